This is an optimization exercise on Yosys and OpenROAD, whose aim is small area, a short achievable clock period and few clock cycles per item, not a production implementation.
RTL that was checked went through simulation tests only; none was proved equivalent to the original.
Runs are listed by start time; runs that overlapped did not see each other's results, and the first one shown may already differ from the original design.
Some runs may be left out. An edit can pass the tests and still lose a function that they never use.
For runs 2 to 6, only the layout was checked, not whether the RTL still works.
Power figures rest on the tool's default switching activity, not on a simulated workload.

### flow/constraint.sdc
create_clock -name core_clock -period 10.0 [get_ports {clk}]
set_input_delay 2.0000 -clock core_clock [delete_from_list [all_inputs] [get_ports {clk}]]
set_output_delay 2.0000 -clock core_clock [all_outputs]
set_load 0.01 [all_outputs]
### flow/design.v
module pfor_unpack (
    input  wire        clk,
    input  wire        rst,           
    input  wire        cmd_valid,
    output wire        cmd_ready,
    input  wire [5:0]  cmd_b,         
    input  wire [7:0]  cmd_cexcept,   
    input  wire        cmd_delta,     
    input  wire        cmd_restart,   
    input  wire        w_valid,
    output wire        w_ready,
    input  wire [31:0] w_data,
    input  wire        x_valid,
    output wire        x_ready,
    input  wire [6:0]  x_pos,
    input  wire [31:0] x_res,
    output wire        o_valid,
    input  wire        o_ready,
    output wire [31:0] o_data
);
    localparam S_CMD = 1'b0;
    localparam S_RUN = 1'b1;
    reg         state;
    reg  [5:0]  b_q;
    reg  [7:0]  xleft;         
    reg         delta_q;
    reg  [31:0] acc;           
    reg  [6:0]  idx;           
    reg  [63:0] lane_buf [0:3];
    reg  [6:0]  lane_avail [0:3];
    reg         out_valid_q;
    reg  [31:0] out_data_q;
    wire [1:0]  lane      = idx[1:0];
    wire [63:0] buf_now   = lane_buf[lane];
    wire [6:0]  avail_now = lane_avail[lane];
    wire        need_word = avail_now < {1'b0, b_q};
    wire        need_x    = (xleft != 8'd0);
    wire        exc_hit   = need_x && (x_pos == idx);
    wire        out_free  = !out_valid_q || o_ready;
    wire        go        = (state == S_RUN) && out_free
                          && (!need_word || w_valid) && (!need_x || x_valid);
    wire [63:0] combined  = need_word ? (buf_now | ({32'd0, w_data} << avail_now)) : buf_now;
    wire [31:0] mask_b    = (b_q >= 6'd32) ? 32'hFFFFFFFF : ((32'd1 << b_q) - 32'd1);
    wire [31:0] raw       = combined[31:0] & mask_b;
    wire [31:0] patched   = exc_hit ? (raw | (x_res << b_q)) : raw;
    wire [31:0] value     = delta_q ? (acc + patched) : patched;
    assign cmd_ready = (state == S_CMD);
    assign w_ready   = go && need_word;
    assign x_ready   = go && exc_hit;
    assign o_valid   = out_valid_q;
    assign o_data    = out_data_q;
    integer i;
    always @(posedge clk) begin
        if (rst) begin
            state       <= S_CMD;
            b_q         <= 6'd0;
            xleft       <= 8'd0;
            delta_q     <= 1'b0;
            acc         <= 32'd0;
            idx         <= 7'd0;
            out_valid_q <= 1'b0;
            out_data_q  <= 32'd0;
            for (i = 0; i < 4; i = i + 1) begin
                lane_buf[i]   <= 64'd0;
                lane_avail[i] <= 7'd0;
            end
        end else begin
            if (o_ready)
                out_valid_q <= 1'b0;
            case (state)
            S_CMD: if (cmd_valid) begin
                b_q     <= cmd_b;
                xleft   <= cmd_cexcept;
                delta_q <= cmd_delta;
                if (cmd_restart)
                    acc <= 32'd0;
                idx     <= 7'd0;
                for (i = 0; i < 4; i = i + 1) begin
                    lane_buf[i]   <= 64'd0;
                    lane_avail[i] <= 7'd0;
                end
                state   <= S_RUN;
            end
            S_RUN: if (go) begin
                out_valid_q      <= 1'b1;
                out_data_q       <= value;
                if (delta_q)
                    acc <= value;
                lane_buf[lane]   <= combined >> b_q;
                lane_avail[lane] <= avail_now + (need_word ? 7'd32 : 7'd0) - {1'b0, b_q};
                if (exc_hit)
                    xleft <= xleft - 8'd1;
                idx <= idx + 7'd1;
                if (idx == 7'd127)
                    state <= S_CMD;
            end
            endcase
        end
    end
endmodule
### flow/config.mk
export PLATFORM = sky130hd
export DESIGN_NAME = pfor_unpack
export DESIGN_NICKNAME = pfor_unpack
export VERILOG_FILES = /design/flow/design.v
export SDC_FILE = /design/flow/constraint.sdc
export NUM_CORES = 4
export LEC_CHECK = 0
export CAP_MARGIN = 20
export CORE_MARGIN = 2
export CORE_UTILIZATION = 40
export PLACE_DENSITY = 0.6
export SLEW_MARGIN = 20
### flow/run.sh
#!/bin/bash
# synth_recipe.tcl (not shown) runs the flow's synth.tcl, then flattens the netlist and writes it again
# the make line also repeats each setting of config.mk as NAME=value (left out here)
make -C /OpenROAD-flow-scripts/flow DESIGN_CONFIG=/design/flow/config.mk WORK_HOME=/design/flow/orfs CLKGATE_MAP_FILE= SYNTH_SCRIPT=/design/flow/synth_recipe.tcl finish
==> results of run 1 <==
[logic make-up (layout without fill, tap and decap cells)]
logic type | after synthesis | after routing | share of synthesized area
flops | 374 | 374 | 0.3570
compound gates | 937 | 937 | 0.2332
fa+ha+maj | 54 | 54 | 0.02465
simple gates | 1115 | 1115 | 0.1726
buf+inv | 286 | 341 | 0.04044
other cells | 0 | 3 | 0
xor+xnor | 47 | 47 | 0.01423
mux | 296 | 296 | 0.1578
[registers in the layout, summed over array words and instances (netlist names), named ones only]
| register | count |
|---|---|
| b_q | 6 |
| delta_q | 1 |
| out_data_q | 32 |
| lane_buf | 256 |
| idx | 7 |
| state | 1 |
| xleft | 8 |
| out_valid_q | 1 |
| lane_avail | 28 |
| acc | 32 |
[routing by layer]
layer | up-vias | global-route usage | routed length, um
li1 | 12159 | - | -
met1 | 14466 | 0.5307 | 60620
met2 | 1909 | 0.5615 | 61980
met3 | 324 | 0.1027 | 16080
met4 | 2 | 0.1547 | 6794
met5 | - | 0.01669 | 175
[path summary, 6_finish.rpt]
check             depth (start not counted)  slack, ns                    endpoint                       start
setup / recovery                         19       2.28        acc[31]$_SDFFE_PP0P_                    register
setup reg to reg                         19       2.28        acc[31]$_SDFFE_PP0P_                    register
hold reg to reg                           2       0.47  out_data_q[7]$_SDFFE_PP0P_  out_data_q[7]$_SDFFE_PP0P_
hold / removal                            2       0.47  out_data_q[7]$_SDFFE_PP0P_  out_data_q[7]$_SDFFE_PP0P_
[worst max-delay path: cells and delay by family, from the launching register on]
family                     cells  cell delay, ns
muxes                          2            1.55
adders and majority gates      1            0.36
AOI/OAI and AO/OA             11            3.75
buffers and inverters          2            0.99
DFF                            1            0.44
and+or+nand+nor                3            0.39
[through the flow]
stage	instance area [um2]	cells	setup slack [ns]	utilization	total power, W
final	32620	4117	2.276	0.4555	0.006444
after detailed placement	31240	4037	2.069	0.4362	0.004774
after CTS	32590	4113	2.352	0.4552	0.006314
after global routing	32610	4114	1.820	0.4554	0.006592
after floorplan	28930	3109	3.090	-	0.003528
after global placement	31240	4037	2.297	0.4362	0.004786
[final cells by class]
type                    instances  area (um2)
flip-flops and latches        374       10360
multi-input cells            2449       17520
repair buffers                220        2017
inverters                      45       168.9
clock buffers                  46        1045
fillers                      7032       38990
clock inverters                30       311.5
diodes                          3       7.507
well taps                     950        1189
[Yosys cell counts, types with 19 or more instances]
master      n  area [um2]
buf_2      22       110.1
mux4_2    121        2725
o211ai_1   28       210.2
o31ai_1    28       210.2
inv_1      39       146.4
o221ai_1   31       271.5
o32ai_1    19       166.4
or2_2      20       125.1
a21o_1     40       300.3
nor3_1    100       500.5
ha_1       49       613.1
nand4_1    22       137.6
and2_1     39       244.0
a21oi_1   187       935.9
nand3_1    64       320.3
mux2i_1   130        1301
nand2_1   292        1096
o21ai_0    99       495.5
nor2_1    447        1678
and3_1     21       131.4
mux2_2     36       405.4
edfxtp_1  284        8528
buf_1      48       180.2
xnor2_1    32       280.3
a211oi_1   76       570.6
nor4_1     27       168.9
a32oi_1    22       192.7
a31oi_1    46       287.8
a22oi_1    82       615.6
dfxtp_1    90        1802
o22ai_1    59       369.1
clkbuf_1  159       596.8
[power by group]
group,internal (W),switching [W]
Combinational,0.000897,0.00217
Clock,0.000870,0.000671
Sequential,0.00177,0.0000584
Total,0.00354,0.00290
[cell usage in the layout (no fill, tap or decap), types with 40 or more instances in the layout]
cell type / synthesis / final
nand2_1: 292 / 284
dfxtp_1: 90 / 81
ha_1: 49 / 49
nand3_1: 64 / 64
mux2i_1: 130 / 130
mux4_2: 121 / 121
clkdlybuf4s50_1: 0 / 127
edfxtp_1: 284 / 284
o21ai_0: 99 / 99
a211oi_1: 76 / 76
nor2_1: 447 / 445
a31oi_1: 46 / 46
nor3_1: 100 / 100
buf_4: 5 / 87
a22oi_1: 82 / 82
a21oi_1: 187 / 187
clkbuf_16: 0 / 41
a21o_1: 40 / 40
o22ai_1: 59 / 59
==> flow_metrics.py, run 1 <==
metrics = {
    "clocking": {
        "clock-sinks": 374,
        "cts_tree": "done",
        "ctsResizeCount": 0,
        "cts-buffers-inserted": 41,
        "htree_levels": 2,
        "clk_pin_slew_worst_paths_ns": 0.06,
        "cts_hold_buf": 0,
        "postCtsSetupBuffers": 0,
        "ctsLongestPathBuffers": 3,
        "clkLatencyLatePin_ns": 0.60,
        "cts_root_buf": "clkbuf_16",
    },
    "power": {
        "vdd_drop_max_uv": 137.9,
        "power_leakage_nw": 11.66,
        "p_per_area_mw_per_mm2": 197.6,
    },
    "drt": {
        "wire_per_inst_um": 35.38,
        "drt-total-wl_um": 145600,
        "drcViolationCount": 0,
        "drt_first_pass_iters": 6,
        "viasPerCell": 7.010,
        "postRouteAntennaNets": 0,
        "dr.first_iter.drc_count": 4419,
        "vias": 28860,
    },
    "floorplan": {
        "ioPinCount": 129,
        "rows": 98,
        "start_util": 0.4040,
        "coreArea_mm2": 0.07161,
        "die_w_um": 272.9,
        "die_y_um": 272.9,
        "fp.dieArea_mm2": 0.07450,
    },
    "global_route": {
        "grt_pass1_wl_um": 204500,
        "grt_pass1_vias": 27251,
        "antenna_found_initial": 4,
        "globalRouteOverflowTotal": 0,
        "grt.total_usage": 0.3821,
        "grt_max_degree": 79,
    },
    "timing": {
        "slew_headroom": 0.1793,
        "fin_skew_ns": 0.02871,
        "fmax_mhz": 129.5,
        "finalHoldWorstSlack_ns": 0.4701,
        "setup_violations": 0,
        "finalHoldViolCount": 0,
        "rsz0062_at_grt": "no",
        "min_period_ns": 7.724,
        "tns_ns": 0,
        "worstMarginPinSlew_ns": 1.231,
        "post-route-period-util": 0.7724,
        "drv_slew": 0,
    },
    "yosys": {
        "syn-num-nets": 3256,
        "synth_area_mm2": 0.02893,
        "yosysWarnings": 1,
        "synthCells": 3109,
        "ys.flop_type": "edfxtp_1",
        "synth_edf_count": 284,
        "syn_avg_cell_area_um2": 9.306,
        "synthArstFlopShare": 0,
        "ys_seq_area_frac": 0.3570,
        "synth-seq-cells": 374,
        "synth.distinct_cells": 105,
    },
    "setup_path": {
        "end_kind": "register",
        "critPathRequiredTime_ns": 10.48,
        "timing.critical_path.mode_cell": "o21ai_0",
        "crit_slowest_cell": "mux2i_2",
        "cpPeakStageDelay_ns": 0.80,
        "arrival_ns": 8.20,
        "crit_type": "register to register",
        "start_kind": "register",
        "crit_chain": "buf_4 -> mux4_2 -> buf_4 -> mux2i_2 -> o221ai_1 -> a31oi_1 -> o21ai_0 -> ha_1 -> o21a_1 -> o21ai_0 -> nor2_1 -> a22oi_1 -> o21ai_0 -> a21oi_1 -> o211ai_1 -> nand2_1 -> o311ai_0 -> nor4_1 -> a221o_1",
        "critical_path.max_fanout": 29,
    },
    "placement": {
        "port_buffers": 128,
        "place_hpwl_um": 109600,
        "place_congestion": 1.022,
    },
    "layout": {
        "area_growth_pct": 12.74,
        "nets": 3278,
        "drive_above_1_share": 0.1312,
    },
    "worst_hold_path": {
        "hold_class": "register to register",
    },
    "outcome": {
        "status": "finished clean",
    },
    "job": {
        "cap_violations": 0,
    },
}
Testbench counts, summed over its fixed seeds: cycles 49,544, items 384.
==> inputs of run 2 (changes only) <==
==> flow/design.v (replaced) <==
module pfor_unpack (
    input  wire        clk,
    input  wire        rst,           
    input  wire        cmd_valid,
    output wire        cmd_ready,
    input  wire [5:0]  cmd_b,         
    input  wire [7:0]  cmd_cexcept,   
    input  wire        cmd_delta,     
    input  wire        cmd_restart,   
    input  wire        w_valid,
    output wire        w_ready,
    input  wire [31:0] w_data,
    input  wire        x_valid,
    output wire        x_ready,
    input  wire [6:0]  x_pos,
    input  wire [31:0] x_res,
    output wire        o_valid,
    input  wire        o_ready,
    output wire [31:0] o_data
);
    reg  [31:0] wd;              
    reg         wf;
    reg  [31:0] xr;              
    reg  [6:0]  xp;
    reg         xf;
    reg         act;             
    reg  [5:0]  bq;
    reg  [7:0]  xl;              
    reg         xnz;             
    reg         dq;
    reg         rq;              
    reg         pz;              
    reg  [6:0]  idx;
    reg  [5:0]  off;             
    reg         nw;              
    reg  [31:0] r0, r1, r2, r3;  
    reg  [31:0] u;
    reg         uv, ud, ur;
    reg  [31:0] acc;             
    reg  [31:0] out;
    reg         ov;
    reg  [31:0] sk;              
    reg         sv;
    wire        hit   = xnz & xf & (xp == idx);
    wire        fa    = act & (!nw | wf) & (!xnz | xf) & (!uv | !sv);
    wire [63:0] cat   = {wd, r0} >> off;
    wire [31:0] mask  = bq[5] ? 32'hFFFFFFFF : ~(32'hFFFFFFFF << bq[4:0]);
    wire [31:0] patch = hit ? (xr << bq[4:0]) : 32'd0;
    wire [31:0] uval  = (cat[31:0] & mask) | patch;
    wire [6:0]  s     = {1'b0, off} + {1'b0, bq};            
    wire        s_gt  = (s > 7'd32);
    wire [5:0]  off_n = s_gt ? (s[5:0] - 6'd32) : s[5:0];
    wire [6:0]  s2    = {1'b0, off_n} + {1'b0, bq};
    wire        nw_n  = (s2 > 7'd32);
    wire        fb    = uv & !sv;
    wire [31:0] base  = ur ? 32'd0 : acc;
    wire [31:0] sum   = base + u;
    wire [31:0] v     = ud ? sum : u;
    wire        ofree = !ov | o_ready;
    assign cmd_ready = !act;
    assign w_ready   = !wf | (fa & nw);
    assign x_ready   = !xf | (fa & hit);
    assign o_valid   = ov;
    assign o_data    = out;
    always @(posedge clk) begin
        if (w_valid & w_ready) wd <= w_data;
        if (x_valid & x_ready) begin
            xr <= x_res;
            xp <= x_pos;
        end
        if (cmd_valid & cmd_ready) begin
            bq  <= cmd_b;
            xl  <= cmd_cexcept;
            xnz <= (cmd_cexcept != 8'd0);
            dq  <= cmd_delta;
            idx <= 7'd0;
            off <= 6'd32;
            nw  <= (cmd_b != 6'd0);
        end else if (fa) begin
            idx <= idx + 7'd1;
            if (hit) begin
                xl  <= xl - 8'd1;
                xnz <= (xl != 8'd1);
            end
            if (idx[1:0] == 2'd3) begin
                off <= off_n;
                nw  <= nw_n;
            end
        end
        if (fa) begin
            r0 <= r1;
            r1 <= r2;
            r2 <= r3;
            r3 <= nw ? wd : r0;
            u  <= uval;
            ud <= dq;
            ur <= rq;
        end
        if (fb) begin
            if (ud)      acc <= sum;
            else if (ur) acc <= 32'd0;
        end
        if (ofree) begin
            if (sv) out <= sk;
            else if (fb) out <= v;
        end else if (fb) begin
            sk <= v;
        end
        if (rst) begin
            wf  <= 1'b0;
            xf  <= 1'b0;
            act <= 1'b0;
            pz  <= 1'b1;
            uv  <= 1'b0;
            ov  <= 1'b0;
            sv  <= 1'b0;
        end else begin
            if (w_valid & w_ready) wf <= 1'b1;
            else if (fa & nw)      wf <= 1'b0;
            if (x_valid & x_ready) xf <= 1'b1;
            else if (fa & hit)     xf <= 1'b0;
            if (cmd_valid & cmd_ready) begin
                act <= 1'b1;
                rq  <= cmd_restart | pz;
                pz  <= 1'b0;
            end else if (fa) begin
                rq  <= 1'b0;
                if (idx == 7'd127) act <= 1'b0;
            end
            if (fa)      uv <= 1'b1;
            else if (fb) uv <= 1'b0;
            if (ofree) begin
                ov <= sv | fb;
                sv <= 1'b0;
            end else if (fb) begin
                sv <= 1'b1;
            end
        end
    end
endmodule
==> flow_metrics.py, run 2 <==
metrics = {
    "outcome": {
        "status": "finished clean",
    },
    "clocking": {
        "postCtsSetupBuffers": 0,
        "clkLatencyLatePin_ns": 0.57,
        "htree_levels": 2,
        "cts_hold_buf": 0,
        "clk_pin_slew_worst_paths_ns": 0.05,
        "ctsResizeCount": 0,
        "cts_root_buf": "clkbuf_16",
        "clock-sinks": 367,
        "cts-buffers-inserted": 41,
        "cts_tree": "done",
        "ctsLongestPathBuffers": 3,
    },
    "global_route": {
        "globalRouteOverflowTotal": 0,
        "antenna_found_initial": 0,
        "grt_pass1_wl_um": 84080,
        "grt.total_usage": 0.1922,
        "grt_pass1_vias": 14490,
        "grt_max_degree": 86,
    },
    "setup_path": {
        "start_kind": "register",
        "crit_chain": "nand2_1 -> nand2b_1 -> inv_6 -> a21boi_0 -> inv_1 -> clkdlybuf4s50_1",
        "cpPeakStageDelay_ns": 0.79,
        "crit_slowest_cell": "dfxtp_1",
        "end_kind": "primary output",
        "critPathRequiredTime_ns": 8.00,
        "critical_path.max_fanout": 85,
        "arrival_ns": 3.44,
        "crit_type": "register to primary output",
    },
    "timing": {
        "worstMarginPinSlew_ns": 1.036,
        "fin_skew_ns": 0.02966,
        "setup_violations": 0,
        "drv_slew": 0,
        "finalHoldWorstSlack_ns": 0.4160,
        "slew_headroom": 0.3095,
        "finalHoldViolCount": 0,
        "tns_ns": 0,
        "min_period_ns": 5.438,
        "fmax_mhz": 183.9,
        "rsz0062_at_grt": "no",
        "post-route-period-util": 0.5438,
    },
    "power": {
        "power_leakage_nw": 8.661,
        "vdd_drop_max_uv": 118.6,
        "p_per_area_mw_per_mm2": 146.9,
    },
    "floorplan": {
        "start_util": 0.4023,
        "fp.dieArea_mm2": 0.05579,
        "die_w_um": 236.2,
        "die_y_um": 236.2,
        "coreArea_mm2": 0.05360,
        "ioPinCount": 129,
        "rows": 85,
    },
    "placement": {
        "port_buffers": 128,
        "place_congestion": 0.9022,
        "place_hpwl_um": 38830,
    },
    "yosys": {
        "ys_seq_area_frac": 0.5017,
        "yosys.area.top_type_share": 0.4832,
        "synth_area_leaders": "edfxtp_1 (48%), mux4_2 (5.6%), mux2_2 (5.1%), mux2i_1 (4.4%), nand2_1 (3.8%)",
        "syn_avg_cell_area_um2": 11.73,
        "syn-num-nets": 1981,
        "synthTopCellsByCount": "edfxtp_1 (347), nand2_1 (216), o21ai_0 (139)",
        "ys.flop_type": "edfxtp_1",
        "synth_area_mm2": 0.02157,
        "synth.distinct_cells": 79,
        "synth-seq-cells": 367,
        "yosysWarnings": 1,
        "synthCells": 1839,
        "synth.largest_area_cell": "edfxtp_1",
        "synthArstFlopShare": 0,
        "synth_edf_count": 347,
        "synth_most_common_cell": "edfxtp_1",
    },
    "worst_hold_path": {
        "hold_class": "register to register",
    },
    "drt": {
        "vias": 14859,
        "viasPerCell": 5.635,
        "drt_first_pass_iters": 5,
        "wire_per_inst_um": 20.55,
        "drt-total-wl_um": 54180,
        "drcViolationCount": 0,
        "dr.first_iter.drc_count": 1213,
        "postRouteAntennaNets": 0,
    },
    "layout": {
        "drive_above_1_share": 0.1479,
        "nets": 2051,
        "final_common_cell": "edfxtp_1",
        "final_cell_mix": "edfxtp_1 (347), nand2_1 (216), o21ai_0 (139), clkdlybuf4s50_1 (128), a21oi_1 (113)",
        "utilization": 0.4575,
        "antenna_cells": 0,
        "area_growth_pct": 13.71,
    },
    "job": {
        "cap_violations": 0,
    },
}
[run 2: changes by cell type after synthesis, sizes merged, moves of 46 or more]
cell and change:
nand3 -46, nand2 -75, mux4 -48, a21oi -74, dfxtp -70, nor2 -342, a22oi -76, a211oi -53
edfxtp +63, o21ai +47, clkbuf -94, mux2 +59, nor3 -86
[run 2: worst max-delay path, delay by kind of cell (launching register included)]
kind / cells / cell delay (ns)
buf+inv: 3 / 0.90
flops: 1 / 0.79
simple gates: 2 / 0.67
compound gates: 1 / 0.50
[run 2: area by class of cell]
type                            count  area, um2
Clock buffer                       48       1074
Clock inverter                     27      239.0
Fill cell                        4974      29080
Inverter                           60      231.5
Multi-Input combinational cell   1291       9823
Sequential cell                   367      10830
Tap cell                          696      870.8
Timing Repair Buffer              148       1451
[run 2: cell families after synthesis]
logic type | synth area share
AO/OA/AOI/OAI | 0.1315
XOR/XNOR | 0.02187
adder cells (fa/ha/maj) | 0.02947
buffers and inverters | 0.04328
flip-flops | 0.5017
multiplexers | 0.1748
AND/OR/NAND/NOR | 0.09730
[run 2: routing by layer]
| metal | track usage | wire (um) | part of all wire |
|---|---|---|---|
| met1 | 0.2671 | 24830 | 0.46 |
| met2 | 0.3180 | 25820 | 0.48 |
| met3 | 0.02668 | 2392 | 0.044 |
| met4 | 0.04852 | 1133 | 0.021 |
| met5 | 0 | 0 | 0 |
[run 2: path summary, 6_finish.rpt]
path                       start               to  slack, ns  depth (start not counted)
max              sv$_SDFFE_PP0P_          w_ready       4.56                          6
min reg2reg      r1[5]$_DFFE_PP_  r0[5]$_DFFE_PP_       0.42                          0
min              r1[5]$_DFFE_PP_  r0[5]$_DFFE_PP_       0.42                          0
max reg2reg  off[0]$_SDFFE_PP0P_     nw$_DFFE_PP_       6.03                         10
[run 2: through the flow]
step | total power (W) | instances | worst slack [ns] | area [um2]
detailed placement | 0.002173 | 2561 | 5.123 | 23180
global route | 0.003746 | 2637 | 4.300 | 24520
floorplan | 0.002035 | 1839 | 4.648 | 21570
finish | 0.003602 | 2637 | 4.562 | 24520
global placement | 0.002166 | 2561 | 5.237 | 23180
CTS | 0.003644 | 2636 | 4.505 | 24490
[run 2: where the power goes]
part | total, W | internal (W) | switching (W)
clock | 0.00146 | 0.000833 | 0.000624
combinational | 0.000376 | 0.000169 | 0.000207
sequential | 0.00177 | 0.00173 | 0.0000343
total | 0.00360 | 0.00274 | 0.000865
==> inputs of run 3 (changes only) <==
==> flow/design.v (replaced) <==
module pfor_unpack (
    input  wire        clk,
    input  wire        rst,           
    input  wire        cmd_valid,
    output wire        cmd_ready,
    input  wire [5:0]  cmd_b,         
    input  wire [7:0]  cmd_cexcept,   
    input  wire        cmd_delta,     
    input  wire        cmd_restart,   
    input  wire        w_valid,
    output wire        w_ready,
    input  wire [31:0] w_data,
    input  wire        x_valid,
    output wire        x_ready,
    input  wire [6:0]  x_pos,
    input  wire [31:0] x_res,
    output wire        o_valid,
    input  wire        o_ready,
    output wire [31:0] o_data
);
    reg         crdy, wrdy, xrdy;
    reg  [31:0] wd;              
    reg         wf;
    reg  [31:0] xr;              
    reg  [6:0]  xp;
    reg         xf;
    reg         act;             
    reg         fa;              
    reg  [5:0]  bq;
    reg  [7:0]  xl;              
    reg         xnz;             
    reg         hit;             
    reg         dq;
    reg         rq;              
    reg         pz;              
    reg  [6:0]  idx;
    reg         last;            
    reg  [5:0]  off;             
    reg         nw;              
    reg  [1:0]  slip;            
    reg         al;              
    reg  [31:0] r0, r1, r2, r3;
    reg  [31:0] u;
    reg         uv, ub, ua, ud;
    reg  [31:0] acc;             
    reg  [31:0] out;
    reg         ov;
    reg  [31:0] sk;              
    reg         sv;
    wire [62:0] f5    = {wd[30:0], r0};
    wire [46:0] f4    = off[4] ? f5[62:16] : f5[46:0];
    wire [38:0] f3    = off[3] ? f4[46:8]  : f4[38:0];
    wire [34:0] f2    = off[2] ? f3[38:4]  : f3[34:0];
    wire [32:0] f1    = off[1] ? f2[34:2]  : f2[32:0];
    wire [31:0] f0    = off[0] ? f1[32:1]  : f1[31:0];
    wire [31:0] field = off[5] ? wd : f0;
    wire [31:0] mask  = bq[5] ? 32'hFFFFFFFF : ~(32'hFFFFFFFF << bq[4:0]);
    wire [31:0] p0    = bq[0] ? {xr[30:0], 1'b0}  : xr;
    wire [31:0] p1    = bq[1] ? {p0[29:0], 2'b0}  : p0;
    wire [31:0] p2    = bq[2] ? {p1[27:0], 4'b0}  : p1;
    wire [31:0] p3    = bq[3] ? {p2[23:0], 8'b0}  : p2;
    wire [31:0] p4    = bq[4] ? {p3[15:0], 16'b0} : p3;
    wire [31:0] uval  = (field & mask) | (hit ? p4 : 32'd0);
    wire [6:0]  s     = {1'b0, off} + {1'b0, bq};            
    wire        s_gt  = (s > 7'd32);
    wire [5:0]  off_n = s_gt ? (s[5:0] - 6'd32) : s[5:0];
    wire [6:0]  s2    = {1'b0, off_n} + {1'b0, bq};
    wire        nw_n  = (s2 > 7'd32);
    wire        fb    = uv & !sv;
    wire [31:0] sum   = (acc & {32{ub}}) + u;
    wire        ofree = !ov | o_ready;
    wire        nb     = cmd_valid & crdy;
    wire        wtake  = w_valid & wrdy;
    wire        xtake  = x_valid & xrdy;
    wire        lane3  = fa & (idx[1:0] == 2'd3);
    wire        xuse   = fa & hit;
    wire        d_wf   = wtake | (wf & !(fa & nw));
    wire        d_xf   = xtake | (xf & !xuse);
    wire        d_act  = nb | (act & !(fa & last));
    wire [6:0]  d_idx  = nb ? 7'd0 : fa ? idx + 7'd1 : idx;
    wire        d_last = nb ? 1'b0 : fa ? (idx == 7'd126) : last;
    wire [7:0]  d_xl   = nb ? cmd_cexcept : xuse ? xl - 8'd1 : xl;
    wire        d_xnz  = nb ? (cmd_cexcept != 8'd0) : xuse ? (xl != 8'd1) : xnz;
    wire [5:0]  d_off  = nb ? 6'd32 : lane3 ? off_n : off;
    wire        d_nw   = nb ? (cmd_b != 6'd0) : lane3 ? nw_n : nw;
    wire [1:0]  d_slip = nb ? 2'd0 : (act & !fa) ? slip + 2'd1 : slip;
    wire        d_al   = (d_slip == 2'd0);
    wire [6:0]  d_xp   = xtake ? x_pos : xp;
    wire        d_hit  = d_xnz & d_xf & (d_xp == d_idx);
    wire        d_uv   = fa | (uv & sv);
    wire        d_sv   = !ofree & (sv | uv);
    wire        d_fa   = d_act & d_al & (!d_nw | d_wf) & (!d_xnz | d_xf) & !(d_uv & d_sv);
    assign cmd_ready = crdy;
    assign w_ready   = wrdy;
    assign x_ready   = xrdy;
    assign o_valid   = ov;
    assign o_data    = out;
    always @(posedge clk) begin
        if (wtake) wd <= w_data;
        if (xtake) begin
            xr <= x_res;
            xp <= x_pos;
        end
        if (nb) begin
            bq <= cmd_b;
            dq <= cmd_delta;
        end
        idx  <= d_idx;
        xl   <= d_xl;
        xnz  <= d_xnz;
        off  <= d_off;
        nw   <= d_nw;
        slip <= d_slip;
        al   <= d_al;
        last <= d_last;
        r0 <= r1;
        r1 <= r2;
        r2 <= r3;
        r3 <= (fa & nw) ? wd : r0;
        if (fa) begin
            u  <= uval;
            ub <= dq & !rq;
            ua <= dq | rq;
            ud <= dq;
        end
        if (fb & ua) acc <= sum & {32{ud}};
        if (ofree) begin
            if (sv) out <= sk;
            else if (fb) out <= sum;
        end else if (fb) begin
            sk <= sum;
        end
        if (rst) begin
            crdy <= 1'b1;
            wrdy <= 1'b1;
            xrdy <= 1'b1;
            wf   <= 1'b0;
            xf   <= 1'b0;
            act  <= 1'b0;
            fa   <= 1'b0;
            hit  <= 1'b0;
            pz   <= 1'b1;
            uv   <= 1'b0;
            ov   <= 1'b0;
            sv   <= 1'b0;
        end else begin
            crdy <= !d_act | (d_last & d_fa);
            wrdy <= !d_wf | (d_nw & d_fa);
            xrdy <= !d_xf | (d_hit & d_fa);
            wf   <= d_wf;
            xf   <= d_xf;
            act  <= d_act;
            fa   <= d_fa;
            hit  <= d_hit;
            if (nb) begin
                rq <= cmd_restart | pz;
                pz <= 1'b0;
            end else if (fa) begin
                rq <= 1'b0;
            end
            uv <= d_uv;
            sv <= d_sv;
            if (ofree) ov <= sv | fb;
        end
    end
endmodule
==> flow_metrics.py, run 3 <==
metrics = {
    "yosys": {
        "synth-seq-cells": 376,
        "synthArstFlopShare": 0,
        "synth_most_common_cell": "nand2_1",
        "synth.distinct_cells": 69,
        "syn-num-nets": 1764,
        "yosys.area.top_type_share": 0.3461,
        "ys_seq_area_frac": 0.5265,
        "synth_area_mm2": 0.01831,
        "synthCells": 1621,
        "synth_area_leaders": "edfxtp_1 (35%), dfxtp_1 (18%), mux4_2 (5.9%), mux2_2 (5.4%), mux2i_1 (4.6%)",
        "yosysWarnings": 1,
        "synthTopCellsByCount": "nand2_1 (222), edfxtp_1 (211), dfxtp_1 (165)",
        "ys.flop_type": "edfxtp_1",
        "synth_edf_count": 211,
        "syn_avg_cell_area_um2": 11.29,
        "synth.largest_area_cell": "edfxtp_1",
    },
    "clocking": {
        "clk_pin_slew_worst_paths_ns": 0.07,
        "ctsLongestPathBuffers": 3,
        "postCtsSetupBuffers": 0,
        "clock-sinks": 376,
        "htree_levels": 2,
        "ctsResizeCount": 0,
        "cts_root_buf": "clkbuf_16",
        "cts_hold_buf": 0,
        "cts-buffers-inserted": 40,
        "clkLatencyLatePin_ns": 0.57,
        "cts_tree": "done",
    },
    "setup_path": {
        "start_kind": "register",
        "ff2ff_path_depth": 14,
        "crit_type": "register to register",
        "critPathRequiredTime_ns": 10.48,
        "arrival_ns": 5.45,
        "critical_path.max_fanout": 43,
        "end_kind": "register",
    },
    "drt": {
        "postRouteAntennaNets": 0,
        "viasPerCell": 5.372,
        "drt-total-wl_um": 44340,
        "dr.first_iter.drc_count": 1030,
        "vias": 12640,
        "drt_first_pass_iters": 5,
        "wire_per_inst_um": 18.84,
        "drcViolationCount": 0,
    },
    "placement": {
        "place_hpwl_um": 32550,
        "place_congestion": 0.9192,
        "port_buffers": 128,
        "placedInstanceArea_mm2": 0.02014,
    },
    "layout": {
        "area_growth_pct": 17.11,
        "antenna_cells": 0,
        "final_cell_mix": "nand2_1 (221), edfxtp_1 (211), dfxtp_1 (161), clkdlybuf4s50_1 (128), nor2_1 (113)",
        "n_fill_cell": 4203,
        "drive_above_1_share": 0.1386,
        "nets": 1864,
        "final_area_mm2": 0.02144,
        "final_common_cell": "nand2_1",
    },
    "power": {
        "p_sw_frac": 0.2636,
        "switching_power_w": 0.001089,
        "pwr-share-clk": 0.349,
        "pwr-share-comb": 0.168,
        "p_per_area_mw_per_mm2": 192.7,
        "power_leakage_nw": 7.945,
        "vdd_drop_max_uv": 125.4,
        "p_int_w": 0.003042,
        "seq_power_share": 0.483,
    },
    "global_route": {
        "antenna_found_initial": 0,
        "grt_pass1_vias": 12370,
        "grt.total_usage": 0.1887,
        "grt_pass1_wl_um": 69950,
        "grt_max_degree": 52,
        "globalRouteOverflowTotal": 0,
    },
    "timing": {
        "worstMarginPinSlew_ns": 0.9920,
        "rsz0062_at_grt": "no",
        "fin_skew_ns": 0.01751,
        "tns_ns": 0,
        "post-route-period-util": 0.4966,
        "setup_violations": 0,
        "slew_headroom": 0.3379,
        "min_period_ns": 4.966,
        "drv_slew": 0,
        "finalHoldViolCount": 0,
        "fmax_mhz": 201.4,
    },
    "outcome": {
        "status": "finished clean",
    },
    "floorplan": {
        "coreArea_mm2": 0.04528,
        "start_util": 0.4043,
        "ioPinCount": 129,
        "die_w_um": 217.9,
        "fp.dieArea_mm2": 0.04750,
        "rows": 78,
        "die_y_um": 217.9,
    },
    "worst_hold_path": {
        "hold_depth": 0,
        "hold_class": "register to register",
    },
    "job": {
        "cap_violations": 0,
    },
}
==> run 3: area by class of cell <==
type                       instances  area (um2)  share of cell area
inverter                          38       142.6            0.006653
clock buffer                      55        1140             0.05317
sequential                       376        9644              0.4498
clock inverter                    19       162.7            0.007587
multi-input combinational       1121        8198              0.3824
tap                              600       750.7             0.03502
timing repair buffer             144        1401             0.06536
==> run 3: worst paths after layout <==
kind              startpoint              end  slack (ns)
max          bq[0]$_DFFE_PP_  xrdy$_SDFF_PP1_        5.03
min           r1[23]$_DFF_P_   r0[23]$_DFF_P_        0.32
min reg2reg   r1[23]$_DFF_P_   r0[23]$_DFF_P_        0.32
max reg2reg  bq[0]$_DFFE_PP_  xrdy$_SDFF_PP1_        5.03
==> run 3: cells by family (layout without fill, tap and decap cells) <==
family,Yosys count,count (layout),synth area share
adder cells (fa/ha/maj),51,51,0.03595
buffers and inverters,124,256,0.02638
XOR/XNOR,42,42,0.02009
AO/OA/AOI/OAI,312,312,0.1086
flip-flops,376,376,0.5265
multiplexers,220,220,0.1590
AND/OR/NAND/NOR,496,496,0.1234
==> run 3: through the flow <==
step / total power (W) / setup WS (ns) / hold slack, ns / cells / util
CTS: 0.004174 / 4.867 / 0.3156 / 2353 / 0.4734
floorplan: 0.002468 / 5.614 / 0.3096 / 1621 / -
finish: 0.004130 / 5.034 / 0.3158 / 2353 / 0.4734
detailed placement: 0.002714 / 4.926 / 0.3121 / 2279 / 0.4447
global placement: 0.002702 / 5.148 / 0.3098 / 2279 / 0.4447
global route: 0.004328 / 4.686 / 0.3203 / 2353 / 0.4734
==> run 3: worst max-delay path, cell delays in order (launching register included) <==
cell	delay, ns
edfxtp_1	0.32
buf_4	0.51
ha_1	0.30
fa_1	0.50
or4b_2	0.71
nor3_1	0.28
nand2_1	0.11
a32oi_1	0.23
o32a_1	0.20
ha_1	0.27
a211oi_1	0.24
a211oi_1	0.07
a2111oi_0	0.69
o21ai_0	0.26
o21ai_0	0.21
==> run 3: power by group through the flow <==
stage / registers (W) / clock network, W / logic (W)
detailed placement: 0.00203 / 0 / 0.000686
finish: 0.00200 / 0.00144 / 0.000692
floorplan: 0.00198 / 0 / 0.000486
global placement: 0.00202 / 0 / 0.000684
global route: 0.00202 / 0.00154 / 0.000764
CTS: 0.00200 / 0.00148 / 0.000692
==> run 3: per-layer routing <==
metal / wire (um) / global-route usage / vias to the layer above
li1: - / - / 6125
met1: 19900 / 0.2553 / 6126
met2: 21230 / 0.3134 / 320
met3: 1959 / 0.02190 / 69
met4: 1245 / 0.06621 / 0
met5: 0 / 0 / -
==> inputs of run 4 (changes only) <==
==> flow/flow/run.sh (new file) <==
#!/bin/bash
# Standard ORFS layout, with timing repair aimed below the clock period.
set -euo pipefail
bash standard.sh SETUP_SLACK_MARGIN=6.5 finish > standard.log 2>&1
==> flow/standard.sh (new file) <==
#!/bin/bash
# synth_recipe.tcl (not shown) runs the flow's synth.tcl, then flattens the netlist and writes it again
# the make line also repeats each setting of config.mk as NAME=value (left out here)
make -C /OpenROAD-flow-scripts/flow DESIGN_CONFIG=/design/flow/config.mk WORK_HOME=/design/flow/orfs CLKGATE_MAP_FILE= SYNTH_SCRIPT=/design/flow/synth_recipe.tcl "${@:-finish}"
removed: flow/run.sh
==> flow_metrics.py, run 4 <==
metrics = {
    "setup_path": {
        "crit_type": "register to register",
        "end_kind": "register",
        "start_kind": "register",
        "critical_path.max_fanout": 4,
        "r2r_setup_slack_ns": 6.33,
        "critPathRequiredTime_ns": 10.44,
        "ff2ff_path_depth": 16,
        "r2r-start": "bq[0]$_DFFE_PP_",
        "arrival_ns": 4.12,
        "timing.rr.end": "crdy$_SDFF_PP1_",
    },
    "drt": {
        "postRouteAntennaNets": 0,
        "drcViolationCount": 0,
        "dr.first_iter.drc_count": 773,
        "viasPerCell": 5.377,
        "wire_per_inst_um": 19.38,
        "drt-total-wl_um": 46240,
        "vias": 12830,
        "drt_first_pass_iters": 5,
    },
    "job": {
        "cap_violations": 0,
    },
    "clocking": {
        "cts_root_buf": "clkbuf_16",
        "htree_levels": 2,
        "clock-sinks": 376,
        "cts_hold_buf": 0,
        "clk_pin_slew_worst_paths_ns": 0.06,
        "cts-buffers-inserted": 41,
        "cts_tree": "done",
        "ctsLongestPathBuffers": 3,
        "clkLatencyLatePin_ns": 0.56,
    },
    "layout": {
        "multi_input_area_mm2": 0.008438,
        "n_fill_cell": 4134,
        "final_cell_mix": "nand2_1 (220), edfxtp_1 (211), dfxtp_1 (159), clkdlybuf4s50_1 (122), nor2_1 (112)",
        "fin_cells": 2386,
        "ff_latch_area_mm2": 0.009652,
        "drive_above_1_share": 0.1730,
        "antenna_cells": 0,
        "final_common_cell": "nand2_1",
        "nets": 1896,
        "area_growth_pct": 20.55,
    },
    "floorplan": {
        "coreArea_mm2": 0.04528,
        "start_util": 0.4043,
        "rows": 78,
        "fp.dieArea_mm2": 0.04750,
        "die_y_um": 217.9,
        "die_w_um": 217.9,
        "ioPinCount": 129,
    },
    "timing": {
        "setup_violations": 0,
        "tns_ns": 0,
        "min_period_ns": 3.674,
        "post-route-period-util": 0.3674,
        "fin_skew_ns": 0.01077,
        "slew_headroom": 0.3454,
        "fmax_mhz": 272.2,
        "finalHoldViolCount": 0,
        "worstMarginPinSlew_ns": 0.9808,
        "drv_slew": 0,
        "rsz0062_at_grt": "yes",
    },
    "yosys": {
        "synthArstFlopShare": 0,
        "synthTopCellsByCount": "nand2_1 (222), edfxtp_1 (211), dfxtp_1 (165)",
        "synth_area_mm2": 0.01831,
        "synthMuxAreaShare": 0.1590,
        "synth_compound_area_frac": 0.1086,
        "synth_comb_area_leader": "multiplexers",
        "ys.flop_type": "edfxtp_1",
        "ys_seq_area_frac": 0.5265,
        "synth_most_common_cell": "nand2_1",
        "yosys.area.top_type_share": 0.3461,
        "yosysWarnings": 1,
        "synthCells": 1621,
        "synth.distinct_cells": 69,
        "synthAdderAreaFrac": 0.03595,
        "syn-num-nets": 1764,
        "synthSimpleGateAreaFrac": 0.1234,
        "synth-xor-area-share": 0.02009,
        "synth_area_leaders": "edfxtp_1 (35%), dfxtp_1 (18%), mux4_2 (5.9%), mux2_2 (5.4%), mux2i_1 (4.6%)",
        "synth-seq-cells": 376,
        "syn_avg_cell_area_um2": 11.29,
        "synth_edf_count": 211,
        "synth.largest_area_cell": "edfxtp_1",
    },
    "worst_hold_path": {
        "hold_depth": 0,
        "min_from": "r2[30]$_DFF_P_",
        "hold_class": "register to register",
        "hold_end": "r1[30]$_DFF_P_",
    },
    "power": {
        "vdd_drop_max_uv": 143.3,
        "power_leakage_nw": 8.219,
        "p_per_area_mw_per_mm2": 191.0,
    },
    "global_route": {
        "globalRouteOverflowTotal": 0,
        "grt_max_degree": 52,
        "grt_pass1_vias": 12871,
        "antenna_found_initial": 1,
        "grt_pass1_wl_um": 72600,
        "grt.total_usage": 0.1964,
    },
    "placement": {
        "place_hpwl_um": 32620,
        "port_buffers": 128,
        "place_congestion": 0.9136,
        "post-place-cells": 2280,
    },
    "outcome": {
        "status": "finished clean",
    },
}
[run 4: critical path: stages (launching register included)]
cell and delay, ns:
edfxtp_1 0.42, buf_12 0.15, ha_4 0.15, fa_2 0.38, xor2_2 0.17, or4b_4 0.50
nor3_4 0.14, nand2_1 0.08, a32oi_1 0.18, o32a_1 0.21, ha_4 0.23, a32o_1 0.22
a211oi_2 0.26, a2111oi_4 0.07, buf_4 0.15, o211ai_1 0.16, nand2_1 0.07
[run 4: worst max path at each step]
stage                          startpoint              end  slack (ns)  cells past startpoint
after global routing      bq[0]$_DFFE_PP_  crdy$_SDFF_PP1_        6.15                     16
final                     bq[0]$_DFFE_PP_  crdy$_SDFF_PP1_        6.33                     16
after CTS                 bq[0]$_DFFE_PP_  xrdy$_SDFF_PP1_        6.24                     15
after global placement            x_valid  xrdy$_SDFF_PP1_        5.54                      9
after detailed placement          x_valid  xrdy$_SDFF_PP1_        5.50                      9
after floorplan                   w_valid  xrdy$_SDFF_PP1_        6.47                      5
[run 4: kinds of logic (layout without fill, tap and decap cells)]
logic type               Yosys count  after routing
AND/OR/NAND/NOR                  496            498
AO/OA/AOI/OAI                    312            312
flip-flops                       376            376
XOR/XNOR                          42             42
adder cells (fa/ha/maj)           51             51
buffers and inverters            124            287
multiplexers                     220            220
[run 4: routing by layer]
| metal | wire length (um) | GRT usage | up-vias |
|---|---|---|---|
| li1 | - | - | 6206 |
| met1 | 20700 | 0.2634 | 6257 |
| met2 | 22490 | 0.3296 | 295 |
| met3 | 2032 | 0.03082 | 72 |
| met4 | 1028 | 0.05442 | 0 |
| met5 | 0 | 0 | - |
[run 4: power by group]
part / leakage, nW / internal [W] / switching (W)
Combinational: 4.23 / 0.000346 / 0.000382
Clock: 0.652 / 0.000881 / 0.000613
Sequential: 3.34 / 0.00188 / 0.000111
Total: 8.22 / 0.00311 / 0.00111
[run 4: layout make-up]
class                           instances  share of cell area
Sequential cell                       376              0.4373
Multi-Input combinational cell       1123              0.3823
Timing Repair Buffer                  173             0.07903
Clock buffer                           59             0.05346
Tap cell                              600             0.03402
Clock inverter                         17            0.007370
Inverter                               38            0.006463
[run 4: what timing repair did]
action                                  in CTS  in global routing
pin swaps                                   22                 19
cloned                                       4                  1
setup buffers                               18                  7
endpoints found under the setup margin      57                 30
resized for setup                           22                 42
[run 4: metrics by stage]
step | util | setup slack (ns) | power, W | area [um2] | hold slack [ns]
4_1_cts | 0.4827 | 6.236 | 0.004246 | 21860 | 0.3251
5_1_grt | 0.4874 | 6.150 | 0.004414 | 22070 | 0.3279
3_3_place_gp | 0.4456 | 5.540 | 0.002705 | 20180 | 0.3097
2_1_floorplan | - | 6.468 | 0.002471 | 18360 | 0.3096
3_5_place_dp | 0.4456 | 5.495 | 0.002717 | 20180 | 0.3121
6_report | 0.4874 | 6.326 | 0.004216 | 22070 | 0.3223
==> inputs of run 5 (changes only) <==
--- a/flow/design.v
+++ b/flow/design.v
@@ -37,6 +37,9 @@
     reg         last;            
     reg  [5:0]  off;             
     reg         nw;              
+    reg  [5:0]  offn;            
+    reg         nwn;             
+    reg  [6:0]  idx1;            
     reg  [1:0]  slip;            
     reg         al;              
     reg  [31:0] r0, r1, r2, r3;
@@ -62,33 +65,28 @@
     wire [31:0] p4    = bq[4] ? {p3[15:0], 16'b0} : p3;
     wire [31:0] uval  = (field & mask) | (hit ? p4 : 32'd0);
     wire [6:0]  s     = {1'b0, off} + {1'b0, bq};            
-    wire        s_gt  = (s > 7'd32);
-    wire [5:0]  off_n = s_gt ? (s[5:0] - 6'd32) : s[5:0];
-    wire [6:0]  s2    = {1'b0, off_n} + {1'b0, bq};
-    wire        nw_n  = (s2 > 7'd32);
+    wire [5:0]  s_off = (s > 7'd32) ? (s[5:0] - 6'd32) : s[5:0];
+    wire [6:0]  s2    = {1'b0, offn} + {1'b0, bq};
     wire        fb    = uv & !sv;
     wire [31:0] sum   = (acc & {32{ub}}) + u;
     wire        ofree = !ov | o_ready;
     wire        nb     = cmd_valid & crdy;
-    wire        wtake  = w_valid & wrdy;
-    wire        xtake  = x_valid & xrdy;
     wire        lane3  = fa & (idx[1:0] == 2'd3);
     wire        xuse   = fa & hit;
-    wire        d_wf   = wtake | (wf & !(fa & nw));
-    wire        d_xf   = xtake | (xf & !xuse);
-    wire        d_act  = nb | (act & !(fa & last));
-    wire [6:0]  d_idx  = nb ? 7'd0 : fa ? idx + 7'd1 : idx;
-    wire        d_last = nb ? 1'b0 : fa ? (idx == 7'd126) : last;
-    wire [7:0]  d_xl   = nb ? cmd_cexcept : xuse ? xl - 8'd1 : xl;
-    wire        d_xnz  = nb ? (cmd_cexcept != 8'd0) : xuse ? (xl != 8'd1) : xnz;
-    wire [5:0]  d_off  = nb ? 6'd32 : lane3 ? off_n : off;
-    wire        d_nw   = nb ? (cmd_b != 6'd0) : lane3 ? nw_n : nw;
-    wire [1:0]  d_slip = nb ? 2'd0 : (act & !fa) ? slip + 2'd1 : slip;
+    wire        d_wf   = !wrdy | w_valid;
+    wire        d_xf   = !xrdy | x_valid;
+    wire        d_act  = !crdy | cmd_valid;
+    wire [6:0]  d_idx  = crdy ? 7'd0 : fa ? idx1 : idx;
+    wire        d_last = crdy ? 1'b0 : fa ? (idx == 7'd126) : last;
+    wire [7:0]  d_xl   = crdy ? cmd_cexcept : xuse ? xl - 8'd1 : xl;
+    wire        d_xnz  = crdy ? (cmd_cexcept != 8'd0) : xuse ? (xl != 8'd1) : xnz;
+    wire [5:0]  d_off  = crdy ? 6'd32 : lane3 ? offn : off;
+    wire        d_nw   = crdy ? (cmd_b != 6'd0) : lane3 ? nwn : nw;
+    wire [1:0]  d_slip = crdy ? 2'd0 : (act & !fa) ? slip + 2'd1 : slip;
     wire        d_al   = (d_slip == 2'd0);
-    wire [6:0]  d_xp   = xtake ? x_pos : xp;
-    wire        d_hit  = d_xnz & d_xf & (d_xp == d_idx);
+    wire        d_hit  = d_xnz & (xrdy ? (x_valid & (x_pos == d_idx)) : (xp == d_idx));
     wire        d_uv   = fa | (uv & sv);
-    wire        d_sv   = !ofree & (sv | uv);
+    wire        d_sv   = ov & !o_ready & (sv | uv);
     wire        d_fa   = d_act & d_al & (!d_nw | d_wf) & (!d_xnz | d_xf) & !(d_uv & d_sv);
     assign cmd_ready = crdy;
     assign w_ready   = wrdy;
@@ -96,16 +94,17 @@
     assign o_valid   = ov;
     assign o_data    = out;
     always @(posedge clk) begin
-        if (wtake) wd <= w_data;
-        if (xtake) begin
+        if (wrdy) wd <= w_data;
+        if (xrdy) begin
             xr <= x_res;
             xp <= x_pos;
         end
-        if (nb) begin
+        if (crdy) begin
             bq <= cmd_b;
             dq <= cmd_delta;
         end
         idx  <= d_idx;
+        idx1 <= crdy ? 7'd1 : fa ? idx1 + 7'd1 : idx1;
         xl   <= d_xl;
         xnz  <= d_xnz;
         off  <= d_off;
@@ -113,6 +112,8 @@
         slip <= d_slip;
         al   <= d_al;
         last <= d_last;
+        offn <= s_off;
+        nwn  <= (s2 > 7'd32);
         r0 <= r1;
         r1 <= r2;
         r2 <= r3;
==> flow/flow/run.sh (replaced) <==
#!/bin/bash
# Standard ORFS layout (standard.sh), with two knobs changed:
#  - timing repair aims at a setup slack of 6.8 ns, i.e. paths of about 3.2 ns
#    instead of the 10 ns clock, so the resizer actually speeds the design up;
#  - ports are buffered with buf_2 instead of the default delay-cell buffer.
# The make output goes to standard.log; ORFS writes each step's log under orfs/logs.
set -euo pipefail
bash standard.sh SETUP_SLACK_MARGIN=6.8 'BUFFER_PORTS_ARGS=-buffer_cell sky130_fd_sc_hd__buf_2' finish > standard.log 2>&1
==> flow_metrics.py, run 5 <==
metrics = {
    "timing": {
        "setup_violations": 0,
        "min_period_ns": 3.172,
        "slew_headroom": 0.2783,
        "drv_slew": 0,
        "worstMarginPinSlew_ns": 1.083,
        "fin_skew_ns": 0.01559,
        "setup_slack_ns": 6.828,
        "tns_ns": 0,
        "post-route-period-util": 0.3172,
        "fmax_mhz": 315.3,
        "rsz0062_at_grt": "yes",
        "finalHoldViolCount": 0,
    },
    "clocking": {
        "clk_pin_slew_worst_paths_ns": 0.07,
        "cts-buffers-inserted": 41,
        "clock-sinks": 388,
        "clkLatencyLatePin_ns": 0.56,
        "ctsLongestPathBuffers": 3,
        "cts_root_buf": "clkbuf_16",
        "htree_levels": 2,
        "cts_tree": "done",
    },
    "global_route": {
        "grt_pass1_wl_um": 72620,
        "grtUsageMet2": 0.2963,
        "met1_usage": 0.2706,
        "antenna_found_initial": 2,
        "globalRouteOverflowTotal": 0,
        "grt.total_usage": 0.1905,
        "grt_max_degree": 59,
        "grt_pass1_vias": 12292,
        "grtUsageMet3": 0.03625,
        "busiest_layer": "met2",
    },
    "setup_path": {
        "cp_num_buf_inv": 1,
        "arrival_ns": 3.48,
        "r2r-start": "ub$_DFFE_PP_",
        "timing.rr.end": "out[22]$_DFFE_PP_",
        "critPathRequiredTime_ns": 10.31,
        "crit_type": "register to register",
        "r2r_setup_slack_ns": 6.83,
        "crit_slowest_cell": "edfxtp_1",
        "cpPeakStageDelay_ns": 0.43,
        "end_kind": "register",
        "start_kind": "register",
        "critical_path.max_fanout": 13,
        "ff2ff_path_depth": 11,
        "cp-endpoint": "out[22]$_DFFE_PP_",
        "cp.depth": 11,
        "path_delay_family": "compound AO/OA/AOI/OAI gates",
        "crit_chain": "buf_12 -> and2_1 -> ha_2 -> fa_2 -> a21o_1 -> a311o_1 -> a211oi_4 -> o21ai_4 -> o21ai_2 -> xnor2_2 -> mux2_2",
        "cp-startpoint": "ub$_DFFE_PP_",
    },
    "drt": {
        "postRouteAntennaNets": 0,
        "drt-total-wl_um": 47100,
        "wire_per_inst_um": 20.20,
        "drcViolationCount": 0,
        "drt_first_pass_iters": 5,
        "viasPerCell": 5.413,
        "dr.first_iter.drc_count": 841,
        "vias": 12624,
    },
    "outcome": {
        "status": "finished clean",
    },
    "yosys": {
        "syn-num-nets": 1714,
        "synthArstFlopShare": 0,
        "synth_area_leaders": "edfxtp_1 (35%), dfxtp_1 (18%), mux4_2 (7.5%), mux2_2 (5.7%), mux2i_1 (4.1%)",
        "ys_seq_area_frac": 0.5288,
        "synth-seq-cells": 388,
        "synth.largest_area_cell": "edfxtp_1",
        "syn_avg_cell_area_um2": 11.97,
        "yosysWarnings": 1,
        "ys.flop_type": "edfxtp_1",
        "synth_area_mm2": 0.01882,
        "yosys.area.top_type_share": 0.3479,
        "synthCells": 1572,
        "synth_most_common_cell": "edfxtp_1",
        "synthTopCellsByCount": "edfxtp_1 (218), dfxtp_1 (170), nand2_1 (152)",
        "synth.distinct_cells": 77,
        "synth_edf_count": 218,
    },
    "floorplan": {
        "fp.dieArea_mm2": 0.04879,
        "ioPinCount": 129,
        "die_w_um": 220.9,
        "coreArea_mm2": 0.04646,
        "rows": 79,
        "start_util": 0.4050,
        "die_y_um": 220.9,
    },
    "placement": {
        "post-place-cells": 2243,
        "port_buffers": 128,
        "place_ws_ns": 6.339,
        "place_hpwl_um": 33580,
        "place_congestion": 0.9050,
    },
    "layout": {
        "fin_cells": 2332,
        "antenna_cells": 0,
        "final_cell_mix": "edfxtp_1 (218), dfxtp_1 (164), nand2_1 (150), buf_2 (127)",
        "area_growth_pct": 15.85,
        "drive_above_1_share": 0.2591,
        "utilization": 0.4692,
        "nets": 1834,
        "final_common_cell": "edfxtp_1",
    },
    "power": {
        "power_leakage_nw": 8.384,
        "p_per_area_mw_per_mm2": 192.2,
        "vdd_drop_max_uv": 125.5,
        "power_w": 0.004190,
    },
    "job": {
        "cap_violations": 0,
    },
    "worst_hold_path": {
        "hold_class": "register to register",
    },
}
## run 5: changes by cell type in the layout (fill, tap and decap cells not counted), sizes merged, moves of 8 or more
cell,previous run,this run
xor2,14,25
nand2,222,152
mux2,87,98
nor2,114,98
inv,43,35
a21o,24,10
buf,42,159
mux4,48,64
o221ai,1,10
clkdlybuf4s50,122,0
a21oi,88,104
o31ai,10,1
xnor2,28,36
## run 5: through the flow
stage | area [um2] | hold slack [ns]
after floorplan | 18840 | 0.3096
after global placement | 20010 | 0.3096
after detailed placement | 20010 | 0.3121
after CTS | 21600 | 0.3170
after global routing | 21800 | 0.3196
final | 21800 | 0.3148
## run 5: worst min path at each step
| stage | from | endpoint | slack (ns) | cells past startpoint |
|---|---|---|---|---|
| floorplan | r1[0]$_DFF_P_ | r0[0]$_DFF_P_ | 0.31 | 0 |
| global placement | r3[1]$_DFF_P_ | r2[1]$_DFF_P_ | 0.31 | 0 |
| detailed placement | r2[25]$_DFF_P_ | r1[25]$_DFF_P_ | 0.31 | 0 |
| CTS | r2[27]$_DFF_P_ | r1[27]$_DFF_P_ | 0.32 | 0 |
| global route | r3[3]$_DFF_P_ | r2[3]$_DFF_P_ | 0.32 | 0 |
| finish | r2[27]$_DFF_P_ | r1[27]$_DFF_P_ | 0.31 | 0 |
## run 5: power by group
group,switching [W],leakage [nW],total [W],internal (W)
sequential,0.000106,3.50,0.00201,0.00191
clock,0.000620,0.693,0.00156,0.000936
combinational,0.000328,4.19,0.000622,0.000294
total,0.00105,8.38,0.00419,0.00314
## run 5: cells by family after synthesis
family | after synthesis | share of synthesized area
xor+xnor | 61 | 0.02839
flops | 388 | 0.5288
fa+ha+maj | 49 | 0.03378
buf+inv | 120 | 0.02733
simple gates | 411 | 0.1021
mux | 240 | 0.1778
compound gates | 303 | 0.1017
## run 5: layer usage
| layer | up-vias | part of all wire |
|---|---|---|
| met2 | 350 | 0.45 |
| li1 | 6092 | - |
| met5 | - | 0.00051 |
| met4 | 4 | 0.026 |
| met3 | 75 | 0.050 |
| met1 | 6103 | 0.47 |
## run 5: final cells by class
class                           count  area (um2)
Clock buffer                       59        1229
Multi-Input combinational cell   1064        8536
Timing Repair Buffer              161        1001
Clock inverter                     17       167.7
Tap cell                          607       759.5
Fill cell                        4231       24660
Inverter                           36       142.6
Sequential cell                   388        9962
## run 5: timing repair
action | CTS | global route
pin swaps | 4 | 7
gates resized for setup | 16 | 41
setup buffers | 6 | 5
endpoints found under the setup margin | 23 | 48
hold buffers | 0 | 0
gates cloned | 2 | 0
==> inputs of run 6 (changes only) <==
--- a/flow/design.v
+++ b/flow/design.v
@@ -35,14 +35,14 @@
     reg         pz;              
     reg  [6:0]  idx;
     reg         last;            
-    reg  [5:0]  off;             
+    reg  [4:0]  om;
     reg         nw;              
-    reg  [5:0]  offn;            
+    reg  [4:0]  omn;             
     reg         nwn;             
     reg  [6:0]  idx1;            
     reg  [1:0]  slip;            
     reg         al;              
-    reg  [31:0] r0, r1, r2, r3;
+    reg  [31:1] r0, r1, r2, r3;
     reg  [31:0] u;
     reg         uv, ub, ua, ud;
     reg  [31:0] acc;             
@@ -50,13 +50,12 @@
     reg         ov;
     reg  [31:0] sk;              
     reg         sv;
-    wire [62:0] f5    = {wd[30:0], r0};
-    wire [46:0] f4    = off[4] ? f5[62:16] : f5[46:0];
-    wire [38:0] f3    = off[3] ? f4[46:8]  : f4[38:0];
-    wire [34:0] f2    = off[2] ? f3[38:4]  : f3[34:0];
-    wire [32:0] f1    = off[1] ? f2[34:2]  : f2[32:0];
-    wire [31:0] f0    = off[0] ? f1[32:1]  : f1[31:0];
-    wire [31:0] field = off[5] ? wd : f0;
+    wire [62:0] f5    = {wd, r0};
+    wire [46:0] f4    = om[4] ? f5[62:16] : f5[46:0];
+    wire [38:0] f3    = om[3] ? f4[46:8]  : f4[38:0];
+    wire [34:0] f2    = om[2] ? f3[38:4]  : f3[34:0];
+    wire [32:0] f1    = om[1] ? f2[34:2]  : f2[32:0];
+    wire [31:0] field = om[0] ? f1[32:1]  : f1[31:0];
     wire [31:0] mask  = bq[5] ? 32'hFFFFFFFF : ~(32'hFFFFFFFF << bq[4:0]);
     wire [31:0] p0    = bq[0] ? {xr[30:0], 1'b0}  : xr;
     wire [31:0] p1    = bq[1] ? {p0[29:0], 2'b0}  : p0;
@@ -64,9 +63,8 @@
     wire [31:0] p3    = bq[3] ? {p2[23:0], 8'b0}  : p2;
     wire [31:0] p4    = bq[4] ? {p3[15:0], 16'b0} : p3;
     wire [31:0] uval  = (field & mask) | (hit ? p4 : 32'd0);
-    wire [6:0]  s     = {1'b0, off} + {1'b0, bq};            
-    wire [5:0]  s_off = (s > 7'd32) ? (s[5:0] - 6'd32) : s[5:0];
-    wire [6:0]  s2    = {1'b0, offn} + {1'b0, bq};
+    wire [4:0]  s_om  = om + bq[4:0];                        
+    wire [5:0]  s2    = {1'b0, omn} + {1'b0, bq[4:0]};
     wire        fb    = uv & !sv;
     wire [31:0] sum   = (acc & {32{ub}}) + u;
     wire        ofree = !ov | o_ready;
@@ -80,7 +78,7 @@
     wire        d_last = crdy ? 1'b0 : fa ? (idx == 7'd126) : last;
     wire [7:0]  d_xl   = crdy ? cmd_cexcept : xuse ? xl - 8'd1 : xl;
     wire        d_xnz  = crdy ? (cmd_cexcept != 8'd0) : xuse ? (xl != 8'd1) : xnz;
-    wire [5:0]  d_off  = crdy ? 6'd32 : lane3 ? offn : off;
+    wire [4:0]  d_om   = crdy ? 5'd31 : lane3 ? omn : om;
     wire        d_nw   = crdy ? (cmd_b != 6'd0) : lane3 ? nwn : nw;
     wire [1:0]  d_slip = crdy ? 2'd0 : (act & !fa) ? slip + 2'd1 : slip;
     wire        d_al   = (d_slip == 2'd0);
@@ -107,17 +105,17 @@
         idx1 <= crdy ? 7'd1 : fa ? idx1 + 7'd1 : idx1;
         xl   <= d_xl;
         xnz  <= d_xnz;
-        off  <= d_off;
+        om   <= d_om;
         nw   <= d_nw;
         slip <= d_slip;
         al   <= d_al;
         last <= d_last;
-        offn <= s_off;
-        nwn  <= (s2 > 7'd32);
+        omn  <= s_om;
+        nwn  <= s2[5] | bq[5];
         r0 <= r1;
         r1 <= r2;
         r2 <= r3;
-        r3 <= (fa & nw) ? wd : r0;
+        r3 <= (fa & nw) ? wd[31:1] : r0;
         if (fa) begin
             u  <= uval;
             ub <= dq & !rq;
--- a/flow/config.mk
+++ b/flow/config.mk
@@ -8,5 +8,7 @@
 export CAP_MARGIN = 20
 export CORE_MARGIN = 2
 export CORE_UTILIZATION = 40
+export CTS_CLUSTER_DIAMETER = 60
+export CTS_CLUSTER_SIZE = 30
 export PLACE_DENSITY = 0.6
 export SLEW_MARGIN = 20
==> flow_metrics.py, run 6 <==
metrics = {
    "outcome": {
        "status": "finished clean",
    },
    "job": {
        "cap_violations": 0,
    },
    "yosys": {
        "synthTopCellsByCount": "edfxtp_1 (218), nand2_1 (211), dfxtp_1 (164)",
        "yosysWarnings": 1,
        "syn_avg_cell_area_um2": 11.76,
        "synthArstFlopShare": 0,
        "yosys.area.top_type_share": 0.3576,
        "synth.distinct_cells": 75,
        "synth_area_leaders": "edfxtp_1 (36%), dfxtp_1 (18%), mux4_2 (6.2%), mux2_2 (5.8%), mux2i_1 (4.8%)",
        "synth_area_mm2": 0.01831,
        "ys_seq_area_frac": 0.5370,
        "synth_edf_count": 218,
        "syn-num-nets": 1693,
        "synth_most_common_cell": "edfxtp_1",
        "synthCells": 1556,
        "synth-seq-cells": 382,
        "synth.largest_area_cell": "edfxtp_1",
        "ys.flop_type": "edfxtp_1",
    },
    "drt": {
        "drcViolationCount": 0,
        "drt-total-wl_um": 43170,
        "vias": 12111,
        "postRouteAntennaNets": 0,
        "wire_per_inst_um": 18.90,
        "drt_first_pass_iters": 5,
        "dr.first_iter.drc_count": 892,
        "viasPerCell": 5.303,
    },
    "floorplan": {
        "fp.dieArea_mm2": 0.04749,
        "die_w_um": 217.9,
        "rows": 78,
        "ioPinCount": 129,
        "start_util": 0.4042,
        "die_y_um": 217.9,
        "coreArea_mm2": 0.04528,
    },
    "power": {
        "vdd_drop_max_uv": 157.0,
        "p_int_w": 0.002755,
        "seq_power_share": 0.522,
        "p_per_area_mw_per_mm2": 181.2,
        "p_sw_frac": 0.2720,
        "power_leakage_nw": 8.147,
        "switching_power_w": 0.001029,
        "pwr-share-clk": 0.341,
        "pwr-share-comb": 0.137,
    },
    "global_route": {
        "antenna_found_initial": 0,
        "grtUsageMet2": 0.3002,
        "globalRouteOverflowTotal": 0,
        "grt_pass1_vias": 11976,
        "met1_usage": 0.2526,
        "grt_pass1_wl_um": 67990,
        "grt.total_usage": 0.1821,
        "grt_max_degree": 60,
        "busiest_layer": "met2",
        "grtUsageMet3": 0.02315,
    },
    "timing": {
        "rsz0062_at_grt": "yes",
        "worstMarginPinSlew_ns": 0.9097,
        "finalHoldViolCount": 0,
        "tns_ns": 0,
        "setup_violations": 0,
        "drv_slew": 0,
        "fin_skew_ns": 0.03562,
        "slew_headroom": 0.3929,
        "finalHoldWorstSlack_ns": 0.3124,
        "fmax_mhz": 314.1,
        "post-route-period-util": 0.3184,
        "min_period_ns": 3.184,
    },
    "clocking": {
        "ctsLongestPathBuffers": 3,
        "clk_pin_slew_worst_paths_ns": 0.10,
        "cts_tree": "done",
        "cts_root_buf": "clkbuf_16",
        "cts_hold_buf": 0,
        "clock-sinks": 382,
        "cts-buffers-inserted": 30,
        "clkLatencyLatePin_ns": 0.61,
        "htree_levels": 1,
    },
    "placement": {
        "port_buffers": 128,
        "place_hpwl_um": 30600,
        "place_congestion": 0.9023,
        "placedInstanceArea_mm2": 0.01943,
    },
    "setup_path": {
        "arrival_ns": 1.18,
        "start_kind": "register",
        "end_kind": "primary output",
        "crit_type": "register to primary output",
        "critical_path.max_fanout": 2,
        "critPathRequiredTime_ns": 8.00,
    },
    "layout": {
        "final_cell_mix": "edfxtp_1 (218), nand2_1 (211), dfxtp_1 (158), buf_2 (126), mux2_2 (95)",
        "nets": 1797,
        "utilization": 0.4613,
        "antenna_cells": 0,
        "drive_above_1_share": 0.2399,
        "area_growth_pct": 14.11,
        "final_area_mm2": 0.02089,
        "final_common_cell": "edfxtp_1",
    },
    "worst_hold_path": {
        "hold_class": "register to register",
    },
}
## run 6: logic make-up (layout without fill, tap and decap cells)
kind of cell,count (synthesis),after routing,synth area share
mux,234,234,0.1689
xor+xnor,56,56,0.02679
buf+inv,120,248,0.02857
compound gates,260,260,0.09098
fa+ha+maj,44,44,0.03090
flops,382,382,0.5370
simple gates,460,460,0.1169
## run 6: power by group through the flow
stage,Combinational (W),Sequential [W],Clock (W)
5_1_grt,0.000571,0.00200,0.00140
6_report,0.000520,0.00197,0.00129
2_1_floorplan,0.000356,0.00198,0
3_3_place_gp,0.000480,0.00201,0
4_1_cts,0.000515,0.00198,0.00133
3_5_place_dp,0.000485,0.00202,0
## run 6: timing repair
| item | 4_1_cts | 5_1_grt |
|---|---|---|
| setup buffers | 14 | 5 |
| gates resized for setup | 16 | 13 |
| setup endpoints to repair | 64 | 20 |
| hold endpoints to repair | 0 | 0 |
| cloned | 1 | 0 |
| pin swaps | 2 | 8 |
## run 6: worst max-delay path, stage by stage (launching register included)
cell     delay (ns)
dfxtp_4        0.36
buf_12         0.13
buf_6          0.11
## run 6: area by class of cell
class | instances | area [um2]
fillers | 4169 | 24400
flip-flops and latches | 382 | 9844
multi-input cells | 1054 | 8069
repair buffers | 166 | 1015
clock buffers | 34 | 797.0
well taps | 600 | 750.7
clock inverters | 22 | 314.1
inverters | 26 | 97.59
## run 6: path summary, 6_finish.rpt
check             slack [ns]           endpoint  cells after the start       startpoint
setup reg to reg        6.82  out[31]$_DFFE_PP_                     11     ub$_DFFE_PP_
hold reg to reg         0.31     r1[11]$_DFF_P_                      0   r2[11]$_DFF_P_
hold / removal          0.31     r1[11]$_DFF_P_                      0   r2[11]$_DFF_P_
setup / recovery        6.82            w_ready                      2  wrdy$_SDFF_PP1_
## run 6: metrics by stage
stage / setup WS, ns / power, W / instances
6_report: 6.816 / 0.003784 / 2284
5_1_grt: 6.744 / 0.003964 / 2284
4_1_cts: 6.759 / 0.003821 / 2279
3_5_place_dp: 6.350 / 0.002505 / 2208
3_3_place_gp: 6.439 / 0.002493 / 2208
2_1_floorplan: 6.558 / 0.002338 / 1556
## run 6: routing by layer
metal	routed length [um]	part of all wire
met1	20260	0.47
met5	0	0
met4	1031	0.024
met3	1535	0.036
met2	20340	0.47
==> inputs of run 7 (changes only) <==
--- a/flow/design.v
+++ b/flow/design.v
@@ -92,8 +92,8 @@
     assign o_valid   = ov;
     assign o_data    = out;
     always @(posedge clk) begin
-        if (wrdy) wd <= w_data;
-        if (xrdy) begin
+        if (!wf | (fa & nw)) wd <= w_data;
+        if (!xf | xuse) begin
             xr <= x_res;
             xp <= x_pos;
         end
==> flow_metrics.py, run 7 <==
metrics = {
    "global_route": {
        "grt_pass1_vias": 11884,
        "grt_max_degree": 56,
        "grt_pass1_wl_um": 67540,
        "globalRouteOverflowTotal": 0,
        "antenna_found_initial": 0,
        "grt.total_usage": 0.1825,
    },
    "power": {
        "vdd_drop_max_uv": 122.9,
        "p_per_area_mw_per_mm2": 188.1,
        "power_leakage_nw": 8.078,
    },
    "setup_path": {
        "cp_num_buf_inv": 1,
        "end_kind": "primary output",
        "critPathRequiredTime_ns": 8.00,
        "crit_slowest_cell": "edfxtp_1",
        "critical_path.max_fanout": 1,
        "path_delay_family": "flip-flops",
        "crit_chain": "buf_2",
        "arrival_ns": 1.10,
        "start_kind": "register",
        "crit_type": "register to primary output",
        "cpPeakStageDelay_ns": 0.41,
    },
    "yosys": {
        "synth_edf_count": 218,
        "syn_avg_cell_area_um2": 11.88,
        "synth-seq-cells": 384,
        "synthCells": 1552,
        "synth.distinct_cells": 78,
        "synth_area_leaders": "edfxtp_1 (36%), dfxtp_1 (18%), mux4_2 (7.0%), mux2_2 (5.4%), nand2_1 (4.5%)",
        "synthTopCellsByCount": "nand2_1 (222), edfxtp_1 (218), dfxtp_1 (166)",
        "synth_area_mm2": 0.01844,
        "ys_seq_area_frac": 0.5353,
        "yosys.area.top_type_share": 0.3551,
        "ys.flop_type": "edfxtp_1",
        "synth.largest_area_cell": "edfxtp_1",
        "yosysWarnings": 1,
        "synth_most_common_cell": "nand2_1",
        "synthArstFlopShare": 0,
        "syn-num-nets": 1689,
    },
    "layout": {
        "area_growth_pct": 13.74,
        "utilization": 0.4611,
        "final_common_cell": "nand2_1",
        "final_cell_mix": "nand2_1 (221), edfxtp_1 (218), dfxtp_1 (163), buf_2 (128), mux2_2 (88)",
        "nets": 1787,
        "drive_above_1_share": 0.2405,
    },
    "clocking": {
        "htree_levels": 2,
        "cts_hold_buf": 0,
        "cts-buffers-inserted": 34,
        "clk_pin_slew_worst_paths_ns": 0.09,
        "ctsLongestPathBuffers": 3,
        "cts_root_buf": "clkbuf_16",
        "clkLatencyLatePin_ns": 0.55,
        "clock-sinks": 384,
        "cts_tree": "done",
    },
    "drt": {
        "drt-total-wl_um": 43370,
        "viasPerCell": 5.357,
        "wire_per_inst_um": 19.05,
        "dr.first_iter.drc_count": 799,
        "drcViolationCount": 0,
        "vias": 12199,
        "drt_first_pass_iters": 5,
        "postRouteAntennaNets": 0,
    },
    "floorplan": {
        "die_w_um": 218.7,
        "start_util": 0.4054,
        "die_y_um": 218.7,
        "rows": 78,
        "fp.dieArea_mm2": 0.04783,
        "coreArea_mm2": 0.04548,
        "ioPinCount": 129,
    },
    "timing": {
        "drv_slew": 0,
        "finalHoldViolCount": 0,
        "post-route-period-util": 0.3102,
        "min_period_ns": 3.102,
        "fmax_mhz": 322.3,
        "slew_headroom": 0.4290,
        "setup_violations": 0,
        "tns_ns": 0,
        "worstMarginPinSlew_ns": 0.8512,
        "finalHoldWorstSlack_ns": 0.3291,
        "rsz0062_at_grt": "no",
        "fin_skew_ns": 0.02712,
    },
    "outcome": {
        "status": "finished clean",
    },
    "placement": {
        "port_buffers": 128,
        "place_congestion": 0.9316,
        "place_hpwl_um": 31460,
    },
    "worst_hold_path": {
        "hold_class": "register to register",
    },
    "job": {
        "cap_violations": 0,
    },
}
run 7: cell count changes after synthesis, sizes merged, moves of 7 or more:
cell   delta
nand2    +11
mux4      +7
inv       -7
o21a     +12
mux2i     -8
o22ai     +8
mux2      -7
nor2     -14
run 7: per-stage QoR:
stage	instances	instance area (um2)	worst slack, ns	total power (W)
2_1_floorplan	1552	18460	6.558	0.002349
3_3_place_gp	2206	19560	6.393	0.002508
3_5_place_dp	2206	19560	6.329	0.002520
4_1_cts	2272	20870	6.818	0.003985
5_1_grt	2276	20970	6.807	0.004116
6_report	2277	20970	6.898	0.003944
run 7: power by group:
group          total (W)  internal, W  switching [W]
registers        0.00198      0.00189      0.0000946
clock network    0.00145     0.000782       0.000668
logic           0.000510     0.000238       0.000272
run 7: cell families after synthesis:
group	Yosys count	synth area share
compound gates	260	0.09196
simple gates	470	0.1206
mux	226	0.1674
flops	384	0.5353
buf+inv	111	0.02654
xor+xnor	57	0.02749
fa+ha+maj	44	0.03068
run 7: repair_timing:
action | CTS | global route
setup buffers | 4 | 2
pin swaps | 3 | 5
gates resized for setup | 2 | 21
gates cloned | 0 | 0
endpoints found under the setup margin | 59 | 24
run 7: final timing paths:
check                 endpoint               from  cells after the start  slack [ns]
max reg2reg  out[16]$_DFFE_PP_       ub$_DFFE_PP_                     10        6.92
min             r0[26]$_DFF_P_     r1[26]$_DFF_P_                      0        0.33
max                 o_data[30]  out[30]$_DFFE_PP_                      1        6.90
min reg2reg     r0[26]$_DFF_P_     r1[26]$_DFF_P_                      0        0.33
run 7: layout make-up:
| type | instances | area, um2 |
|---|---|---|
| Sequential cell | 384 | 9873 |
| Tap cell | 600 | 750.7 |
| Timing Repair Buffer | 152 | 839.6 |
| Antenna cell | 1 | 2.502 |
| Fill cell | 4176 | 24510 |
| Clock inverter | 22 | 315.3 |
| Clock buffer | 40 | 947.2 |
| Multi-Input combinational cell | 1057 | 8162 |
| Inverter | 21 | 78.83 |
run 7: routing by layer:
metal  GRT usage  vias up  wire length, um
met3     0.02338       82             1572
met4     0.06599        0             1384
li1            -     5917                -
met5           0        -                0
met1      0.2469     5944            19710
met2      0.3007      256            20700
Testbench counts for the RTL of run 7, summed over its fixed seeds: cycles 49,176, items 384.
==> inputs of run 8 (changes only) <==
--- a/flow/design.v
+++ b/flow/design.v
@@ -39,12 +39,11 @@
     reg         nw;              
     reg  [4:0]  omn;             
     reg         nwn;             
-    reg  [6:0]  idx1;            
     reg  [1:0]  slip;            
     reg         al;              
     reg  [31:1] r0, r1, r2, r3;
     reg  [31:0] u;
-    reg         uv, ub, ua, ud;
+    reg         uv, ub, ud;
     reg  [31:0] acc;             
     reg  [31:0] out;
     reg         ov;
@@ -74,7 +73,7 @@
     wire        d_wf   = !wrdy | w_valid;
     wire        d_xf   = !xrdy | x_valid;
     wire        d_act  = !crdy | cmd_valid;
-    wire [6:0]  d_idx  = crdy ? 7'd0 : fa ? idx1 : idx;
+    wire [6:0]  d_idx  = crdy ? 7'd0 : fa ? idx + 7'd1 : idx;
     wire        d_last = crdy ? 1'b0 : fa ? (idx == 7'd126) : last;
     wire [7:0]  d_xl   = crdy ? cmd_cexcept : xuse ? xl - 8'd1 : xl;
     wire        d_xnz  = crdy ? (cmd_cexcept != 8'd0) : xuse ? (xl != 8'd1) : xnz;
@@ -102,7 +101,6 @@
             dq <= cmd_delta;
         end
         idx  <= d_idx;
-        idx1 <= crdy ? 7'd1 : fa ? idx1 + 7'd1 : idx1;
         xl   <= d_xl;
         xnz  <= d_xnz;
         om   <= d_om;
@@ -119,10 +117,9 @@
         if (fa) begin
             u  <= uval;
             ub <= dq & !rq;
-            ua <= dq | rq;
             ud <= dq;
         end
-        if (fb & ua) acc <= sum & {32{ud}};
+        if (fb & ud) acc <= sum;
         if (ofree) begin
             if (sv) out <= sk;
             else if (fb) out <= sum;
@@ -153,7 +150,7 @@
             hit  <= d_hit;
             if (nb) begin
                 rq <= cmd_restart | pz;
-                pz <= 1'b0;
+                pz <= !cmd_delta & (cmd_restart | pz);
             end else if (fa) begin
                 rq <= 1'b0;
             end
==> flow/flow/run.sh (replaced) <==
#!/bin/bash
# Standard ORFS layout (standard.sh), with these knobs changed:
#  - timing repair aims at a setup slack of 6.8 ns, i.e. paths of about 3.2 ns
#    instead of the 10 ns clock, so the resizer actually speeds the design up;
#  - ports are buffered with buf_1 instead of the default delay-cell buffer;
#  - clock tree: clkbuf_8 sink-cluster buffers, clusters of at most 20 sinks
#    within 40 um, no dummy loads.
# The make output goes to standard.log; ORFS writes each step's log under orfs/logs.
set -euo pipefail
bash standard.sh SETUP_SLACK_MARGIN=6.8 \
  'BUFFER_PORTS_ARGS=-buffer_cell sky130_fd_sc_hd__buf_1' \
  'CTS_ARGS=-sink_clustering_enable -repair_clock_nets -sink_clustering_size 20 -sink_clustering_max_diameter 40 -dont_use_dummy_load -sink_clustering_buffer sky130_fd_sc_hd__clkbuf_8' \
  finish > standard.log 2>&1
--- a/flow/config.mk
+++ b/flow/config.mk
@@ -8,7 +8,5 @@
 export CAP_MARGIN = 20
 export CORE_MARGIN = 2
 export CORE_UTILIZATION = 40
-export CTS_CLUSTER_DIAMETER = 60
-export CTS_CLUSTER_SIZE = 30
 export PLACE_DENSITY = 0.6
 export SLEW_MARGIN = 20
==> flow_metrics.py, run 8 <==
metrics = {
    "worst_hold_path": {
        "hold_class": "register to register",
    },
    "global_route": {
        "grt_pass1_vias": 11808,
        "grt.total_usage": 0.1816,
        "grt_pass1_wl_um": 66520,
        "globalRouteOverflowTotal": 0,
        "antenna_found_initial": 0,
        "grt_max_degree": 51,
    },
    "drt": {
        "dr.first_iter.drc_count": 649,
        "viasPerCell": 5.362,
        "drt-total-wl_um": 41810,
        "drcViolationCount": 0,
        "postRouteAntennaNets": 0,
        "vias": 11758,
        "drt_first_pass_iters": 5,
        "wire_per_inst_um": 19.06,
    },
    "yosys": {
        "synth.largest_area_cell": "edfxtp_1",
        "ys_seq_area_frac": 0.5396,
        "syn_avg_cell_area_um2": 12.09,
        "synth.distinct_cells": 87,
        "syn-num-nets": 1625,
        "synth_area_leaders": "edfxtp_1 (36%), dfxtp_1 (18%), mux4_2 (7.0%), mux2_2 (5.0%), nand2_1 (4.2%)",
        "yosysWarnings": 1,
        "synth_edf_count": 217,
        "synth_most_common_cell": "edfxtp_1",
        "synthTopCellsByCount": "edfxtp_1 (217), nand2_1 (200), dfxtp_1 (159)",
        "ys.flop_type": "edfxtp_1",
        "synth_area_mm2": 0.01797,
        "synthArstFlopShare": 0,
        "synthCells": 1487,
        "synth-seq-cells": 376,
        "yosys.area.top_type_share": 0.3625,
    },
    "timing": {
        "min_period_ns": 3.132,
        "fmax_mhz": 319.3,
        "tns_ns": 0,
        "rsz0062_at_grt": "no",
        "setup_violations": 0,
        "drv_slew": 0,
        "fin_skew_ns": 0.05256,
        "slew_headroom": 0.3260,
        "setup_slack_ns": 6.868,
        "post-route-period-util": 0.3132,
        "finalHoldViolCount": 0,
        "worstMarginPinSlew_ns": 1.011,
    },
    "clocking": {
        "clock-sinks": 376,
        "ctsLongestPathBuffers": 3,
        "clk_pin_slew_worst_paths_ns": 0.07,
        "cts_tree": "done",
        "cts_root_buf": "clkbuf_16",
        "clkLatencyLatePin_ns": 0.55,
        "htree_levels": 2,
        "cts-buffers-inserted": 53,
    },
    "power": {
        "power_leakage_nw": 7.404,
        "p_int_w": 0.002595,
        "seq_power_share": 0.565,
        "p_per_area_mw_per_mm2": 175.0,
        "p_sw_frac": 0.2495,
        "pwr-share-clk": 0.295,
        "vdd_drop_max_uv": 120.2,
        "switching_power_w": 0.0008630,
        "pwr-share-comb": 0.141,
    },
    "placement": {
        "place_ws_ns": 6.473,
        "place_hpwl_um": 30400,
        "placedInstanceArea_mm2": 0.01891,
        "place_congestion": 0.9183,
        "port_buffers": 128,
    },
    "setup_path": {
        "crit_slowest_cell": "edfxtp_1",
        "path_delay_family": "flip-flops",
        "start_kind": "register",
        "cpPeakStageDelay_ns": 0.43,
        "end_kind": "primary output",
        "crit_chain": "buf_1",
        "critPathRequiredTime_ns": 8.00,
        "arrival_ns": 1.13,
        "crit_type": "register to primary output",
        "cp_num_buf_inv": 1,
        "critical_path.max_fanout": 1,
    },
    "floorplan": {
        "fp.dieArea_mm2": 0.04665,
        "coreArea_mm2": 0.04432,
        "ioPinCount": 129,
        "die_w_um": 216.0,
        "die_y_um": 216.0,
        "rows": 77,
        "start_util": 0.4056,
    },
    "outcome": {
        "status": "finished clean",
    },
    "layout": {
        "area_growth_pct": 9.962,
        "final_area_mm2": 0.01976,
        "final_common_cell": "edfxtp_1",
        "utilization": 0.4460,
        "drive_above_1_share": 0.1543,
        "nets": 1741,
        "final_cell_mix": "edfxtp_1 (217), nand2_1 (199), dfxtp_1 (155), buf_1 (128), mux2_2 (80)",
        "antenna_cells": 0,
    },
    "job": {
        "cap_violations": 0,
    },
}
[run 8: cell count changes in the layout (fill, tap and decap cells not counted), moves of 9 or more]
cell,before,now
a211oi_1,3,16
o21ai_0,56,47
clkbuf_16,37,5
buf_2,128,0
nand3_1,22,10
o21a_1,17,7
and2_1,65,35
mux2i_1,80,71
nor2_1,60,79
buf_1,0,128
clkbuf_8,1,48
nand2_1,221,199
[run 8: cells by family after synthesis]
logic type / synth area share
flops: 0.5396
fa+ha+maj: 0.03216
xor+xnor: 0.02819
simple gates: 0.1053
buf+inv: 0.03042
mux: 0.1598
compound gates: 0.1045
[run 8: power groups by stage]
stage	registers [W]	logic, W	clock network, W
5_1_grt	0.00198	0.000535	0.00112
6_report	0.00195	0.000486	0.00102
3_3_place_gp	0.00198	0.000480	0
4_1_cts	0.00196	0.000488	0.00106
2_1_floorplan	0.00195	0.000355	0
3_5_place_dp	0.00199	0.000483	0
[run 8: final timing paths]
check	from	slack (ns)	to	cells past startpoint
max	out[31]$_DFFE_PP_	6.87	o_data[31]	1
max reg2reg	ub$_DFFE_PP_	6.98	out[20]$_DFFE_PP_	10
min	r3[16]$_DFF_P_	0.28	r2[16]$_DFF_P_	0
min reg2reg	r3[16]$_DFF_P_	0.28	r2[16]$_DFF_P_	0
[run 8: per-stage QoR]
step	total power [W]	instances	hold slack, ns
2_1_floorplan	0.002307	1487	0.3096
3_3_place_gp	0.002460	2135	0.3097
3_5_place_dp	0.002470	2135	0.3121
4_1_cts	0.003506	2192	0.2821
5_1_grt	0.003634	2193	0.2806
6_report	0.003458	2193	0.2825
[run 8: routing by layer]
metal,GRT usage,part of all wire
met3,0.03228,0.044
met5,0,0
met1,0.2353,0.44
met2,0.3040,0.49
met4,0.06895,0.031
[run 8: final cells by class]
cell class                 count  area, um2
inverter                      28      106.4
tap                          592      740.7
sequential                   376       9704
clock buffer                  53      785.8
timing repair buffer         150      656.9
fill                        4179      24550
multi-input combinational    994       7770
[run 8: what timing repair did]
action | 4_1_cts | 5_1_grt
setup buffers | 4 | 0
resized for setup | 1 | 3
setup endpoints to repair | 67 | 4
hold buffers | 0 | 0
pin swaps | 0 | 1
Testbench counts for the RTL of run 8, summed over its fixed seeds: cycles 49,176, items 384.
==> inputs of run 9 (changes only) <==
--- a/flow/design.v
+++ b/flow/design.v
@@ -65,26 +65,75 @@
     wire [4:0]  s_om  = om + bq[4:0];                        
     wire [5:0]  s2    = {1'b0, omn} + {1'b0, bq[4:0]};
     wire        fb    = uv & !sv;
-    wire [31:0] sum   = (acc & {32{ub}}) + u;
+    wire [31:0] sa    = acc & {32{ub}};
+    wire [31:0] kg0 = sa & u, kp0 = sa ^ u;
+    wire [31:0] kg1, kp1, kg2, kp2, kg3, kp3, kg4, kp4, kg5, kp5;
+    genvar gi;
+    generate
+        for (gi = 0; gi < 32; gi = gi + 1) begin : pfx
+            if (gi % 2 == 1) begin
+                assign kg1[gi] = kg0[gi] | (kp0[gi] & kg0[gi-1]);
+                assign kp1[gi] = kp0[gi] & kp0[gi-1];
+            end else begin
+                assign kg1[gi] = kg0[gi];
+                assign kp1[gi] = kp0[gi];
+            end
+            if (gi % 4 >= 2) begin
+                assign kg2[gi] = kg1[gi] | (kp1[gi] & kg1[gi - gi%4 + 1]);
+                assign kp2[gi] = kp1[gi] & kp1[gi - gi%4 + 1];
+            end else begin
+                assign kg2[gi] = kg1[gi];
+                assign kp2[gi] = kp1[gi];
+            end
+            if (gi % 8 >= 4) begin
+                assign kg3[gi] = kg2[gi] | (kp2[gi] & kg2[gi - gi%8 + 3]);
+                assign kp3[gi] = kp2[gi] & kp2[gi - gi%8 + 3];
+            end else begin
+                assign kg3[gi] = kg2[gi];
+                assign kp3[gi] = kp2[gi];
+            end
+            if (gi % 16 >= 8) begin
+                assign kg4[gi] = kg3[gi] | (kp3[gi] & kg3[gi - gi%16 + 7]);
+                assign kp4[gi] = kp3[gi] & kp3[gi - gi%16 + 7];
+            end else begin
+                assign kg4[gi] = kg3[gi];
+                assign kp4[gi] = kp3[gi];
+            end
+            if (gi >= 16) begin
+                assign kg5[gi] = kg4[gi] | (kp4[gi] & kg4[15]);
+            end else begin
+                assign kg5[gi] = kg4[gi];
+            end
+        end
+    endgenerate
+    wire [31:0] sum   = kp0 ^ {kg5[30:0], 1'b0};
     wire        ofree = !ov | o_ready;
     wire        nb     = cmd_valid & crdy;
     wire        lane3  = fa & (idx[1:0] == 2'd3);
     wire        xuse   = fa & hit;
+    wire        c_last = fa ? (idx == 7'd126) : last;
+    wire        c_xnz  = xuse ? (xl != 8'd1) : xnz;
+    wire        c_nw   = lane3 ? nwn : nw;
+    wire [1:0]  c_slip = (act & !fa) ? slip + 2'd1 : slip;
     wire        d_wf   = !wrdy | w_valid;
-    wire        d_xf   = !xrdy | x_valid;
+    wire        d_xf   = (xrdy & x_valid) | (xf & !xuse);
     wire        d_act  = !crdy | cmd_valid;
     wire [6:0]  d_idx  = crdy ? 7'd0 : fa ? idx + 7'd1 : idx;
-    wire        d_last = crdy ? 1'b0 : fa ? (idx == 7'd126) : last;
+    wire        d_last = !crdy & c_last;
     wire [7:0]  d_xl   = crdy ? cmd_cexcept : xuse ? xl - 8'd1 : xl;
-    wire        d_xnz  = crdy ? (cmd_cexcept != 8'd0) : xuse ? (xl != 8'd1) : xnz;
+    wire        d_xnz  = crdy ? (cmd_cexcept != 8'd0) : c_xnz;
     wire [4:0]  d_om   = crdy ? 5'd31 : lane3 ? omn : om;
-    wire        d_nw   = crdy ? (cmd_b != 6'd0) : lane3 ? nwn : nw;
-    wire [1:0]  d_slip = crdy ? 2'd0 : (act & !fa) ? slip + 2'd1 : slip;
+    wire        d_nw   = crdy ? (cmd_b != 6'd0) : c_nw;
+    wire [1:0]  d_slip = crdy ? 2'd0 : c_slip;
     wire        d_al   = (d_slip == 2'd0);
-    wire        d_hit  = d_xnz & (xrdy ? (x_valid & (x_pos == d_idx)) : (xp == d_idx));
+    wire        d_hit  = d_xnz & (xrdy ? (x_valid & (x_pos == d_idx))
+                                       : (xf & !xuse & (xp == d_idx)));
     wire        d_uv   = fa | (uv & sv);
     wire        d_sv   = ov & !o_ready & (sv | uv);
-    wire        d_fa   = d_act & d_al & (!d_nw | d_wf) & (!d_xnz | d_xf) & !(d_uv & d_sv);
+    wire        d_go   = !(d_uv & d_sv);
+    wire        d_fa   = crdy ? (cmd_valid & (d_wf | (cmd_b == 6'd0))
+                                  & (d_xf | (cmd_cexcept == 8'd0)) & d_go)
+                              : ((c_slip == 2'd0) & (!c_nw | d_wf) & (!c_xnz | d_xf) & d_go);
     assign cmd_ready = crdy;
     assign w_ready   = wrdy;
     assign x_ready   = xrdy;
@@ -120,12 +169,8 @@
             ud <= dq;
         end
         if (fb & ud) acc <= sum;
-        if (ofree) begin
-            if (sv) out <= sk;
-            else if (fb) out <= sum;
-        end else if (fb) begin
-            sk <= sum;
-        end
+        if (ofree) out <= sv ? sk : sum;
+        if (ov & !sv & !o_ready) sk <= sum;
         if (rst) begin
             crdy <= 1'b1;
             wrdy <= 1'b1;
@@ -140,7 +185,7 @@
             ov   <= 1'b0;
             sv   <= 1'b0;
         end else begin
-            crdy <= !d_act | (d_last & d_fa);
+            crdy <= crdy ? !cmd_valid : (c_last & d_fa);
             wrdy <= !d_wf | (d_nw & d_fa);
             xrdy <= !d_xf | (d_hit & d_fa);
             wf   <= d_wf;
==> flow_metrics.py, run 9 <==
metrics = {
    "timing": {
        "slew_headroom": 0.4406,
        "setup_slack_ns": 6.890,
        "drv_slew": 0,
        "rsz0062_at_grt": "yes",
        "worstMarginPinSlew_ns": 0.8339,
        "setup_violations": 0,
        "fmax_mhz": 321.6,
        "tns_ns": 0,
        "fin_skew_ns": 0.05913,
        "finalHoldViolCount": 0,
        "post-route-period-util": 0.3110,
        "min_period_ns": 3.110,
    },
    "outcome": {
        "status": "finished clean",
    },
    "worst_hold_path": {
        "hold_class": "register to register",
        "hold_end": "r2[22]$_DFF_P_",
        "min_from": "r3[22]$_DFF_P_",
        "hold_depth": 0,
    },
    "clocking": {
        "cts_root_buf": "clkbuf_16",
        "htree_levels": 2,
        "clk_pin_slew_worst_paths_ns": 0.08,
        "clkLatencyLatePin_ns": 0.56,
        "clock-sinks": 376,
        "cts-buffers-inserted": 52,
        "ctsLongestPathBuffers": 3,
        "cts_tree": "done",
        "cts_hold_buf": 0,
    },
    "layout": {
        "n_fill_cell": 3954,
        "utilization": 0.4509,
        "antenna_cells": 0,
        "fin_cells": 2132,
        "area_growth_pct": 11.42,
        "drive_above_1_share": 0.1752,
        "final_cell_mix": "edfxtp_1 (217), nand2_1 (209), dfxtp_1 (156), buf_1 (128), mux2_2 (83)",
        "nets": 1690,
        "final_common_cell": "edfxtp_1",
    },
    "yosys": {
        "synth_comb_area_leader": "multiplexers",
        "ys.flop_type": "edfxtp_1",
        "yosysWarnings": 1,
        "synth_edf_count": 217,
        "syn_avg_cell_area_um2": 12.30,
        "synth_compound_area_frac": 0.08606,
        "synth.distinct_cells": 76,
        "syn-num-nets": 1558,
        "synthSimpleGateAreaFrac": 0.1038,
        "synthTopCellsByCount": "edfxtp_1 (217), nand2_1 (210), dfxtp_1 (159)",
        "synth_area_leaders": "edfxtp_1 (37%), dfxtp_1 (18%), mux4_2 (7.2%), mux2_2 (5.4%), nand2_1 (4.5%)",
        "synthArstFlopShare": 0,
        "synth.largest_area_cell": "edfxtp_1",
        "synthAdderAreaFrac": 0.03704,
        "synth_most_common_cell": "edfxtp_1",
        "synth-xor-area-share": 0.02211,
        "synth_area_mm2": 0.01743,
        "ys_seq_area_frac": 0.5564,
        "synth-seq-cells": 376,
        "synthMuxAreaShare": 0.1670,
        "synthCells": 1417,
        "yosys.area.top_type_share": 0.3738,
    },
    "setup_path": {
        "crit_chain": "buf_1",
        "critical_path.max_fanout": 1,
        "start_kind": "register",
        "end_kind": "primary output",
        "path_delay_family": "flip-flops",
        "cp_num_buf_inv": 1,
        "cpPeakStageDelay_ns": 0.43,
        "ff2ff_path_depth": 11,
        "timing.rr.end": "acc[27]$_DFFE_PP_",
        "r2r_setup_slack_ns": 6.90,
        "crit_type": "register to primary output",
        "arrival_ns": 1.11,
        "critPathRequiredTime_ns": 8.00,
        "crit_slowest_cell": "edfxtp_1",
        "r2r-start": "ub$_DFFE_PP_",
    },
    "global_route": {
        "antenna_found_initial": 0,
        "grt.total_usage": 0.1734,
        "grt_pass1_vias": 10937,
        "grt_pass1_wl_um": 60650,
        "grt_max_degree": 57,
        "globalRouteOverflowTotal": 0,
    },
    "power": {
        "power_leakage_nw": 7.229,
        "seq_power_share": 0.571,
        "pwr-share-clk": 0.293,
        "vdd_drop_max_uv": 116.8,
        "pwr-share-comb": 0.136,
        "p_int_w": 0.002601,
        "switching_power_w": 0.0008576,
        "p_sw_frac": 0.2480,
        "p_per_area_mw_per_mm2": 178.1,
        "power_w": 0.003459,
    },
    "floorplan": {
        "ioPinCount": 129,
        "start_util": 0.4047,
        "coreArea_mm2": 0.04308,
        "fp.dieArea_mm2": 0.04526,
        "rows": 76,
        "die_y_um": 212.8,
        "die_w_um": 212.8,
    },
    "drt": {
        "drt_first_pass_iters": 5,
        "vias": 11160,
        "viasPerCell": 5.235,
        "drt-total-wl_um": 38340,
        "wire_per_inst_um": 17.98,
        "postRouteAntennaNets": 0,
        "drcViolationCount": 0,
        "dr.first_iter.drc_count": 576,
    },
    "placement": {
        "place_ws_ns": 6.064,
        "post-place-cells": 2070,
        "port_buffers": 128,
        "place_hpwl_um": 27080,
        "place_congestion": 0.8875,
    },
    "job": {
        "cap_violations": 0,
    },
}
-- run 9: cell families after synthesis --
kind of cell	count (synthesis)
simple gates	395
mux	210
compound gates	234
xor+xnor	44
flops	376
buf+inv	110
fa+ha+maj	48
-- run 9: power groups by stage --
stage | sequential, W | clock, W | combinational, W
final | 0.00197 | 0.00101 | 0.000471
after global routing | 0.00200 | 0.00112 | 0.000521
after CTS | 0.00198 | 0.00106 | 0.000467
after detailed placement | 0.00201 | 0 | 0.000460
after global placement | 0.00200 | 0 | 0.000455
after floorplan | 0.00198 | 0 | 0.000328
-- run 9: per-stage QoR --
step,area [um2],hold WS [ns]
3_5_place_dp,18440,0.3121
6_report,19420,0.2641
5_1_grt,19420,0.2679
2_1_floorplan,17450,0.3096
4_1_cts,19270,0.2579
3_3_place_gp,18440,0.3098
-- run 9: timing repair --
action | CTS | global route
hold endpoints to repair | 0 | 0
setup buffers | 4 | 5
pin swaps | 1 | 16
setup endpoints to repair | 97 | 49
resized for setup | 2 | 29
cloned | 1 | 0
-- run 9: cell type report --
| cell class | instances | area (um2) | area share |
|---|---|---|---|
| timing repair buffer | 153 | 679.4 | 0.03498 |
| clock buffer | 52 | 772.0 | 0.03975 |
| multi-input combinational | 932 | 7408 | 0.3814 |
| sequential | 376 | 9703 | 0.4996 |
| inverter | 34 | 127.6 | 0.006571 |
| tap | 585 | 732.0 | 0.03769 |
-- run 9: worst max-delay path by stage --
stage                            from                end  slack, ns  depth (start not counted)
floorplan                     o_ready    sk[0]$_DFFE_PP_       6.72                          2
global placement              o_ready   sk[19]$_DFFE_PP_       6.11                          3
detailed placement            o_ready   sk[13]$_DFFE_PP_       6.06                          3
CTS                      ub$_DFFE_PP_   out[9]$_DFFE_PN_       6.73                         10
finish              out[14]$_DFFE_PN_         o_data[14]       6.89                          1
global route             ub$_DFFE_PP_  out[24]$_DFFE_PN_       6.75                         11
-- run 9: per-layer routing --
metal	vias up	GRT usage	wire length [um]
met5	-	0	0
met3	77	0.03324	1674
met1	5394	0.2336	17450
met4	0	0.06077	1039
met2	231	0.2805	18170
li1	5458	-	-
Testbench counts for the RTL of run 9, summed over its fixed seeds: cycles 49,176, items 384.
==> inputs of run 10 (changes only) <==
==> flow/flow/run.sh (replaced) <==
#!/bin/bash
# Standard ORFS layout (standard.sh), with these knobs changed:
#  - timing repair aims at a setup slack of 6.95 ns, i.e. paths of about 3.05 ns
#    instead of the 10 ns clock, so the resizer actually speeds the design up;
#  - ports are buffered with buf_1 instead of the default delay-cell buffer;
#  - clock tree: clkbuf_8 sink-cluster buffers, clusters of at most 20 sinks
#    within 40 um, no dummy loads.
# The make output goes to standard.log; ORFS writes each step's log under orfs/logs.
set -euo pipefail
bash standard.sh SETUP_SLACK_MARGIN=6.95 \
  'BUFFER_PORTS_ARGS=-buffer_cell sky130_fd_sc_hd__buf_1' \
  'CTS_ARGS=-sink_clustering_enable -repair_clock_nets -sink_clustering_size 20 -sink_clustering_max_diameter 40 -dont_use_dummy_load -sink_clustering_buffer sky130_fd_sc_hd__clkbuf_8' \
  finish > standard.log 2>&1
==> flow_metrics.py, run 10 <==
metrics = {
    "outcome": {
        "status": "finished clean",
    },
    "yosys": {
        "yosys.area.top_type_share": 0.3738,
        "yosysWarnings": 1,
        "synthCells": 1417,
        "synth-seq-cells": 376,
        "synth_most_common_cell": "edfxtp_1",
        "synth.largest_area_cell": "edfxtp_1",
        "synth_edf_count": 217,
        "syn_avg_cell_area_um2": 12.30,
        "synth.distinct_cells": 76,
        "syn-num-nets": 1558,
        "synth_area_mm2": 0.01743,
        "synthArstFlopShare": 0,
        "ys_seq_area_frac": 0.5564,
        "ys.flop_type": "edfxtp_1",
        "synthTopCellsByCount": "edfxtp_1 (217), nand2_1 (210), dfxtp_1 (159)",
        "synth_area_leaders": "edfxtp_1 (37%), dfxtp_1 (18%), mux4_2 (7.2%), mux2_2 (5.4%), nand2_1 (4.5%)",
    },
    "global_route": {
        "antenna_found_initial": 0,
        "grt_pass1_wl_um": 60490,
        "globalRouteOverflowTotal": 0,
        "grt_max_degree": 55,
        "grt_pass1_vias": 10986,
        "grt.total_usage": 0.1736,
    },
    "setup_path": {
        "arrival_ns": 1.15,
        "critPathRequiredTime_ns": 8.00,
        "r2r_setup_slack_ns": 6.89,
        "crit_slowest_cell": "edfxtp_1",
        "critical_path.max_fanout": 1,
        "cpPeakStageDelay_ns": 0.46,
        "start_kind": "register",
        "crit_chain": "buf_6",
        "cp_num_buf_inv": 1,
        "end_kind": "primary output",
        "path_delay_family": "flip-flops",
        "crit_type": "register to primary output",
    },
    "clocking": {
        "htree_levels": 2,
        "ctsLongestPathBuffers": 3,
        "clkLatencyLatePin_ns": 0.56,
        "cts_root_buf": "clkbuf_16",
        "clock-sinks": 376,
        "clk_pin_slew_worst_paths_ns": 0.10,
        "cts_tree": "done",
        "cts-buffers-inserted": 50,
    },
    "power": {
        "p_per_area_mw_per_mm2": 172.7,
        "vdd_drop_max_uv": 139.2,
        "power_leakage_nw": 7.502,
    },
    "timing": {
        "fmax_mhz": 317.6,
        "rsz0062_at_grt": "yes",
        "worstMarginPinSlew_ns": 1.032,
        "drv_slew": 0,
        "tns_ns": 0,
        "setup_violations": 0,
        "finalHoldViolCount": 0,
        "slew_headroom": 0.3079,
        "post-route-period-util": 0.3149,
        "fin_skew_ns": 0.06914,
        "min_period_ns": 3.149,
        "finalHoldWorstSlack_ns": 0.2769,
    },
    "job": {
        "cap_violations": 0,
    },
    "floorplan": {
        "die_y_um": 212.8,
        "start_util": 0.4047,
        "ioPinCount": 129,
        "coreArea_mm2": 0.04308,
        "rows": 76,
        "die_w_um": 212.8,
        "fp.dieArea_mm2": 0.04526,
    },
    "placement": {
        "place_hpwl_um": 26880,
        "placedInstanceArea_mm2": 0.01844,
        "post-place-cells": 2069,
        "port_buffers": 128,
        "place_congestion": 0.8974,
    },
    "layout": {
        "utilization": 0.4658,
        "final_area_mm2": 0.02007,
        "area_growth_pct": 15.11,
        "final_common_cell": "edfxtp_1",
        "nets": 1707,
        "final_cell_mix": "edfxtp_1 (217), nand2_1 (206), dfxtp_1 (152), buf_1 (98), mux2_2 (83)",
        "fin_cells": 2149,
        "antenna_cells": 0,
        "drive_above_1_share": 0.2385,
    },
    "drt": {
        "drt_first_pass_iters": 5,
        "viasPerCell": 5.260,
        "wire_per_inst_um": 18.03,
        "postRouteAntennaNets": 0,
        "dr.first_iter.drc_count": 707,
        "drcViolationCount": 0,
        "drt-total-wl_um": 38750,
        "vias": 11304,
    },
    "worst_hold_path": {
        "hold_class": "register to register",
    },
}
-- run 10: cell counts after synthesis --
No cell type changed its count.
-- run 10: final cells by class --
type                       count  area (um2)
fill                        3847       23010
sequential                   376        9713
timing repair buffer         172       963.4
multi-input combinational    932        7785
tap                          585       732.0
clock buffer                  50       744.5
inverter                      34       127.6
-- run 10: timing repair --
item | CTS | global route
setup buffers | 15 | 13
cloned | 2 | 0
gates resized for setup | 59 | 85
endpoints found under the setup margin | 104 | 73
pin swaps | 26 | 34
hold buffers | 0 | 0
-- run 10: worst paths after layout --
check,from,to,depth (start not counted)
max,out[17]$_DFFE_PN_,o_data[17],1
min,r3[18]$_DFF_P_,r2[18]$_DFF_P_,0
max reg2reg,ub$_DFFE_PP_,out[27]$_DFFE_PN_,13
min reg2reg,r3[18]$_DFF_P_,r2[18]$_DFF_P_,0
-- run 10: metrics by stage --
| stage | setup WS (ns) | power (W) |
|---|---|---|
| 2_1_floorplan | 6.716 | 0.002309 |
| 3_3_place_gp | 6.155 | 0.002455 |
| 3_5_place_dp | 6.115 | 0.002471 |
| 4_1_cts | 6.786 | 0.003489 |
| 5_1_grt | 6.782 | 0.003637 |
| 6_report | 6.851 | 0.003465 |
-- run 10: kinds of logic (layout without fill, tap and decap cells) --
group / after synthesis / after routing / share of synthesized area
DFF: 376 / 376 / 0.5564
xor gates and xnor gates: 44 / 44 / 0.02211
buffers and inverters: 110 / 256 / 0.02756
and+or+nand+nor: 395 / 396 / 0.1038
AOI/OAI and AO/OA: 234 / 234 / 0.08606
adders and majority gates: 48 / 48 / 0.03704
muxes: 210 / 210 / 0.1670
-- run 10: per-layer routing --
metal  up-vias  global-route usage  share of wire
li1       5503                   -              -
met4         0             0.05715          0.026
met2       267              0.2903           0.49
met1      5468              0.2287           0.44
met3        66             0.03103          0.043
met5         -                   0              0
-- run 10: power by group --
| group | internal [W] | switching (W) |
|---|---|---|
| Sequential | 0.00188 | 0.0000995 |
| Combinational | 0.000242 | 0.000260 |
| Clock | 0.000487 | 0.000497 |
-- run 10: worst reg2reg max path: stages, from the launching register on --
cell      delay (ns)
edfxtp_1        0.43
buf_4           0.16
buf_6           0.12
buf_16          0.15
and2_4          0.15
ha_4            0.31
nand3_4         0.10
nor4_4          0.33
and4b_2         0.35
buf_6           0.12
nor2_4          0.04
a21oi_4         0.15
a311oi_2        0.14
o41ai_2         0.38
==> inputs of run 11 (changes only) <==
==> flow/flow/run.sh (replaced) <==
#!/bin/bash
# Standard ORFS layout (standard.sh), with these knobs changed:
#  - timing repair aims at a setup slack of 7.05 ns, i.e. paths of about 2.95 ns
#    instead of the 10 ns clock, so the resizer actually speeds the design up;
#  - ports are buffered with buf_1 instead of the default delay-cell buffer;
#  - clock tree: clkbuf_8 sink-cluster buffers, clusters of at most 20 sinks
#    within 40 um, no dummy loads.
# The make output goes to standard.log; ORFS writes each step's log under orfs/logs.
set -euo pipefail
bash standard.sh SETUP_SLACK_MARGIN=7.05 \
  'BUFFER_PORTS_ARGS=-buffer_cell sky130_fd_sc_hd__buf_1' \
  'CTS_ARGS=-sink_clustering_enable -repair_clock_nets -sink_clustering_size 20 -sink_clustering_max_diameter 40 -dont_use_dummy_load -sink_clustering_buffer sky130_fd_sc_hd__clkbuf_8' \
  finish > standard.log 2>&1
==> flow_metrics.py, run 11 <==
metrics = {
    "timing": {
        "rsz0062_at_grt": "yes",
        "fin_skew_ns": 0.06377,
        "fmax_mhz": 320.3,
        "drv_slew": 0,
        "min_period_ns": 3.123,
        "finalHoldViolCount": 0,
        "setup_violations": 0,
        "finalHoldWorstSlack_ns": 0.2931,
        "setup_slack_ns": 6.877,
        "tns_ns": 0,
        "worstMarginPinSlew_ns": 0.8373,
        "slew_headroom": 0.4383,
        "post-route-period-util": 0.3123,
    },
    "power": {
        "power_leakage_nw": 7.743,
        "p_per_area_mw_per_mm2": 173.4,
        "vdd_drop_max_uv": 143.9,
    },
    "placement": {
        "placedInstanceArea_mm2": 0.01845,
        "port_buffers": 128,
        "place_hpwl_um": 27170,
        "place_ws_ns": 6.130,
        "place_congestion": 0.9047,
    },
    "layout": {
        "final_common_cell": "edfxtp_1",
        "ff_latch_area_mm2": 0.009713,
        "antenna_cells": 0,
        "multi_input_area_mm2": 0.007965,
        "drive_above_1_share": 0.2611,
        "area_growth_pct": 17.76,
        "nets": 1736,
        "final_area_mm2": 0.02053,
        "final_cell_mix": "edfxtp_1 (217), nand2_1 (205), dfxtp_1 (152), buf_1 (92), mux2_2 (78)",
        "utilization": 0.4766,
        "n_fill_cell": 3872,
    },
    "floorplan": {
        "die_w_um": 212.8,
        "ioPinCount": 129,
        "rows": 76,
        "die_y_um": 212.8,
        "start_util": 0.4047,
        "fp.dieArea_mm2": 0.04526,
        "coreArea_mm2": 0.04308,
    },
    "drt": {
        "drt-total-wl_um": 40320,
        "wire_per_inst_um": 18.51,
        "vias": 11481,
        "drcViolationCount": 0,
        "viasPerCell": 5.271,
        "drt_first_pass_iters": 5,
        "dr.first_iter.drc_count": 678,
        "postRouteAntennaNets": 0,
    },
    "clocking": {
        "cts_hold_buf": 0,
        "clock-sinks": 376,
        "clkLatencyLatePin_ns": 0.55,
        "clk_pin_slew_worst_paths_ns": 0.08,
        "cts_root_buf": "clkbuf_16",
        "cts_tree": "done",
        "htree_levels": 2,
        "ctsLongestPathBuffers": 3,
        "cts-buffers-inserted": 56,
    },
    "yosys": {
        "synth.distinct_cells": 76,
        "ys.flop_type": "edfxtp_1",
        "synthArstFlopShare": 0,
        "syn-num-nets": 1558,
        "synth_edf_count": 217,
        "yosys.area.top_type_share": 0.3738,
        "ys_seq_area_frac": 0.5564,
        "synth.largest_area_cell": "edfxtp_1",
        "synth_most_common_cell": "edfxtp_1",
        "synthTopCellsByCount": "edfxtp_1 (217), nand2_1 (210), dfxtp_1 (159)",
        "synth_area_leaders": "edfxtp_1 (37%), dfxtp_1 (18%), mux4_2 (7.2%), mux2_2 (5.4%), nand2_1 (4.5%)",
        "syn_avg_cell_area_um2": 12.30,
        "yosysWarnings": 1,
        "synth-seq-cells": 376,
        "synthCells": 1417,
        "synth_area_mm2": 0.01743,
    },
    "setup_path": {
        "path_delay_family": "flip-flops",
        "end_kind": "primary output",
        "crit_slowest_cell": "edfxtp_1",
        "start_kind": "register",
        "r2r-start": "ub$_DFFE_PP_",
        "cp_num_buf_inv": 1,
        "critPathRequiredTime_ns": 8.00,
        "cpPeakStageDelay_ns": 0.42,
        "crit_chain": "clkbuf_2",
        "crit_type": "register to primary output",
        "cp-startpoint": "out[14]$_DFFE_PN_",
        "critical_path.max_fanout": 1,
        "arrival_ns": 1.12,
    },
    "worst_hold_path": {
        "hold_class": "register to register",
        "min_from": "r3[17]$_DFF_P_",
    },
    "global_route": {
        "grt.total_usage": 0.1776,
        "grt_pass1_wl_um": 62070,
        "globalRouteOverflowTotal": 0,
        "grt_max_degree": 55,
        "antenna_found_initial": 0,
        "grt_pass1_vias": 11208,
    },
    "outcome": {
        "status": "finished clean",
    },
    "job": {
        "cap_violations": 0,
    },
}
## run 11: area by class of cell
type / instances / share of cell area
flip-flops and latches: 376 / 0.4732
multi-input cells: 932 / 0.3880
repair buffers: 195 / 0.05668
clock buffers: 56 / 0.04029
well taps: 585 / 0.03566
inverters: 34 / 0.006217
## run 11: cells by family after synthesis
kind of cell	Yosys count	share of synthesized area
AO/OA/AOI/OAI	234	0.08606
XOR/XNOR	44	0.02211
adder cells (fa/ha/maj)	48	0.03704
buffers and inverters	110	0.02756
flip-flops	376	0.5564
multiplexers	210	0.1670
AND/OR/NAND/NOR	395	0.1038
## run 11: where the power goes
| part | internal (W) | switching (W) | total (W) | leakage, nW |
|---|---|---|---|---|
| logic | 0.000254 | 0.000268 | 0.000522 | 3.87 |
| clock network | 0.000537 | 0.000523 | 0.00106 | 0.428 |
| registers | 0.00188 | 0.0000989 | 0.00198 | 3.44 |
| total | 0.00267 | 0.000890 | 0.00356 | 7.74 |
## run 11: worst register-to-register path, cell delays in order (launching register included)
cell	delay (ns)
edfxtp_1	0.38
buf_6	0.16
and2_4	0.15
ha_4	0.15
fa_2	0.36
a211oi_4	0.26
o211ai_2	0.18
a41oi_4	0.32
buf_6	0.15
buf_6	0.09
o21bai_4	0.07
a21oi_4	0.22
xnor2_2	0.10
mux2_4	0.26
## run 11: worst paths after layout
path	slack, ns	cells past startpoint	to
worst max-delay path	6.88	1	o_data[14]
worst min-delay path	0.29	0	r2[17]$_DFF_P_
worst max register to register	6.91	13	out[14]$_DFFE_PN_
worst min register to register	0.29	0	r2[17]$_DFF_P_
## run 11: what timing repair did
action,in CTS,in global routing
endpoints found under the setup margin,138,101
setup buffers,30,22
pin swaps,24,36
resized for setup,72,99
cloned,1,0
## run 11: routing by layer
layer	wire, um	track usage	vias to the layer above
met5	0	0	-
met4	1066	0.06897	0
li1	-	-	5543
met2	19820	0.2932	273
met3	1618	0.02603	70
met1	17820	0.2368	5595
## run 11: per-stage QoR
| step | instances | power (W) |
|---|---|---|
| 2_1_floorplan | 1417 | 0.002309 |
| 3_3_place_gp | 2069 | 0.002457 |
| 3_5_place_dp | 2069 | 0.002471 |
| 4_1_cts | 2156 | 0.003570 |
| 5_1_grt | 2178 | 0.003733 |
| 6_report | 2178 | 0.003560 |
==> inputs of run 12 (changes only) <==
==> flow/flow/run.sh (replaced) <==
#!/bin/bash
# Standard ORFS layout (standard.sh), with these knobs changed:
#  - timing repair aims at a setup slack of 6.8 ns, i.e. paths of about 3.2 ns
#    instead of the 10 ns clock, so the resizer actually speeds the design up;
#  - ports are buffered with buf_1 instead of the default delay-cell buffer;
#  - clock tree: clusters of at most 30 sinks
#    within 60 um, no dummy loads.
# The make output goes to standard.log; ORFS writes each step's log under orfs/logs.
set -euo pipefail
bash standard.sh SETUP_SLACK_MARGIN=6.8 \
  'BUFFER_PORTS_ARGS=-buffer_cell sky130_fd_sc_hd__buf_1' \
  'CTS_ARGS=-sink_clustering_enable -repair_clock_nets -sink_clustering_size 30 -sink_clustering_max_diameter 60 -dont_use_dummy_load' \
  finish > standard.log 2>&1
==> flow_metrics.py, run 12 <==
metrics = {
    "outcome": {
        "status": "finished clean",
    },
    "clocking": {
        "clock-sinks": 376,
        "cts-buffers-inserted": 29,
        "cts_root_buf": "clkbuf_16",
        "clk_pin_slew_worst_paths_ns": 0.08,
        "htree_levels": 1,
        "cts_tree": "done",
        "clkLatencyLatePin_ns": 0.59,
        "cts_hold_buf": 0,
        "ctsLongestPathBuffers": 3,
    },
    "layout": {
        "nets": 1671,
        "final_common_cell": "edfxtp_1",
        "final_cell_mix": "edfxtp_1 (217), nand2_1 (209), dfxtp_1 (155), buf_1 (126), mux2_2 (82)",
        "area_growth_pct": 11.98,
        "drive_above_1_share": 0.1787,
        "n_fill_cell": 3946,
        "antenna_cells": 0,
    },
    "setup_path": {
        "crit_chain": "clkbuf_2",
        "end_kind": "primary output",
        "r2r_setup_slack_ns": 6.86,
        "cp_num_buf_inv": 1,
        "ff2ff_path_depth": 11,
        "start_kind": "register",
        "arrival_ns": 1.18,
        "crit_slowest_cell": "edfxtp_1",
        "path_delay_family": "flip-flops",
        "cpPeakStageDelay_ns": 0.44,
        "critical_path.max_fanout": 1,
        "critPathRequiredTime_ns": 8.00,
        "cp.depth": 1,
        "crit_type": "register to primary output",
    },
    "timing": {
        "slew_headroom": 0.4473,
        "drv_slew": 0,
        "setup_violations": 0,
        "rsz0062_at_grt": "yes",
        "fin_skew_ns": 0.05922,
        "finalHoldViolCount": 0,
        "min_period_ns": 3.178,
        "post-route-period-util": 0.3178,
        "tns_ns": 0,
        "fmax_mhz": 314.7,
        "worstMarginPinSlew_ns": 0.8239,
    },
    "drt": {
        "drcViolationCount": 0,
        "wire_per_inst_um": 18.24,
        "postRouteAntennaNets": 0,
        "dr.first_iter.drc_count": 611,
        "drt-total-wl_um": 38530,
        "viasPerCell": 5.258,
        "vias": 11110,
        "drt_first_pass_iters": 5,
    },
    "global_route": {
        "antenna_found_initial": 0,
        "grt_max_degree": 57,
        "globalRouteOverflowTotal": 0,
        "grt_pass1_wl_um": 59860,
        "grt_pass1_vias": 10734,
        "grt.total_usage": 0.1698,
    },
    "yosys": {
        "yosys.area.top_type_share": 0.3738,
        "synthArstFlopShare": 0,
        "ys_seq_area_frac": 0.5564,
        "synth_edf_count": 217,
        "synth_area_mm2": 0.01743,
        "syn-num-nets": 1558,
        "synth.largest_area_cell": "edfxtp_1",
        "synth.distinct_cells": 76,
        "yosysWarnings": 1,
        "synthCells": 1417,
        "syn_avg_cell_area_um2": 12.30,
        "ys.flop_type": "edfxtp_1",
        "synth_area_leaders": "edfxtp_1 (37%), dfxtp_1 (18%), mux4_2 (7.2%), mux2_2 (5.4%), nand2_1 (4.5%)",
        "synthTopCellsByCount": "edfxtp_1 (217), nand2_1 (210), dfxtp_1 (159)",
        "synth_most_common_cell": "edfxtp_1",
        "synth-seq-cells": 376,
    },
    "power": {
        "vdd_drop_max_uv": 146.0,
        "p_per_area_mw_per_mm2": 176.5,
        "power_w": 0.003446,
        "power_leakage_nw": 7.241,
    },
    "floorplan": {
        "fp.dieArea_mm2": 0.04526,
        "rows": 76,
        "start_util": 0.4047,
        "die_y_um": 212.8,
        "ioPinCount": 129,
        "coreArea_mm2": 0.04308,
        "die_w_um": 212.8,
    },
    "placement": {
        "place_hpwl_um": 27080,
        "place_congestion": 0.8875,
        "port_buffers": 128,
    },
    "worst_hold_path": {
        "hold_depth": 0,
        "hold_class": "register to register",
    },
    "job": {
        "cap_violations": 0,
    },
}
## run 12: cell counts after synthesis
No cell type changed its count.
## run 12: final cells by class
| class | count | area [um2] | share of cell area |
|---|---|---|---|
| timing repair buffer | 157 | 706.9 | 0.03622 |
| multi-input combinational | 932 | 7523 | 0.3854 |
| clock buffer | 29 | 725.7 | 0.03718 |
| tap | 585 | 732.0 | 0.03750 |
| sequential | 376 | 9704 | 0.4971 |
| inverter | 34 | 127.6 | 0.006538 |
## run 12: power breakdown
part	total [W]	switching (W)	leakage (nW)	internal [W]
sequential	0.00197	0.0000957	3.44	0.00188
combinational	0.000479	0.000257	3.44	0.000222
clock	0.000994	0.000488	0.357	0.000507
## run 12: worst paths after layout
kind | startpoint | to
max | out[14]$_DFFE_PN_ | o_data[14]
min | r2[19]$_DFF_P_ | r1[19]$_DFF_P_
max reg2reg | ub$_DFFE_PP_ | out[20]$_DFFE_PN_
min reg2reg | r2[19]$_DFF_P_ | r1[19]$_DFF_P_
## run 12: repair_timing
action,in CTS,in global routing
resized for setup,9,48
setup buffers,4,8
cloned,1,1
pin swaps,3,24
endpoints found under the setup margin,101,39
## run 12: per-layer routing
layer	global-route usage	vias up	share of wire
met5	0	-	0
met1	0.2315	5381	0.45
li1	-	5420	-
met3	0.02206	67	0.038
met4	0.04775	0	0.028
met2	0.2850	242	0.48
## run 12: metrics by stage
step	cell area, um2	utilization	hold WS, ns	setup slack, ns	std cells
final	19520	0.4531	0.2947	6.822	2113
after global routing	19520	0.4531	0.2945	6.717	2113
after CTS	19240	0.4467	0.2932	6.735	2104
after detailed placement	18440	0.4280	0.3121	6.064	2070
after global placement	18440	0.4280	0.3098	6.107	2070
after floorplan	17450	-	0.3096	6.716	1417
## run 12: kinds of logic after synthesis
kind of cell               Yosys count  synth area share
AOI/OAI and AO/OA                  234           0.08606
xor gates and xnor gates            44           0.02211
and+or+nand+nor                    395            0.1038
muxes                              210            0.1670
adders and majority gates           48           0.03704
buffers and inverters              110           0.02756
DFF                                376            0.5564
==> inputs of run 13 (changes only) <==
==> flow/flow/run.sh (replaced) <==
#!/bin/bash
# Standard ORFS layout (standard.sh), with these knobs changed:
#  - timing repair aims at a setup slack of 6.8 ns, i.e. paths of about 3.2 ns
#    instead of the 10 ns clock, so the resizer actually speeds the design up;
#  - ports are buffered with buf_1 instead of the default delay-cell buffer;
#  - clock tree: default clusters
#    no dummy loads.
# The make output goes to standard.log; ORFS writes each step's log under orfs/logs.
set -euo pipefail
bash standard.sh SETUP_SLACK_MARGIN=6.8 \
  'BUFFER_PORTS_ARGS=-buffer_cell sky130_fd_sc_hd__buf_1' \
  'CTS_ARGS=-sink_clustering_enable -repair_clock_nets -dont_use_dummy_load' \
  finish > standard.log 2>&1
==> flow_metrics.py, run 13 <==
metrics = {
    "yosys": {
        "synth_area_mm2": 0.01743,
        "synthMuxAreaShare": 0.1670,
        "ys_seq_area_frac": 0.5564,
        "yosysWarnings": 1,
        "syn-num-nets": 1558,
        "synth_comb_area_leader": "multiplexers",
        "synthArstFlopShare": 0,
        "synth_most_common_cell": "edfxtp_1",
        "synth-seq-cells": 376,
        "ys.flop_type": "edfxtp_1",
        "synthSimpleGateAreaFrac": 0.1038,
        "synth_edf_count": 217,
        "synthTopCellsByCount": "edfxtp_1 (217), nand2_1 (210), dfxtp_1 (159)",
        "synth.largest_area_cell": "edfxtp_1",
        "synth_area_leaders": "edfxtp_1 (37%), dfxtp_1 (18%), mux4_2 (7.2%), mux2_2 (5.4%), nand2_1 (4.5%)",
        "synth_compound_area_frac": 0.08606,
        "synthAdderAreaFrac": 0.03704,
        "synthCells": 1417,
        "syn_avg_cell_area_um2": 12.30,
        "synth-xor-area-share": 0.02211,
        "synth.distinct_cells": 76,
        "yosys.area.top_type_share": 0.3738,
    },
    "clocking": {
        "cts-buffers-inserted": 40,
        "ctsLongestPathBuffers": 3,
        "cts_root_buf": "clkbuf_16",
        "clk_pin_slew_worst_paths_ns": 0.05,
        "clkLatencyLatePin_ns": 0.55,
        "cts_tree": "done",
        "clock-sinks": 376,
        "htree_levels": 2,
    },
    "job": {
        "cap_violations": 0,
    },
    "timing": {
        "tns_ns": 0,
        "min_period_ns": 3.125,
        "fin_skew_ns": 0.03386,
        "post-route-period-util": 0.3125,
        "setup_slack_ns": 6.875,
        "finalHoldViolCount": 0,
        "slew_headroom": 0.4501,
        "fmax_mhz": 320.0,
        "drv_slew": 0,
        "rsz0062_at_grt": "yes",
        "worstMarginPinSlew_ns": 0.8197,
        "setup_violations": 0,
    },
    "setup_path": {
        "ff2ff_path_depth": 11,
        "arrival_ns": 1.13,
        "r2r-start": "ub$_DFFE_PP_",
        "critical_path.max_fanout": 1,
        "r2r_setup_slack_ns": 6.92,
        "crit_type": "register to primary output",
        "crit_slowest_cell": "edfxtp_1",
        "critPathRequiredTime_ns": 8.00,
        "timing.rr.end": "out[20]$_DFFE_PN_",
        "path_delay_family": "flip-flops",
        "end_kind": "primary output",
        "cp_num_buf_inv": 1,
        "cpPeakStageDelay_ns": 0.42,
        "crit_chain": "buf_1",
        "start_kind": "register",
    },
    "layout": {
        "final_area_mm2": 0.01974,
        "antenna_cells": 0,
        "final_cell_mix": "edfxtp_1 (217), nand2_1 (209), dfxtp_1 (156), buf_1 (128), mux2_2 (83)",
        "final_common_cell": "edfxtp_1",
        "area_growth_pct": 13.24,
        "nets": 1678,
        "drive_above_1_share": 0.1739,
    },
    "worst_hold_path": {
        "min_from": "r3[3]$_DFF_P_",
        "hold_end": "r2[3]$_DFF_P_",
        "hold_depth": 0,
        "hold_class": "register to register",
    },
    "drt": {
        "dr.first_iter.drc_count": 601,
        "vias": 11126,
        "drcViolationCount": 0,
        "drt_first_pass_iters": 5,
        "viasPerCell": 5.248,
        "postRouteAntennaNets": 0,
        "drt-total-wl_um": 38560,
        "wire_per_inst_um": 18.19,
    },
    "global_route": {
        "grt_pass1_wl_um": 60430,
        "grt.total_usage": 0.1733,
        "globalRouteOverflowTotal": 0,
        "grt_max_degree": 57,
        "grt_pass1_vias": 10910,
        "antenna_found_initial": 0,
    },
    "floorplan": {
        "ioPinCount": 129,
        "fp.dieArea_mm2": 0.04526,
        "die_y_um": 212.8,
        "rows": 76,
        "start_util": 0.4047,
        "coreArea_mm2": 0.04308,
        "die_w_um": 212.8,
    },
    "power": {
        "p_per_area_mw_per_mm2": 186.5,
        "vdd_drop_max_uv": 124.7,
        "power_leakage_nw": 7.326,
    },
    "placement": {
        "port_buffers": 128,
        "place_ws_ns": 6.064,
        "placedInstanceArea_mm2": 0.01844,
        "place_congestion": 0.8875,
        "place_hpwl_um": 27080,
    },
    "outcome": {
        "status": "finished clean",
    },
}
==> run 13: per-layer routing <==
layer / up-vias / GRT usage / wire length (um)
met5: - / 0 / 0
met4: 0 / 0.06945 / 1083
met3: 61 / 0.02706 / 1448
met2: 229 / 0.2822 / 18450
met1: 5406 / 0.2325 / 17580
li1: 5430 / - / -
==> run 13: worst max-delay path by stage <==
stage	start	endpoint	slack, ns	cells after the start
global route	ub$_DFFE_PP_	out[20]$_DFFE_PN_	6.77	11
finish	out[18]$_DFFE_PN_	o_data[18]	6.87	1
global placement	o_ready	sk[19]$_DFFE_PP_	6.11	3
detailed placement	o_ready	sk[13]$_DFFE_PP_	6.06	3
CTS	ub$_DFFE_PP_	out[9]$_DFFE_PN_	6.78	11
floorplan	o_ready	sk[0]$_DFFE_PP_	6.72	2
==> run 13: cell families (layout without fill, tap and decap cells) <==
kind of cell	after synthesis	after routing
XOR/XNOR	44	44
flip-flops	376	376
adder cells (fa/ha/maj)	48	48
AND/OR/NAND/NOR	395	396
AO/OA/AOI/OAI	234	234
buffers and inverters	110	227
multiplexers	210	210
==> run 13: repair_timing <==
item | in CTS | in global routing
hold buffers | 0 | 0
pin swaps | 7 | 15
gates resized for setup | 10 | 35
endpoints found under the setup margin | 97 | 23
gates cloned | 1 | 0
setup buffers | 6 | 3
==> run 13: per-stage QoR <==
stage / instances / hold slack, ns / total power [W] / utilization
floorplan: 1417 / 0.3096 / 0.002308 / -
global placement: 2070 / 0.3098 / 0.002456 / 0.4280
detailed placement: 2070 / 0.3121 / 0.002469 / 0.4280
CTS: 2117 / 0.3133 / 0.003717 / 0.4536
global route: 2120 / 0.3166 / 0.003854 / 0.4583
finish: 2120 / 0.3162 / 0.003682 / 0.4583
==> run 13: layout make-up <==
| cell class | instances | area, um2 |
|---|---|---|
| Clock buffer | 40 | 1001 |
| Fill cell | 3933 | 23340 |
| Inverter | 34 | 127.6 |
| Multi-Input combinational cell | 932 | 7501 |
| Sequential cell | 376 | 9703 |
| Tap cell | 585 | 732.0 |
| Timing Repair Buffer | 153 | 675.6 |
==> run 13: worst reg2reg max path, cell delays in order (launching register included) <==
cell and delay, ns:
edfxtp_1 0.40, buf_6 0.16, and2_1 0.14, ha_2 0.17, fa_2 0.37, a211oi_4 0.28, o211ai_2 0.18, a41oi_4 0.26
o211ai_2 0.18, a31oi_4 0.31, xnor2_2 0.13, mux2_2 0.27
==> run 13: report_power, final <==
part           internal, W  switching (W)
Clock             0.000700       0.000529
Sequential         0.00188      0.0000966
Combinational     0.000221       0.000255
Total              0.00280       0.000881
==> inputs of run 14 (changes only) <==
==> flow/flow/run.sh (replaced) <==
#!/bin/bash
# Standard ORFS layout (standard.sh), with these knobs changed:
#  - timing repair aims at a setup slack of 6.8 ns, i.e. paths of about 3.2 ns
#    instead of the 10 ns clock, so the resizer actually speeds the design up;
#  - ports are buffered with buf_1 instead of the default delay-cell buffer;
#  - clock tree: clkbuf_8 sink-cluster buffers, clusters of at most 20 sinks
#    within 40 um, no dummy loads.
# The make output goes to standard.log; ORFS writes each step's log under orfs/logs.
set -euo pipefail
bash standard.sh SETUP_SLACK_MARGIN=6.8 \
  'BUFFER_PORTS_ARGS=-buffer_cell sky130_fd_sc_hd__buf_1' \
  'CTS_ARGS=-sink_clustering_enable -repair_clock_nets -sink_clustering_size 20 -sink_clustering_max_diameter 40 -dont_use_dummy_load -sink_clustering_buffer sky130_fd_sc_hd__clkbuf_8' \
  finish > standard.log 2>&1
--- a/flow/config.mk
+++ b/flow/config.mk
@@ -7,6 +7,6 @@
 export LEC_CHECK = 0
 export CAP_MARGIN = 20
 export CORE_MARGIN = 2
-export CORE_UTILIZATION = 40
-export PLACE_DENSITY = 0.6
+export CORE_UTILIZATION = 30
+export PLACE_DENSITY = 0.5
 export SLEW_MARGIN = 20
==> flow_metrics.py, run 14 <==
metrics = {
    "clocking": {
        "ctsLongestPathBuffers": 3,
        "clock-sinks": 376,
        "htree_levels": 2,
        "cts-buffers-inserted": 60,
        "cts_tree": "done",
        "clk_pin_slew_worst_paths_ns": 0.07,
        "cts_root_buf": "clkbuf_16",
        "clkLatencyLatePin_ns": 0.58,
    },
    "setup_path": {
        "crit_chain": "buf_1",
        "arrival_ns": 1.16,
        "crit_slowest_cell": "edfxtp_1",
        "start_kind": "register",
        "cp_num_buf_inv": 1,
        "cp-startpoint": "out[14]$_DFFE_PN_",
        "critPathRequiredTime_ns": 8.00,
        "critical_path.max_fanout": 1,
        "cpPeakStageDelay_ns": 0.44,
        "end_kind": "primary output",
        "path_delay_family": "flip-flops",
        "r2r-start": "ub$_DFFE_PP_",
        "crit_type": "register to primary output",
    },
    "yosys": {
        "yosys.area.top_type_share": 0.3738,
        "synthMuxAreaShare": 0.1670,
        "synth_area_leaders": "edfxtp_1 (37%), dfxtp_1 (18%), mux4_2 (7.2%), mux2_2 (5.4%), nand2_1 (4.5%)",
        "synth_area_mm2": 0.01743,
        "synthAdderAreaFrac": 0.03704,
        "synthTopCellsByCount": "edfxtp_1 (217), nand2_1 (210), dfxtp_1 (159)",
        "synth_compound_area_frac": 0.08606,
        "synthSimpleGateAreaFrac": 0.1038,
        "synth-xor-area-share": 0.02211,
        "synth_comb_area_leader": "multiplexers",
        "synth.distinct_cells": 76,
        "syn-num-nets": 1558,
        "synth.largest_area_cell": "edfxtp_1",
        "synth_most_common_cell": "edfxtp_1",
        "syn_avg_cell_area_um2": 12.30,
        "synth_edf_count": 217,
        "synthCells": 1417,
        "synth-seq-cells": 376,
        "synthArstFlopShare": 0,
        "ys_seq_area_frac": 0.5564,
        "ys.flop_type": "edfxtp_1",
        "yosysWarnings": 1,
    },
    "drt": {
        "drcViolationCount": 0,
        "wire_per_inst_um": 17.73,
        "drt_first_pass_iters": 6,
        "vias": 11170,
        "postRouteAntennaNets": 0,
        "drt-total-wl_um": 41120,
        "viasPerCell": 4.817,
        "dr.first_iter.drc_count": 522,
    },
    "timing": {
        "min_period_ns": 3.156,
        "slew_headroom": 0.4333,
        "finalHoldWorstSlack_ns": 0.2927,
        "drv_slew": 0,
        "rsz0062_at_grt": "yes",
        "setup_violations": 0,
        "finalHoldViolCount": 0,
        "fmax_mhz": 316.9,
        "worstMarginPinSlew_ns": 0.8449,
        "tns_ns": 0,
        "post-route-period-util": 0.3156,
        "setup_slack_ns": 6.844,
        "fin_skew_ns": 0.06951,
    },
    "placement": {
        "place_hpwl_um": 29130,
        "port_buffers": 128,
        "place_congestion": 0.8577,
        "placedInstanceArea_mm2": 0.01866,
        "place_ws_ns": 6.071,
    },
    "power": {
        "p_per_area_mw_per_mm2": 180.0,
        "vdd_drop_max_uv": 105.0,
        "power_leakage_nw": 7.288,
    },
    "layout": {
        "area_growth_pct": 13.41,
        "nets": 1697,
        "final_area_mm2": 0.01977,
        "utilization": 0.3433,
        "final_common_cell": "edfxtp_1",
        "antenna_cells": 0,
        "drive_above_1_share": 0.1770,
        "final_cell_mix": "edfxtp_1 (217), nand2_1 (209), dfxtp_1 (155), buf_1 (128), mux2_2 (83)",
    },
    "floorplan": {
        "die_w_um": 245.1,
        "die_y_um": 245.1,
        "coreArea_mm2": 0.05759,
        "start_util": 0.3027,
        "rows": 88,
        "ioPinCount": 129,
        "fp.dieArea_mm2": 0.06005,
    },
    "global_route": {
        "antenna_found_initial": 0,
        "grt_pass1_vias": 11106,
        "globalRouteOverflowTotal": 0,
        "grt_max_degree": 55,
        "grt.total_usage": 0.1360,
        "grt_pass1_wl_um": 63560,
    },
    "job": {
        "cap_violations": 0,
    },
    "worst_hold_path": {
        "hold_class": "register to register",
        "min_from": "r3[22]$_DFF_P_",
    },
    "outcome": {
        "status": "finished clean",
    },
}
run 14: power by group:
part / internal, W / switching, W
Sequential: 0.00188 / 0.0000969
Clock: 0.000570 / 0.000535
Combinational: 0.000220 / 0.000257
run 14: timing repair:
action | in CTS | in global routing
setup buffers | 2 | 4
resized for setup | 10 | 14
gates cloned | 1 | 1
pin swaps | 4 | 8
hold buffers | 0 | 0
setup endpoints to repair | 48 | 26
run 14: through the flow:
step,instances,total power (W)
CTS,2313,0.003616
global placement,2250,0.002468
floorplan,1417,0.002308
detailed placement,2250,0.002479
global route,2319,0.003743
finish,2319,0.003559
run 14: logic make-up after synthesis:
kind of cell / Yosys count
AND/OR/NAND/NOR: 395
flip-flops: 376
AO/OA/AOI/OAI: 234
multiplexers: 210
buffers and inverters: 110
adder cells (fa/ha/maj): 48
XOR/XNOR: 44
run 14: worst paths after layout:
path,to,slack (ns),cells past startpoint
worst max-delay path,o_data[14],6.84,1
worst min register to register,r2[22]$_DFF_P_,0.29,0
worst min-delay path,r2[22]$_DFF_P_,0.29,0
worst max register to register,out[9]$_DFFE_PN_,6.91,11
run 14: area by class of cell:
| type | instances | area [um2] |
|---|---|---|
| fillers | 5704 | 37820 |
| flip-flops and latches | 376 | 9707 |
| multi-input cells | 932 | 7368 |
| well taps | 765 | 957.2 |
| clock buffers | 60 | 882.1 |
| repair buffers | 152 | 726.9 |
| inverters | 34 | 127.6 |
run 14: layer usage:
metal / vias up / global-route usage / part of all wire
met5: - / 0 / 0
met4: 0 / 0.05308 / 0.037
met3: 83 / 0.02602 / 0.043
met2: 225 / 0.2257 / 0.47
met1: 5386 / 0.1745 / 0.45
li1: 5476 / - / -
==> inputs of run 15 (changes only) <==
--- a/flow/config.mk
+++ b/flow/config.mk
@@ -7,6 +7,6 @@
 export LEC_CHECK = 0
 export CAP_MARGIN = 20
 export CORE_MARGIN = 2
-export CORE_UTILIZATION = 30
-export PLACE_DENSITY = 0.5
+export CORE_UTILIZATION = 50
+export PLACE_DENSITY = 0.7
 export SLEW_MARGIN = 20
==> flow_metrics.py, run 15 <==
metrics = {
    "outcome": {
        "status": "finished clean",
    },
    "worst_hold_path": {
        "hold_depth": 0,
        "hold_class": "register to register",
    },
    "drt": {
        "drt-total-wl_um": 38130,
        "drt_first_pass_iters": 7,
        "wire_per_inst_um": 19.11,
        "postRouteAntennaNets": 0,
        "drcViolationCount": 0,
        "vias": 11510,
        "viasPerCell": 5.769,
        "dr.first_iter.drc_count": 775,
    },
    "placement": {
        "port_buffers": 128,
        "place_hpwl_um": 26780,
        "place_congestion": 0.9538,
        "placedInstanceArea_mm2": 0.01827,
    },
    "clocking": {
        "clock-sinks": 376,
        "ctsLongestPathBuffers": 3,
        "cts_root_buf": "clkbuf_16",
        "clk_pin_slew_worst_paths_ns": 0.09,
        "cts_tree": "done",
        "clkLatencyLatePin_ns": 0.55,
        "htree_levels": 2,
        "cts-buffers-inserted": 48,
    },
    "setup_path": {
        "start_kind": "primary input",
        "critical_path.max_fanout": 4,
        "crit_chain": "buf_1 -> or4_4 -> nor3_4 -> o22ai_2 -> o21ai_4 -> o21ai_4 -> o31ai_2",
        "end_kind": "register",
        "cpPeakStageDelay_ns": 0.55,
        "crit_type": "primary input to register",
        "ff2ff_path_depth": 11,
        "arrival_ns": 3.57,
        "crit_slowest_cell": "or4_4",
        "timing.critical_path.mode_cell": "o21ai_4",
        "critPathRequiredTime_ns": 10.44,
    },
    "power": {
        "pwr-share-comb": 0.138,
        "seq_power_share": 0.579,
        "p_per_area_mw_per_mm2": 178.3,
        "power_leakage_nw": 7.183,
        "vdd_drop_max_uv": 141.8,
        "pwr-share-clk": 0.284,
        "p_sw_frac": 0.2501,
        "p_int_w": 0.002567,
        "switching_power_w": 0.0008559,
    },
    "timing": {
        "rsz0062_at_grt": "yes",
        "finalHoldViolCount": 0,
        "min_period_ns": 3.136,
        "slew_headroom": 0.3953,
        "post-route-period-util": 0.3136,
        "setup_violations": 0,
        "worstMarginPinSlew_ns": 0.9015,
        "fmax_mhz": 318.9,
        "tns_ns": 0,
        "fin_skew_ns": 0.05440,
        "drv_slew": 0,
    },
    "layout": {
        "final_cell_mix": "edfxtp_1 (217), nand2_1 (210), dfxtp_1 (155), buf_1 (128), mux2_2 (83)",
        "final_area_mm2": 0.01920,
        "n_fill_cell": 2943,
        "ff_latch_area_mm2": 0.009704,
        "nets": 1683,
        "area_growth_pct": 10.13,
        "drive_above_1_share": 0.1740,
        "final_common_cell": "edfxtp_1",
        "antenna_cells": 0,
        "multi_input_area_mm2": 0.007431,
    },
    "job": {
        "cap_violations": 0,
    },
    "yosys": {
        "ys.flop_type": "edfxtp_1",
        "synth_edf_count": 217,
        "ys_seq_area_frac": 0.5564,
        "syn_avg_cell_area_um2": 12.30,
        "synth-seq-cells": 376,
        "synth_area_mm2": 0.01743,
        "synth_most_common_cell": "edfxtp_1",
        "synthTopCellsByCount": "edfxtp_1 (217), nand2_1 (210), dfxtp_1 (159)",
        "synth.distinct_cells": 76,
        "synthArstFlopShare": 0,
        "synth_area_leaders": "edfxtp_1 (37%), dfxtp_1 (18%), mux4_2 (7.2%), mux2_2 (5.4%), nand2_1 (4.5%)",
        "yosysWarnings": 1,
        "yosys.area.top_type_share": 0.3738,
        "synth.largest_area_cell": "edfxtp_1",
        "syn-num-nets": 1558,
        "synthCells": 1417,
    },
    "floorplan": {
        "die_y_um": 190.7,
        "start_util": 0.5059,
        "fp.dieArea_mm2": 0.03637,
        "rows": 68,
        "die_w_um": 190.7,
        "ioPinCount": 129,
        "coreArea_mm2": 0.03446,
    },
    "global_route": {
        "antenna_found_initial": 0,
        "grt_pass1_vias": 11296,
        "grt_pass1_wl_um": 60040,
        "grt.total_usage": 0.2120,
        "grt_max_degree": 57,
        "globalRouteOverflowTotal": 0,
    },
}
run 15: cell counts after synthesis:
No cell type changed its count.
run 15: area by class of cell:
| type | count | area share |
|---|---|---|
| Timing Repair Buffer | 150 | 0.03382 |
| Inverter | 34 | 0.006648 |
| Clock buffer | 48 | 0.03734 |
| Tap cell | 455 | 0.02965 |
| Multi-Input combinational cell | 932 | 0.3871 |
| Sequential cell | 376 | 0.5055 |
run 15: repair_timing:
action,4_1_cts,5_1_grt
cloned,1,0
pin swaps,1,9
resized for setup,6,27
setup endpoints to repair,102,30
setup buffers,3,3
hold buffers,0,0
hold endpoints to repair,0,0
run 15: kinds of logic (layout without fill, tap and decap cells):
kind of cell	after synthesis	after routing	share of synthesized area
adders and majority gates	48	48	0.03704
AOI/OAI and AO/OA	234	234	0.08606
xor gates and xnor gates	44	44	0.02211
buffers and inverters	110	232	0.02756
muxes	210	210	0.1670
and+or+nand+nor	395	396	0.1038
DFF	376	376	0.5564
run 15: worst max-delay path: cells and delay by family:
| family | cells | cell delay, ns |
|---|---|---|
| compound gates | 4 | 0.73 |
| buf+inv | 1 | 0.08 |
| simple gates | 2 | 0.75 |
run 15: power by group through the flow:
stage / clock [W] / sequential, W / combinational (W)
after floorplan: 0 / 0.00198 / 0.000328
after global placement: 0 / 0.00200 / 0.000446
after detailed placement: 0 / 0.00201 / 0.000454
after CTS: 0.00100 / 0.00198 / 0.000461
after global routing: 0.00106 / 0.00200 / 0.000515
final: 0.000972 / 0.00198 / 0.000471
run 15: per-layer routing:
layer	GRT usage	wire length, um	up-vias
met5	0	0	-
met2	0.3344	17680	391
met4	0.09392	1399	0
met1	0.2883	16760	5573
met3	0.03681	2293	97
li1	-	-	5449
run 15: final timing paths:
kind / slack (ns) / end / from
setup reg to reg: 6.87 / out[28]$_DFFE_PN_ / ub$_DFFE_PP_
hold / removal: 0.30 / r0[20]$_DFF_P_ / r1[20]$_DFF_P_
setup / recovery: 6.86 / crdy$_SDFF_PP1_ / cmd_b[3]
hold reg to reg: 0.30 / r0[20]$_DFF_P_ / r1[20]$_DFF_P_
run 15: metrics by stage:
stage / hold slack [ns] / instances / setup slack (ns) / utilization / power, W
floorplan: 0.3096 / 1417 / 6.716 / - / 0.002308
global placement: 0.3098 / 1940 / 5.954 / 0.5303 / 0.002448
detailed placement: 0.3121 / 1940 / 5.977 / 0.5303 / 0.002469
CTS: 0.2976 / 1992 / 6.745 / 0.5528 / 0.003446
global route: 0.3017 / 1995 / 6.711 / 0.5572 / 0.003579
finish: 0.3014 / 1995 / 6.864 / 0.5572 / 0.003423
==> inputs of run 16 (changes only) <==
==> flow/flow/run.sh (replaced) <==
#!/bin/bash
# Standard ORFS layout (standard.sh), with these knobs changed:
#  - timing repair aims at a setup slack of 6.8 ns, i.e. paths of about 3.2 ns
#    instead of the 10 ns clock, so the resizer actually speeds the design up;
#  - ports are buffered with buf_1 instead of the default delay-cell buffer;
#  - clock tree: clkbuf_8 sink-cluster buffers, clusters of at most 20 sinks
#    within 60 um, no dummy loads.
# The make output goes to standard.log; ORFS writes each step's log under orfs/logs.
set -euo pipefail
bash standard.sh SETUP_SLACK_MARGIN=6.8 \
  'BUFFER_PORTS_ARGS=-buffer_cell sky130_fd_sc_hd__buf_1' \
  'CTS_ARGS=-sink_clustering_enable -repair_clock_nets -sink_clustering_size 20 -sink_clustering_max_diameter 60 -dont_use_dummy_load -sink_clustering_buffer sky130_fd_sc_hd__clkbuf_8' \
  finish > standard.log 2>&1
--- a/flow/config.mk
+++ b/flow/config.mk
@@ -7,6 +7,6 @@
 export LEC_CHECK = 0
 export CAP_MARGIN = 20
 export CORE_MARGIN = 2
-export CORE_UTILIZATION = 50
-export PLACE_DENSITY = 0.7
+export CORE_UTILIZATION = 40
+export PLACE_DENSITY = 0.6
 export SLEW_MARGIN = 20
==> flow_metrics.py, run 16 <==
metrics = {
    "outcome": {
        "status": "finished clean",
    },
    "placement": {
        "post-place-cells": 2070,
        "place_congestion": 0.8875,
        "place_hpwl_um": 27080,
        "placedInstanceArea_mm2": 0.01844,
        "port_buffers": 128,
        "place_ws_ns": 6.064,
    },
    "clocking": {
        "clkLatencyLatePin_ns": 0.55,
        "htree_levels": 1,
        "cts_root_buf": "clkbuf_16",
        "cts_hold_buf": 0,
        "clk_pin_slew_worst_paths_ns": 0.12,
        "ctsLongestPathBuffers": 3,
        "clock-sinks": 376,
        "cts_tree": "done",
        "cts-buffers-inserted": 30,
    },
    "yosys": {
        "synth_area_leaders": "edfxtp_1 (37%), dfxtp_1 (18%), mux4_2 (7.2%), mux2_2 (5.4%), nand2_1 (4.5%)",
        "syn_avg_cell_area_um2": 12.30,
        "ys.flop_type": "edfxtp_1",
        "synth-seq-cells": 376,
        "synthTopCellsByCount": "edfxtp_1 (217), nand2_1 (210), dfxtp_1 (159)",
        "synth.largest_area_cell": "edfxtp_1",
        "yosys.area.top_type_share": 0.3738,
        "yosysWarnings": 1,
        "synth.distinct_cells": 76,
        "synth_edf_count": 217,
        "synth_most_common_cell": "edfxtp_1",
        "synthArstFlopShare": 0,
        "synth_area_mm2": 0.01743,
        "synthCells": 1417,
        "ys_seq_area_frac": 0.5564,
        "syn-num-nets": 1558,
    },
    "global_route": {
        "antenna_found_initial": 0,
        "grt_pass1_vias": 10782,
        "grt_pass1_wl_um": 59780,
        "grt_max_degree": 57,
        "grt.total_usage": 0.1694,
        "globalRouteOverflowTotal": 0,
    },
    "drt": {
        "drcViolationCount": 0,
        "postRouteAntennaNets": 0,
        "drt-total-wl_um": 38260,
        "wire_per_inst_um": 18.12,
        "vias": 11088,
        "drt_first_pass_iters": 5,
        "viasPerCell": 5.252,
        "dr.first_iter.drc_count": 630,
    },
    "timing": {
        "setup_violations": 0,
        "rsz0062_at_grt": "yes",
        "tns_ns": 0,
        "drv_slew": 0,
        "slew_headroom": 0.4523,
        "min_period_ns": 3.155,
        "fmax_mhz": 316.9,
        "setup_slack_ns": 6.845,
        "post-route-period-util": 0.3155,
        "finalHoldViolCount": 0,
        "fin_skew_ns": 0.05922,
        "worstMarginPinSlew_ns": 0.8165,
    },
    "setup_path": {
        "crit_slowest_cell": "edfxtp_1",
        "start_kind": "register",
        "critPathRequiredTime_ns": 8.00,
        "cp_num_buf_inv": 1,
        "cpPeakStageDelay_ns": 0.45,
        "arrival_ns": 1.16,
        "critical_path.max_fanout": 1,
        "path_delay_family": "flip-flops",
        "crit_chain": "clkbuf_2",
        "end_kind": "primary output",
        "crit_type": "register to primary output",
    },
    "layout": {
        "utilization": 0.4459,
        "area_growth_pct": 10.18,
        "final_area_mm2": 0.01921,
        "nets": 1669,
        "drive_above_1_share": 0.1723,
        "final_common_cell": "edfxtp_1",
        "fin_cells": 2111,
        "antenna_cells": 0,
        "final_cell_mix": "edfxtp_1 (217), nand2_1 (209), dfxtp_1 (155), buf_1 (126), mux2_2 (82)",
    },
    "floorplan": {
        "start_util": 0.4047,
        "die_w_um": 212.8,
        "coreArea_mm2": 0.04308,
        "rows": 76,
        "ioPinCount": 129,
        "die_y_um": 212.8,
        "fp.dieArea_mm2": 0.04526,
    },
    "power": {
        "power_leakage_nw": 7.091,
        "p_per_area_mw_per_mm2": 166.6,
        "vdd_drop_max_uv": 127.3,
    },
    "worst_hold_path": {
        "hold_class": "register to register",
    },
    "job": {
        "cap_violations": 0,
    },
}
## run 16: worst reg2reg max path, stage by stage (launching register included)
cell and delay, ns:
edfxtp_1 0.40, buf_6 0.16, and2_4 0.15, ha_4 0.15
fa_2 0.37, a211oi_4 0.28, o211ai_2 0.17, and4b_2 0.31
nor2_1 0.26, a21oi_2 0.13, a311oi_2 0.34, nor3_1 0.10
## run 16: area by class of cell
class / instances / area, um2
fill: 3976 / 23870
sequential: 376 / 9704
multi-input combinational: 932 / 7502
tap: 585 / 732.0
timing repair buffer: 154 / 693.2
clock buffer: 30 / 446.7
inverter: 34 / 127.6
## run 16: routing by layer
layer | vias up | share of wire | track usage
met4 | 0 | 0.026 | 0.05257
met2 | 246 | 0.48 | 0.2839
li1 | 5410 | - | -
met5 | - | 0 | 0
met1 | 5369 | 0.46 | 0.2310
met3 | 63 | 0.039 | 0.01941
## run 16: power by group
part | internal (W) | switching (W)
logic | 0.000221 | 0.000255
clock network | 0.000296 | 0.000456
registers | 0.00188 | 0.0000961
total | 0.00239 | 0.000806
## run 16: kinds of logic after synthesis
kind of cell    after synthesis  synth area share
compound gates              234           0.08606
xor+xnor                     44           0.02211
fa+ha+maj                    48           0.03704
buf+inv                     110           0.02756
flops                       376            0.5564
mux                         210            0.1670
simple gates                395            0.1038
## run 16: through the flow
stage                     power, W  hold WS [ns]
final                     0.003199        0.2815
after global routing      0.003360        0.2938
after CTS                 0.003231        0.2811
after detailed placement  0.002469        0.3121
after global placement    0.002456        0.3098
after floorplan           0.002308        0.3096
## run 16: path summary, 6_finish.rpt
| path | startpoint | end | slack (ns) | cells past startpoint |
|---|---|---|---|---|
| worst max-delay path | out[14]$_DFFE_PN_ | o_data[14] | 6.84 | 1 |
| worst min-delay path | r3[1]$_DFF_P_ | r2[1]$_DFF_P_ | 0.28 | 0 |
| worst max register to register | ub$_DFFE_PP_ | acc[27]$_DFFE_PP_ | 6.90 | 11 |
| worst min register to register | r3[1]$_DFF_P_ | r2[1]$_DFF_P_ | 0.28 | 0 |
## run 16: timing repair
item / CTS / global route
setup buffers: 5 / 5
setup endpoints to repair: 100 / 28
resized for setup: 12 / 39
pin swaps: 6 / 21
cloned: 1 / 0
==> inputs of run 17 (changes only) <==
--- a/flow/design.v
+++ b/flow/design.v
@@ -50,11 +50,23 @@
     reg  [31:0] sk;              
     reg         sv;
     wire [62:0] f5    = {wd, r0};
-    wire [46:0] f4    = om[4] ? f5[62:16] : f5[46:0];
-    wire [38:0] f3    = om[3] ? f4[46:8]  : f4[38:0];
-    wire [34:0] f2    = om[2] ? f3[38:4]  : f3[34:0];
-    wire [32:0] f1    = om[1] ? f2[34:2]  : f2[32:0];
-    wire [31:0] field = om[0] ? f1[32:1]  : f1[31:0];
+    reg  [38:0] f3;
+    reg  [32:0] f1;
+    always @* begin
+        case (om[4:3])
+            2'd0: f3 = f5[38:0];
+            2'd1: f3 = f5[46:8];
+            2'd2: f3 = f5[54:16];
+            default: f3 = f5[62:24];
+        endcase
+        case (om[2:1])
+            2'd0: f1 = f3[32:0];
+            2'd1: f1 = f3[34:2];
+            2'd2: f1 = f3[36:4];
+            default: f1 = f3[38:6];
+        endcase
+    end
+    wire [31:0] field = om[0] ? f1[32:1] : f1[31:0];
     wire [31:0] mask  = bq[5] ? 32'hFFFFFFFF : ~(32'hFFFFFFFF << bq[4:0]);
     wire [31:0] p0    = bq[0] ? {xr[30:0], 1'b0}  : xr;
     wire [31:0] p1    = bq[1] ? {p0[29:0], 2'b0}  : p0;
@@ -170,7 +182,7 @@
         end
         if (fb & ud) acc <= sum;
         if (ofree) out <= sv ? sk : sum;
-        if (ov & !sv & !o_ready) sk <= sum;
+        if (!sv) sk <= sum;
         if (rst) begin
             crdy <= 1'b1;
             wrdy <= 1'b1;
==> flow/flow/run.sh (replaced) <==
#!/bin/bash
# Standard ORFS layout (standard.sh), with these knobs changed:
#  - timing repair aims at a setup slack of 6.8 ns, i.e. paths of about 3.2 ns
#    instead of the 10 ns clock, so the resizer actually speeds the design up;
#  - ports are buffered with buf_1 instead of the default delay-cell buffer;
#  - clock tree: clkbuf_8 sink-cluster buffers, clusters of at most 20 sinks
#    within 40 um, no dummy loads.
# The make output goes to standard.log; ORFS writes each step's log under orfs/logs.
set -euo pipefail
bash standard.sh SETUP_SLACK_MARGIN=6.8 \
  'BUFFER_PORTS_ARGS=-buffer_cell sky130_fd_sc_hd__buf_1' \
  'CTS_ARGS=-sink_clustering_enable -repair_clock_nets -sink_clustering_size 20 -sink_clustering_max_diameter 40 -dont_use_dummy_load -sink_clustering_buffer sky130_fd_sc_hd__clkbuf_8' \
  finish > standard.log 2>&1
==> flow_metrics.py, run 17 <==
metrics = {
    "yosys": {
        "syn-num-nets": 1446,
        "synthTopCellsByCount": "dfxtp_1 (191), edfxtp_1 (185), mux2_2 (112)",
        "syn_avg_cell_area_um2": 12.85,
        "yosysWarnings": 1,
        "synth-seq-cells": 376,
        "yosys.area.top_type_share": 0.3312,
        "synth_area_mm2": 0.01677,
        "synth.largest_area_cell": "edfxtp_1",
        "synth.distinct_cells": 66,
        "synthArstFlopShare": 0,
        "synth_area_leaders": "edfxtp_1 (33%), dfxtp_1 (23%), mux2_2 (7.5%), mux4_2 (7.0%), mux2i_1 (4.8%)",
        "ys.flop_type": "dfxtp_1",
        "ys_seq_area_frac": 0.5592,
        "synth_most_common_cell": "dfxtp_1",
        "synth_edf_count": 185,
        "synthCells": 1305,
    },
    "timing": {
        "drv_slew": 0,
        "worstMarginPinSlew_ns": 0.8626,
        "post-route-period-util": 0.3250,
        "tns_ns": 0,
        "setup_violations": 0,
        "fin_skew_ns": 0.06838,
        "slew_headroom": 0.4229,
        "finalHoldViolCount": 0,
        "fmax_mhz": 307.7,
        "min_period_ns": 3.250,
        "rsz0062_at_grt": "yes",
    },
    "setup_path": {
        "crit_type": "register to register",
        "start_kind": "register",
        "critical_path.max_fanout": 8,
        "arrival_ns": 3.52,
        "end_kind": "register",
        "critPathRequiredTime_ns": 10.27,
    },
    "floorplan": {
        "coreArea_mm2": 0.04167,
        "die_w_um": 208.8,
        "start_util": 0.4026,
        "rows": 75,
        "ioPinCount": 129,
        "fp.dieArea_mm2": 0.04359,
        "die_y_um": 208.8,
    },
    "power": {
        "pwr-share-comb": 0.133,
        "switching_power_w": 0.0008397,
        "power_leakage_nw": 7.100,
        "vdd_drop_max_uv": 100.4,
        "p_int_w": 0.002566,
        "seq_power_share": 0.576,
        "p_per_area_mw_per_mm2": 181.6,
        "p_sw_frac": 0.2466,
        "pwr-share-clk": 0.291,
    },
    "drt": {
        "wire_per_inst_um": 18.85,
        "postRouteAntennaNets": 0,
        "dr.first_iter.drc_count": 711,
        "viasPerCell": 5.329,
        "drt-total-wl_um": 37290,
        "drcViolationCount": 0,
        "vias": 10541,
        "drt_first_pass_iters": 5,
    },
    "layout": {
        "ff_latch_area_mm2": 0.009385,
        "nets": 1582,
        "drive_above_1_share": 0.1974,
        "final_area_mm2": 0.01875,
        "antenna_cells": 0,
        "multi_input_area_mm2": 0.007151,
        "n_fill_cell": 3832,
        "area_growth_pct": 11.79,
        "final_cell_mix": "dfxtp_1 (188), edfxtp_1 (185), buf_1 (128), mux2_2 (110), nand2_1 (107)",
        "final_common_cell": "dfxtp_1",
    },
    "global_route": {
        "globalRouteOverflowTotal": 0,
        "grt_pass1_wl_um": 58130,
        "grt_max_degree": 57,
        "antenna_found_initial": 0,
        "grt.total_usage": 0.1710,
        "grt_pass1_vias": 10553,
    },
    "clocking": {
        "cts_tree": "done",
        "htree_levels": 2,
        "cts-buffers-inserted": 50,
        "cts_hold_buf": 0,
        "cts_root_buf": "clkbuf_16",
        "clock-sinks": 376,
        "clkLatencyLatePin_ns": 0.55,
        "clk_pin_slew_worst_paths_ns": 0.07,
        "ctsLongestPathBuffers": 3,
    },
    "outcome": {
        "status": "finished clean",
    },
    "placement": {
        "placedInstanceArea_mm2": 0.01777,
        "place_congestion": 0.9022,
        "place_hpwl_um": 26570,
        "port_buffers": 128,
    },
    "job": {
        "cap_violations": 0,
    },
    "worst_hold_path": {
        "hold_class": "register to register",
    },
}
==> run 17: layer usage <==
layer	track usage	wire length, um
met5	0	0
met4	0.06281	1229
met3	0.03336	1962
met2	0.2710	16970
met1	0.2336	17130
==> run 17: power groups by stage <==
stage	Sequential (W)	Combinational, W	Clock, W
floorplan	0.00196	0.000313	0
global placement	0.00199	0.000435	0
detailed placement	0.00200	0.000441	0
CTS	0.00196	0.000447	0.00104
global route	0.00199	0.000496	0.00109
finish	0.00196	0.000453	0.000992
==> run 17: cell families (layout without fill, tap and decap cells) <==
logic type      count (synthesis)  after routing  share of synthesized area
compound gates                213            213                    0.07989
xor+xnor                       52             52                    0.02715
fa+ha+maj                      48             48                    0.03849
buf+inv                        98            232                    0.02402
flops                         376            376                     0.5592
mux                           245            245                     0.1936
simple gates                  273            273                    0.07765
==> run 17: critical path: stages, from the launching register on <==
cell	delay, ns
edfxtp_1	0.51
and2_4	0.22
ha_4	0.15
fa_2	0.38
a211o_4	0.36
a221o_1	0.35
a21oi_2	0.15
o21bai_1	0.09
fa_2	0.35
xor2_2	0.16
mux2_4	0.26
==> run 17: timing repair <==
action / 4_1_cts / 5_1_grt
resized for setup: 1 / 27
endpoints found under the setup margin: 53 / 26
pin swaps: 1 / 16
hold endpoints to repair: 0 / 0
setup buffers: 4 / 6
==> run 17: metrics by stage <==
step / total power, W / utilization / cells / hold slack (ns) / worst slack, ns
3_5_place_dp: 0.002437 / 0.4265 / 1917 / 0.3121 / 6.364
5_1_grt: 0.003575 / 0.4501 / 1978 / 0.3031 / 6.640
2_1_floorplan: 0.002277 / - / 1305 / 0.3096 / 6.679
3_3_place_gp: 0.002423 / 0.4265 / 1917 / 0.3096 / 6.397
6_report: 0.003406 / 0.4501 / 1978 / 0.2995 / 6.750
4_1_cts: 0.003446 / 0.4452 / 1971 / 0.2976 / 6.743
==> run 17: worst paths after layout <==
kind         slack [ns]      startpoint          endpoint  cells after the start
min                0.30  r3[24]$_DFF_P_    r2[24]$_DFF_P_                      0
max reg2reg        6.75    ub$_DFFE_PP_  out[9]$_DFFE_PN_                     10
max                6.75    ub$_DFFE_PP_  out[9]$_DFFE_PN_                     10
min reg2reg        0.30  r3[24]$_DFF_P_    r2[24]$_DFF_P_                      0
==> run 17: cell type report <==
type | count | share of cell area
inverter | 28 | 0.005605
timing repair buffer | 154 | 0.03690
multi-input combinational | 831 | 0.3813
sequential | 376 | 0.5005
tap | 539 | 0.03596
clock buffer | 50 | 0.03970
Testbench counts for the RTL of run 17, summed over its fixed seeds: cycles 49,176, items 384.
==> inputs of run 18 (changes only) <==
==> flow/flow/run.sh (replaced) <==
#!/bin/bash
# Standard ORFS layout (standard.sh), with these knobs changed:
#  - timing repair aims at a setup slack of 7.0 ns, i.e. paths of about 3.0 ns
#    instead of the 10 ns clock, so the resizer actually speeds the design up;
#  - ports are buffered with buf_1 instead of the default delay-cell buffer;
#  - clock tree: clkbuf_8 sink-cluster buffers, clusters of at most 20 sinks
#    within 40 um, no dummy loads.
# The make output goes to standard.log; ORFS writes each step's log under orfs/logs.
set -euo pipefail
bash standard.sh SETUP_SLACK_MARGIN=7.00 \
  'BUFFER_PORTS_ARGS=-buffer_cell sky130_fd_sc_hd__buf_1' \
  'CTS_ARGS=-sink_clustering_enable -repair_clock_nets -sink_clustering_size 20 -sink_clustering_max_diameter 40 -dont_use_dummy_load -sink_clustering_buffer sky130_fd_sc_hd__clkbuf_8' \
  finish > standard.log 2>&1
==> flow_metrics.py, run 18 <==
metrics = {
    "outcome": {
        "status": "finished clean",
    },
    "layout": {
        "area_growth_pct": 12.14,
        "fin_cells": 1976,
        "final_common_cell": "edfxtp_1",
        "n_fill_cell": 3838,
        "final_cell_mix": "edfxtp_1 (185), dfxtp_1 (184), mux2_2 (111), nand2_1 (107), buf_1 (95)",
        "antenna_cells": 0,
        "nets": 1580,
        "drive_above_1_share": 0.2227,
    },
    "setup_path": {
        "crit_type": "register to register",
        "critPathRequiredTime_ns": 10.28,
        "end_kind": "register",
        "cp_num_buf_inv": 0,
        "start_kind": "register",
        "crit_slowest_cell": "edfxtp_1",
        "crit_chain": "and2_1 -> ha_2 -> fa_2 -> a211o_2 -> a221o_1 -> a21oi_2 -> o21bai_1 -> fa_2 -> xor2_1 -> mux2_4",
        "timing.critical_path.mode_cell": "fa_2",
        "cpPeakStageDelay_ns": 0.49,
        "path_delay_family": "compound AO/OA/AOI/OAI gates",
        "arrival_ns": 3.48,
        "critical_path.max_fanout": 5,
    },
    "clocking": {
        "cts_root_buf": "clkbuf_16",
        "cts-buffers-inserted": 49,
        "clkLatencyLatePin_ns": 0.57,
        "cts_hold_buf": 0,
        "clock-sinks": 376,
        "cts_tree": "done",
        "clk_pin_slew_worst_paths_ns": 0.08,
        "ctsLongestPathBuffers": 3,
        "htree_levels": 2,
    },
    "yosys": {
        "yosysWarnings": 1,
        "syn-num-nets": 1446,
        "synthCells": 1305,
        "synth_area_leaders": "edfxtp_1 (33%), dfxtp_1 (23%), mux2_2 (7.5%), mux4_2 (7.0%), mux2i_1 (4.8%)",
        "yosys.area.top_type_share": 0.3312,
        "synth.distinct_cells": 66,
        "ys_seq_area_frac": 0.5592,
        "syn_avg_cell_area_um2": 12.85,
        "synth_most_common_cell": "dfxtp_1",
        "synth_area_mm2": 0.01677,
        "synthArstFlopShare": 0,
        "synthTopCellsByCount": "dfxtp_1 (191), edfxtp_1 (185), mux2_2 (112)",
        "ys.flop_type": "dfxtp_1",
        "synth_edf_count": 185,
        "synth-seq-cells": 376,
        "synth.largest_area_cell": "edfxtp_1",
    },
    "timing": {
        "rsz0062_at_grt": "yes",
        "post-route-period-util": 0.3203,
        "slew_headroom": 0.4253,
        "fmax_mhz": 312.2,
        "min_period_ns": 3.203,
        "tns_ns": 0,
        "worstMarginPinSlew_ns": 0.8609,
        "setup_violations": 0,
        "drv_slew": 0,
        "finalHoldViolCount": 0,
        "fin_skew_ns": 0.07831,
    },
    "power": {
        "pwr-share-comb": 0.135,
        "switching_power_w": 0.0008336,
        "p_int_w": 0.002562,
        "power_leakage_nw": 7.178,
        "seq_power_share": 0.578,
        "p_sw_frac": 0.2455,
        "power_w": 0.003395,
        "vdd_drop_max_uv": 102.1,
        "p_per_area_mw_per_mm2": 180.5,
        "pwr-share-clk": 0.287,
    },
    "floorplan": {
        "die_y_um": 208.8,
        "fp.dieArea_mm2": 0.04359,
        "die_w_um": 208.8,
        "coreArea_mm2": 0.04167,
        "ioPinCount": 129,
        "start_util": 0.4026,
        "rows": 75,
    },
    "drt": {
        "drt_first_pass_iters": 5,
        "drcViolationCount": 0,
        "wire_per_inst_um": 18.77,
        "viasPerCell": 5.247,
        "dr.first_iter.drc_count": 619,
        "postRouteAntennaNets": 0,
        "drt-total-wl_um": 37090,
        "vias": 10368,
    },
    "global_route": {
        "grt.total_usage": 0.1716,
        "grt_pass1_vias": 10575,
        "antenna_found_initial": 0,
        "globalRouteOverflowTotal": 0,
        "grt_max_degree": 57,
        "grt_pass1_wl_um": 58630,
    },
    "job": {
        "cap_violations": 0,
    },
    "placement": {
        "port_buffers": 128,
        "place_congestion": 0.9188,
        "place_hpwl_um": 26380,
        "post-place-cells": 1917,
    },
    "worst_hold_path": {
        "hold_class": "register to register",
    },
}
[run 18: layout make-up]
type | instances | area, um2 | area share
inverter | 28 | 105.1 | 0.005588
timing repair buffer | 153 | 745.7 | 0.03965
multi-input combinational | 831 | 7163 | 0.3808
tap | 539 | 674.4 | 0.03585
clock buffer | 49 | 730.7 | 0.03885
sequential | 376 | 9390 | 0.4992
[run 18: layer usage]
layer,wire (um),global-route usage,up-vias
met1,17580,0.2354,5008
met4,1195,0.06921,0
met2,16660,0.2690,212
li1,-,-,5085
met3,1655,0.03216,63
met5,0,0,-
[run 18: path summary, 6_finish.rpt]
path | startpoint | endpoint | slack [ns] | cells past startpoint
setup / recovery | ub$_DFFE_PP_ | out[9]$_DFFE_PN_ | 6.80 | 10
hold / removal | r3[2]$_DFF_P_ | r2[2]$_DFF_P_ | 0.30 | 0
hold reg to reg | r3[2]$_DFF_P_ | r2[2]$_DFF_P_ | 0.30 | 0
setup reg to reg | ub$_DFFE_PP_ | out[9]$_DFFE_PN_ | 6.80 | 10
[run 18: timing repair]
action / in CTS / in global routing
gates cloned: 0 / 0
endpoints found under the setup margin: 110 / 84
pin swaps: 6 / 7
setup buffers: 7 / 3
gates resized for setup: 32 / 38
[run 18: cell families after synthesis]
kind of cell | count (synthesis) | synth area share
AOI/OAI and AO/OA | 213 | 0.07989
xor gates and xnor gates | 52 | 0.02715
muxes | 245 | 0.1936
and+or+nand+nor | 273 | 0.07765
buffers and inverters | 98 | 0.02402
adders and majority gates | 48 | 0.03849
DFF | 376 | 0.5592
[run 18: metrics by stage]
stage / cell area, um2 / setup slack [ns] / utilization / hold WS [ns]
finish: 18810 / 6.797 / 0.4514 / 0.3007
floorplan: 16800 / 6.679 / - / 0.3096
detailed placement: 17780 / 6.333 / 0.4266 / 0.3121
global placement: 17780 / 6.430 / 0.4266 / 0.3099
CTS: 18700 / 6.784 / 0.4488 / 0.3022
global route: 18810 / 6.702 / 0.4514 / 0.3062
[run 18: power groups by stage]
stage	sequential, W	combinational (W)	clock [W]
after global routing	0.00199	0.000502	0.00108
after global placement	0.00199	0.000436	0
after CTS	0.00196	0.000452	0.00102
after detailed placement	0.00199	0.000440	0
after floorplan	0.00196	0.000313	0
final	0.00196	0.000459	0.000976
==> inputs of run 19 (changes only) <==
==> flow/flow/run.sh (replaced) <==
#!/bin/bash
# Standard ORFS layout (standard.sh), with these knobs changed:
#  - timing repair aims at a setup slack of 6.9 ns, i.e. paths of about 3.1 ns
#    instead of the 10 ns clock, so the resizer actually speeds the design up;
#  - ports are buffered with buf_1 instead of the default delay-cell buffer;
#  - clock tree: clkbuf_8 sink-cluster buffers, clusters of at most 20 sinks
#    within 40 um, no dummy loads.
# The make output goes to standard.log; ORFS writes each step's log under orfs/logs.
set -euo pipefail
bash standard.sh SETUP_SLACK_MARGIN=6.90 \
  'BUFFER_PORTS_ARGS=-buffer_cell sky130_fd_sc_hd__buf_1' \
  'CTS_ARGS=-sink_clustering_enable -repair_clock_nets -sink_clustering_size 20 -sink_clustering_max_diameter 40 -dont_use_dummy_load -sink_clustering_buffer sky130_fd_sc_hd__clkbuf_8' \
  finish > standard.log 2>&1
==> flow_metrics.py, run 19 <==
metrics = {
    "drt": {
        "vias": 10400,
        "drt_first_pass_iters": 5,
        "drcViolationCount": 0,
        "wire_per_inst_um": 18.61,
        "drt-total-wl_um": 36740,
        "postRouteAntennaNets": 0,
        "viasPerCell": 5.268,
        "dr.first_iter.drc_count": 721,
    },
    "setup_path": {
        "crit_type": "register to register",
        "start_kind": "register",
        "timing.rr.end": "out[9]$_DFFE_PN_",
        "critical_path.max_fanout": 4,
        "crit_chain": "and2_4 -> ha_2 -> fa_2 -> a211o_2 -> a221o_1 -> a21oi_2 -> o21bai_1 -> fa_2 -> xor2_1 -> mux2_4",
        "arrival_ns": 3.41,
        "end_kind": "register",
        "cpPeakStageDelay_ns": 0.49,
        "timing.critical_path.mode_cell": "fa_2",
        "r2r_setup_slack_ns": 6.85,
        "crit_slowest_cell": "edfxtp_1",
        "r2r-start": "ub$_DFFE_PP_",
        "cp-startpoint": "ub$_DFFE_PP_",
        "critPathRequiredTime_ns": 10.26,
        "ff2ff_path_depth": 10,
    },
    "yosys": {
        "synth_most_common_cell": "dfxtp_1",
        "synth.largest_area_cell": "edfxtp_1",
        "synthArstFlopShare": 0,
        "synth-seq-cells": 376,
        "ys_seq_area_frac": 0.5592,
        "synth_edf_count": 185,
        "synth.distinct_cells": 66,
        "synthTopCellsByCount": "dfxtp_1 (191), edfxtp_1 (185), mux2_2 (112)",
        "ys.flop_type": "dfxtp_1",
        "yosysWarnings": 1,
        "synth_area_leaders": "edfxtp_1 (33%), dfxtp_1 (23%), mux2_2 (7.5%), mux4_2 (7.0%), mux2i_1 (4.8%)",
        "synthCells": 1305,
        "synth_area_mm2": 0.01677,
        "yosys.area.top_type_share": 0.3312,
        "syn_avg_cell_area_um2": 12.85,
        "syn-num-nets": 1446,
    },
    "layout": {
        "final_cell_mix": "edfxtp_1 (185), dfxtp_1 (185), buf_1 (120), mux2_2 (111), nand2_1 (108)",
        "antenna_cells": 0,
        "drive_above_1_share": 0.2014,
        "n_fill_cell": 3840,
        "nets": 1578,
        "area_growth_pct": 11.49,
    },
    "clocking": {
        "cts-buffers-inserted": 49,
        "cts_tree": "done",
        "ctsLongestPathBuffers": 3,
        "htree_levels": 2,
        "cts_root_buf": "clkbuf_16",
        "clock-sinks": 376,
        "clk_pin_slew_worst_paths_ns": 0.08,
        "cts_hold_buf": 0,
        "clkLatencyLatePin_ns": 0.54,
    },
    "timing": {
        "rsz0062_at_grt": "yes",
        "fmax_mhz": 317.3,
        "slew_headroom": 0.3977,
        "tns_ns": 0,
        "drv_slew": 0,
        "min_period_ns": 3.151,
        "finalHoldViolCount": 0,
        "setup_violations": 0,
        "setup_slack_ns": 6.849,
        "fin_skew_ns": 0.07949,
        "worstMarginPinSlew_ns": 0.9022,
        "post-route-period-util": 0.3151,
    },
    "global_route": {
        "grt_max_degree": 57,
        "globalRouteOverflowTotal": 0,
        "grt_pass1_wl_um": 58200,
        "grt_pass1_vias": 10456,
        "antenna_found_initial": 0,
        "grt.total_usage": 0.1696,
    },
    "worst_hold_path": {
        "min_from": "r1[15]$_DFF_P_",
        "hold_end": "r0[15]$_DFF_P_",
        "hold_class": "register to register",
        "hold_depth": 0,
    },
    "floorplan": {
        "fp.dieArea_mm2": 0.04359,
        "coreArea_mm2": 0.04167,
        "start_util": 0.4026,
        "ioPinCount": 129,
        "die_w_um": 208.8,
        "rows": 75,
        "die_y_um": 208.8,
    },
    "power": {
        "power_leakage_nw": 7.086,
        "p_per_area_mw_per_mm2": 180.8,
        "vdd_drop_max_uv": 110.2,
    },
    "job": {
        "cap_violations": 0,
    },
    "outcome": {
        "status": "finished clean",
    },
    "placement": {
        "place_hpwl_um": 26350,
        "place_ws_ns": 6.317,
        "port_buffers": 128,
        "place_congestion": 0.9069,
    },
}
-- run 19: cell counts after synthesis --
No cell type changed its count.
-- run 19: kinds of logic (layout without fill, tap and decap cells) --
family | count (synthesis) | after routing | synth area share
simple gates | 273 | 273 | 0.07765
compound gates | 213 | 213 | 0.07989
xor+xnor | 52 | 52 | 0.02715
fa+ha+maj | 48 | 48 | 0.03849
flops | 376 | 376 | 0.5592
mux | 245 | 245 | 0.1936
buf+inv | 98 | 228 | 0.02402
-- run 19: routing by layer --
metal | global-route usage | up-vias | wire [um]
li1 | - | 5064 | -
met1 | 0.2389 | 5005 | 17570
met2 | 0.2585 | 259 | 16200
met3 | 0.03051 | 72 | 1702
met4 | 0.07069 | 0 | 1262
met5 | 0 | - | 0
-- run 19: per-stage QoR --
step                      cell area, um2  std cells  hold slack, ns  utilization  total power (W)
after floorplan                    16800       1305          0.3096            -         0.002277
after global placement             17780       1918          0.3098       0.4268         0.002423
after detailed placement           17780       1918          0.3121       0.4268         0.002435
after CTS                          18580       1972          0.2864       0.4460         0.003424
after global routing               18700       1974          0.2811       0.4489         0.003557
final                              18700       1974          0.2860       0.4489         0.003382
-- run 19: worst max-delay path by stage --
stage,end,depth (start not counted),slack (ns)
floorplan,crdy$_SDFF_PP1_,6,6.68
global placement,out[31]$_DFFE_PN_,11,6.40
detailed placement,out[31]$_DFFE_PN_,11,6.32
CTS,out[23]$_DFFE_PN_,11,6.85
global route,out[19]$_DFFE_PN_,12,6.74
finish,out[9]$_DFFE_PN_,10,6.85
-- run 19: timing repair --
action | 4_1_cts | 5_1_grt
gates resized for setup | 13 | 27
endpoints found under the setup margin | 68 | 37
setup buffers | 5 | 2
cloned | 0 | 0
pin swaps | 5 | 6
-- run 19: worst max-delay path, delay by kind of cell (launching register included) --
| family | cells | cell delay, ns |
|---|---|---|
| compound gates | 4 | 0.94 |
| xor+xnor | 1 | 0.15 |
| fa+ha+maj | 3 | 0.86 |
| flops | 1 | 0.49 |
| mux | 1 | 0.26 |
| simple gates | 1 | 0.19 |
-- run 19: power breakdown --
group          switching (W)  internal (W)
clock network       0.000492      0.000478
logic               0.000235      0.000217
registers          0.0000988       0.00186
-- run 19: area by class of cell --
cell class	instances	area, um2	area share
clock buffer	49	730.7	0.03907
sequential	376	9389	0.5020
inverter	28	105.1	0.005620
multi-input combinational	831	7128	0.3811
tap	539	674.4	0.03606
timing repair buffer	151	674.4	0.03606
==> inputs of run 20 (changes only) <==
==> flow/flow/run.sh (replaced) <==
#!/bin/bash
# Standard ORFS layout (standard.sh), with these knobs changed:
#  - timing repair aims at a setup slack of 6.9 ns, i.e. paths of about 3.1 ns
#    instead of the 10 ns clock, so the resizer actually speeds the design up;
#  - ports are buffered with buf_1 instead of the default delay-cell buffer;
#  - clock tree: clkbuf_8 sink-cluster buffers, clusters of at most 20 sinks
#    within 50 um, no dummy loads.
# The make output goes to standard.log; ORFS writes each step's log under orfs/logs.
set -euo pipefail
bash standard.sh SETUP_SLACK_MARGIN=6.90 \
  'BUFFER_PORTS_ARGS=-buffer_cell sky130_fd_sc_hd__buf_1' \
  'CTS_ARGS=-sink_clustering_enable -repair_clock_nets -sink_clustering_size 20 -sink_clustering_max_diameter 50 -dont_use_dummy_load -sink_clustering_buffer sky130_fd_sc_hd__clkbuf_8' \
  finish > standard.log 2>&1
==> flow_metrics.py, run 20 <==
metrics = {
    "outcome": {
        "status": "finished clean",
    },
    "clocking": {
        "cts_hold_buf": 0,
        "cts-buffers-inserted": 37,
        "cts_root_buf": "clkbuf_16",
        "clock-sinks": 376,
        "clkLatencyLatePin_ns": 0.53,
        "cts_tree": "done",
        "ctsLongestPathBuffers": 3,
        "clk_pin_slew_worst_paths_ns": 0.10,
        "htree_levels": 2,
    },
    "drt": {
        "dr.first_iter.drc_count": 670,
        "wl_met2_um": 16350,
        "drt_first_pass_iters": 7,
        "topRoutingLayerUsed": "met4",
        "vias": 10390,
        "wire_per_inst_um": 18.78,
        "postRouteAntennaNets": 0,
        "route.met3.wl_um": 1568,
        "drcViolationCount": 0,
        "routedLengthMet1_um": 17760,
        "drt-total-wl_um": 36880,
        "viasPerCell": 5.290,
    },
    "yosys": {
        "synthArstFlopShare": 0,
        "synth_edf_count": 185,
        "synth_area_mm2": 0.01677,
        "yosys.area.top_type_share": 0.3312,
        "synth.distinct_cells": 66,
        "synth_most_common_cell": "dfxtp_1",
        "syn_avg_cell_area_um2": 12.85,
        "synth-seq-cells": 376,
        "synthCells": 1305,
        "syn-num-nets": 1446,
        "synthTopCellsByCount": "dfxtp_1 (191), edfxtp_1 (185), mux2_2 (112)",
        "yosysWarnings": 1,
        "ys.flop_type": "dfxtp_1",
        "synth_area_leaders": "edfxtp_1 (33%), dfxtp_1 (23%), mux2_2 (7.5%), mux4_2 (7.0%), mux2i_1 (4.8%)",
        "ys_seq_area_frac": 0.5592,
        "synth.largest_area_cell": "edfxtp_1",
    },
    "timing": {
        "finalHoldViolCount": 0,
        "tns_ns": 0,
        "min_period_ns": 3.199,
        "post-route-period-util": 0.3199,
        "setup_violations": 0,
        "slew_headroom": 0.3881,
        "finalHoldWorstSlack_ns": 0.2587,
        "fin_skew_ns": 0.06377,
        "rsz0062_at_grt": "yes",
        "drv_slew": 0,
        "fmax_mhz": 312.6,
        "worstMarginPinSlew_ns": 0.9165,
    },
    "global_route": {
        "grt.total_usage": 0.1687,
        "grt_max_degree": 57,
        "grt_pass1_wl_um": 57840,
        "antenna_found_initial": 0,
        "grt_pass1_vias": 10307,
        "globalRouteOverflowTotal": 0,
    },
    "power": {
        "vdd_drop_max_uv": 100.8,
        "p_sw_frac": 0.2477,
        "pwr-share-comb": 0.140,
        "power_leakage_nw": 7.019,
        "pwr-share-clk": 0.260,
        "seq_power_share": 0.600,
        "switching_power_w": 0.0008084,
        "p_int_w": 0.002455,
        "p_per_area_mw_per_mm2": 175.0,
        "power_w": 0.003263,
    },
    "setup_path": {
        "critPathRequiredTime_ns": 10.28,
        "start_kind": "register",
        "end_kind": "register",
        "critical_path.max_fanout": 6,
        "crit_chain": "buf_6 -> and2_4 -> ha_4 -> fa_2 -> a211o_4 -> a221o_1 -> a21oi_2 -> o21bai_1 -> fa_2 -> xor2_2 -> mux2_4",
        "crit_slowest_cell": "edfxtp_1",
        "arrival_ns": 3.48,
        "timing.critical_path.mode_cell": "fa_2",
        "cpPeakStageDelay_ns": 0.40,
        "crit_type": "register to register",
    },
    "floorplan": {
        "start_util": 0.4026,
        "fp.dieArea_mm2": 0.04359,
        "rows": 75,
        "coreArea_mm2": 0.04167,
        "ioPinCount": 129,
        "die_w_um": 208.8,
        "die_y_um": 208.8,
    },
    "layout": {
        "final_cell_mix": "edfxtp_1 (185), dfxtp_1 (185), buf_1 (121), mux2_2 (111), nand2_1 (108)",
        "nets": 1568,
        "antenna_cells": 0,
        "utilization": 0.4475,
        "drive_above_1_share": 0.1993,
        "area_growth_pct": 11.16,
    },
    "placement": {
        "place_congestion": 0.9069,
        "place_hpwl_um": 26350,
        "port_buffers": 128,
    },
    "job": {
        "cap_violations": 0,
    },
    "worst_hold_path": {
        "hold_class": "register to register",
    },
}
## run 20: cell counts after synthesis
No cell type changed its count.
## run 20: final timing paths
check	from	endpoint	slack [ns]	cells past startpoint
worst max-delay path	ub$_DFFE_PP_	out[9]$_DFFE_PN_	6.80	11
worst min-delay path	r2[19]$_DFF_P_	r1[19]$_DFF_P_	0.26	0
worst max register to register	ub$_DFFE_PP_	out[9]$_DFFE_PN_	6.80	11
worst min register to register	r2[19]$_DFF_P_	r1[19]$_DFF_P_	0.26	0
## run 20: cell type report
cell class	count	area, um2
well taps	539	674.4
multi-input cells	831	7212
clock buffers	37	565.5
fillers	3833	23020
repair buffers	153	699.4
inverters	28	105.1
flip-flops and latches	376	9389
## run 20: logic make-up after synthesis
family,count (synthesis),share of synthesized area
AO/OA/AOI/OAI,213,0.07989
buffers and inverters,98,0.02402
multiplexers,245,0.1936
flip-flops,376,0.5592
XOR/XNOR,52,0.02715
AND/OR/NAND/NOR,273,0.07765
adder cells (fa/ha/maj),48,0.03849
## run 20: what timing repair did
action | in CTS | in global routing
setup endpoints to repair | 72 | 46
pin swaps | 5 | 2
setup buffers | 5 | 3
resized for setup | 12 | 40
gates cloned | 0 | 1
## run 20: routing by layer
layer	GRT usage	vias up
met5	0	-
met4	0.06798	0
met3	0.02795	63
met2	0.2590	253
met1	0.2386	5032
li1	-	5042
## run 20: worst max-delay path: cells and delay by family (launching register included)
family | cells | cell delay [ns]
xor gates and xnor gates | 1 | 0.15
muxes | 1 | 0.26
AOI/OAI and AO/OA | 4 | 0.98
adders and majority gates | 3 | 0.86
DFF | 1 | 0.40
and+or+nand+nor | 1 | 0.14
buffers and inverters | 1 | 0.16
## run 20: power by group through the flow
stage          logic [W]  clock network (W)  registers (W)
4_1_cts         0.000448           0.000891        0.00196
5_1_grt         0.000500           0.000942        0.00198
2_1_floorplan   0.000313                  0        0.00196
6_report        0.000456           0.000849        0.00196
3_5_place_dp    0.000441                  0        0.00199
3_3_place_gp    0.000435                  0        0.00199
## run 20: metrics by stage
step | cell area (um2) | cells | setup WS, ns
after detailed placement | 17780 | 1918 | 6.317
final | 18650 | 1964 | 6.801
after global placement | 17780 | 1918 | 6.398
after CTS | 18420 | 1960 | 6.817
after floorplan | 16800 | 1305 | 6.679
after global routing | 18650 | 1964 | 6.735
==> inputs of run 21 (changes only) <==
--- a/flow/design.v
+++ b/flow/design.v
@@ -77,7 +77,7 @@
     wire [4:0]  s_om  = om + bq[4:0];                        
     wire [5:0]  s2    = {1'b0, omn} + {1'b0, bq[4:0]};
     wire        fb    = uv & !sv;
-    wire [31:0] sa    = acc & {32{ub}};
+    wire [31:0] sa    = acc;
     wire [31:0] kg0 = sa & u, kp0 = sa ^ u;
     wire [31:0] kg1, kp1, kg2, kp2, kg3, kp3, kg4, kp4, kg5, kp5;
     genvar gi;
@@ -119,6 +119,8 @@
         end
     endgenerate
     wire [31:0] sum   = kp0 ^ {kg5[30:0], 1'b0};
+    wire [31:0] alt   = sv ? sk : u;
+    wire [31:0] val   = (sv | !ub) ? alt : sum;
     wire        ofree = !ov | o_ready;
     wire        nb     = cmd_valid & crdy;
     wire        lane3  = fa & (idx[1:0] == 2'd3);
@@ -180,9 +182,9 @@
             ub <= dq & !rq;
             ud <= dq;
         end
-        if (fb & ud) acc <= sum;
-        if (ofree) out <= sv ? sk : sum;
-        if (!sv) sk <= sum;
+        if (fb & ud) acc <= val;
+        if (ofree) out <= val;
+        sk <= val;
         if (rst) begin
             crdy <= 1'b1;
             wrdy <= 1'b1;
==> flow/flow/run.sh (replaced) <==
#!/bin/bash
# Standard ORFS layout (standard.sh), with these knobs changed:
#  - timing repair aims at a setup slack of 6.9 ns, i.e. paths of about 3.1 ns
#    instead of the 10 ns clock, so the resizer actually speeds the design up;
#  - ports are buffered with buf_1 instead of the default delay-cell buffer;
#  - clock tree: clkbuf_8 sink-cluster buffers, clusters of at most 20 sinks
#    within 40 um, no dummy loads.
# The make output goes to standard.log; ORFS writes each step's log under orfs/logs.
set -euo pipefail
bash standard.sh SETUP_SLACK_MARGIN=6.90 \
  'BUFFER_PORTS_ARGS=-buffer_cell sky130_fd_sc_hd__buf_1' \
  'CTS_ARGS=-sink_clustering_enable -repair_clock_nets -sink_clustering_size 20 -sink_clustering_max_diameter 40 -dont_use_dummy_load -sink_clustering_buffer sky130_fd_sc_hd__clkbuf_8' \
  finish > standard.log 2>&1
==> flow_metrics.py, run 21 <==
metrics = {
    "outcome": {
        "status": "finished clean",
    },
    "clocking": {
        "cts_root_buf": "clkbuf_16",
        "clkLatencyLatePin_ns": 0.57,
        "clock-sinks": 376,
        "cts_hold_buf": 0,
        "clk_pin_slew_worst_paths_ns": 0.10,
        "cts-buffers-inserted": 52,
        "cts_tree": "done",
        "htree_levels": 2,
        "ctsLongestPathBuffers": 3,
    },
    "power": {
        "seq_power_share": 0.573,
        "switching_power_w": 0.0008434,
        "p_per_area_mw_per_mm2": 182.6,
        "power_w": 0.003419,
        "pwr-share-clk": 0.295,
        "power_leakage_nw": 7.059,
        "vdd_drop_max_uv": 108.9,
        "p_int_w": 0.002575,
        "p_sw_frac": 0.2467,
        "pwr-share-comb": 0.131,
    },
    "layout": {
        "final_cell_mix": "edfxtp_1 (185), dfxtp_1 (185), buf_1 (115), nand2_1 (109), mux2i_1 (98)",
        "antenna_cells": 0,
        "ff_latch_area_mm2": 0.009389,
        "nets": 1603,
        "multi_input_area_mm2": 0.007129,
        "drive_above_1_share": 0.1870,
        "n_fill_cell": 3843,
        "fin_cells": 1999,
        "final_area_mm2": 0.01872,
        "area_growth_pct": 11.11,
    },
    "setup_path": {
        "cp-startpoint": "out[9]$_DFFE_PN_",
        "cp.depth": 1,
        "start_kind": "register",
        "crit_type": "register to primary output",
        "r2r-start": "u[0]$_DFFE_PP_",
        "crit_chain": "clkbuf_2",
        "r2r_setup_slack_ns": 7.08,
        "end_kind": "primary output",
        "critPathRequiredTime_ns": 8.00,
        "path_delay_family": "flip-flops",
        "crit_slowest_cell": "edfxtp_1",
        "cpPeakStageDelay_ns": 0.38,
        "critical_path.max_fanout": 1,
        "cp_num_buf_inv": 1,
        "arrival_ns": 1.06,
        "cp-endpoint": "o_data[9]",
        "ff2ff_path_depth": 10,
        "timing.rr.end": "out[31]$_DFFE_PN_",
    },
    "drt": {
        "vias": 10763,
        "viasPerCell": 5.384,
        "postRouteAntennaNets": 0,
        "drt-total-wl_um": 38160,
        "dr.first_iter.drc_count": 675,
        "drt_first_pass_iters": 5,
        "drcViolationCount": 0,
        "wire_per_inst_um": 19.09,
    },
    "placement": {
        "place_hpwl_um": 27260,
        "post-place-cells": 1945,
        "port_buffers": 128,
        "place_ws_ns": 6.540,
        "placedInstanceArea_mm2": 0.01784,
        "place_congestion": 0.9525,
    },
    "timing": {
        "finalHoldViolCount": 0,
        "setup_slack_ns": 6.939,
        "worstMarginPinSlew_ns": 0.7997,
        "post-route-period-util": 0.3061,
        "min_period_ns": 3.061,
        "tns_ns": 0,
        "rsz0062_at_grt": "yes",
        "slew_headroom": 0.4663,
        "fin_skew_ns": 0.07474,
        "drv_slew": 0,
        "setup_violations": 0,
        "fmax_mhz": 326.7,
    },
    "floorplan": {
        "start_util": 0.4034,
        "coreArea_mm2": 0.04176,
        "ioPinCount": 129,
        "die_w_um": 209.2,
        "rows": 75,
        "fp.dieArea_mm2": 0.04377,
        "die_y_um": 209.2,
    },
    "yosys": {
        "synth_comb_area_leader": "multiplexers",
        "synth_edf_count": 185,
        "yosysWarnings": 1,
        "synth-seq-cells": 376,
        "synth_area_mm2": 0.01685,
        "synthAdderAreaFrac": 0.03832,
        "yosys.area.top_type_share": 0.3298,
        "synth-xor-area-share": 0.02600,
        "synth_compound_area_frac": 0.09886,
        "syn-num-nets": 1476,
        "synthMuxAreaShare": 0.1886,
        "synthSimpleGateAreaFrac": 0.06618,
        "synth_most_common_cell": "dfxtp_1",
        "synth.largest_area_cell": "edfxtp_1",
        "synth.distinct_cells": 65,
        "ys_seq_area_frac": 0.5567,
        "synthCells": 1335,
        "synth_area_leaders": "edfxtp_1 (33%), dfxtp_1 (23%), mux4_2 (6.6%), mux2_2 (6.5%), mux2i_1 (5.8%)",
        "ys.flop_type": "dfxtp_1",
        "synthTopCellsByCount": "dfxtp_1 (191), edfxtp_1 (185), nand2_1 (111)",
        "syn_avg_cell_area_um2": 12.62,
        "synthArstFlopShare": 0,
    },
    "job": {
        "cap_violations": 0,
    },
    "global_route": {
        "globalRouteOverflowTotal": 0,
        "grt_pass1_vias": 10747,
        "grt_max_degree": 58,
        "grt_pass1_wl_um": 60140,
        "antenna_found_initial": 1,
        "grt.total_usage": 0.1757,
    },
    "worst_hold_path": {
        "hold_class": "register to register",
    },
}
[run 21: cell type report]
cell class                 count  area share
inverter                      28    0.005815
multi-input combinational    857      0.3809
sequential                   376      0.5016
timing repair buffer         146     0.03416
clock buffer                  52     0.04124
timing repair inverter         1   0.0002674
tap                          539     0.03603
[run 21: through the flow]
step	utilization	hold slack, ns
detailed placement	0.4272	0.3121
global placement	0.4272	0.3100
finish	0.4482	0.2773
CTS	0.4461	0.2789
floorplan	-	0.3096
global route	0.4482	0.2717
[run 21: repair_timing]
| action | 4_1_cts | 5_1_grt |
|---|---|---|
| setup buffers | 0 | 1 |
| pin swaps | 0 | 8 |
| resized for setup | 5 | 30 |
| endpoints found under the setup margin | 9 | 69 |
| gates cloned | 0 | 1 |
[run 21: kinds of logic (layout without fill, tap and decap cells)]
kind of cell,after synthesis,in the layout
buffers and inverters,102,227
adder cells (fa/ha/maj),48,48
flip-flops,376,376
XOR/XNOR,50,50
multiplexers,244,244
AND/OR/NAND/NOR,246,246
AO/OA/AOI/OAI,269,269
[run 21: power by group through the flow]
stage	combinational [W]	clock [W]	sequential (W)
after floorplan	0.000316	0	0.00196
after global placement	0.000437	0	0.00198
after detailed placement	0.000443	0	0.00199
after CTS	0.000446	0.00106	0.00196
after global routing	0.000494	0.00112	0.00198
final	0.000449	0.00101	0.00196
[run 21: layer usage]
layer	share of wire	global-route usage	vias up	wire [um]
met3	0.053	0.03592	66	2041
met5	0	0	-	0
met1	0.47	0.2460	5190	17870
met2	0.45	0.2699	305	17070
met4	0.031	0.06552	0	1177
li1	-	-	5202	-
[run 21: worst min-delay path by stage]
| stage | startpoint | end | slack, ns | depth (start not counted) |
|---|---|---|---|---|
| after global routing | r2[20]$_DFF_P_ | r1[20]$_DFF_P_ | 0.27 | 0 |
| after global placement | r2[20]$_DFF_P_ | r1[20]$_DFF_P_ | 0.31 | 0 |
| final | r2[20]$_DFF_P_ | r1[20]$_DFF_P_ | 0.28 | 0 |
| after floorplan | r1[10]$_DFF_P_ | r0[10]$_DFF_P_ | 0.31 | 0 |
| after detailed placement | r2[3]$_DFF_P_ | r1[3]$_DFF_P_ | 0.31 | 0 |
| after CTS | r2[20]$_DFF_P_ | r1[20]$_DFF_P_ | 0.28 | 0 |
Testbench counts for the RTL of run 21, summed over its fixed seeds: cycles 49,176, items 384.
==> inputs of run 22 (changes only) <==
==> flow/flow/run.sh (replaced) <==
#!/bin/bash
# Standard ORFS layout (standard.sh), with these knobs changed:
#  - timing repair aims at a setup slack of 6.8 ns, i.e. paths of about 3.2 ns
#    instead of the 10 ns clock, so the resizer actually speeds the design up;
#  - ports are buffered with buf_1 instead of the default delay-cell buffer;
#  - clock tree: clkbuf_8 sink-cluster buffers, clusters of at most 20 sinks
#    within 40 um, no dummy loads.
# The make output goes to standard.log; ORFS writes each step's log under orfs/logs.
set -euo pipefail
bash standard.sh SETUP_SLACK_MARGIN=6.8 \
  'BUFFER_PORTS_ARGS=-buffer_cell sky130_fd_sc_hd__buf_1' \
  'CTS_ARGS=-sink_clustering_enable -repair_clock_nets -sink_clustering_size 20 -sink_clustering_max_diameter 40 -dont_use_dummy_load -sink_clustering_buffer sky130_fd_sc_hd__clkbuf_8' \
  finish > standard.log 2>&1
==> flow_metrics.py, run 22 <==
metrics = {
    "setup_path": {
        "crit_type": "register to primary output",
        "arrival_ns": 1.11,
        "r2r_setup_slack_ns": 6.99,
        "timing.rr.end": "u[29]$_DFFE_PP_",
        "r2r-start": "bq[2]$_DFFE_PP_",
        "critPathRequiredTime_ns": 8.00,
        "ff2ff_path_depth": 8,
        "crit_slowest_cell": "dfxtp_1",
        "critical_path.max_fanout": 2,
        "cpPeakStageDelay_ns": 0.41,
        "crit_chain": "buf_1",
        "start_kind": "register",
        "path_delay_family": "flip-flops",
        "cp_num_buf_inv": 1,
        "end_kind": "primary output",
    },
    "drt": {
        "drt-total-wl_um": 38060,
        "dr.first_iter.drc_count": 650,
        "vias": 10735,
        "viasPerCell": 5.376,
        "wire_per_inst_um": 19.06,
        "drt_first_pass_iters": 5,
        "drcViolationCount": 0,
        "postRouteAntennaNets": 0,
    },
    "worst_hold_path": {
        "hold_depth": 0,
        "hold_end": "r1[20]$_DFF_P_",
        "hold_class": "register to register",
        "min_from": "r2[20]$_DFF_P_",
    },
    "global_route": {
        "globalRouteOverflowTotal": 0,
        "antenna_found_initial": 0,
        "grt_max_degree": 58,
        "grt_pass1_vias": 10741,
        "grt.total_usage": 0.1757,
        "grt_pass1_wl_um": 60130,
    },
    "layout": {
        "final_cell_mix": "dfxtp_1 (188), edfxtp_1 (185), buf_1 (128), nand2_1 (110), mux2i_1 (98)",
        "final_area_mm2": 0.01865,
        "nets": 1601,
        "antenna_cells": 0,
        "drive_above_1_share": 0.1722,
        "area_growth_pct": 10.72,
        "final_common_cell": "dfxtp_1",
    },
    "power": {
        "power_leakage_nw": 7.018,
        "p_sw_frac": 0.2465,
        "p_per_area_mw_per_mm2": 183.1,
        "switching_power_w": 0.0008420,
        "seq_power_share": 0.574,
        "p_int_w": 0.002573,
        "pwr-share-comb": 0.131,
        "vdd_drop_max_uv": 108.6,
        "pwr-share-clk": 0.295,
    },
    "yosys": {
        "syn-num-nets": 1476,
        "syn_avg_cell_area_um2": 12.62,
        "ys.flop_type": "dfxtp_1",
        "synth.largest_area_cell": "edfxtp_1",
        "synth-seq-cells": 376,
        "synth_most_common_cell": "dfxtp_1",
        "synth_area_leaders": "edfxtp_1 (33%), dfxtp_1 (23%), mux4_2 (6.6%), mux2_2 (6.5%), mux2i_1 (5.8%)",
        "synth.distinct_cells": 65,
        "yosys.area.top_type_share": 0.3298,
        "synthCells": 1335,
        "ys_seq_area_frac": 0.5567,
        "synthArstFlopShare": 0,
        "synthTopCellsByCount": "dfxtp_1 (191), edfxtp_1 (185), nand2_1 (111)",
        "synth_edf_count": 185,
        "yosysWarnings": 1,
        "synth_area_mm2": 0.01685,
    },
    "timing": {
        "min_period_ns": 3.112,
        "setup_violations": 0,
        "slew_headroom": 0.3534,
        "finalHoldViolCount": 0,
        "rsz0062_at_grt": "no",
        "fin_skew_ns": 0.07522,
        "post-route-period-util": 0.3112,
        "drv_slew": 0,
        "tns_ns": 0,
        "fmax_mhz": 321.3,
        "worstMarginPinSlew_ns": 0.9665,
    },
    "clocking": {
        "clk_pin_slew_worst_paths_ns": 0.10,
        "htree_levels": 2,
        "cts_root_buf": "clkbuf_16",
        "ctsLongestPathBuffers": 3,
        "cts_hold_buf": 0,
        "clkLatencyLatePin_ns": 0.57,
        "cts_tree": "done",
        "clock-sinks": 376,
        "cts-buffers-inserted": 52,
    },
    "floorplan": {
        "coreArea_mm2": 0.04176,
        "start_util": 0.4034,
        "fp.dieArea_mm2": 0.04377,
        "die_y_um": 209.2,
        "rows": 75,
        "die_w_um": 209.2,
        "ioPinCount": 129,
    },
    "placement": {
        "place_congestion": 0.9525,
        "port_buffers": 128,
        "place_hpwl_um": 27260,
        "placedInstanceArea_mm2": 0.01784,
    },
    "job": {
        "cap_violations": 0,
    },
    "outcome": {
        "status": "finished clean",
    },
}
run 22: how the worst max path moves through the flow:
stage	to	slack, ns	cells after the start	startpoint
after global placement	crdy$_SDFF_PP1_	6.60	7	cmd_b[3]
final	o_valid	6.89	1	ov$_SDFFE_PP0N_
after floorplan	xrdy$_SDFF_PP1_	6.77	5	cmd_cexcept[6]
after detailed placement	crdy$_SDFF_PP1_	6.54	7	cmd_b[3]
after CTS	acc[22]$_DFFE_PP_	6.82	10	u[0]$_DFFE_PP_
after global routing	xrdy$_SDFF_PP1_	6.80	8	hit$_SDFF_PP0_
run 22: cell type report:
| type | instances | area, um2 |
|---|---|---|
| sequential | 376 | 9385 |
| tap | 539 | 674.4 |
| timing repair buffer | 145 | 611.8 |
| inverter | 28 | 105.1 |
| multi-input combinational | 857 | 7104 |
| clock buffer | 52 | 772.0 |
| fill | 3846 | 23110 |
run 22: power groups by stage:
| stage | clock network, W | registers, W | logic, W |
|---|---|---|---|
| finish | 0.00101 | 0.00196 | 0.000447 |
| global placement | 0 | 0.00198 | 0.000437 |
| floorplan | 0 | 0.00196 | 0.000316 |
| CTS | 0.00106 | 0.00196 | 0.000446 |
| detailed placement | 0 | 0.00199 | 0.000443 |
| global route | 0.00112 | 0.00198 | 0.000491 |
run 22: logic make-up (layout without fill, tap and decap cells):
kind of cell | Yosys count | after routing | synth area share
DFF | 376 | 376 | 0.5567
AOI/OAI and AO/OA | 269 | 269 | 0.09886
and+or+nand+nor | 246 | 246 | 0.06618
muxes | 244 | 244 | 0.1886
buffers and inverters | 102 | 225 | 0.02533
xor gates and xnor gates | 50 | 50 | 0.02600
adders and majority gates | 48 | 48 | 0.03832
run 22: metrics by stage:
step	setup WS [ns]	hold WS (ns)	instances	total power, W	util
after floorplan	6.771	0.3096	1335	0.002278	-
after global placement	6.599	0.3100	1945	0.002422	0.4272
after detailed placement	6.540	0.3121	1945	0.002435	0.4272
after CTS	6.819	0.2789	1997	0.003462	0.4457
after global routing	6.805	0.2717	1997	0.003590	0.4467
final	6.888	0.2766	1997	0.003415	0.4467
run 22: timing repair:
| item | in CTS | in global routing |
|---|---|---|
| setup buffers | 0 | 0 |
| setup endpoints to repair | 0 | 39 |
| resized for setup | 0 | 10 |
| endpoints found under the hold margin | 0 | 0 |
run 22: routing by layer:
metal	track usage	vias up	part of all wire	wire, um
met3	0.03592	64	0.050	1907
met1	0.2459	5186	0.47	17960
li1	-	5198	-	-
met2	0.2698	287	0.45	17010
met5	0	-	0	0
met4	0.06552	0	0.031	1174
==> inputs of run 23 (changes only) <==
==> flow/flow/run.sh (replaced) <==
#!/bin/bash
# Standard ORFS layout (standard.sh), with these knobs changed:
#  - timing repair aims at a setup slack of 6.9 ns, i.e. paths of about 3.1 ns
#    instead of the 10 ns clock, so the resizer actually speeds the design up;
#  - ports are buffered with buf_1 instead of the default delay-cell buffer;
#  - clock tree: sink clusters of at most 40 flip-flops within 80 um, no
#    dummy loads.
# The make output goes to standard.log; ORFS writes each step's log under orfs/logs.
set -euo pipefail
bash standard.sh SETUP_SLACK_MARGIN=6.90 \
  'BUFFER_PORTS_ARGS=-buffer_cell sky130_fd_sc_hd__buf_1' \
  'CTS_ARGS=-sink_clustering_enable -repair_clock_nets -sink_clustering_size 40 -sink_clustering_max_diameter 80 -dont_use_dummy_load' \
  finish > standard.log 2>&1
==> flow_metrics.py, run 23 <==
metrics = {
    "drt": {
        "drt_first_pass_iters": 5,
        "vias": 10619,
        "wire_per_inst_um": 19.08,
        "postRouteAntennaNets": 0,
        "dr.first_iter.drc_count": 639,
        "drcViolationCount": 0,
        "viasPerCell": 5.390,
        "drt-total-wl_um": 37590,
    },
    "yosys": {
        "syn_avg_cell_area_um2": 12.62,
        "synth-seq-cells": 376,
        "synth_area_leaders": "edfxtp_1 (33%), dfxtp_1 (23%), mux4_2 (6.6%), mux2_2 (6.5%), mux2i_1 (5.8%)",
        "syn-num-nets": 1476,
        "yosysWarnings": 1,
        "synth.largest_area_cell": "edfxtp_1",
        "ys.flop_type": "dfxtp_1",
        "yosys.area.top_type_share": 0.3298,
        "synth_most_common_cell": "dfxtp_1",
        "ys_seq_area_frac": 0.5567,
        "synth.distinct_cells": 65,
        "synthTopCellsByCount": "dfxtp_1 (191), edfxtp_1 (185), nand2_1 (111)",
        "synthCells": 1335,
        "synth_edf_count": 185,
        "synth_area_mm2": 0.01685,
        "synthArstFlopShare": 0,
    },
    "power": {
        "power_leakage_nw": 6.945,
        "p_per_area_mw_per_mm2": 178.1,
        "power_w": 0.003299,
        "vdd_drop_max_uv": 126.9,
    },
    "placement": {
        "placedInstanceArea_mm2": 0.01784,
        "place_congestion": 0.9525,
        "port_buffers": 128,
        "place_ws_ns": 6.540,
        "place_hpwl_um": 27260,
    },
    "setup_path": {
        "crit_slowest_cell": "edfxtp_1",
        "start_kind": "register",
        "cp_num_buf_inv": 1,
        "r2r-start": "u[0]$_DFFE_PP_",
        "cpPeakStageDelay_ns": 0.39,
        "end_kind": "primary output",
        "crit_chain": "clkbuf_2",
        "crit_type": "register to primary output",
        "timing.rr.end": "out[31]$_DFFE_PN_",
        "ff2ff_path_depth": 10,
        "r2r_setup_slack_ns": 7.01,
        "path_delay_family": "flip-flops",
        "critical_path.max_fanout": 1,
        "arrival_ns": 1.08,
        "critPathRequiredTime_ns": 8.00,
    },
    "clocking": {
        "cts_root_buf": "clkbuf_16",
        "htree_levels": 1,
        "cts_tree": "done",
        "ctsLongestPathBuffers": 3,
        "cts-buffers-inserted": 24,
        "clock-sinks": 376,
        "cts_hold_buf": 0,
        "clkLatencyLatePin_ns": 0.57,
        "clk_pin_slew_worst_paths_ns": 0.11,
    },
    "floorplan": {
        "coreArea_mm2": 0.04176,
        "die_w_um": 209.2,
        "fp.dieArea_mm2": 0.04377,
        "ioPinCount": 129,
        "start_util": 0.4034,
        "die_y_um": 209.2,
        "rows": 75,
    },
    "timing": {
        "drv_slew": 0,
        "min_period_ns": 3.075,
        "finalHoldViolCount": 0,
        "fin_skew_ns": 0.07355,
        "post-route-period-util": 0.3075,
        "rsz0062_at_grt": "yes",
        "fmax_mhz": 325.2,
        "setup_slack_ns": 6.925,
        "setup_violations": 0,
        "tns_ns": 0,
        "worstMarginPinSlew_ns": 0.7935,
        "slew_headroom": 0.4704,
    },
    "global_route": {
        "grt_pass1_vias": 10476,
        "globalRouteOverflowTotal": 0,
        "grt_max_degree": 58,
        "grt.total_usage": 0.1714,
        "grt_pass1_wl_um": 59320,
        "antenna_found_initial": 1,
    },
    "layout": {
        "final_area_mm2": 0.01853,
        "final_cell_mix": "edfxtp_1 (185), dfxtp_1 (185), buf_1 (118), nand2_1 (109), mux2i_1 (98)",
        "nets": 1574,
        "utilization": 0.4437,
        "area_growth_pct": 9.982,
        "drive_above_1_share": 0.1684,
        "antenna_cells": 0,
    },
    "worst_hold_path": {
        "hold_end": "r1[20]$_DFF_P_",
        "hold_class": "register to register",
        "hold_depth": 0,
        "min_from": "r2[20]$_DFF_P_",
    },
    "job": {
        "cap_violations": 0,
    },
    "outcome": {
        "status": "finished clean",
    },
}
[run 23: area by class of cell]
| type | count | area [um2] |
|---|---|---|
| clock buffers | 24 | 600.6 |
| fillers | 3848 | 23230 |
| inverters | 28 | 108.9 |
| multi-input cells | 857 | 7121 |
| flip-flops and latches | 376 | 9392 |
| well taps | 539 | 674.4 |
| repair buffers | 146 | 631.9 |
[run 23: kinds of logic (layout without fill, tap and decap cells)]
logic type	Yosys count	after routing	synth area share
buffers and inverters	102	198	0.02533
adder cells (fa/ha/maj)	48	48	0.03832
flip-flops	376	376	0.5567
XOR/XNOR	50	50	0.02600
multiplexers	244	244	0.1886
AND/OR/NAND/NOR	246	246	0.06618
AO/OA/AOI/OAI	269	269	0.09886
[run 23: worst max path at each step]
stage                           start                 to  depth (start not counted)
finish              out[30]$_DFFE_PN_         o_data[30]                          1
floorplan              cmd_cexcept[6]    xrdy$_SDFF_PP1_                          5
global placement             cmd_b[3]    crdy$_SDFF_PP1_                          7
global route           u[0]$_DFFE_PP_  acc[31]$_DFFE_PP_                         10
CTS                  out[9]$_DFFE_PN_          o_data[9]                          1
detailed placement           cmd_b[3]    crdy$_SDFF_PP1_                          7
[run 23: power by group]
part           total, W  internal, W  switching [W]
Clock          0.000895     0.000425       0.000470
Combinational  0.000448     0.000211       0.000237
Sequential      0.00196      0.00186      0.0000988
Total           0.00330      0.00249       0.000806
[run 23: layer usage]
layer / wire [um] / vias to the layer above / part of all wire / track usage
li1: - / 5143 / - / -
met1: 17900 / 5168 / 0.48 / 0.2475
met2: 17000 / 260 / 0.45 / 0.2695
met3: 1637 / 48 / 0.044 / 0.02029
met4: 1056 / 0 / 0.028 / 0.05591
met5: 0 / - / 0 / 0
[run 23: per-stage QoR]
step / cells / hold WS [ns]
final: 1970 / 0.2713
after global routing: 1970 / 0.2650
after CTS: 1969 / 0.2746
after detailed placement: 1945 / 0.3121
after global placement: 1945 / 0.3100
after floorplan: 1335 / 0.3096
[run 23: what timing repair did]
item / 4_1_cts / 5_1_grt
setup buffers: 0 / 1
resized for setup: 7 / 24
setup endpoints to repair: 14 / 68
gates cloned: 0 / 0
pin swaps: 0 / 9

-- afterwards: timing with drivers on the ports --
The results above use ideal ports. As a check the final layouts listed here were re-extracted and re-timed, cells and wires unchanged.
Step 1 assumes that a clkbuf_16 drives the clock port and a buf_2 every other input.
Step 2 moves the port delays by t, midway between the first and last clock arrival at a register: inputs arrive t later, outputs are due t later. That takes back most of the time a late clock gives input paths.
a / b / c = no drivers / after step 1 / after step 2; a / b = the first two.
run | shift t [ns] | setup WS [ns] | hold slack, ns | cell pins on the clock port's net
run 1 | 0.657 | 2.276 / 2.276 / 1.888 | 0.470 / 0.470 / 0.470 | 1
run 2 | 0.615 | 4.562 / 4.506 / 5.121 | 0.416 / 0.416 / 0.416 | 1
run 3 | 0.621 | 5.034 / 5.034 / 5.034 | 0.316 / 0.316 / 0.316 | 1
run 4 | 0.611 | 6.326 / 6.326 / 6.018 | 0.322 / 0.322 / 0.322 | 1
run 5 | 0.610 | 6.828 / 6.794 / 6.316 | 0.315 / 0.315 / 0.315 | 1
run 6 | 0.647 | 6.816 / 6.761 / 6.530 | 0.312 / 0.312 / 0.312 | 1
run 7 | 0.595 | 6.898 / 6.842 / 6.497 | 0.329 / 0.329 / 0.329 | 1
run 8 | 0.582 | 6.868 / 6.808 / 6.568 | 0.282 / 0.282 / 0.282 | 1
run 9 | 0.589 | 6.890 / 6.831 / 6.422 | 0.264 / 0.264 / 0.264 | 1
run 10 | 0.580 | 6.851 / 6.794 / 6.495 | 0.277 / 0.277 / 0.277 | 1
run 11 | 0.577 | 6.877 / 6.822 / 6.462 | 0.293 / 0.293 / 0.293 | 1
run 12 | 0.615 | 6.822 / 6.763 / 6.447 | 0.295 / 0.295 / 0.295 | 1
run 13 | 0.593 | 6.875 / 6.818 / 6.430 | 0.316 / 0.316 / 0.316 | 1
run 14 | 0.595 | 6.844 / 6.786 / 6.342 | 0.293 / 0.293 / 0.293 | 1
run 15 | 0.561 | 6.864 / 6.820 / 6.334 | 0.301 / 0.301 / 0.301 | 1
run 16 | 0.580 | 6.845 / 6.788 / 6.457 | 0.281 / 0.281 / 0.281 | 1
run 17 | 0.568 | 6.750 / 6.750 / 6.424 | 0.299 / 0.299 / 0.299 | 1
run 18 | 0.581 | 6.797 / 6.797 / 6.459 | 0.301 / 0.301 / 0.301 | 1
run 19 | 0.557 | 6.849 / 6.849 / 6.490 | 0.286 / 0.286 / 0.286 | 1
run 20 | 0.552 | 6.801 / 6.801 / 6.492 | 0.259 / 0.259 / 0.259 | 1
run 21 | 0.586 | 6.939 / 6.883 / 6.541 | 0.277 / 0.277 / 0.277 | 1
run 22 | 0.586 | 6.888 / 6.831 / 6.546 | 0.277 / 0.277 / 0.277 | 1
run 23 | 0.593 | 6.925 / 6.869 / 6.527 | 0.271 / 0.271 / 0.271 | 1
After both steps every run listed still meets setup and hold. The setup slack of run 15, which loses most, moves by -0.044 ns with the drivers and by -0.530 ns with both steps.
